From an optimization exercise on the open Yosys and OpenROAD flow, aimed at small area, a short achievable clock period and few clock cycles; shortcuts taken in it are not production practice.
At most, simulation tests tie the RTL to the original design; equivalence was not proved.
Order is by start time. A run may have started before the one above it ended, and the first run may already hold edits.
Some runs may be left out. An edit can pass the tests and still lose a function that they never use.
Only the layout flow was run in runs 4 to 6; the RTL was not checked for function there.
Power figures rest on the tool's default switching activity, not on a simulated workload.

==> design/flow/run.sh <==
#!/bin/bash
# synth_recipe.tcl (not shown) runs the flow's synth.tcl, then flattens the netlist and writes it again
# the make line also repeats each setting of config.mk as NAME=value (left out here)
make -C /OpenROAD-flow-scripts/flow DESIGN_CONFIG=/design/flow/config.mk WORK_HOME=/design/flow/orfs CLKGATE_MAP_FILE= SYNTH_SCRIPT=/design/flow/synth_recipe.tcl finish
==> design/flow/config.mk <==
export PLATFORM = sky130hd
export DESIGN_NAME = dshot_core
export DESIGN_NICKNAME = dshot_core
export VERILOG_FILES = /design/flow/design.v
export SDC_FILE = /design/flow/constraint.sdc
export NUM_CORES = 4
export LEC_CHECK = 0
export CAP_MARGIN = 20
export CORE_MARGIN = 2
export CORE_UTILIZATION = 40
export PLACE_DENSITY = 0.6
export SLEW_MARGIN = 20
==> design/flow/constraint.sdc <==
create_clock -name core_clock -period 14.0 [get_ports {clk}]
set_input_delay 2.8000 -clock core_clock [delete_from_list [all_inputs] [get_ports {clk}]]
set_output_delay 2.8000 -clock core_clock [all_outputs]
set_load 0.01 [all_outputs]
==> design/flow/design.v <==
module dshot_core (
  input  wire         clk,
  input  wire         rst,
  input  wire         cmd_valid,
  output wire         cmd_ready,
  input  wire [39:0]  cmd,
  output reg          rdata_valid,
  output reg  [31:0]  rdata,
  output reg          ev_valid,
  output reg  [146:0] ev
);
  localparam [3:0] OP_CFGW   = 4'h1;
  localparam [3:0] OP_CFGR   = 4'h2;
  localparam [3:0] OP_START  = 4'h3;
  localparam [3:0] OP_SAMPLE = 4'h4;
  localparam [3:0] OP_END    = 4'h5;
  localparam [1:0] RUN_IDLE      = 2'b00;
  localparam [1:0] RUN_RUNNING   = 2'b01;
  localparam [1:0] RUN_FAULTED   = 2'b10;
  localparam [1:0] RUN_EXHAUSTED = 2'b11;
  localparam [1:0] BX_IDLE    = 2'b00;
  localparam [1:0] BX_STARTED = 2'b01;
  localparam [1:0] BX_BOUNDED = 2'b10;
  localparam [1:0] Q_NONE  = 2'b00;
  localparam [1:0] Q_START = 2'b01;
  localparam [1:0] Q_END   = 2'b10;
  localparam [1:0] Q_TMO   = 2'b11;
  localparam [2:0]  CAT_BIT      = 3'd0;
  localparam [2:0]  CAT_COMMAND  = 3'd1;
  localparam [2:0]  CAT_THROTTLE = 3'd2;
  localparam [2:0]  CAT_CHECKSUM = 3'd3;
  localparam [2:0]  CAT_ERROR    = 3'd4;
  localparam [15:0] ERR_BADLEN   = 16'd1;
  localparam [15:0] ERR_CKSUM    = 16'd2;
  localparam [2:0] S_CMD    = 3'd0;   
  localparam [2:0] S_DIV    = 3'd1;   
  localparam [2:0] S_CHECK  = 3'd2;   
  localparam [2:0] S_CLASS  = 3'd3;   
  localparam [2:0] S_CKSUM  = 3'd4;   
  localparam [2:0] S_CKERR  = 3'd5;   
  localparam [2:0] S_BADLEN = 3'd6;   
  localparam [26:0] DIVISOR = 27'd100000000;
  reg  [2:0]  state;
  reg         ctrl_bidir;
  reg  [1:0]  ctrl_rate;
  reg  [31:0] samplerate;
  reg  [63:0] idxbase;      
  reg  [1:0]  run;
  reg  [3:0]  fault;
  reg  [31:0] period;
  reg  [31:0] timeout;
  reg         prev_valid;
  reg         prev;
  reg  [31:0] idle;
  reg  [63:0] idx;
  reg  [1:0]  bx;
  reg  [63:0] pc_start;
  reg  [63:0] pc_end;
  reg  [15:0] shift;
  reg  [4:0]  bcnt;
  reg  [63:0] first_start;
  reg  [63:0] nib_start;
  reg  [63:0] last_next;
  reg  [41:0] div_q;
  reg  [26:0] div_rem;
  reg  [5:0]  div_cnt;
  wire [3:0]  op   = cmd[39:36];
  wire [3:0]  addr = cmd[35:32];
  wire [31:0] data = cmd[31:0];
  assign cmd_ready = (state == S_CMD);
  wire accept = cmd_valid && cmd_ready;
  wire running = (run == RUN_RUNNING);
  reg [9:0] rate_m;
  always @(*) begin
    case (ctrl_rate)
      2'b00:   rate_m = 10'd667;
      2'b01:   rate_m = 10'd333;
      2'b10:   rate_m = 10'd167;
      default: rate_m = 10'd83;
    endcase
  end
  wire [41:0] sr_product = samplerate * rate_m;
  wire [27:0] div_trial = {div_rem, div_q[41]};
  wire        div_ge    = (div_trial >= {1'b0, DIVISOR});
  wire [27:0] div_diff  = div_trial - {1'b0, DIVISOR};
  wire [26:0] div_rem_n = div_ge ? div_diff[26:0] : div_trial[26:0];
  wire [41:0] div_q_n   = {div_q[40:0], div_ge};
  wire        s_lvl   = data[0];
  wire [63:0] smp_idx = idx + 64'd1;
  wire [31:0] idle_n  = idle + 32'd1;
  wire        edge_d  = prev ^ s_lvl;
  wire        tmo     = (idle_n == timeout);
  reg [1:0] qev;
  always @(*) begin
    if (edge_d) begin
      if (s_lvl ^ ctrl_bidir) qev = Q_START;
      else                    qev = Q_END;
    end else if (tmo) begin
      qev = Q_TMO;
    end else begin
      qev = Q_NONE;
    end
  end
  wire        do_next  = (bx == BX_BOUNDED) && (qev == Q_START);
  wire        do_final = (bx == BX_BOUNDED) && (qev == Q_TMO);
  wire [63:0] bit_next = do_final ? (pc_start + {32'd0, period}) : smp_idx;
  wire [63:0] duty     = pc_end - pc_start;
  wire [63:0] bit_per  = bit_next - pc_start;
  wire        bit_val  = ({duty, 1'b0} > {1'b0, bit_per});
  wire [4:0]  bcnt_n = (bcnt == 5'd31) ? 5'd31 : bcnt + 5'd1;
  wire [10:0] payload11 = shift[15:5];
  wire [3:0]  crc_nib   = shift[3:0];
  wire [3:0]  crc_fold  = shift[15:12] ^ shift[11:8] ^ shift[7:4];
  wire [3:0]  crc_exp   = ctrl_bidir ? ~crc_fold : crc_fold;
  wire        is_cmd    = (payload11 < 11'd48);
  wire [31:0] status_word = {17'd0, bcnt, bx, fault, 2'b00, run};
  always @(posedge clk) begin
    if (rst) begin
      state       <= S_CMD;
      ctrl_bidir  <= 1'b0;
      ctrl_rate   <= 2'b00;
      samplerate  <= 32'd0;
      idxbase     <= 64'd0;
      run         <= RUN_IDLE;
      fault       <= 4'd0;
      period      <= 32'd0;
      timeout     <= 32'd0;
      prev_valid  <= 1'b0;
      prev        <= 1'b0;
      idle        <= 32'd0;
      idx         <= 64'd0;
      bx          <= BX_IDLE;
      pc_start    <= 64'd0;
      pc_end      <= 64'd0;
      shift       <= 16'd0;
      bcnt        <= 5'd0;
      first_start <= 64'd0;
      nib_start   <= 64'd0;
      last_next   <= 64'd0;
      div_q       <= 42'd0;
      div_rem     <= 27'd0;
      div_cnt     <= 6'd0;
      rdata_valid <= 1'b0;
      rdata       <= 32'd0;
      ev_valid    <= 1'b0;
      ev          <= 147'd0;
    end else begin
      rdata_valid <= 1'b0;
      ev_valid    <= 1'b0;
      case (state)
        S_CMD: begin
          if (accept) begin
            case (op)
              OP_CFGW: begin
                if (!running) begin
                  if (addr == 4'h0) begin
                    ctrl_bidir <= data[0];
                    ctrl_rate  <= data[2:1];
                  end else if (addr == 4'h1) begin
                    samplerate <= data;
                  end else if (addr == 4'h5) begin
                    idxbase[31:0] <= data;
                  end else if (addr == 4'h6) begin
                    idxbase[63:32] <= data;
                  end
                end
              end
              OP_CFGR: begin
                rdata_valid <= 1'b1;
                case (addr)
                  4'h0:    rdata <= {29'd0, ctrl_rate, ctrl_bidir};
                  4'h1:    rdata <= samplerate;
                  4'h2:    rdata <= status_word;
                  4'h3:    rdata <= period;
                  4'h4:    rdata <= timeout;
                  4'h5:    rdata <= idxbase[31:0];
                  4'h6:    rdata <= idxbase[63:32];
                  default: rdata <= 32'd0;
                endcase
              end
              OP_START: begin
                if (!running) begin
                  prev_valid  <= 1'b0;
                  prev        <= 1'b0;
                  idle        <= 32'd0;
                  idx         <= 64'd0;
                  bx          <= BX_IDLE;
                  pc_start    <= 64'd0;
                  pc_end      <= 64'd0;
                  shift       <= 16'd0;
                  bcnt        <= 5'd0;
                  first_start <= 64'd0;
                  nib_start   <= 64'd0;
                  last_next   <= 64'd0;
                  if (samplerate == 32'd0) begin
                    period  <= 32'd0;
                    timeout <= 32'd0;
                    fault   <= 4'd1;
                    run     <= RUN_FAULTED;
                  end else begin
                    div_q   <= sr_product;
                    div_rem <= 27'd0;
                    div_cnt <= 6'd0;
                    state   <= S_DIV;
                  end
                end
              end
              OP_SAMPLE: begin
                if (running) begin
                  prev <= s_lvl;
                  if (!prev_valid) begin
                    prev_valid <= 1'b1;
                    idx        <= idxbase;
                    idle       <= 32'd0;
                  end else begin
                    idx  <= smp_idx;
                    idle <= (qev == Q_NONE) ? idle_n : 32'd0;
                    case (bx)
                      BX_IDLE: begin
                        if (qev == Q_START) begin
                          pc_start <= smp_idx;
                          bx       <= BX_STARTED;
                        end
                      end
                      BX_STARTED: begin
                        if (qev == Q_END) begin
                          pc_end <= smp_idx;
                          bx     <= BX_BOUNDED;
                        end
                      end
                      BX_BOUNDED: begin
                        if (do_next || do_final) begin
                          ev_valid <= 1'b1;
                          ev       <= {pc_start, bit_next, CAT_BIT, 15'd0, bit_val};
                          shift     <= {shift[14:0], bit_val};
                          bcnt      <= bcnt_n;
                          last_next <= bit_next;
                          if (bcnt == 5'd0)  first_start <= pc_start;
                          if (bcnt == 5'd12) nib_start   <= pc_start;
                          if (do_next) begin
                            pc_start <= smp_idx;
                            bx       <= BX_STARTED;
                          end else begin
                            bx    <= BX_IDLE;
                            state <= (bcnt_n == 5'd16) ? S_CLASS : S_BADLEN;
                          end
                        end
                      end
                      default: ;
                    endcase
                  end
                end
              end
              OP_END: begin
                if (running) run <= RUN_EXHAUSTED;
              end
              default: ;
            endcase
          end
        end
        S_DIV: begin
          div_q   <= div_q_n;
          div_rem <= div_rem_n;
          div_cnt <= div_cnt + 6'd1;
          if (div_cnt == 6'd41) state <= S_CHECK;
        end
        S_CHECK: begin
          state <= S_CMD;
          if (div_q[31:0] == 32'd0) begin
            period  <= 32'd0;
            timeout <= 32'd0;
            fault   <= 4'd2;
            run     <= RUN_FAULTED;
          end else begin
            period  <= div_q[31:0];
            timeout <= div_q[31:0] * 32'd3;
            fault   <= 4'd0;
            run     <= RUN_RUNNING;
          end
        end
        S_CLASS: begin
          ev_valid <= 1'b1;
          ev       <= {first_start, nib_start, (is_cmd ? CAT_COMMAND : CAT_THROTTLE),
                       5'd0, payload11};
          state    <= S_CKSUM;
        end
        S_CKSUM: begin
          ev_valid <= 1'b1;
          ev       <= {nib_start, last_next, CAT_CHECKSUM, 8'd0, crc_exp, crc_nib};
          if (crc_exp != crc_nib) begin
            state <= S_CKERR;
          end else begin
            state       <= S_CMD;
            shift       <= 16'd0;
            bcnt        <= 5'd0;
            first_start <= 64'd0;
            nib_start   <= 64'd0;
            last_next   <= 64'd0;
          end
        end
        S_CKERR: begin
          ev_valid    <= 1'b1;
          ev          <= {nib_start, last_next, CAT_ERROR, ERR_CKSUM};
          state       <= S_CMD;
          shift       <= 16'd0;
          bcnt        <= 5'd0;
          first_start <= 64'd0;
          nib_start   <= 64'd0;
          last_next   <= 64'd0;
        end
        S_BADLEN: begin
          ev_valid    <= 1'b1;
          ev          <= {first_start, last_next, CAT_ERROR, ERR_BADLEN};
          state       <= S_CMD;
          shift       <= 16'd0;
          bcnt        <= 5'd0;
          first_start <= 64'd0;
          nib_start   <= 64'd0;
          last_next   <= 64'd0;
        end
        default: state <= S_CMD;
      endcase
    end
  end
endmodule
==> results by group, run 1 <==
Yosys
  – Simple-Gate Fraction of Synth Area: between 20% and 30%
  – Main flop type after synthesis: dfxtp_1
  – Mux share of post-synthesis cell area: 1.009%
  – FF+latch count, synth: about 860
  – Number of distinct library cells after synthesis: 92
  – Mean Syn Cell Area: roughly 7.6 µm²
  – FFs w/ async S/R, synth: 0%
  – Synth Warn #: 1
  – Post-synthesis sequential area ratio: 27.52%
  – XOR/XNOR share of the synthesized area: 5.286%
  – Compound-gate portion of the synthesized area: approximately a quarter
  – Main combinational cell family by area after synthesis: compound AO/OA/AOI/OAI gates
  – Post-Syn Area: 62640 µm²
  – Cells after Synth: 8237
  – Post-synth EDFFs: 0
  – Adder-Cell Fraction of Synth Area: 14.87%

Layout
  – Most common cell after layout, fill and taps aside: nand2_1
  – P&R area growth vs syn: 11.51%
  – Most frequent cells in the layout: nand2_1 (1008), a21oi_1 (961), dfxtp_1 (857), nor2_1 (735), o21ai_0 (415)
  – Final instance area: 69850 µm²
  – Nets: just under 9000
  – Layout cell share with drive strength beyond 1: 4.899%

GRT
  – Vias in the first global route: 58428
  – Antenna violations before repair: 16
  – Largest net degree at the start of global routing: 190
  – First-pass GRT wire length: 380.9 mm
  – Total grt overflow: 0
  – Total GRT Usage: about a third

Critical path
  – Worst r2r src: idle[4]
  – CP max FO: 46
  – Worst R2R Setup Slack: 3660 ps
  – Worst path required time: 14590 ps
  – Critical path arrival: 11920 ps
  – Largest stage delay on the critical path: a little under 800 ps
  – CP dominant cell by count: a21oi_1
  – Worst Setup EP: ev[0]
  – Reg-to-Reg End: ev[0]
  – WS Path Type: in -> reg
  – Crit path launch: cmd[0]
  – CP Capture Type: flop
  – Worst reg-to-reg path cell count: 32
  – Crit path launch type: input pin
  – Slowest CP cell: a2111oi_0

Power and ir drop
  – Pwr Total: 5.620 mW
  – Max VDD drop: 0.1045 mV
  – Pleak: 27.32 nW
  – PwrDens: 80.47 nW/µm²

Floorplan
  – Core area: roughly 160000 µm²
  – Chip Width: between 300 and 400 µm
  – Die H: 399.7 µm
  – Row count: 145
  – Initial Utilization: between 40% and 50%
  – Die area: 159800 µm²
  – IO Pins: 225

Timing
  – Max Fclk: 88.26 MHz
  – Final Setup Violations: 0
  – Final hold viol count: 0
  – Slew Limit Fails: 0
  – Worst-margin pin slew: 1215 ps
  – Setup TNS: 0 ps
  – Fin crit share: 80.93%
  – Minimum clock period: 11330 ps
  – RSZ-0062 raised after global routing: no
  – Final Skew: 32.58 ps
  – Rel. slew slack: about 18%

Clock tree
  – Clk root buf: clkbuf_16
  – Longest Clk Path Bufs: 3
  – Max H-tree Level: 3
  – Post-CTS Setup Repair Bufs: 0
  – Worst-Skew Late Latency: 760 ps
  – Number of hold buffers added after cts: 0
  – CTS Sinks: 861
  – CTS tree: done
  – Clock transition at the registers of the reported paths: 60 ps
  – Resize count post-CTS: 0
  – CTS Buf Count: 99

Placement
  – Port Buffers: about 220
  – Global placer's final weighted congestion: 1.005
  – Placed cell areas: 66330 µm²
  – HPWL Detailed: ~190 mm

Detailed routing
  – Initial DRC count: around 6900
  – DR vias/cell: 6.069
  – Detailed Routing Iterations Pass 1: 9
  – Wire per inst: around 25 µm
  – Vias: approximately 62000
  – Detail Route Antenna Nets: 0
  – DRC violations left: 0
  – DRT Wirelength: 258.1 mm

Hold path
  – Hold WC Path Type: reg -> reg

Outcome
  – Status: finished clean

Run
  – Max Cap Viol: 0
-- kinds of logic after synthesis --
family / after synthesis
flops: 861
compound gates: 2400
fa+ha+maj: 599
other cells: 1
xor+xnor: 378
buf+inv: 1025
simple gates: 2911
mux: 62
-- worst min path at each step --
stage | slack (ps) | end | depth (start not counted) | startpoint
2_1_floorplan | 430 | last_next[44] | 2 | last_next[44]
3_3_place_gp | 440 | last_next[6] | 2 | last_next[6]
3_5_place_dp | 440 | last_next[8] | 2 | last_next[8]
4_1_cts | 450 | last_next[8] | 2 | last_next[8]
5_1_grt | 460 | first_start[22] | 2 | first_start[22]
6_report | 450 | last_next[10] | 2 | last_next[10]
-- final cells by class --
| cell class | count | area [µm²] |
|---|---|---|
| fillers | 15747 | 86000 |
| multi-input cells | 6355 | 41680 |
| flip-flops and latches | 861 | 17250 |
| repair buffers | 364 | 3336 |
| clock buffers | 140 | 2863 |
| well taps | 2058 | 2575 |
| inverters | 406 | 1526 |
| clock inverters | 39 | 600.6 |
| diodes | 5 | 12.51 |
-- metal layers --
metal  wire, µm  track usage [%]
met5        152                0
met4      16990            17.92
met3      19920            5.510
met2     118300            51.05
met1     102800            39.30
-- synth_stat cells (88+ instances only) --
library cell,count,share of area [%]
xnor2_1,206,2.9
clkbuf_1,547,3.3
ha_1,357,7.1
a211oi_1,137,1.6
nor2b_1,112,1.1
nand3_1,375,3.0
a21o_1,142,1.7
a22oi_1,219,2.6
nor2_1,744,4.5
nand2b_1,88,0.88
inv_1,405,2.4
o21ai_0,415,3.3
xor2_1,172,2.4
fa_1,242,7.7
nand2_1,1010,6.1
dfxtp_1,861,28
a21oi_1,962,7.7
nor3_1,170,1.4
-- per-stage QoR --
| stage | hold WS [ps] | cells | util, % | worst slack, ps |
|---|---|---|---|---|
| 2_1_floorplan | 427.8 | 8241 | - | 4607 |
| 3_3_place_gp | 436.7 | 10042 | 42.56 | 2168 |
| 3_5_place_dp | 440.5 | 10042 | 42.56 | 2086 |
| 4_1_cts | 448.8 | 10221 | 44.78 | 2849 |
| 5_1_grt | 464.3 | 10226 | 44.81 | 2169 |
| 6_report | 447.3 | 10228 | 44.82 | 2670 |
-- registers in the layout (all words and copies together), names as in the netlist, 2 cells and up --
signal       count
bcnt             5
bx               2
ctrl_rate        2
div_cnt          6
div_q           42
div_rem         27
ev             142
fault            2
first_start     64
idle            32
idx             64
idxbase         64
last_next       64
nib_start       64
pc_end          64
pc_start        64
period          31
rdata           32
run              2
samplerate      32
shift           16
state            3
timeout         32
-- power by group --
| group | switching (mW) | total (mW) | internal (mW) |
|---|---|---|---|
| registers | 0.0121 | 2.47 | 2.46 |
| clock network | 1.16 | 2.82 | 1.65 |
| logic | 0.258 | 0.338 | 0.0795 |
| total | 1.43 | 5.62 | 4.19 |
-- critical path, delay by kind of cell --
family | cells | cell delay (ps)
buffers and inverters | 3 | 1690
AOI/OAI and AO/OA | 19 | 4540
and+or+nand+nor | 6 | 1590
muxes | 1 | 400
xor gates and xnor gates | 1 | 170
adders and majority gates | 2 | 640
Testbench counts, summed over its fixed seeds: cycles 41,051.
==> run 2: changes to the inputs <==
==> design/flow/design.v (replaced) <==
module dshot_core (
  input  wire         clk,
  input  wire         rst,
  input  wire         cmd_valid,
  output wire         cmd_ready,
  input  wire [39:0]  cmd,
  output reg          rdata_valid,
  output reg  [31:0]  rdata,
  output reg          ev_valid,
  output reg  [146:0] ev
);
  localparam [3:0] OP_CFGW   = 4'h1;
  localparam [3:0] OP_CFGR   = 4'h2;
  localparam [3:0] OP_START  = 4'h3;
  localparam [3:0] OP_SAMPLE = 4'h4;
  localparam [3:0] OP_END    = 4'h5;
  localparam [1:0] RUN_IDLE      = 2'b00;
  localparam [1:0] RUN_RUNNING   = 2'b01;
  localparam [1:0] RUN_FAULTED   = 2'b10;
  localparam [1:0] RUN_EXHAUSTED = 2'b11;
  localparam [1:0] BX_IDLE    = 2'b00;
  localparam [1:0] BX_STARTED = 2'b01;
  localparam [1:0] BX_BOUNDED = 2'b10;
  localparam [19:0] DIV5 = 20'd390625;    
  reg         ctrl_bidir;
  reg  [1:0]  ctrl_rate;
  reg  [31:0] samplerate;
  reg  [63:0] idxbase;
  reg  [1:0]  run;
  reg  [1:0]  fault;
  reg  [14:0] period;       
  reg  [16:0] timeout;      
  reg         rdy;
  reg         q_cfgr, q_start, q_sample, q_end;
  reg  [3:0]  q_addr;
  reg         q_s;
  reg         prev_valid;
  reg         prev;
  reg  [16:0] idle;
  reg  [63:0] idx;
  reg  [1:0]  bx;
  reg  [63:0] pc_start;
  reg         ps_load;      
  reg  [16:0] duty;         
  reg         dlong;        
  reg  [15:0] shift;
  reg  [4:0]  bcnt;
  reg  [63:0] first_start;
  reg  [63:0] nib_start;
  reg  [63:0] last_next;
  reg         e_bit;        
  reg         e_fin;        
  reg         e_l16;        
  reg         e_2;          
  reg         e_3;          
  reg         e_4;          
  reg         dv;
  reg  [5:0]  dv_cnt;
  reg  [41:0] w;
  wire [3:0]  op   = cmd[39:36];
  wire [3:0]  addr = cmd[35:32];
  wire [31:0] data = cmd[31:0];
  assign cmd_ready = rdy;
  wire accept  = cmd_valid && rdy;
  wire running = (run == RUN_RUNNING);
  wire run_after = running && !q_end;
  wire cfgw_ok = accept && (op == OP_CFGW) && !run_after;
  wire        smp     = q_sample && running;
  wire        ref_smp = smp && !prev_valid;
  wire        act_smp = smp && prev_valid;
  wire [63:0] smp_idx = idx + 64'd1;
  wire [16:0] idle_n  = idle + 17'd1;
  wire        edge_d  = prev ^ q_s;
  wire        tmo     = !edge_d && (idle_n == timeout);
  wire        e_start = edge_d && (q_s ^ ctrl_bidir);
  wire        e_end   = edge_d && !(q_s ^ ctrl_bidir);
  wire        bounded  = (bx == BX_BOUNDED);
  wire        do_next  = act_smp && bounded && e_start;
  wire        do_final = act_smp && bounded && tmo;
  wire        do_bit   = do_next || do_final;
  wire        val_next  = dlong || (duty > idle);
  wire        val_final = dlong || ({duty, 1'b1} >= {3'd0, period});
  wire        bit_val   = do_final ? val_final : val_next;
  wire [4:0]  bcnt_n  = (bcnt == 5'd31) ? 5'd31 : bcnt + 5'd1;
  wire [15:0] shift_n = {shift[14:0], bit_val};
  function [3:0] fold_exp(input [15:0] f, input bidir);
    fold_exp = (f[15:12] ^ f[11:8] ^ f[7:4]) ^ {4{bidir}};
  endfunction
  wire        bad_n   = (fold_exp(shift_n, ctrl_bidir) != shift_n[3:0]);
  wire        bad_now = (fold_exp(shift, ctrl_bidir) != shift[3:0]);
  reg [9:0] rate_m;
  always @(*) begin
    case (ctrl_rate)
      2'b00:   rate_m = 10'd667;
      2'b01:   rate_m = 10'd333;
      2'b10:   rate_m = 10'd167;
      default: rate_m = 10'd83;
    endcase
  end
  wire        dv_mul   = !dv_cnt[5];                     
  wire [10:0] mul_sum  = {1'b0, w[41:32]} + (w[0] ? {1'b0, rate_m} : 11'd0);
  wire [19:0] div_tr   = {w[41:23], w[22]};
  wire        div_ge   = (div_tr >= DIV5);
  wire [19:0] div_df   = div_tr - DIV5;
  wire [18:0] div_r    = div_ge ? div_df[18:0] : div_tr[18:0];
  wire        dv_last  = (dv_cnt == 6'd47);
  wire [14:0] n_res    = w[22:8];
  wire [31:0] status_word = {17'd0, bcnt, bx, 2'b00, fault, 2'b00, run};
  always @(*) begin
    rdata_valid = q_cfgr;
    case (q_addr)
      4'h0:    rdata = {29'd0, ctrl_rate, ctrl_bidir};
      4'h1:    rdata = samplerate;
      4'h2:    rdata = status_word;
      4'h3:    rdata = {17'd0, period};
      4'h4:    rdata = {15'd0, timeout};
      4'h5:    rdata = idxbase[31:0];
      4'h6:    rdata = idxbase[63:32];
      default: rdata = 32'd0;
    endcase
  end
  wire        is_cmd = (shift[15:5] < 11'd48);
  always @(*) begin
    ev_valid = e_bit || e_2 || e_3 || e_4;
    ev[146:83] = e_bit ? pc_start : (e_2 ? first_start : nib_start);
    ev[82:19]  = (e_bit && !e_fin) ? idx : ((e_2 && e_l16) ? nib_start : last_next);
    if (e_bit)
      ev[18:0] = {3'd0, 15'd0, shift[0]};
    else if (e_2 && e_l16)
      ev[18:0] = {(is_cmd ? 3'd1 : 3'd2), 5'd0, shift[15:5]};
    else if (e_2)
      ev[18:0] = {3'd4, 16'd1};
    else if (e_3)
      ev[18:0] = {3'd3, 8'd0, fold_exp(shift, ctrl_bidir), shift[3:0]};
    else
      ev[18:0] = {3'd4, 16'd2};
  end
  always @(posedge clk) begin
    if (rst) begin
      ctrl_bidir <= 1'b0;
      ctrl_rate  <= 2'b00;
      samplerate <= 32'd0;
      idxbase    <= 64'd0;
      run        <= RUN_IDLE;
      fault      <= 2'd0;
      period     <= 15'd0;
      timeout    <= 17'd0;
      rdy        <= 1'b1;
      q_cfgr     <= 1'b0;
      q_start    <= 1'b0;
      q_sample   <= 1'b0;
      q_end      <= 1'b0;
      prev_valid <= 1'b0;
      prev       <= 1'b0;
      idle       <= 17'd0;
      bx         <= BX_IDLE;
      ps_load    <= 1'b0;
      dlong      <= 1'b0;
      bcnt       <= 5'd0;
      e_bit      <= 1'b0;
      e_2        <= 1'b0;
      e_3        <= 1'b0;
      e_4        <= 1'b0;
      dv         <= 1'b0;
    end else begin
      q_cfgr   <= accept && (op == OP_CFGR);
      q_start  <= accept && (op == OP_START);
      q_sample <= accept && (op == OP_SAMPLE);
      q_end    <= accept && (op == OP_END);
      q_addr   <= addr;
      q_s      <= data[0];
      if (cfgw_ok) begin
        case (addr)
          4'h0: begin ctrl_bidir <= data[0]; ctrl_rate <= data[2:1]; end
          4'h1: samplerate <= data;
          4'h5: idxbase[31:0] <= data;
          4'h6: idxbase[63:32] <= data;
          default: ;
        endcase
      end
      rdy <= 1'b1;
      if (accept && (op == OP_START)) rdy <= 1'b0;
      if (q_end && running) run <= RUN_EXHAUSTED;
      if (q_start && !running) begin
        prev_valid <= 1'b0;
        prev       <= 1'b0;
        idle       <= 17'd0;
        bx         <= BX_IDLE;
        ps_load    <= 1'b0;
        dlong      <= 1'b0;
        bcnt       <= 5'd0;
        if (samplerate == 32'd0) begin
          period  <= 15'd0;
          timeout <= 17'd0;
          fault   <= 2'd1;
          run     <= RUN_FAULTED;
        end else begin
          w      <= {10'd0, samplerate};
          dv_cnt <= 6'd0;
          dv     <= 1'b1;
          rdy    <= 1'b0;
        end
      end
      if (dv) begin
        rdy    <= dv_last;
        dv_cnt <= dv_cnt + 6'd1;
        if (dv_last) begin
          dv <= 1'b0;
          if (n_res == 15'd0) begin
            period  <= 15'd0;
            timeout <= 17'd0;
            fault   <= 2'd2;
            run     <= RUN_FAULTED;
          end else begin
            period  <= n_res;
            timeout <= {2'd0, n_res} + {1'b0, n_res, 1'b0};
            fault   <= 2'd0;
            run     <= RUN_RUNNING;
          end
        end else if (dv_mul) begin
          w <= {mul_sum, w[31:1]};
        end else if (dv_cnt != 6'd47) begin
          w[41:23] <= div_r;
          w[22:8]  <= {w[21:8], div_ge};
        end
      end
      ps_load <= 1'b0;
      if (ps_load) pc_start <= idx;
      if (ref_smp) begin
        prev_valid <= 1'b1;
        prev       <= q_s;
        idx        <= idxbase;
        idle       <= 17'd0;
      end else if (act_smp) begin
        prev <= q_s;
        idx  <= smp_idx;
        idle <= (edge_d || tmo) ? 17'd0 : idle_n;
        case (bx)
          BX_IDLE: begin
            if (e_start) begin
              bx      <= BX_STARTED;
              ps_load <= 1'b1;
              dlong   <= 1'b0;
            end
          end
          BX_STARTED: begin
            if (e_end) begin
              bx   <= BX_BOUNDED;
              duty <= idle;
            end else if (tmo) begin
              dlong <= 1'b1;
            end
          end
          BX_BOUNDED: begin
            if (e_start) begin
              bx      <= BX_STARTED;
              ps_load <= 1'b1;
              dlong   <= 1'b0;
            end else if (tmo) begin
              bx <= BX_IDLE;
            end
          end
          default: ;
        endcase
      end
      if (do_bit) begin
        shift <= shift_n;
        bcnt  <= do_final ? 5'd0 : bcnt_n;
        if (bcnt == 5'd0)  first_start <= pc_start;
        if (bcnt == 5'd12) nib_start   <= pc_start;
        if (do_final) begin
          last_next <= pc_start + {49'd0, period};
          if ((bcnt_n == 5'd16) && bad_n) rdy <= 1'b0;
        end
      end
      e_bit <= do_bit;
      e_fin <= do_final;
      if (do_final) e_l16 <= (bcnt_n == 5'd16);
      e_2 <= e_bit && e_fin;
      e_3 <= e_2 && e_l16;
      e_4 <= e_3 && bad_now;
    end
  end
endmodule
==> run 2 against run 1 <==
Largest power group is now registers. Sequential cell count shrank 280. Worst setup slack gained 4500 ps. Critical path depth shrank 27. Critical endpoint is now ev[29].
==> results by group, run 2 <==
Run
  – Max Cap Viol: 0 (unchanged)

Detailed routing
  – Top routing layer in use: met5
  – Vias: 24161 (-61%)
  – Metal-1 WL: 42.99 mm (-58%)
  – DR vias/cell: 5.809 (-4.3%)
  – Detailed Routing Iterations Pass 1: 9 (unchanged)
  – Detail Route Antenna Nets: 0 (unchanged)
  – Routed wl met3: 7.198 mm (-64%)
  – DRT Wirelength: 99.87 mm (-61%)
  – Initial DRC count: 2657 (-61%)
  – WL met2: 46.82 mm (-60%)
  – DRC violations left: 0 (unchanged)
  – Wire per inst: 24.01 µm (-4.9%)

GRT
  – Total GRT Usage: 25.15% (-6.3 points)
  – Largest net degree at the start of global routing: 101 (-47%)
  – First-pass GRT wire length: 148.9 mm (-61%)
  – Antenna violations before repair: 7 (-9)
  – Total grt overflow: 0 (unchanged)
  – Vias in the first global route: 23239 (-60%)

Yosys
  – Main flop type after synthesis: edfxtp_1
  – Top cells by count, synth: nand2_1 (498), edfxtp_1 (408), o21ai_0 (249)
  – Post-Syn Area: 30200 µm² (-52%)
  – Post-synthesis sequential area ratio: 52.03% (+25 points)
  – Dominant cells by area after synthesis: edfxtp_1 (41%), dfxtp_1 (11%), nand2_1 (6.2%)
  – Count leader, synth: nand2_1
  – Largest area contributor in the netlist: edfxtp_1
  – FF+latch count, synth: 581 (-33%)
  – Post-synth EDFFs: 408 (+408)
  – FFs w/ async S/R, synth: 0% (unchanged)
  – Synth top area share: 40.56% (+13 points)
  – Number of distinct library cells after synthesis: 84 (-8.7%)
  – Synth Warn #: 1 (unchanged)
  – Mean Syn Cell Area: 10.10 µm² (+33%)
  – Cells after Synth: 2990 (-64%)

Clock tree
  – CTS Sinks: 581 (-33%)
  – Clock transition at the registers of the reported paths: 60 ps (about the same)
  – Resize count post-CTS: 0 (unchanged)
  – Worst-Skew Late Latency: 640 ps (-120 ps)
  – CTS tree: done
  – CTS Buf Count: 67 (-32%)
  – Post-CTS Setup Repair Bufs: 0 (unchanged)
  – Number of hold buffers added after cts: 0 (unchanged)
  – Max H-tree Level: 3 (unchanged)
  – Longest Clk Path Bufs: 3 (unchanged)
  – Clk root buf: clkbuf_16

Hold path
  – Hold WC Path Type: reg -> reg
  – WHS Path Cells: 2 (unchanged)
  – Hold Crit Start: fault[0]

Timing
  – Fin crit share: 48.94% (-32 points)
  – Final Skew: 41.68 ps (+9.104 ps)
  – Min Hold Slack: 463.3 ps (+16.08 ps)
  – Slew Limit Fails: 0 (unchanged)
  – Max Fclk: 145.9 MHz (+65%)
  – RSZ-0062 raised after global routing: no
  – Setup TNS: 0 ps (unchanged)
  – Rel. slew slack: 24.08% (+6.1 points)
  – Final setup margin: 7148 ps (+4478 ps)
  – Worst-margin pin slew: 1139 ps (-76.36 ps)
  – Final Setup Violations: 0 (unchanged)
  – Minimum clock period: 6852 ps (-4478 ps)
  – Final hold viol count: 0 (unchanged)

Power and ir drop
  – Pleak: 11.75 nW (-57%)
  – Internal power: 2.919 mW (-30%)
  – Switching Share: 21.84% (-3.7 points)
  – Max VDD drop: 0.07018 mV (-33%)
  – PwrDens: 105.2 nW/µm² (+31%)
  – Logic pwr share: 3.1% (-2.9 points)
  – Clock Power Share: 47.5% (-2.6 points)
  – Register share of total power: 49.3% (+5.4 points)
  – Total net switching power: 0.8156 mW (-43%)

Placement
  – Placed cell areas: 33280 µm² (-50%)
  – HPWL Detailed: 72.54 mm (-62%)
  – Worst slack, placed: 7653 ps (+5567 ps)
  – Global placer's final weighted congestion: 0.9500 (-5.5%)
  – Port Buffers: 219 (unchanged)

Layout
  – Nets: 3271 (-63%)
  – P&R area growth vs syn: 17.52%
  – Most common cell after layout, fill and taps aside: nand2_1
  – Layout cell share with drive strength beyond 1: 5.928% (+1.0 points)
  – Final instance area: 35500 µm² (-49%)
  – Most frequent cells in the layout: nand2_1 (498), edfxtp_1 (408), o21ai_0 (248), clkdlybuf4s50_1 (218), dfxtp_1 (171)

Floorplan
  – Core area: 74570 µm² (-52%)
  – Die area: 77720 µm² (-51%)
  – Initial Utilization: 40.50% (+0.31 points)
  – Row count: 100 (-31%)
  – Die H: 278.8 µm (-30%)
  – Chip Width: 278.8 µm (-30%)
  – IO Pins: 225 (unchanged)

Critical path
  – Crit path cell chain: nor2b_4, buf_4, nand2_1, o21ai_0, clkdlybuf4s50_1
  – Crit path launch type: flop
  – Worst reg-to-reg path cell count: 11 (-66%)
  – Reg-to-Reg End: first_start[26]
  – CP Capture Type: primary output
  – Worst r2r src: idle[0]
  – Largest stage delay on the critical path: 870 ps (+90 ps)
  – WS Path Type: reg -> out
  – Crit path depth: 5 (-84%)
  – CP max FO: 89 (+93%)
  – Worst path required time: 11200 ps (-3390 ps)
  – Crit path launch: e_bit
  – Worst Setup EP: ev[29]
  – Worst R2R Setup Slack: 8470 ps (+4810 ps)
  – Delay-heaviest family, CP: buffers and inverters
  – Critical path arrival: 4050 ps (-7870 ps)
  – CP Buf/Inv Count: 2 (-1)
  – Slowest CP cell: nor2b_4

Outcome
  – Status: finished clean
[run 2: cells by family (layout without fill, tap and decap cells)]
kind of cell / count (synthesis) / in the layout / synth area share (%)
XOR/XNOR: 199 / 199 / 5.816
other: 1 / 7 / 0.01242
AND/OR/NAND/NOR: 1025 / 1025 / 16.00
adder cells (fa/ha/maj): 93 / 93 / 3.927
buffers and inverters: 278 / 472 / 3.563
AO/OA/AOI/OAI: 645 / 645 / 13.05
multiplexers: 168 / 168 / 5.601
flip-flops: 581 / 581 / 52.03
[run 2: worst min-delay path by stage]
stage	to	slack, ps
final	fault[0]	460
after global routing	idxbase[61]	490
after CTS	fault[0]	460
after detailed placement	fault[0]	450
after global placement	fault[0]	450
after floorplan	duty[2]	400
[run 2: power groups by stage]
stage               Clock [mW]  Sequential [mW]  Combinational (mW)
floorplan                    0             1.87              0.0734
CTS                       1.79             1.84               0.116
global placement             0             1.88               0.113
finish                    1.78             1.84               0.117
detailed placement           0             1.88               0.115
global route              1.86             1.84               0.127
[run 2: worst reg2reg max path, stage by stage, from the launching register on]
cell and delay [ps]:
dfxtp_1 590, ha_1 450, nand4_4 210, nor3_4 360, nand3_1 190, o21ba_2 240
a221o_1 350, or3_1 580, a21oi_2 810, nor4b_4 330, buf_4 480, buf_4 560
[run 2: metal layers]
layer | vias to the layer above | GRT usage [%]
met1 | 11942 | 34.74
met5 | - | 0
met2 | 925 | 40.88
met4 | 2 | 8.147
met3 | 147 | 3.397
li1 | 11145 | -
[run 2: cell type report]
| class | instances | area (µm²) |
|---|---|---|
| Fill cell | 6842 | 39080 |
| Sequential cell | 581 | 15720 |
| Multi-Input combinational cell | 2135 | 13550 |
| Timing Repair Buffer | 250 | 2422 |
| Clock buffer | 92 | 1894 |
| Tap cell | 969 | 1212 |
| Inverter | 100 | 375.4 |
| Clock inverter | 30 | 310.3 |
| Antenna cell | 2 | 5.005 |
[run 2: metrics by stage]
stage | util [%] | total power, mW | cells
2_1_floorplan | - | 1.947 | 2994
3_3_place_gp | 44.62 | 1.990 | 4034
3_5_place_dp | 44.63 | 1.994 | 4034
4_1_cts | 47.58 | 3.751 | 4156
5_1_grt | 47.59 | 3.831 | 4157
6_report | 47.60 | 3.734 | 4159
Testbench counts for the RTL of run 2, summed over its fixed seeds: cycles 40,715.
==> run 3: changes to the inputs <==
==> design/flow/flow/run.sh (new file) <==
#!/bin/bash
# Standard ORFS layout, with timing repair aiming well below the clock period.
bash standard.sh SETUP_SLACK_MARGIN=10 TNS_END_PERCENT=100 finish > standard.log 2>&1
==> design/flow/standard.sh (new file) <==
#!/bin/bash
# synth_recipe.tcl (not shown) runs the flow's synth.tcl, then flattens the netlist and writes it again
# the make line also repeats each setting of config.mk as NAME=value (left out here)
make -C /OpenROAD-flow-scripts/flow DESIGN_CONFIG=/design/flow/config.mk WORK_HOME=/design/flow/orfs CLKGATE_MAP_FILE= SYNTH_SCRIPT=/design/flow/synth_recipe.tcl "${@:-finish}"
removed: design/flow/run.sh
==> run 3 against run 2 <==
Still clean on timing, DRC and antenna. Cell area up 14%. Clock power down 6%. Synthesized cell count unchanged. Highest routed layer unchanged.
==> results by group, run 3 <==
Timing
  – Setup TNS: 0 ps (unchanged)
  – RSZ-0062 raised after global routing: yes
  – Final Setup Violations: 0 (unchanged)
  – Final hold viol count: 0 (unchanged)
  – Final Skew: 34.17 ps (-7.510 ps)
  – Min Hold Slack: 479.8 ps (+16.48 ps)
  – Slew Limit Fails: 0 (unchanged)
  – Minimum clock period: 5448 ps (-1405 ps)
  – Rel. slew slack: 25.68% (+1.6 points)
  – Max Fclk: 183.6 MHz (+26%)
  – Fin crit share: 38.91% (-10 points)
  – Worst-margin pin slew: 1115 ps (-24.01 ps)

Clock tree
  – Worst-Skew Late Latency: 630 ps (about the same)
  – CTS tree: done
  – CTS Buf Count: 66 (-1.5%)
  – Longest Clk Path Bufs: 3 (unchanged)
  – Max H-tree Level: 3 (unchanged)
  – Clk root buf: clkbuf_16
  – CTS Sinks: 581 (unchanged)
  – Clock transition at the registers of the reported paths: 60 ps (about the same)

GRT
  – GRT Max-Usage Layer: met2
  – Met1 Use GR: 37.93% (+3.2 points)
  – M2 GR Usage: 44.13% (+3.2 points)
  – Met3 Usage GRT: 4.502% (+1.1 points)
  – Total grt overflow: 0 (unchanged)
  – First-pass GRT wire length: 163.0 mm (+9.5%)
  – Total GRT Usage: 27.70% (+2.5 points)
  – Vias in the first global route: 24971 (+7.5%)
  – Largest net degree at the start of global routing: 107 (+5.9%)
  – Antenna violations before repair: 5 (-2)

Floorplan
  – Initial Utilization: 40.50% (unchanged)
  – Die area: 77720 µm² (unchanged)
  – Core area: 74570 µm² (unchanged)
  – Die H: 278.8 µm (unchanged)
  – Chip Width: 278.8 µm (unchanged)
  – Row count: 100 (unchanged)
  – IO Pins: 225 (unchanged)

Placement
  – Port Buffers: 219 (unchanged)
  – Placed Instances: 4029 (-0.12%)
  – Placed cell areas: 33560 µm² (+0.85%)
  – Global placer's final weighted congestion: 0.9416 (-0.88%)
  – HPWL Detailed: 71.28 mm (-1.7%)

Layout
  – Most common cell after layout, fill and taps aside: nand2_1
  – Filler Cell Count: 6313 (-7.7%)
  – Core Util, Final: 54.23% (+6.6 points)
  – Most frequent cells in the layout: nand2_1 (409), edfxtp_1 (408), dfxtp_1 (164), buf_2 (148), mux2i_1 (129)
  – Nets: 3561 (+8.9%)
  – Layout cell share with drive strength beyond 1: 27.95% (+22 points)
  – Non-filler instance count after layout: 4448 (+6.9%)
  – Multi-input logic area: 15360 µm² (+13%)
  – P&R area growth vs syn: 33.89%
  – Reg area: 15730 µm² (about the same)
  – Final instance area: 40440 µm² (+14%)

Yosys
  – FF+latch count, synth: 581 (unchanged)
  – Number of distinct library cells after synthesis: 84 (unchanged)
  – Post-Syn Area: 30200 µm² (unchanged)
  – Top cells by count, synth: nand2_1 (498), edfxtp_1 (408), o21ai_0 (249)
  – Count leader, synth: nand2_1
  – Synth Warn #: 1 (unchanged)
  – Synth top area share: 40.56% (unchanged)
  – Main flop type after synthesis: edfxtp_1
  – Post-synth EDFFs: 408 (unchanged)
  – FFs w/ async S/R, synth: 0% (unchanged)
  – Largest area contributor in the netlist: edfxtp_1
  – Cells after Synth: 2990 (unchanged)
  – Dominant cells by area after synthesis: edfxtp_1 (41%), dfxtp_1 (11%), nand2_1 (6.2%)
  – Post-synthesis sequential area ratio: 52.03% (unchanged)
  – Mean Syn Cell Area: 10.10 µm² (unchanged)

Detailed routing
  – Detail Route Antenna Nets: 0 (unchanged)
  – Detailed Routing Iterations Pass 1: 9 (unchanged)
  – Vias: 26640 (+10%)
  – DR vias/cell: 5.989 (+3.1%)
  – Initial DRC count: 3480 (+31%)
  – DRC violations left: 0 (unchanged)
  – DRT Wirelength: 114.7 mm (+15%)
  – Wire per inst: 25.79 µm (+7.4%)

Critical path
  – Worst reg-to-reg path cell count: 9 (-2)
  – Critical path arrival: 2650 ps (-1400 ps)
  – Crit path launch type: flop
  – Worst R2R Setup Slack: 10160 ps (+1690 ps)
  – CP max FO: 5 (-94%)
  – WS Path Type: reg -> out
  – CP Capture Type: primary output
  – Worst path required time: 11200 ps (about the same)

Hold path
  – WHS Path Cells: 2 (unchanged)
  – Hold WC Path Type: reg -> reg

Run
  – Max Cap Viol: 0 (unchanged)

Power and ir drop
  – Max VDD drop: 0.06456 mV (-8.0%)
  – Pleak: 14.51 nW (+24%)
  – PwrDens: 90.99 nW/µm² (-14%)

Outcome
  – Status: finished clean
## run 3: cell counts after synthesis
No cell type changed its count.
## run 3: area by class of cell
cell class / instances / share of cell area (%)
diodes: 1 / 0.006188
clock buffers: 94 / 4.477
inverters: 100 / 0.9684
clock inverters: 27 / 0.6281
flip-flops and latches: 581 / 38.91
well taps: 969 / 2.998
multi-input cells: 2145 / 37.98
repair buffers: 531 / 14.04
## run 3: where the power goes
part | internal, mW | switching, mW | total [mW]
clock network | 0.937 | 0.741 | 1.68
logic | 0.0687 | 0.0905 | 0.159
registers | 1.83 | 0.0145 | 1.84
## run 3: final timing paths
check / start / to
worst min register to register: fault[0] / fault[0]
worst max register to register: idle[0] / nib_start[23]
worst max-delay path: q_addr[2] / rdata[6]
worst min-delay path: fault[0] / fault[0]
## run 3: critical path: stages, from the launching register on
cell and delay [ps]:
edfxtp_1 510, nand2b_4 160, buf_4 130, buf_4 110, nor2_4 50, buf_12 140, a222oi_1 510, nand2_1 230
buf_2 190
## run 3: metal layers
metal  share of wire [%]  up-vias
li1                    -    11780
met1                  41    13149
met2                  46     1409
met3                 9.1      294
met4                 4.3        8
met5               0.040        -
## run 3: per-stage QoR
stage	setup slack [ps]	power, mW
after floorplan	8106	1.955
after global placement	7906	1.994
after detailed placement	7794	1.997
after CTS	8753	3.679
after global routing	8496	3.772
final	8552	3.680
## run 3: kinds of logic after synthesis
| group | after synthesis | synth area share (%) |
|---|---|---|
| xor gates and xnor gates | 199 | 5.816 |
| adders and majority gates | 93 | 3.927 |
| muxes | 168 | 5.601 |
| other | 1 | 0.01242 |
| buffers and inverters | 278 | 3.563 |
| AOI/OAI and AO/OA | 645 | 13.05 |
| and+or+nand+nor | 1025 | 16.00 |
| DFF | 581 | 52.03 |
## run 3: timing repair
action	CTS	global route
setup endpoints to repair	468	449
gates cloned	39	9
hold buffers	0	0
resized for setup	1012	371
pin swaps	113	193
setup buffers	172	77
==> run 4: changes to the inputs <==
--- a/design/flow/design.v
+++ b/design/flow/design.v
@@ -26,12 +26,15 @@
   reg  [1:0]  ctrl_rate;
   reg  [31:0] samplerate;
+  reg         sr_set;       
   reg  [63:0] idxbase;
+  reg         base_lo_set, base_hi_set;
   reg  [1:0]  run;
   reg  [1:0]  fault;
   reg  [14:0] period;       
   reg  [16:0] timeout;      
+  reg         pt_set;       
   reg         rdy;
   reg         q_cfgr, q_start, q_sample, q_end;
-  reg  [3:0]  q_addr;
+  reg  [6:0]  q_rsel;       
   reg         q_s;
   reg         prev_valid;
@@ -44,9 +47,12 @@
   reg  [16:0] duty;         
   reg         dlong;        
+  reg  [14:0] kcnt;         
+  reg         k_done;
+  reg         ln_load;      
   reg  [15:0] shift;
   reg  [4:0]  bcnt;
   reg  [63:0] first_start;
   reg  [63:0] nib_start;
-  reg  [63:0] last_next;
+  reg  [63:0] last_next;    
   reg         e_bit;        
   reg         e_fin;        
@@ -55,7 +61,9 @@
   reg         e_3;          
   reg         e_4;          
+  reg         s_ps, s_fs, s_ns;       
+  reg         t_idx, t_ns, t_ln;      
   reg         dv;
-  reg  [5:0]  dv_cnt;
-  reg  [41:0] w;
+  reg  [6:0]  dv_cnt;
+  reg         t_prev, t_cy;
   wire [3:0]  op   = cmd[39:36];
   wire [3:0]  addr = cmd[35:32];
@@ -69,5 +77,20 @@
   wire        ref_smp = smp && !prev_valid;
   wire        act_smp = smp && prev_valid;
-  wire [63:0] smp_idx = idx + 64'd1;
+  wire [63:0] inc_c;
+  wire [8:0]  inc_bc;
+  assign inc_bc[0] = 1'b1;
+  genvar gb, gi;
+  generate
+    for (gb = 0; gb < 8; gb = gb + 1) begin : g_inc
+      wire [8:0] ic;
+      assign ic[0] = 1'b1;
+      assign inc_bc[gb+1] = inc_bc[gb] & (&idx[8*gb+7:8*gb]);
+      for (gi = 0; gi < 8; gi = gi + 1) begin : g_bit
+        assign ic[gi+1] = ic[gi] & idx[8*gb+gi];
+        assign inc_c[8*gb+gi] = inc_bc[gb] & ic[gi];
+      end
+    end
+  endgenerate
+  wire [63:0] smp_idx = idx ^ inc_c;
   wire [16:0] idle_n  = idle + 17'd1;
   wire        edge_d  = prev ^ q_s;
@@ -75,4 +98,5 @@
   wire        e_start = edge_d && (q_s ^ ctrl_bidir);
   wire        e_end   = edge_d && !(q_s ^ ctrl_bidir);
+  wire [14:0] kcnt_n  = kcnt + 15'd1;
   wire        bounded  = (bx == BX_BOUNDED);
   wire        do_next  = act_smp && bounded && e_start;
@@ -98,5 +122,9 @@
     endcase
   end
-  wire        dv_mul   = !dv_cnt[5];                     
+  wire [41:0] w        = pc_start[41:0];
+  wire        dv_mul   = (dv_cnt[6:5] == 2'b00);        
+  wire        dv_div   = (dv_cnt[6:5] == 2'b01) && (dv_cnt[4:0] < 5'd15);    
+  wire        dv_load  = (dv_cnt == 7'd47);             
+  wire        dv_last  = (dv_cnt == 7'd65);             
   wire [10:0] mul_sum  = {1'b0, w[41:32]} + (w[0] ? {1'b0, rate_m} : 11'd0);
   wire [19:0] div_tr   = {w[41:23], w[22]};
@@ -104,25 +132,23 @@
   wire [19:0] div_df   = div_tr - DIV5;
   wire [18:0] div_r    = div_ge ? div_df[18:0] : div_tr[18:0];
-  wire        dv_last  = (dv_cnt == 6'd47);
   wire [14:0] n_res    = w[22:8];
+  wire        sr_zero  = !sr_set || (samplerate == 32'd0);
+  wire [1:0]  t_sum    = {1'b0, timeout[0]} + {1'b0, t_prev} + {1'b0, t_cy};
   wire [31:0] status_word = {17'd0, bcnt, bx, 2'b00, fault, 2'b00, run};
   always @(*) begin
     rdata_valid = q_cfgr;
-    case (q_addr)
-      4'h0:    rdata = {29'd0, ctrl_rate, ctrl_bidir};
-      4'h1:    rdata = samplerate;
-      4'h2:    rdata = status_word;
-      4'h3:    rdata = {17'd0, period};
-      4'h4:    rdata = {15'd0, timeout};
-      4'h5:    rdata = idxbase[31:0];
-      4'h6:    rdata = idxbase[63:32];
-      default: rdata = 32'd0;
-    endcase
+    rdata = ({32{q_rsel[0]}} & {29'd0, ctrl_rate, ctrl_bidir})
+          | ({32{q_rsel[1]}} & samplerate)
+          | ({32{q_rsel[2]}} & status_word)
+          | ({32{q_rsel[3]}} & {17'd0, period})
+          | ({32{q_rsel[4]}} & {15'd0, timeout})
+          | ({32{q_rsel[5]}} & idxbase[31:0])
+          | ({32{q_rsel[6]}} & idxbase[63:32]);
   end
   wire        is_cmd = (shift[15:5] < 11'd48);
   always @(*) begin
     ev_valid = e_bit || e_2 || e_3 || e_4;
-    ev[146:83] = e_bit ? pc_start : (e_2 ? first_start : nib_start);
-    ev[82:19]  = (e_bit && !e_fin) ? idx : ((e_2 && e_l16) ? nib_start : last_next);
+    ev[146:83] = ({64{s_ps}} & pc_start) | ({64{s_fs}} & first_start) | ({64{s_ns}} & nib_start);
+    ev[82:19]  = ({64{t_idx}} & idx) | ({64{t_ns}} & nib_start) | ({64{t_ln}} & last_next);
     if (e_bit)
       ev[18:0] = {3'd0, 15'd0, shift[0]};
@@ -138,29 +164,38 @@
   always @(posedge clk) begin
     if (rst) begin
-      ctrl_bidir <= 1'b0;
-      ctrl_rate  <= 2'b00;
-      samplerate <= 32'd0;
-      idxbase    <= 64'd0;
-      run        <= RUN_IDLE;
-      fault      <= 2'd0;
-      period     <= 15'd0;
-      timeout    <= 17'd0;
-      rdy        <= 1'b1;
-      q_cfgr     <= 1'b0;
-      q_start    <= 1'b0;
-      q_sample   <= 1'b0;
-      q_end      <= 1'b0;
-      prev_valid <= 1'b0;
-      prev       <= 1'b0;
-      idle       <= 17'd0;
-      bx         <= BX_IDLE;
-      ps_load    <= 1'b0;
-      dlong      <= 1'b0;
-      bcnt       <= 5'd0;
-      e_bit      <= 1'b0;
-      e_2        <= 1'b0;
-      e_3        <= 1'b0;
-      e_4        <= 1'b0;
-      dv         <= 1'b0;
+      ctrl_bidir  <= 1'b0;
+      ctrl_rate   <= 2'b00;
+      sr_set      <= 1'b0;
+      base_lo_set <= 1'b0;
+      base_hi_set <= 1'b0;
+      run         <= RUN_IDLE;
+      fault       <= 2'd0;
+      pt_set      <= 1'b0;
+      rdy         <= 1'b1;
+      q_cfgr      <= 1'b0;
+      q_rsel      <= 7'd0;
+      s_ps        <= 1'b0;
+      s_fs        <= 1'b0;
+      s_ns        <= 1'b0;
+      t_idx       <= 1'b0;
+      t_ns        <= 1'b0;
+      t_ln        <= 1'b0;
+      q_start     <= 1'b0;
+      q_sample    <= 1'b0;
+      q_end       <= 1'b0;
+      prev_valid  <= 1'b0;
+      prev        <= 1'b0;
+      idle        <= 17'd0;
+      bx          <= BX_IDLE;
+      ps_load     <= 1'b0;
+      dlong       <= 1'b0;
+      k_done      <= 1'b1;
+      ln_load     <= 1'b0;
+      bcnt        <= 5'd0;
+      e_bit       <= 1'b0;
+      e_2         <= 1'b0;
+      e_3         <= 1'b0;
+      e_4         <= 1'b0;
+      dv          <= 1'b0;
     end else begin
       q_cfgr   <= accept && (op == OP_CFGR);
@@ -168,12 +203,18 @@
       q_sample <= accept && (op == OP_SAMPLE);
       q_end    <= accept && (op == OP_END);
-      q_addr   <= addr;
+      q_rsel[0] <= accept && (op == OP_CFGR) && (addr == 4'h0);
+      q_rsel[1] <= accept && (op == OP_CFGR) && (addr == 4'h1) && sr_set;
+      q_rsel[2] <= accept && (op == OP_CFGR) && (addr == 4'h2);
+      q_rsel[3] <= accept && (op == OP_CFGR) && (addr == 4'h3) && pt_set;
+      q_rsel[4] <= accept && (op == OP_CFGR) && (addr == 4'h4) && pt_set;
+      q_rsel[5] <= accept && (op == OP_CFGR) && (addr == 4'h5) && base_lo_set;
+      q_rsel[6] <= accept && (op == OP_CFGR) && (addr == 4'h6) && base_hi_set;
       q_s      <= data[0];
       if (cfgw_ok) begin
         case (addr)
           4'h0: begin ctrl_bidir <= data[0]; ctrl_rate <= data[2:1]; end
-          4'h1: samplerate <= data;
-          4'h5: idxbase[31:0] <= data;
-          4'h6: idxbase[63:32] <= data;
+          4'h1: begin samplerate <= data; sr_set <= 1'b1; end
+          4'h5: begin idxbase[31:0] <= data; base_lo_set <= 1'b1; end
+          4'h6: begin idxbase[63:32] <= data; base_hi_set <= 1'b1; end
           default: ;
         endcase
@@ -182,4 +223,8 @@
       if (accept && (op == OP_START)) rdy <= 1'b0;
       if (q_end && running) run <= RUN_EXHAUSTED;
+      ps_load <= 1'b0;
+      ln_load <= 1'b0;
+      if (ps_load) pc_start <= idx;
+      if (ln_load) last_next <= idx;
       if (q_start && !running) begin
         prev_valid <= 1'b0;
@@ -187,15 +232,14 @@
         idle       <= 17'd0;
         bx         <= BX_IDLE;
-        ps_load    <= 1'b0;
         dlong      <= 1'b0;
+        k_done     <= 1'b1;
         bcnt       <= 5'd0;
-        if (samplerate == 32'd0) begin
-          period  <= 15'd0;
-          timeout <= 17'd0;
-          fault   <= 2'd1;
-          run     <= RUN_FAULTED;
+        if (sr_zero) begin
+          pt_set <= 1'b0;
+          fault  <= 2'd1;
+          run    <= RUN_FAULTED;
         end else begin
-          w      <= {10'd0, samplerate};
-          dv_cnt <= 6'd0;
+          pc_start[41:0] <= {10'd0, samplerate};
+          dv_cnt <= 7'd0;
           dv     <= 1'b1;
           rdy    <= 1'b0;
@@ -204,31 +248,40 @@
       if (dv) begin
         rdy    <= dv_last;
-        dv_cnt <= dv_cnt + 6'd1;
+        dv_cnt <= dv_cnt + 7'd1;
+        if (dv_mul) begin
+          pc_start[41:0] <= {mul_sum, w[31:1]};
+        end
+        if (dv_div) begin
+          pc_start[41:23] <= div_r;
+          pc_start[22:8]  <= {w[21:8], div_ge};
+        end
+        if (dv_load) begin
+          period  <= n_res;
+          timeout <= {2'd0, n_res};
+          t_prev  <= 1'b0;
+          t_cy    <= 1'b0;
+        end
+        if ((dv_cnt > 7'd47) && !dv_last) begin
+          timeout <= {t_sum[0], timeout[16:1]};
+          t_prev  <= timeout[0];
+          t_cy    <= t_sum[1];
+        end
         if (dv_last) begin
           dv <= 1'b0;
-          if (n_res == 15'd0) begin
-            period  <= 15'd0;
-            timeout <= 17'd0;
-            fault   <= 2'd2;
-            run     <= RUN_FAULTED;
+          if (period == 15'd0) begin
+            pt_set <= 1'b0;
+            fault  <= 2'd2;
+            run    <= RUN_FAULTED;
           end else begin
-            period  <= n_res;
-            timeout <= {2'd0, n_res} + {1'b0, n_res, 1'b0};
-            fault   <= 2'd0;
-            run     <= RUN_RUNNING;
+            pt_set <= 1'b1;
+            fault  <= 2'd0;
+            run    <= RUN_RUNNING;
           end
-        end else if (dv_mul) begin
-          w <= {mul_sum, w[31:1]};
-        end else if (dv_cnt != 6'd47) begin
-          w[41:23] <= div_r;
-          w[22:8]  <= {w[21:8], div_ge};
         end
       end
-      ps_load <= 1'b0;
-      if (ps_load) pc_start <= idx;
       if (ref_smp) begin
         prev_valid <= 1'b1;
         prev       <= q_s;
-        idx        <= idxbase;
+        idx        <= {base_hi_set ? idxbase[63:32] : 32'd0, base_lo_set ? idxbase[31:0] : 32'd0};
         idle       <= 17'd0;
       end else if (act_smp) begin
@@ -236,4 +289,11 @@
         idx  <= smp_idx;
         idle <= (edge_d || tmo) ? 17'd0 : idle_n;
+        if (!k_done) begin
+          kcnt <= kcnt_n;
+          if (kcnt_n == period) begin
+            k_done  <= 1'b1;
+            ln_load <= 1'b1;
+          end
+        end
         case (bx)
           BX_IDLE: begin
@@ -242,4 +302,6 @@
               ps_load <= 1'b1;
               dlong   <= 1'b0;
+              kcnt    <= 15'd0;
+              k_done  <= 1'b0;
             end
           end
@@ -257,4 +319,7 @@
               ps_load <= 1'b1;
               dlong   <= 1'b0;
+              kcnt    <= 15'd0;
+              k_done  <= 1'b0;
+              ln_load <= 1'b0;
             end else if (tmo) begin
               bx <= BX_IDLE;
@@ -269,8 +334,5 @@
         if (bcnt == 5'd0)  first_start <= pc_start;
         if (bcnt == 5'd12) nib_start   <= pc_start;
-        if (do_final) begin
-          last_next <= pc_start + {49'd0, period};
-          if ((bcnt_n == 5'd16) && bad_n) rdy <= 1'b0;
-        end
+        if (do_final && (bcnt_n == 5'd16) && bad_n) rdy <= 1'b0;
       end
       e_bit <= do_bit;
@@ -280,4 +342,10 @@
       e_3 <= e_2 && e_l16;
       e_4 <= e_3 && bad_now;
+      s_ps  <= do_bit;
+      s_fs  <= e_bit && e_fin;
+      s_ns  <= (e_2 && e_l16) || (e_3 && bad_now);
+      t_idx <= do_next;
+      t_ns  <= e_bit && e_fin && e_l16;
+      t_ln  <= do_final || (e_bit && e_fin && !e_l16) || (e_2 && e_l16) || (e_3 && bad_now);
     end
   end
--- a/design/flow/config.mk
+++ b/design/flow/config.mk
@@ -8,5 +8,5 @@
 export CAP_MARGIN = 20
 export CORE_MARGIN = 2
-export CORE_UTILIZATION = 40
-export PLACE_DENSITY = 0.6
+export CORE_UTILIZATION = 60
+export PLACE_DENSITY = 0.7
 export SLEW_MARGIN = 20
==> run 4 against run 3 <==
Register-to-register slack got worse by 110 ps. First-iteration DRC count is 45% higher. Sequential cell count shrank 11. Sequential power is essentially flat. Routed wire length fell by 7.6%. Critical endpoint unchanged. Non-clock buffer count decreased by 38.
==> results by group, run 4 <==
Outcome
  – Status: finished clean

Detailed routing
  – DRT Wirelength: 106.0 mm (-7.6%)
  – Wire per inst: 30.86 µm (+20%)
  – Detail Route Antenna Nets: 0 (unchanged)
  – Detailed Routing Iterations Pass 1: 10 (+1)
  – Vias: 23832 (-11%)
  – Initial DRC count: 5043 (+45%)
  – DR vias/cell: 6.940 (+16%)
  – DRC violations left: 0 (unchanged)

Critical path
  – Crit path launch: samplerate[6]
  – Reg-to-Reg End: first_start[35]
  – Largest stage delay on the critical path: 710 ps (+200 ps)
  – Worst reg-to-reg path cell count: 12 (+3)
  – Critical path arrival: 2300 ps (-350 ps)
  – WS Path Type: reg -> out
  – Worst path required time: 11200 ps (about the same)
  – CP Capture Type: primary output
  – Worst r2r src: idle[1]
  – Slowest CP cell: a222oi_1
  – CP max FO: 3 (-2)
  – Crit path cell chain: a222oi_1, nand2_1, buf_2
  – Crit path launch type: flop
  – Worst R2R Setup Slack: 10050 ps (-110 ps)

Clock tree
  – Clock transition at the registers of the reported paths: 60 ps (about the same)
  – Clk root buf: clkbuf_16
  – Worst-Skew Late Latency: 640 ps (about the same)
  – CTS tree: done
  – Max H-tree Level: 2 (-1)
  – CTS Sinks: 570 (-1.9%)
  – CTS Buf Count: 58 (-12%)
  – Longest Clk Path Bufs: 3 (unchanged)

GRT
  – GRT Max-Usage Layer: met2
  – Vias in the first global route: 21874 (-12%)
  – Total GRT Usage: 41.71% (+14 points)
  – Total grt overflow: 0 (unchanged)
  – Met3 Usage GRT: 12.77% (+8.3 points)
  – Antenna violations before repair: 5 (unchanged)
  – First-pass GRT wire length: 145.1 mm (-11%)
  – M2 GR Usage: 62.01% (+18 points)
  – Largest net degree at the start of global routing: 113 (+5.6%)
  – Met1 Use GR: 55.99% (+18 points)

Timing
  – Setup TNS: 0 ps (unchanged)
  – Final hold viol count: 0 (unchanged)
  – Final Setup Violations: 0 (unchanged)
  – Slew Limit Fails: 0 (unchanged)
  – Final Skew: 21.87 ps (-12.31 ps)
  – Worst-margin pin slew: 1110 ps (-5.263 ps)
  – Min Hold Slack: 480.8 ps (+0.9640 ps)
  – Minimum clock period: 5102 ps (-345.7 ps)
  – RSZ-0062 raised after global routing: yes
  – Rel. slew slack: 26.03% (+0.35 points)
  – Max Fclk: 196.0 MHz (+6.8%)
  – Fin crit share: 36.44% (-2.5 points)

Hold path
  – WHS Path Cells: 2 (unchanged)
  – Hold Path Sink: pt_set
  – Hold WC Path Type: reg -> reg
  – Hold Crit Start: pt_set

Yosys
  – FFs w/ async S/R, synth: 0% (unchanged)
  – Post-synthesis sequential area ratio: 59.20% (+7.2 points)
  – Dominant cells by area after synthesis: edfxtp_1 (55%), a222oi_1 (5.3%), dfxtp_1 (4.5%)
  – Synth top area share: 54.74% (+14 points)
  – Top cells by count, synth: edfxtp_1 (508), inv_1 (205), nand2_1 (163)
  – Largest area contributor in the netlist: edfxtp_1
  – Post-Syn Area: 27870 µm² (-7.7%)
  – Mean Syn Cell Area: 11.75 µm² (+16%)
  – Synth Warn #: 1 (unchanged)
  – FF+latch count, synth: 570 (-1.9%)
  – Count leader, synth: edfxtp_1
  – Main flop type after synthesis: edfxtp_1
  – Post-synth EDFFs: 508 (+25%)
  – Number of distinct library cells after synthesis: 84 (unchanged)
  – Cells after Synth: 2371 (-21%)

Layout
  – P&R area growth vs syn: 28.19%
  – Most frequent cells in the layout: edfxtp_1 (508), inv_1 (204), nand2_1 (157), a222oi_1 (148), buf_4 (136)
  – Layout cell share with drive strength beyond 1: 25.23% (-2.7 points)
  – Nets: 2895 (-19%)
  – Non-filler instance count after layout: 3434 (-23%)
  – Most common cell after layout, fill and taps aside: edfxtp_1

Floorplan
  – Chip Width: 219.5 µm (-21%)
  – IO Pins: 225 (unchanged)
  – Row count: 78 (-22%)
  – Initial Utilization: 61.14% (+21 points)
  – Die area: 48180 µm² (-38%)
  – Core area: 45580 µm² (-39%)
  – Die H: 219.5 µm (-21%)

Placement
  – Placed Instances: 3069 (-24%)
  – HPWL Detailed: 56.40 mm (-21%)
  – Global placer's final weighted congestion: 0.9455 (+0.41%)
  – Port Buffers: 219 (unchanged)

Run
  – Max Cap Viol: 0 (unchanged)

Power and ir drop
  – Pleak: 14.13 nW (-2.6%)
  – PwrDens: 98.79 nW/µm² (+8.6%)
  – Max VDD drop: 0.1014 mV (+57%)
[run 4: cell count changes after synthesis, sizes merged, moves of 32 or more]
cell,delta
xnor2,-42
a21oi,-69
a222oi,+129
inv,+107
o21ai,-132
dfxtp,-111
nand2,-335
mux2i,-110
nand3,+37
clkbuf,-32
edfxtp,+100
[run 4: cell type report]
type                    instances  area, µm²
clock inverters                35      364.1
flip-flops and latches        570      16560
diodes                          4      10.01
fillers                      2728       9853
inverters                     207      780.7
repair buffers                493       5059
multi-input cells            1452      10670
clock buffers                  73       1538
well taps                     600      750.7
[run 4: metal layers]
layer  vias up  part of all wire, %  wire length (µm)
li1       9856                    -                 -
met1     11411                   34             36510
met2      2159                   44             46220
met3       400                   16             16520
met4         6                  6.2              6622
met5         -                0.095               101
[run 4: repair_timing]
item | in CTS | in global routing
setup buffers | 144 | 66
resized for setup | 642 | 316
pin swaps | 171 | 176
setup endpoints to repair | 549 | 408
gates cloned | 34 | 9
hold buffers | 0 | 0
[run 4: kinds of logic (layout without fill, tap and decap cells)]
group	after synthesis	count (layout)	synth area share, %
AO/OA/AOI/OAI	510	511	13.47
XOR/XNOR	152	152	4.777
adder cells (fa/ha/maj)	70	70	3.197
buffers and inverters	357	808	5.015
flip-flops	570	570	59.20
multiplexers	69	69	2.564
other	1	9	0.01346
AND/OR/NAND/NOR	642	645	11.77
[run 4: where the power goes]
| group | leakage [nW] | internal, mW | switching [mW] |
|---|---|---|---|
| Clock | 0.915 | 0.891 | 0.688 |
| Sequential | 5.13 | 1.84 | 0.0150 |
| Combinational | 8.09 | 0.0383 | 0.0540 |
[run 4: worst max-delay path by stage]
stage	slack, ps	end	cells past startpoint
after floorplan	7930	first_start[0]	2
after global routing	8880	rdata[6]	3
after CTS	9010	ev[131]	4
after global placement	8430	idxbase[19]	5
final	8900	rdata[6]	3
after detailed placement	8400	idxbase[19]	5
[run 4: worst max-delay path, delay by kind of cell, from the launching register on]
| kind | cells | cell delay (ps) |
|---|---|---|
| buffers and inverters | 1 | 210 |
| and+or+nand+nor | 1 | 260 |
| DFF | 1 | 490 |
| AOI/OAI and AO/OA | 1 | 710 |
[run 4: stage by stage]
step | power [mW] | cell area [µm²] | util [%] | worst slack [ps]
after CTS | 3.511 | 34680 | 76.09 | 9011
after global routing | 3.594 | 35710 | 78.36 | 8880
after floorplan | 1.935 | 28100 | - | 7928
after detailed placement | 1.972 | 30590 | 67.13 | 8401
final | 3.529 | 35720 | 78.38 | 8898
after global placement | 1.970 | 30570 | 67.06 | 8429
==> run 5: changes to the inputs <==
--- a/design/flow/design.v
+++ b/design/flow/design.v
@@ -40,5 +40,5 @@
   reg         prev_valid;
   reg         prev;
-  reg  [16:0] idle;
+  reg  [16:0] idle;         
   reg  [63:0] idx;
   reg  [1:0]  bx;
@@ -61,8 +61,6 @@
   reg         e_3;          
   reg         e_4;          
-  reg         s_ps, s_fs, s_ns;       
-  reg         t_idx, t_ns, t_ln;      
   reg         dv;
-  reg  [6:0]  dv_cnt;
+  reg         sr_nz;        
   reg         t_prev, t_cy;
   wire [3:0]  op   = cmd[39:36];
@@ -95,5 +93,5 @@
   wire [16:0] idle_n  = idle + 17'd1;
   wire        edge_d  = prev ^ q_s;
-  wire        tmo     = !edge_d && (idle_n == timeout);
+  wire        tmo     = !edge_d && (idle == timeout);
   wire        e_start = edge_d && (q_s ^ ctrl_bidir);
   wire        e_end   = edge_d && !(q_s ^ ctrl_bidir);
@@ -104,5 +102,5 @@
   wire        do_bit   = do_next || do_final;
   wire        val_next  = dlong || (duty > idle);
-  wire        val_final = dlong || ({duty, 1'b1} >= {3'd0, period});
+  wire        val_final = dlong || ({duty, 1'b0} > {3'd0, period});
   wire        bit_val   = do_final ? val_final : val_next;
   wire [4:0]  bcnt_n  = (bcnt == 5'd31) ? 5'd31 : bcnt + 5'd1;
@@ -123,4 +121,5 @@
   end
   wire [41:0] w        = pc_start[41:0];
+  wire [6:0]  dv_cnt   = idle[6:0];                   
   wire        dv_mul   = (dv_cnt[6:5] == 2'b00);        
   wire        dv_div   = (dv_cnt[6:5] == 2'b01) && (dv_cnt[4:0] < 5'd15);    
@@ -133,32 +132,44 @@
   wire [18:0] div_r    = div_ge ? div_df[18:0] : div_tr[18:0];
   wire [14:0] n_res    = w[22:8];
-  wire        sr_zero  = !sr_set || (samplerate == 32'd0);
   wire [1:0]  t_sum    = {1'b0, timeout[0]} + {1'b0, t_prev} + {1'b0, t_cy};
   wire [31:0] status_word = {17'd0, bcnt, bx, 2'b00, fault, 2'b00, run};
-  always @(*) begin
-    rdata_valid = q_cfgr;
-    rdata = ({32{q_rsel[0]}} & {29'd0, ctrl_rate, ctrl_bidir})
-          | ({32{q_rsel[1]}} & samplerate)
-          | ({32{q_rsel[2]}} & status_word)
-          | ({32{q_rsel[3]}} & {17'd0, period})
-          | ({32{q_rsel[4]}} & {15'd0, timeout})
-          | ({32{q_rsel[5]}} & idxbase[31:0])
-          | ({32{q_rsel[6]}} & idxbase[63:32]);
-  end
+  wire        n_bit = do_bit;
+  wire        n_2   = e_bit && e_fin;
+  wire        n_3   = e_2 && e_l16;
+  wire        n_4   = e_3 && bad_now;
   wire        is_cmd = (shift[15:5] < 11'd48);
+  reg  [18:0] ev_lo;
   always @(*) begin
-    ev_valid = e_bit || e_2 || e_3 || e_4;
-    ev[146:83] = ({64{s_ps}} & pc_start) | ({64{s_fs}} & first_start) | ({64{s_ns}} & nib_start);
-    ev[82:19]  = ({64{t_idx}} & idx) | ({64{t_ns}} & nib_start) | ({64{t_ln}} & last_next);
-    if (e_bit)
-      ev[18:0] = {3'd0, 15'd0, shift[0]};
-    else if (e_2 && e_l16)
-      ev[18:0] = {(is_cmd ? 3'd1 : 3'd2), 5'd0, shift[15:5]};
-    else if (e_2)
-      ev[18:0] = {3'd4, 16'd1};
-    else if (e_3)
-      ev[18:0] = {3'd3, 8'd0, fold_exp(shift, ctrl_bidir), shift[3:0]};
+    if (n_bit)
+      ev_lo = {3'd0, 15'd0, bit_val};
+    else if (n_2 && e_l16)
+      ev_lo = {(is_cmd ? 3'd1 : 3'd2), 5'd0, shift[15:5]};
+    else if (n_2)
+      ev_lo = {3'd4, 16'd1};
+    else if (n_3)
+      ev_lo = {3'd3, 8'd0, fold_exp(shift, ctrl_bidir), shift[3:0]};
     else
-      ev[18:0] = {3'd4, 16'd2};
+      ev_lo = {3'd4, 16'd2};
+  end
+  always @(posedge clk) begin
+    rdata <= ({32{q_rsel[0]}} & {29'd0, ctrl_rate, ctrl_bidir})
+           | ({32{q_rsel[1]}} & samplerate)
+           | ({32{q_rsel[2]}} & status_word)
+           | ({32{q_rsel[3]}} & {17'd0, period})
+           | ({32{q_rsel[4]}} & {15'd0, timeout})
+           | ({32{q_rsel[5]}} & idxbase[31:0])
+           | ({32{q_rsel[6]}} & idxbase[63:32]);
+    ev[146:83] <= ({64{n_bit}} & pc_start) | ({64{n_2}} & first_start)
+                | ({64{n_3 || n_4}} & nib_start);
+    ev[82:19]  <= ({64{do_next}} & smp_idx) | ({64{n_2 && e_l16}} & nib_start)
+                | ({64{do_final || (n_2 && !e_l16) || n_3 || n_4}} & last_next);
+    ev[18:0]   <= ev_lo;
+    if (rst) begin
+      rdata_valid <= 1'b0;
+      ev_valid    <= 1'b0;
+    end else begin
+      rdata_valid <= q_cfgr;
+      ev_valid    <= n_bit || n_2 || n_3 || n_4;
+    end
   end
   always @(posedge clk) begin
@@ -175,10 +186,4 @@
       q_cfgr      <= 1'b0;
       q_rsel      <= 7'd0;
-      s_ps        <= 1'b0;
-      s_fs        <= 1'b0;
-      s_ns        <= 1'b0;
-      t_idx       <= 1'b0;
-      t_ns        <= 1'b0;
-      t_ln        <= 1'b0;
       q_start     <= 1'b0;
       q_sample    <= 1'b0;
@@ -235,5 +240,5 @@
         k_done     <= 1'b1;
         bcnt       <= 5'd0;
-        if (sr_zero) begin
+        if (!sr_set) begin
           pt_set <= 1'b0;
           fault  <= 2'd1;
@@ -241,5 +246,5 @@
         end else begin
           pc_start[41:0] <= {10'd0, samplerate};
-          dv_cnt <= 7'd0;
+          sr_nz  <= 1'b0;
           dv     <= 1'b1;
           rdy    <= 1'b0;
@@ -248,7 +253,8 @@
       if (dv) begin
         rdy    <= dv_last;
-        dv_cnt <= dv_cnt + 7'd1;
+        idle   <= idle_n;
         if (dv_mul) begin
           pc_start[41:0] <= {mul_sum, w[31:1]};
+          sr_nz <= sr_nz | w[0];
         end
         if (dv_div) begin
@@ -269,5 +275,9 @@
         if (dv_last) begin
           dv <= 1'b0;
-          if (period == 15'd0) begin
+          if (!sr_nz) begin
+            pt_set <= 1'b0;
+            fault  <= 2'd1;
+            run    <= RUN_FAULTED;
+          end else if (period == 15'd0) begin
             pt_set <= 1'b0;
             fault  <= 2'd2;
@@ -284,12 +294,12 @@
         prev       <= q_s;
         idx        <= {base_hi_set ? idxbase[63:32] : 32'd0, base_lo_set ? idxbase[31:0] : 32'd0};
-        idle       <= 17'd0;
+        idle       <= 17'd1;
       end else if (act_smp) begin
         prev <= q_s;
         idx  <= smp_idx;
-        idle <= (edge_d || tmo) ? 17'd0 : idle_n;
+        idle <= (edge_d || tmo) ? 17'd1 : idle_n;
         if (!k_done) begin
           kcnt <= kcnt_n;
-          if (kcnt_n == period) begin
+          if (kcnt == period) begin
             k_done  <= 1'b1;
             ln_load <= 1'b1;
@@ -302,5 +312,5 @@
               ps_load <= 1'b1;
               dlong   <= 1'b0;
-              kcnt    <= 15'd0;
+              kcnt    <= 15'd1;
               k_done  <= 1'b0;
             end
@@ -319,5 +329,5 @@
               ps_load <= 1'b1;
               dlong   <= 1'b0;
-              kcnt    <= 15'd0;
+              kcnt    <= 15'd1;
               k_done  <= 1'b0;
               ln_load <= 1'b0;
@@ -342,10 +352,4 @@
       e_3 <= e_2 && e_l16;
       e_4 <= e_3 && bad_now;
-      s_ps  <= do_bit;
-      s_fs  <= e_bit && e_fin;
-      s_ns  <= (e_2 && e_l16) || (e_3 && bad_now);
-      t_idx <= do_next;
-      t_ns  <= e_bit && e_fin && e_l16;
-      t_ln  <= do_final || (e_bit && e_fin && !e_l16) || (e_2 && e_l16) || (e_3 && bad_now);
     end
   end
--- a/design/flow/config.mk
+++ b/design/flow/config.mk
@@ -8,5 +8,5 @@
 export CAP_MARGIN = 20
 export CORE_MARGIN = 2
-export CORE_UTILIZATION = 60
-export PLACE_DENSITY = 0.7
+export CORE_UTILIZATION = 45
+export PLACE_DENSITY = 0.65
 export SLEW_MARGIN = 20
==> run 5 against run 4 <==
Still clean on timing, DRC and antenna. Global-route usage shrank 15 points. Sequential cell count increased by 165. Cell area up 1.6%. Fmax up 28%. Sequential power grew 25%. Clock skew up 18 ps. Synthesized cell count increased by 5.2%. First-iteration DRC count shrank 45%. Area after synthesis grew 9.3%. Total power is 29% higher.
==> results by group, run 5 <==
Outcome
  – Status: finished clean

Yosys
  – Cells after Synth: 2494 (+5.2%)
  – Main flop type after synthesis: edfxtp_1
  – Synth top area share: 49.48% (-5.3 points)
  – Post-synthesis sequential area ratio: 64.79% (+5.6 points)
  – FFs w/ async S/R, synth: 0% (unchanged)
  – Count leader, synth: edfxtp_1
  – Synth Warn #: 1 (unchanged)
  – Dominant cells by area after synthesis: edfxtp_1 (49%), dfxtp_1 (15%), a22oi_1 (3.9%)
  – Top cells by count, synth: edfxtp_1 (502), nand2_1 (287), dfxtp_1 (233)
  – Post-synth EDFFs: 502 (-1.2%)
  – Post-Syn Area: 30470 µm² (+9.3%)
  – Number of distinct library cells after synthesis: 75 (-11%)
  – Largest area contributor in the netlist: edfxtp_1
  – Mean Syn Cell Area: 12.22 µm² (+3.9%)
  – FF+latch count, synth: 735 (+29%)

Hold path
  – Hold WC Path Type: reg -> reg
  – Hold Crit Start: q_cfgr

Clock tree
  – CTS Sinks: 735 (+29%)
  – Worst-Skew Late Latency: 660 ps (+20 ps)
  – Clk root buf: clkbuf_16
  – CTS Buf Count: 78 (+34%)
  – CTS tree: done
  – Max H-tree Level: 3 (+1)
  – Clock transition at the registers of the reported paths: 60 ps (about the same)
  – Longest Clk Path Bufs: 3 (unchanged)
  – Number of hold buffers added after cts: 0 (unchanged)

Floorplan
  – Row count: 95 (+22%)
  – Die H: 264.2 µm (+20%)
  – Core area: 67160 µm² (+47%)
  – IO Pins: 225 (unchanged)
  – Die area: 69800 µm² (+45%)
  – Initial Utilization: 45.37% (-16 points)
  – Chip Width: 264.2 µm (+20%)

Timing
  – Max Fclk: 250.7 MHz (+28%)
  – Final hold viol count: 0 (unchanged)
  – Worst-margin pin slew: 991.4 ps (-118.2 ps)
  – Rel. slew slack: 33.41% (+7.4 points)
  – Final Setup Violations: 0 (unchanged)
  – Slew Limit Fails: 0 (unchanged)
  – Minimum clock period: 3989 ps (-1112 ps)
  – RSZ-0062 raised after global routing: yes
  – Min Hold Slack: 439.2 ps (-41.56 ps)
  – Fin crit share: 28.50% (-7.9 points)
  – Final Skew: 40.11 ps (+18.24 ps)
  – Final setup margin: 10010 ps (+1112 ps)
  – Setup TNS: 0 ps (unchanged)

Detailed routing
  – DRC violations left: 0 (unchanged)
  – DR vias/cell: 5.981 (-14%)
  – Initial DRC count: 2779 (-45%)
  – Detailed Routing Iterations Pass 1: 10 (unchanged)
  – DRT Wirelength: 93.51 mm (-12%)
  – Detail Route Antenna Nets: 0 (unchanged)
  – Wire per inst: 25.51 µm (-17%)
  – Vias: 21925 (-8.0%)

Run
  – Max Cap Viol: 0 (unchanged)

Layout
  – Core Util, Final: 54.03% (-24 points)
  – Most common cell after layout, fill and taps aside: edfxtp_1
  – P&R area growth vs syn: 19.08%
  – Biggest register: ev
  – Most frequent cells in the layout: edfxtp_1 (502), nand2_1 (286), dfxtp_1 (219), a21oi_1 (164), a22oi_1 (158)
  – Antenna diode instance count: 0 (-4)
  – Nets: 2838 (-2.0%)
  – Layout cell share with drive strength beyond 1: 14.79% (-10 points)
  – Non-filler instance count after layout: 3666 (+6.8%)
  – Final instance area: 36280 µm² (+1.6%)
  – Filler Cell Count: 5583 (+100%)
  – Number of flip-flops in the largest register: 142

Critical path
  – Reg-to-Reg End: ev[27]
  – Worst path required time: 14350 ps (+3150 ps)
  – Crit path cell chain: clkdlybuf4s50_1, nor3_4, and3_4, buf_12
  – Worst r2r src: run[0]
  – Worst Setup EP: samplerate[11]
  – CP Capture Type: flop
  – Slowest CP cell: clkdlybuf4s50_1
  – Largest stage delay on the critical path: 530 ps (-180 ps)
  – Worst reg-to-reg path cell count: 7 (-5)
  – Worst R2R Setup Slack: 10110 ps (+60 ps)
  – Crit path launch type: input pin
  – Critical path arrival: 4340 ps (+2040 ps)
  – WS Path Type: in -> reg
  – CP max FO: 16 (+13)
  – Crit path launch: cmd[35]

GRT
  – Antenna violations before repair: 3 (-2)
  – Total grt overflow: 0 (unchanged)
  – GRT Max-Usage Layer: met2
  – First-pass GRT wire length: 138.0 mm (-4.9%)
  – Met3 Usage GRT: 6.236% (-6.5 points)
  – Vias in the first global route: 21216 (-3.0%)
  – Total GRT Usage: 26.44% (-15 points)
  – Met1 Use GR: 35.42% (-21 points)
  – Largest net degree at the start of global routing: 66 (-42%)
  – M2 GR Usage: 41.59% (-20 points)

Placement
  – HPWL Detailed: 62.54 mm (+11%)
  – Placed Instances: 3487 (+14%)
  – Global placer's final weighted congestion: 0.8932 (-5.5%)
  – Port Buffers: 219 (unchanged)
  – Worst slack, placed: 8497 ps (+95.77 ps)
  – Placed cell areas: 33620 µm² (+9.9%)

Power and ir drop
  – Pleak: 13.48 nW (-4.6%)
  – PwrDens: 125.8 nW/µm² (+27%)
  – Max VDD drop: 0.1033 mV (+1.9%)
  – Pwr Total: 4.564 mW (+29%)
-- run 5: logic make-up (layout without fill, tap and decap cells) --
logic type                 Yosys count  count (layout)  synth area share (%)
DFF                                735             735                 64.79
muxes                               59              59                 2.004
other                                1               5               0.01231
and+or+nand+nor                    693             697                 10.75
AOI/OAI and AO/OA                  568             568                 12.24
adders and majority gates           68              68                 2.842
xor gates and xnor gates           144             144                 4.374
buffers and inverters              226             517                 2.990
-- run 5: worst min-delay path by stage --
| stage | slack [ps] | endpoint | cells after the start |
|---|---|---|---|
| floorplan | 410 | duty[2] | 0 |
| global placement | 430 | rdata_valid | 1 |
| detailed placement | 430 | rdata_valid | 1 |
| CTS | 440 | rdata_valid | 1 |
| global route | 460 | rdata_valid | 1 |
| finish | 440 | rdata_valid | 1 |
-- run 5: final cells by class --
class	instances	area, µm²	share of cell area (%)
Clock buffer	110	2257	6.221
Clock inverter	36	444.2	1.224
Inverter	91	349.1	0.9621
Multi-Input combinational cell	1541	10110	27.85
Sequential cell	735	19760	54.45
Tap cell	873	1092	3.011
Timing Repair Buffer	280	2277	6.276
-- run 5: where the power goes --
group          internal (mW)  leakage, nW  switching [mW]
combinational         0.0359         5.68          0.0486
sequential              2.31         6.47          0.0191
clock                   1.25         1.33           0.893
total                   3.60         13.5           0.961
-- run 5: critical path, delay by kind of cell --
| kind | cells | cell delay, ps |
|---|---|---|
| and+or+nand+nor | 2 | 810 |
| buffers and inverters | 2 | 700 |
-- run 5: repair_timing --
item / CTS / global route
gates resized for setup: 586 / 43
setup buffers: 19 / 9
cloned: 5 / 0
pin swaps: 8 / 4
setup endpoints to repair: 415 / 106
-- run 5: per-layer routing --
layer | share of wire, % | routed length, µm
met5 | 0.044 | 41
met4 | 3.5 | 3303
met3 | 10 | 9715
met2 | 46 | 43170
met1 | 40 | 37280
==> run 6: changes to the inputs <==
--- a/design/flow/design.v
+++ b/design/flow/design.v
@@ -32,5 +32,4 @@
   reg  [1:0]  fault;
   reg  [14:0] period;       
-  reg  [16:0] timeout;      
   reg         pt_set;       
   reg         rdy;
@@ -40,10 +39,12 @@
   reg         prev_valid;
   reg         prev;
-  reg  [16:0] idle;         
+  reg  [1:0]  iq;           
+  reg  [14:0] ir;
   reg  [63:0] idx;
   reg  [1:0]  bx;
   reg  [63:0] pc_start;
   reg         ps_load;      
-  reg  [16:0] duty;         
+  reg  [1:0]  dq;           
+  reg  [14:0] dr;
   reg         dlong;        
   reg  [14:0] kcnt;         
@@ -63,5 +64,4 @@
   reg         dv;
   reg         sr_nz;        
-  reg         t_prev, t_cy;
   wire [3:0]  op   = cmd[39:36];
   wire [3:0]  addr = cmd[35:32];
@@ -91,7 +91,8 @@
   endgenerate
   wire [63:0] smp_idx = idx ^ inc_c;
-  wire [16:0] idle_n  = idle + 17'd1;
+  wire [14:0] ir_n    = ir + 15'd1;
+  wire        ir_top  = (ir == period);
   wire        edge_d  = prev ^ q_s;
-  wire        tmo     = !edge_d && (idle == timeout);
+  wire        tmo     = !edge_d && (iq == 2'd2) && ir_top;
   wire        e_start = edge_d && (q_s ^ ctrl_bidir);
   wire        e_end   = edge_d && !(q_s ^ ctrl_bidir);
@@ -101,6 +102,6 @@
   wire        do_final = act_smp && bounded && tmo;
   wire        do_bit   = do_next || do_final;
-  wire        val_next  = dlong || (duty > idle);
-  wire        val_final = dlong || ({duty, 1'b0} > {3'd0, period});
+  wire        val_next  = dlong || ({dq, dr} > {iq, ir});
+  wire        val_final = dlong || (dq != 2'd0) || ({dr, 1'b0} > {1'b0, period});
   wire        bit_val   = do_final ? val_final : val_next;
   wire [4:0]  bcnt_n  = (bcnt == 5'd31) ? 5'd31 : bcnt + 5'd1;
@@ -121,17 +122,16 @@
   end
   wire [41:0] w        = pc_start[41:0];
-  wire [6:0]  dv_cnt   = idle[6:0];                   
+  wire [6:0]  dv_cnt   = ir[6:0];                     
   wire        dv_mul   = (dv_cnt[6:5] == 2'b00);        
   wire        dv_div   = (dv_cnt[6:5] == 2'b01) && (dv_cnt[4:0] < 5'd15);    
-  wire        dv_load  = (dv_cnt == 7'd47);             
-  wire        dv_last  = (dv_cnt == 7'd65);             
+  wire        dv_last  = (dv_cnt == 7'd47);             
   wire [10:0] mul_sum  = {1'b0, w[41:32]} + (w[0] ? {1'b0, rate_m} : 11'd0);
   wire [19:0] div_tr   = {w[41:23], w[22]};
-  wire        div_ge   = (div_tr >= DIV5);
-  wire [19:0] div_df   = div_tr - DIV5;
+  wire [20:0] div_df   = {1'b0, div_tr} - {1'b0, DIV5};
+  wire        div_ge   = !div_df[20];
   wire [18:0] div_r    = div_ge ? div_df[18:0] : div_tr[18:0];
   wire [14:0] n_res    = w[22:8];
-  wire [1:0]  t_sum    = {1'b0, timeout[0]} + {1'b0, t_prev} + {1'b0, t_cy};
   wire [31:0] status_word = {17'd0, bcnt, bx, 2'b00, fault, 2'b00, run};
+  wire [16:0] timeout_v = {1'b0, period, 1'b0} + {2'd0, period};
   wire        n_bit = do_bit;
   wire        n_2   = e_bit && e_fin;
@@ -157,5 +157,5 @@
            | ({32{q_rsel[2]}} & status_word)
            | ({32{q_rsel[3]}} & {17'd0, period})
-           | ({32{q_rsel[4]}} & {15'd0, timeout})
+           | ({32{q_rsel[4]}} & {15'd0, timeout_v})
            | ({32{q_rsel[5]}} & idxbase[31:0])
            | ({32{q_rsel[6]}} & idxbase[63:32]);
@@ -191,5 +191,6 @@
       prev_valid  <= 1'b0;
       prev        <= 1'b0;
-      idle        <= 17'd0;
+      iq          <= 2'd0;
+      ir          <= 15'd0;
       bx          <= BX_IDLE;
       ps_load     <= 1'b0;
@@ -235,5 +236,5 @@
         prev_valid <= 1'b0;
         prev       <= 1'b0;
-        idle       <= 17'd0;
+        ir         <= 15'd0;
         bx         <= BX_IDLE;
         dlong      <= 1'b0;
@@ -253,5 +254,5 @@
       if (dv) begin
         rdy    <= dv_last;
-        idle   <= idle_n;
+        ir     <= ir_n;
         if (dv_mul) begin
           pc_start[41:0] <= {mul_sum, w[31:1]};
@@ -262,22 +263,12 @@
           pc_start[22:8]  <= {w[21:8], div_ge};
         end
-        if (dv_load) begin
-          period  <= n_res;
-          timeout <= {2'd0, n_res};
-          t_prev  <= 1'b0;
-          t_cy    <= 1'b0;
-        end
-        if ((dv_cnt > 7'd47) && !dv_last) begin
-          timeout <= {t_sum[0], timeout[16:1]};
-          t_prev  <= timeout[0];
-          t_cy    <= t_sum[1];
-        end
         if (dv_last) begin
-          dv <= 1'b0;
+          dv     <= 1'b0;
+          period <= n_res;
           if (!sr_nz) begin
             pt_set <= 1'b0;
             fault  <= 2'd1;
             run    <= RUN_FAULTED;
-          end else if (period == 15'd0) begin
+          end else if (n_res == 15'd0) begin
             pt_set <= 1'b0;
             fault  <= 2'd2;
@@ -294,9 +285,18 @@
         prev       <= q_s;
         idx        <= {base_hi_set ? idxbase[63:32] : 32'd0, base_lo_set ? idxbase[31:0] : 32'd0};
-        idle       <= 17'd1;
+        iq         <= 2'd0;
+        ir         <= 15'd1;
       end else if (act_smp) begin
         prev <= q_s;
         idx  <= smp_idx;
-        idle <= (edge_d || tmo) ? 17'd1 : idle_n;
+        if (edge_d || tmo) begin
+          iq <= 2'd0;
+          ir <= 15'd1;
+        end else if (ir_top) begin
+          iq <= iq + 2'd1;
+          ir <= 15'd1;
+        end else begin
+          ir <= ir_n;
+        end
         if (!k_done) begin
           kcnt <= kcnt_n;
@@ -319,5 +319,6 @@
             if (e_end) begin
               bx   <= BX_BOUNDED;
-              duty <= idle;
+              dq   <= iq;
+              dr   <= ir;
             end else if (tmo) begin
               dlong <= 1'b1;
==> run 6 against run 5 <==
Largest cell class unchanged. Area after synthesis fell by 1.1%. Register-to-register slack improved by 50 ps. Clock-buffer cell count rose by 1. Fmax fell by 1.0%. Sequential cell count fell by 19. Non-clock buffer count fell by 3. Critical path type unchanged. Critical endpoint is now idxbase[32]. Global-route usage fell by 0.38 points.
==> results by group, run 6 <==
Critical path
  – CP max FO: 8 (-8)
  – Slowest CP cell: nor4b_4
  – Worst path required time: 14340 ps (about the same)
  – Crit path launch type: input pin
  – WS Path Type: in -> reg
  – CP Capture Type: flop
  – Crit path cell chain: buf_6, nand3b_1, nor4b_4, o21ai_2, buf_4, buf_6, nor4_4, buf_6, buf_12, buf_16
  – CP dominant cell by count: buf_6
  – Critical path arrival: 4370 ps (+30 ps)
  – Largest stage delay on the critical path: 270 ps (-260 ps)

Power and ir drop
  – Clock Power Share: 46.8% (-0.2 points)
  – Max VDD drop: 0.07581 mV (-27%)
  – Pleak: 13.88 nW (+2.9%)
  – Switching Share: 20.70% (-0.35 points)
  – Register share of total power: 51.4% (+0.3 points)
  – PwrDens: 121.7 nW/µm² (-3.2%)
  – Pwr Total: 4.420 mW (-3.2%)
  – Logic pwr share: 1.8% (about the same)
  – Internal power: 3.505 mW (-2.7%)
  – Total net switching power: 0.9149 mW (-4.8%)

Timing
  – Rel. slew slack: 25.33% (-8.1 points)
  – Slew Limit Fails: 0 (unchanged)
  – Final Skew: 43.73 ps (+3.621 ps)
  – Minimum clock period: 4030 ps (+40.47 ps)
  – Min Hold Slack: 440.2 ps (+0.9960 ps)
  – Final hold viol count: 0 (unchanged)
  – Final Setup Violations: 0 (unchanged)
  – Max Fclk: 248.1 MHz (-1.0%)
  – Fin crit share: 28.78% (+0.29 points)
  – Final setup margin: 9970 ps (-40.47 ps)
  – Setup TNS: 0 ps (unchanged)
  – RSZ-0062 raised after global routing: yes
  – Worst-margin pin slew: 1120 ps (+128.6 ps)

Layout
  – Nets: 2768 (-2.5%)
  – Reg area: 19180 µm² (-2.9%)
  – P&R area growth vs syn: 20.54%
  – Most common cell after layout, fill and taps aside: edfxtp_1
  – Biggest register: ev
  – Core Util, Final: 55.02% (+1.0 points)
  – Number of flip-flops in the largest register: 142 (unchanged)
  – Most frequent cells in the layout: edfxtp_1 (483), dfxtp_1 (225), nor2_1 (150), nand2_1 (142)
  – Filler Cell Count: 5491 (-1.6%)
  – Final instance area: 36300 µm² (about the same)
  – Multi-input logic area: 10070 µm² (-0.37%)
  – Layout cell share with drive strength beyond 1: 13.68% (-1.1 points)
  – Non-filler instance count after layout: 3570 (-2.6%)

Floorplan
  – Core area: 65980 µm² (-1.8%)
  – Row count: 94 (-1.1%)
  – Die H: 262.7 µm (-0.57%)
  – Initial Utilization: 45.65% (+0.28 points)
  – Chip Width: 262.7 µm (-0.57%)
  – IO Pins: 225 (unchanged)
  – Die area: 69010 µm² (-1.1%)

Detailed routing
  – Detailed Routing Iterations Pass 1: 9 (-1)
  – Detail Route Antenna Nets: 0 (unchanged)
  – DR vias/cell: 6.090 (+1.8%)
  – Vias: 21740 (-0.84%)
  – DRC violations left: 0 (unchanged)
  – DRT Wirelength: 92.45 mm (-1.1%)
  – Wire per inst: 25.90 µm (+1.5%)
  – Initial DRC count: 2894 (+4.1%)

Yosys
  – Main flop type after synthesis: edfxtp_1
  – Mean Syn Cell Area: 12.51 µm² (+2.4%)
  – Largest area contributor in the netlist: edfxtp_1
  – Synth top area share: 48.16% (-1.3 points)
  – FF+latch count, synth: 716 (-2.6%)
  – Post-Syn Area: 30120 µm² (-1.1%)
  – Number of distinct library cells after synthesis: 77 (+2.7%)
  – Post-synth EDFFs: 483 (-3.8%)
  – Cells after Synth: 2407 (-3.5%)
  – Count leader, synth: edfxtp_1
  – Post-synthesis sequential area ratio: 63.65% (-1.1 points)
  – Dominant cells by area after synthesis: edfxtp_1 (48%), dfxtp_1 (15%), ha_1 (3.4%)
  – FFs w/ async S/R, synth: 0% (unchanged)
  – Synth Warn #: 1 (unchanged)
  – Top cells by count, synth: edfxtp_1 (483), dfxtp_1 (233), nor2_1 (156)

Clock tree
  – Longest Clk Path Bufs: 3 (unchanged)
  – Clock transition at the registers of the reported paths: 60 ps (about the same)
  – Clk root buf: clkbuf_16
  – CTS Buf Count: 75 (-3.8%)
  – Max H-tree Level: 3 (unchanged)
  – CTS tree: done
  – Worst-Skew Late Latency: 650 ps (about the same)
  – CTS Sinks: 716 (-2.6%)

Placement
  – Port Buffers: 219 (unchanged)
  – Placed Instances: 3394 (-2.7%)
  – HPWL Detailed: 61.73 mm (-1.3%)
  – Placed cell areas: 33200 µm² (-1.3%)
  – Global placer's final weighted congestion: 0.9428 (+5.6%)
  – Worst slack, placed: 8249 ps (-248.1 ps)

GRT
  – First-pass GRT wire length: 135.5 mm (-1.8%)
  – Largest net degree at the start of global routing: 96 (+45%)
  – Antenna violations before repair: 2 (-1)
  – Total GRT Usage: 26.06% (-0.38 points)
  – Vias in the first global route: 20995 (-1.0%)
  – Total grt overflow: 0 (unchanged)

Hold path
  – Hold WC Path Type: reg -> reg

Outcome
  – Status: finished clean

Run
  – Max Cap Viol: 0 (unchanged)
[run 6: cell count changes in the layout (fill, tap and decap cells not counted), sizes merged, moves of 28 or more]
cell           delta
nand2           -142
a22oi           -116
a222oi           +60
buf              -56
clkdlybuf4s15    +52
inv              +50
o21ai            -32
a21o             +28
[run 6: logic make-up (layout without fill, tap and decap cells)]
| logic type | Yosys count | in the layout | share of synthesized area [%] |
|---|---|---|---|
| other | 1 | 6 | 0.01245 |
| adder cells (fa/ha/maj) | 83 | 83 | 3.498 |
| buffers and inverters | 266 | 558 | 3.569 |
| AO/OA/AOI/OAI | 551 | 551 | 13.38 |
| AND/OR/NAND/NOR | 592 | 594 | 9.742 |
| XOR/XNOR | 150 | 150 | 4.549 |
| multiplexers | 48 | 48 | 1.608 |
| flip-flops | 716 | 716 | 63.65 |
[run 6: repair_timing]
item                                    4_1_cts  5_1_grt
hold buffers                                  0        0
pin swaps                                     8        4
gates resized for setup                     516       48
cloned                                       11        2
endpoints found under the setup margin      484      271
setup buffers                                22        0
[run 6: cell type report]
class	instances	area share, %
Multi-Input combinational cell	1431	27.73
Sequential cell	716	52.83
Clock inverter	29	0.6859
Tap cell	864	2.978
Clock buffer	111	6.517
Antenna cell	1	0.006893
Timing Repair inverter	1	0.03102
Inverter	140	1.530
Timing Repair Buffer	277	7.689
[run 6: power by group through the flow]
stage	registers [mW]	logic, mW	clock network [mW]
global placement	2.32	0.0722	0
finish	2.27	0.0782	2.07
detailed placement	2.32	0.0736	0
floorplan	2.30	0.0456	0
CTS	2.27	0.0759	2.10
global route	2.27	0.0843	2.18
[run 6: critical path: cells and delay by family]
kind	cells	cell delay [ps]
AOI/OAI and AO/OA	1	90
buffers and inverters	6	760
and+or+nand+nor	3	710
[run 6: final timing paths]
check               startpoint              end  slack, ps  cells past startpoint
setup reg to reg     period[7]  first_start[41]      10160                     10
hold / removal    last_next[8]           ev[27]        440                      1
hold reg to reg   last_next[8]           ev[27]        440                      1
setup / recovery       cmd[39]      idxbase[32]       9970                     10
[run 6: routing by layer]
metal,vias to the layer above,share of wire (%),global-route usage (%)
li1,9616,-,-
met3,230,9.1,4.854
met5,-,0.014,0
met4,2,4.8,12.08
met1,10653,38,33.42
met2,1239,48,42.91
==> run 7: changes to the inputs <==
--- a/design/flow/design.v
+++ b/design/flow/design.v
@@ -59,4 +59,5 @@
   reg         e_fin;        
   reg         e_l16;        
+  reg         e_bidir;      
   reg         e_2;          
   reg         e_3;          
@@ -111,5 +112,5 @@
   endfunction
   wire        bad_n   = (fold_exp(shift_n, ctrl_bidir) != shift_n[3:0]);
-  wire        bad_now = (fold_exp(shift, ctrl_bidir) != shift[3:0]);
+  wire        bad_now = (fold_exp(shift, e_bidir) != shift[3:0]);
   reg [9:0] rate_m;
   always @(*) begin
@@ -148,5 +149,5 @@
       ev_lo = {3'd4, 16'd1};
     else if (n_3)
-      ev_lo = {3'd3, 8'd0, fold_exp(shift, ctrl_bidir), shift[3:0]};
+      ev_lo = {3'd3, 8'd0, fold_exp(shift, e_bidir), shift[3:0]};
     else
       ev_lo = {3'd4, 16'd2};
@@ -349,5 +350,8 @@
       e_bit <= do_bit;
       e_fin <= do_final;
-      if (do_final) e_l16 <= (bcnt_n == 5'd16);
+      if (do_final) begin
+        e_l16   <= (bcnt_n == 5'd16);
+        e_bidir <= ctrl_bidir;
+      end
       e_2 <= e_bit && e_fin;
       e_3 <= e_2 && e_l16;
==> run 7 against run 6 <==
Non-clock buffer count up 1. Final cell count up 2.9%. Utilization down 0.50 points. Cell area down 0.74%. Sequential cell count up 1. Global-route usage up 0.26 points. Critical path type unchanged.
==> results by group, run 7 <==
Layout
  – Number of flip-flops in the largest register: 142 (unchanged)
  – Non-filler instance count after layout: 3673 (+2.9%)
  – Antenna diode instance count: 0 (-1)
  – Biggest register: ev
  – Layout cell share with drive strength beyond 1: 12.85% (-0.83 points)
  – Most frequent cells in the layout: edfxtp_1 (484), nand2_1 (248), dfxtp_1 (220), nor2_1 (185), a21oi_1 (179)
  – Nets: 2871 (+3.7%)
  – P&R area growth vs syn: 19.28%
  – Most common cell after layout, fill and taps aside: edfxtp_1

Floorplan
  – Chip Width: 263.1 µm (+0.15%)
  – IO Pins: 225 (unchanged)
  – Die H: 263.1 µm (+0.15%)
  – Die area: 69220 µm² (+0.30%)
  – Initial Utilization: 45.70% (+0.057 points)
  – Row count: 94 (unchanged)
  – Core area: 66100 µm² (+0.18%)

Critical path
  – Crit path launch: cmd[39]
  – Delay-heaviest family, CP: buffers and inverters
  – Crit path depth: 9 (-1)
  – CP Buf/Inv Count: 5 (-1)
  – Largest stage delay on the critical path: 270 ps (about the same)
  – CP max FO: 8 (unchanged)
  – Reg-to-Reg End: first_start[55]
  – Slowest CP cell: nor4_4
  – Worst reg-to-reg path cell count: 10 (unchanged)
  – Crit path launch type: input pin
  – CP Capture Type: flop
  – WS Path Type: in -> reg
  – Worst R2R Setup Slack: 10230 ps (+70 ps)
  – Worst Setup EP: idxbase[34]
  – Worst path required time: 14340 ps (about the same)
  – Crit path cell chain: dlygate4sd2_1, nand3b_1, nor4_4, nand3b_1, buf_6, buf_6, nor2_4, buf_12, clkbuf_16
  – Worst r2r src: period[7]
  – Critical path arrival: 4350 ps (-20 ps)

Placement
  – Placed Instances: 3489 (+2.8%)
  – Port Buffers: 219 (unchanged)
  – HPWL Detailed: 62.11 mm (+0.61%)
  – Global placer's final weighted congestion: 0.9481 (+0.56%)
  – Worst slack, placed: 8278 ps (+29.61 ps)

Timing
  – RSZ-0062 raised after global routing: no
  – Final hold viol count: 0 (unchanged)
  – Worst-margin pin slew: 1108 ps (-11.77 ps)
  – Final Setup Violations: 0 (unchanged)
  – Setup TNS: 0 ps (unchanged)
  – Max Fclk: 249.1 MHz (+0.37%)
  – Minimum clock period: 4015 ps (-14.85 ps)
  – Final Skew: 26.29 ps (-17.44 ps)
  – Rel. slew slack: 26.11% (+0.77 points)
  – Fin crit share: 28.68% (-0.11 points)
  – Final setup margin: 9985 ps (+14.85 ps)
  – Slew Limit Fails: 0 (unchanged)

Yosys
  – Count leader, synth: edfxtp_1
  – FF+latch count, synth: 717 (+0.14%)
  – Top cells by count, synth: edfxtp_1 (484), nand2_1 (250), dfxtp_1 (233)
  – Largest area contributor in the netlist: edfxtp_1
  – Post-synth EDFFs: 484 (+0.21%)
  – Post-synthesis sequential area ratio: 63.55% (-0.093 points)
  – Main flop type after synthesis: edfxtp_1
  – FFs w/ async S/R, synth: 0% (unchanged)
  – Mean Syn Cell Area: 12.05 µm² (-3.7%)
  – Cells after Synth: 2507 (+4.2%)
  – Number of distinct library cells after synthesis: 75 (-2.6%)
  – Post-Syn Area: 30210 µm² (+0.30%)
  – Dominant cells by area after synthesis: edfxtp_1 (48%), dfxtp_1 (15%), ha_1 (3.4%)
  – Synth Warn #: 1 (unchanged)
  – Synth top area share: 48.11% (about the same)

Power and ir drop
  – PwrDens: 122.3 nW/µm² (+0.45%)
  – Pleak: 13.52 nW (-2.6%)
  – Max VDD drop: 0.08498 mV (+12%)
  – Logic pwr share: 1.8% (about the same)
  – Internal power: 3.496 mW (-0.25%)
  – Register share of total power: 51.6% (+0.2 points)
  – Switching Share: 20.67% (-0.034 points)
  – Total net switching power: 0.9107 mW (-0.46%)
  – Clock Power Share: 46.6% (-0.2 points)

Clock tree
  – Longest Clk Path Bufs: 3 (unchanged)
  – CTS Buf Count: 76 (+1.3%)
  – Clock transition at the registers of the reported paths: 60 ps (about the same)
  – Clk root buf: clkbuf_16
  – Number of hold buffers added after cts: 0 (unchanged)
  – Max H-tree Level: 3 (unchanged)
  – Worst-Skew Late Latency: 630 ps (-20 ps)
  – CTS tree: done
  – CTS Sinks: 717 (+0.14%)

GRT
  – Largest net degree at the start of global routing: 77 (-20%)
  – First-pass GRT wire length: 138.1 mm (+1.9%)
  – Total GRT Usage: 26.32% (+0.26 points)
  – Vias in the first global route: 21586 (+2.8%)
  – Total grt overflow: 0 (unchanged)
  – Antenna violations before repair: 1 (-1)

Hold path
  – WHS Path Cells: 1 (unchanged)
  – Hold WC Path Type: reg -> reg

Detailed routing
  – DRC violations left: 0 (unchanged)
  – DRT Wirelength: 93.18 mm (+0.79%)
  – Vias: 21975 (+1.1%)
  – Initial DRC count: 2765 (-4.5%)
  – Detailed Routing Iterations Pass 1: 12 (+3)
  – DR vias/cell: 5.983 (-1.8%)
  – Detail Route Antenna Nets: 0 (unchanged)
  – Wire per inst: 25.37 µm (-2.0%)

Run
  – Max Cap Viol: 0 (unchanged)

Outcome
  – Status: finished clean
[run 7: cell types whose count changed after synthesis, sizes merged, moves of 16 or more]
cell / delta
a21o: -24
nand2: +106
and2: -21
inv: -31
a222oi: -41
a22oi: +44
nor2: +37
nor4: -16
a21oi: +42
[run 7: layout make-up]
cell class	instances	area, µm²
well taps	864	1081
inverters	107	426.7
multi-input cells	1565	10320
fillers	5568	30060
repair buffers	278	2420
flip-flops and latches	717	19210
clock inverters	29	255.2
clock buffers	113	2315
[run 7: per-stage QoR]
stage	instance area [µm²]	utilization, %	power, mW	hold slack [ps]
3_5_place_dp	33290	50.37	2.391	420.3
5_1_grt	36030	54.52	4.527	468.7
6_report	36030	54.52	4.407	449.9
4_1_cts	36150	54.69	4.428	452.7
2_1_floorplan	30390	-	2.353	406.4
3_3_place_gp	33280	50.36	2.388	416.5
[run 7: cells by family after synthesis]
logic type | count (synthesis) | share of synthesized area (%)
flip-flops | 717 | 63.55
XOR/XNOR | 156 | 4.738
multiplexers | 46 | 1.528
adder cells (fa/ha/maj) | 83 | 3.487
AO/OA/AOI/OAI | 557 | 12.62
buffers and inverters | 239 | 3.181
other | 1 | 0.01241
AND/OR/NAND/NOR | 708 | 10.88
[run 7: power by group through the flow]
stage | logic [mW] | clock network, mW | registers (mW)
2_1_floorplan | 0.0451 | 0 | 2.31
3_3_place_gp | 0.0701 | 0 | 2.32
3_5_place_dp | 0.0722 | 0 | 2.32
4_1_cts | 0.0744 | 2.08 | 2.27
5_1_grt | 0.0831 | 2.17 | 2.27
6_report | 0.0774 | 2.06 | 2.27
[run 7: worst reg2reg max path, cell delays in order (launching register included)]
cell	delay [ps]
edfxtp_1	580
xnor2_1	230
nand4_1	130
nor4_2	490
and3_1	310
nand3_1	260
inv_1	220
nor2_2	80
nor4b_4	250
buf_4	240
and2_2	590
[run 7: repair_timing]
| action | in CTS | in global routing |
|---|---|---|
| setup endpoints to repair | 461 | 228 |
| setup buffers | 16 | 12 |
| cloned | 12 | 2 |
| pin swaps | 11 | 4 |
| resized for setup | 485 | 68 |
[run 7: worst min-delay path by stage]
stage | from | to | slack [ps]
after floorplan | ir[4] | dr[4] | 410
after global placement | iq[0] | dq[0] | 420
after detailed placement | iq[0] | dq[0] | 420
after CTS | q_cfgr | rdata_valid | 450
after global routing | iq[0] | dq[0] | 470
final | q_cfgr | rdata_valid | 450
[run 7: per-layer routing]
metal  part of all wire, %  wire [µm]  track usage, %
met4                   4.5       4148           11.20
met5                     0          0               0
met3                   9.7       8995           6.379
met2                    47      43380           42.37
met1                    39      36660           34.01
Testbench counts for the RTL of run 7, summed over its fixed seeds: cycles 40,723.
==> run 8: changes to the inputs <==
--- a/design/flow/design.v
+++ b/design/flow/design.v
@@ -186,15 +186,10 @@
       rdy         <= 1'b1;
       q_cfgr      <= 1'b0;
-      q_rsel      <= 7'd0;
       q_start     <= 1'b0;
       q_sample    <= 1'b0;
       q_end       <= 1'b0;
       prev_valid  <= 1'b0;
-      prev        <= 1'b0;
-      iq          <= 2'd0;
-      ir          <= 15'd0;
       bx          <= BX_IDLE;
       ps_load     <= 1'b0;
-      dlong       <= 1'b0;
       k_done      <= 1'b1;
       ln_load     <= 1'b0;
@@ -210,18 +205,10 @@
       q_sample <= accept && (op == OP_SAMPLE);
       q_end    <= accept && (op == OP_END);
-      q_rsel[0] <= accept && (op == OP_CFGR) && (addr == 4'h0);
-      q_rsel[1] <= accept && (op == OP_CFGR) && (addr == 4'h1) && sr_set;
-      q_rsel[2] <= accept && (op == OP_CFGR) && (addr == 4'h2);
-      q_rsel[3] <= accept && (op == OP_CFGR) && (addr == 4'h3) && pt_set;
-      q_rsel[4] <= accept && (op == OP_CFGR) && (addr == 4'h4) && pt_set;
-      q_rsel[5] <= accept && (op == OP_CFGR) && (addr == 4'h5) && base_lo_set;
-      q_rsel[6] <= accept && (op == OP_CFGR) && (addr == 4'h6) && base_hi_set;
-      q_s      <= data[0];
       if (cfgw_ok) begin
         case (addr)
           4'h0: begin ctrl_bidir <= data[0]; ctrl_rate <= data[2:1]; end
-          4'h1: begin samplerate <= data; sr_set <= 1'b1; end
-          4'h5: begin idxbase[31:0] <= data; base_lo_set <= 1'b1; end
-          4'h6: begin idxbase[63:32] <= data; base_hi_set <= 1'b1; end
+          4'h1: sr_set      <= 1'b1;
+          4'h5: base_lo_set <= 1'b1;
+          4'h6: base_hi_set <= 1'b1;
           default: ;
         endcase
@@ -232,12 +219,7 @@
       ps_load <= 1'b0;
       ln_load <= 1'b0;
-      if (ps_load) pc_start <= idx;
-      if (ln_load) last_next <= idx;
       if (q_start && !running) begin
         prev_valid <= 1'b0;
-        prev       <= 1'b0;
-        ir         <= 15'd0;
         bx         <= BX_IDLE;
-        dlong      <= 1'b0;
         k_done     <= 1'b1;
         bcnt       <= 5'd0;
@@ -247,6 +229,4 @@
           run    <= RUN_FAULTED;
         end else begin
-          pc_start[41:0] <= {10'd0, samplerate};
-          sr_nz  <= 1'b0;
           dv     <= 1'b1;
           rdy    <= 1'b0;
@@ -254,17 +234,7 @@
       end
       if (dv) begin
-        rdy    <= dv_last;
-        ir     <= ir_n;
-        if (dv_mul) begin
-          pc_start[41:0] <= {mul_sum, w[31:1]};
-          sr_nz <= sr_nz | w[0];
-        end
-        if (dv_div) begin
-          pc_start[41:23] <= div_r;
-          pc_start[22:8]  <= {w[21:8], div_ge};
-        end
+        rdy <= dv_last;
         if (dv_last) begin
-          dv     <= 1'b0;
-          period <= n_res;
+          dv <= 1'b0;
           if (!sr_nz) begin
             pt_set <= 1'b0;
@@ -284,26 +254,8 @@
       if (ref_smp) begin
         prev_valid <= 1'b1;
-        prev       <= q_s;
-        idx        <= {base_hi_set ? idxbase[63:32] : 32'd0, base_lo_set ? idxbase[31:0] : 32'd0};
-        iq         <= 2'd0;
-        ir         <= 15'd1;
       end else if (act_smp) begin
-        prev <= q_s;
-        idx  <= smp_idx;
-        if (edge_d || tmo) begin
-          iq <= 2'd0;
-          ir <= 15'd1;
-        end else if (ir_top) begin
-          iq <= iq + 2'd1;
-          ir <= 15'd1;
-        end else begin
-          ir <= ir_n;
-        end
-        if (!k_done) begin
-          kcnt <= kcnt_n;
-          if (kcnt == period) begin
-            k_done  <= 1'b1;
-            ln_load <= 1'b1;
-          end
+        if (!k_done && (kcnt == period)) begin
+          k_done  <= 1'b1;
+          ln_load <= 1'b1;
         end
         case (bx)
@@ -312,17 +264,9 @@
               bx      <= BX_STARTED;
               ps_load <= 1'b1;
-              dlong   <= 1'b0;
-              kcnt    <= 15'd1;
               k_done  <= 1'b0;
             end
           end
           BX_STARTED: begin
-            if (e_end) begin
-              bx   <= BX_BOUNDED;
-              dq   <= iq;
-              dr   <= ir;
-            end else if (tmo) begin
-              dlong <= 1'b1;
-            end
+            if (e_end) bx <= BX_BOUNDED;
           end
           BX_BOUNDED: begin
@@ -330,6 +274,4 @@
               bx      <= BX_STARTED;
               ps_load <= 1'b1;
-              dlong   <= 1'b0;
-              kcnt    <= 15'd1;
               k_done  <= 1'b0;
               ln_load <= 1'b0;
@@ -342,19 +284,89 @@
       end
       if (do_bit) begin
-        shift <= shift_n;
-        bcnt  <= do_final ? 5'd0 : bcnt_n;
-        if (bcnt == 5'd0)  first_start <= pc_start;
-        if (bcnt == 5'd12) nib_start   <= pc_start;
+        bcnt <= do_final ? 5'd0 : bcnt_n;
         if (do_final && (bcnt_n == 5'd16) && bad_n) rdy <= 1'b0;
       end
       e_bit <= do_bit;
-      e_fin <= do_final;
-      if (do_final) begin
-        e_l16   <= (bcnt_n == 5'd16);
-        e_bidir <= ctrl_bidir;
-      end
-      e_2 <= e_bit && e_fin;
-      e_3 <= e_2 && e_l16;
-      e_4 <= e_3 && bad_now;
+      e_2   <= e_bit && e_fin;
+      e_3   <= e_2 && e_l16;
+      e_4   <= e_3 && bad_now;
+    end
+  end
+  always @(posedge clk) begin
+    q_rsel[0] <= accept && (op == OP_CFGR) && (addr == 4'h0);
+    q_rsel[1] <= accept && (op == OP_CFGR) && (addr == 4'h1) && sr_set;
+    q_rsel[2] <= accept && (op == OP_CFGR) && (addr == 4'h2);
+    q_rsel[3] <= accept && (op == OP_CFGR) && (addr == 4'h3) && pt_set;
+    q_rsel[4] <= accept && (op == OP_CFGR) && (addr == 4'h4) && pt_set;
+    q_rsel[5] <= accept && (op == OP_CFGR) && (addr == 4'h5) && base_lo_set;
+    q_rsel[6] <= accept && (op == OP_CFGR) && (addr == 4'h6) && base_hi_set;
+    q_s       <= data[0];
+    if (cfgw_ok) begin
+      case (addr)
+        4'h1: samplerate     <= data;
+        4'h5: idxbase[31:0]  <= data;
+        4'h6: idxbase[63:32] <= data;
+        default: ;
+      endcase
+    end
+    if (ps_load) pc_start <= idx;
+    if (ln_load) last_next <= idx;
+    if (q_start && !running && sr_set) begin
+      pc_start[41:0] <= {10'd0, samplerate};
+      sr_nz <= 1'b0;
+      ir    <= 15'd0;
+    end
+    if (dv) begin
+      ir <= ir_n;
+      if (dv_mul) begin
+        pc_start[41:0] <= {mul_sum, w[31:1]};
+        sr_nz <= sr_nz | w[0];
+      end
+      if (dv_div) begin
+        pc_start[41:23] <= div_r;
+        pc_start[22:8]  <= {w[21:8], div_ge};
+      end
+      if (dv_last) period <= n_res;
+    end
+    if (ref_smp) begin
+      prev <= q_s;
+      idx  <= {base_hi_set ? idxbase[63:32] : 32'd0, base_lo_set ? idxbase[31:0] : 32'd0};
+      iq   <= 2'd0;
+      ir   <= 15'd1;
+    end else if (act_smp) begin
+      prev <= q_s;
+      idx  <= smp_idx;
+      if (edge_d || tmo) begin
+        iq <= 2'd0;
+        ir <= 15'd1;
+      end else if (ir_top) begin
+        iq <= iq + 2'd1;
+        ir <= 15'd1;
+      end else begin
+        ir <= ir_n;
+      end
+      if (!k_done) kcnt <= kcnt_n;
+      if (e_start && ((bx == BX_IDLE) || bounded)) begin
+        dlong <= 1'b0;
+        kcnt  <= 15'd1;
+      end
+      if (bx == BX_STARTED) begin
+        if (e_end) begin
+          dq <= iq;
+          dr <= ir;
+        end else if (tmo) begin
+          dlong <= 1'b1;
+        end
+      end
+    end
+    if (do_bit) begin
+      shift <= shift_n;
+      if (bcnt == 5'd0)  first_start <= pc_start;
+      if (bcnt == 5'd12) nib_start   <= pc_start;
+    end
+    e_fin <= do_final;
+    if (do_final) begin
+      e_l16   <= (bcnt_n == 5'd16);
+      e_bidir <= ctrl_bidir;
     end
   end
==> design/flow/flow/run.sh (replaced) <==
#!/bin/bash
# Standard ORFS layout, with timing repair aiming well below the clock period.
bash standard.sh SETUP_SLACK_MARGIN=10.25 TNS_END_PERCENT=100 finish > standard.log 2>&1
--- a/design/flow/config.mk
+++ b/design/flow/config.mk
@@ -9,4 +9,6 @@
 export CORE_MARGIN = 2
 export CORE_UTILIZATION = 45
+export CTS_CLUSTER_DIAMETER = 100
+export CTS_CLUSTER_SIZE = 24
 export PLACE_DENSITY = 0.65
 export SLEW_MARGIN = 20
==> run 8 against run 7 <==
Critical endpoint is now idxbase[56]. Still clean. Worst setup slack improved by 60 ps. Worst hold slack got worse by 2.7 ps. Die area decreased by 2.0%. Fmax increased by 1.5%. Synthesized cell count decreased by 3.6%. Critical path depth increased by 1. Area after synthesis decreased by 2.0%. Global-route usage decreased by 0.33 points. Critical path type unchanged. Sequential cell count unchanged.
==> results by group, run 8 <==
Outcome
  – Status: finished clean

Timing
  – RSZ-0062 raised after global routing: yes
  – Max Fclk: 252.9 MHz (+1.5%)
  – Slew Limit Fails: 0 (unchanged)
  – Final Skew: 41.36 ps (+15.07 ps)
  – Rel. slew slack: 26.94% (+0.83 points)
  – Worst-margin pin slew: 1096 ps (-12.27 ps)
  – Setup TNS: 0 ps (unchanged)
  – Final hold viol count: 0 (unchanged)
  – Fin crit share: 28.25% (-0.43 points)
  – Minimum clock period: 3955 ps (-60.32 ps)
  – Final Setup Violations: 0 (unchanged)

Detailed routing
  – Detail Route Antenna Nets: 0 (unchanged)
  – DRT Wirelength: 89.48 mm (-4.0%)
  – Vias: 21301 (-3.1%)
  – DRC violations left: 0 (unchanged)
  – Initial DRC count: 3110 (+12%)
  – Detailed Routing Iterations Pass 1: 8 (-4)
  – Wire per inst: 25.46 µm (+0.35%)
  – DR vias/cell: 6.060 (+1.3%)

Layout
  – P&R area growth vs syn: 16.12%
  – Most frequent cells in the layout: edfxtp_1 (441), dfxtp_1 (179), nand2_1 (160), a21oi_1 (155), nor2_1 (150)
  – Nets: 2747 (-4.3%)
  – Core Util, Final: 52.56% (-2.0 points)
  – Filler Cell Count: 5585 (+0.31%)
  – Biggest register: ev
  – Most common cell after layout, fill and taps aside: edfxtp_1
  – Layout cell share with drive strength beyond 1: 16.69% (+3.8 points)
  – Number of flip-flops in the largest register: 142 (unchanged)

Yosys
  – Number of distinct library cells after synthesis: 75 (unchanged)
  – Synth Warn #: 1 (unchanged)
  – Mean Syn Cell Area: 12.24 µm² (+1.6%)
  – Post-synth EDFFs: 441 (-8.9%)
  – Synth top area share: 44.74% (-3.4 points)
  – FFs w/ async S/R, synth: 0% (unchanged)
  – Post-synthesis sequential area ratio: 63.40% (-0.15 points)
  – Count leader, synth: edfxtp_1
  – Dominant cells by area after synthesis: edfxtp_1 (45%), dfxtp_1 (19%), ha_1 (3.4%)
  – Cells after Synth: 2418 (-3.6%)
  – Largest area contributor in the netlist: edfxtp_1
  – Post-Syn Area: 29600 µm² (-2.0%)
  – FF+latch count, synth: 717 (unchanged)
  – Main flop type after synthesis: edfxtp_1
  – Top cells by count, synth: edfxtp_1 (441), dfxtp_1 (276), nand2_1 (164)

Floorplan
  – IO Pins: 225 (unchanged)
  – Row count: 94 (unchanged)
  – Chip Width: 260.5 µm (-0.99%)
  – Die area: 67850 µm² (-2.0%)
  – Core area: 65390 µm² (-1.1%)
  – Die H: 260.5 µm (-0.99%)
  – Initial Utilization: 45.27% (-0.43 points)

GRT
  – Largest net degree at the start of global routing: 85 (+10%)
  – Vias in the first global route: 20485 (-5.1%)
  – First-pass GRT wire length: 131.6 mm (-4.7%)
  – Total GRT Usage: 25.99% (-0.33 points)
  – Total grt overflow: 0 (unchanged)
  – Antenna violations before repair: 3 (+2)

Placement
  – Global placer's final weighted congestion: 0.9600 (+1.3%)
  – Port Buffers: 219 (unchanged)
  – HPWL Detailed: 58.93 mm (-5.1%)

Critical path
  – Largest stage delay on the critical path: 270 ps (about the same)
  – WS Path Type: in -> reg
  – Critical path arrival: 4280 ps (-70 ps)
  – Crit path launch type: input pin
  – CP Capture Type: flop
  – Slowest CP cell: o2111a_2
  – CP max FO: 10 (+2)
  – Worst path required time: 14320 ps (-20 ps)
  – CP dominant cell by count: buf_6
  – Crit path cell chain: buf_6, nand3b_1, nor2_2, o2111a_2, buf_6, buf_12, nand2_8, buf_6, nor2_4, buf_12

Clock tree
  – CTS Buf Count: 36 (-53%)
  – Clk root buf: clkbuf_16
  – CTS Sinks: 717 (unchanged)
  – Clock transition at the registers of the reported paths: 100 ps (+40 ps)
  – Longest Clk Path Bufs: 3 (unchanged)
  – CTS tree: done
  – Max H-tree Level: 2 (-1)
  – Worst-Skew Late Latency: 610 ps (-20 ps)
  – Number of hold buffers added after cts: 0 (unchanged)

Hold path
  – Hold WC Path Type: reg -> reg

Run
  – Max Cap Viol: 0 (unchanged)
==> run 8: cell count changes after synthesis, sizes merged, moves of 13 or more <==
cell,before,now
a22oi,86,45
nor2,193,161
edfxtp,484,441
a21oi,179,155
nand2,251,164
xor2,67,43
nand3,77,64
a22o,4,17
dfxtp,233,276
a21o,10,27
xnor2,86,102
inv,107,144
a222oi,53,91
==> run 8: final cells by class <==
| class | instances | area [µm²] | share of cell area [%] |
|---|---|---|---|
| clock inverter | 4 | 45.04 | 0.1310 |
| tap | 864 | 1081 | 3.145 |
| antenna | 2 | 5.005 | 0.01456 |
| multi-input combinational | 1440 | 10060 | 29.28 |
| inverter | 144 | 540.5 | 1.573 |
| clock buffer | 61 | 1037 | 3.018 |
| timing repair buffer | 283 | 2701 | 7.859 |
| sequential | 717 | 18900 | 54.98 |
==> run 8: kinds of logic (layout without fill, tap and decap cells) <==
logic type,Yosys count,in the layout,synth area share (%)
buffers and inverters,269,492,3.643
DFF,717,717,63.40
muxes,50,50,1.699
other,1,7,0.01267
adders and majority gates,82,82,3.517
xor gates and xnor gates,148,148,4.599
and+or+nand+nor,603,607,9.996
AOI/OAI and AO/OA,548,548,13.13
==> run 8: timing repair <==
action                     in CTS  in global routing
setup endpoints to repair     468                432
gates resized for setup       886                 91
setup buffers                  28                  6
pin swaps                      10                 11
gates cloned                    9                  0
hold endpoints to repair        0                  0
==> run 8: path summary, 6_finish.rpt <==
check,end,slack (ps),start,depth (start not counted)
min,dq[0],450,iq[0],0
max,idxbase[56],10050,cmd[39],10
max reg2reg,nib_start[18],10340,period[1],10
min reg2reg,dq[0],450,iq[0],0
==> run 8: metal layers <==
metal / track usage, % / up-vias / share of wire (%)
met5: 0 / - / 0.016
met4: 10.71 / 2 / 4.3
met1: 35.87 / 10514 / 40
met3: 4.429 / 170 / 9.6
met2: 40.76 / 1169 / 46
li1: - / 9446 / -
==> run 8: critical path: cells and delay by family <==
kind | cells | cell delay [ps]
buffers and inverters | 5 | 660
and+or+nand+nor | 4 | 530
AOI/OAI and AO/OA | 1 | 270
==> run 8: stage by stage <==
stage / setup WS [ps] / cell area (µm²) / hold slack (ps) / cells
2_1_floorplan: 9705 / 29730 / 402.9 / 2422
3_3_place_gp: 8789 / 32650 / 416.3 / 3405
3_5_place_dp: 8696 / 32650 / 415.2 / 3405
4_1_cts: 10060 / 33970 / 445.5 / 3507
5_1_grt: 10060 / 34370 / 463.0 / 3514
6_report: 10050 / 34370 / 447.1 / 3515
Testbench counts for the RTL of run 8, summed over its fixed seeds: cycles 40,723.
Power of run 8 is not shown: the default activity estimate is doubtful for this run.
==> run 9: changes to the inputs <==
==> design/flow/flow/run.sh (replaced) <==
#!/bin/bash
# Standard ORFS layout, with timing repair aiming well below the clock period and
# plain buf_2 cells for the port buffers.
bash standard.sh SETUP_SLACK_MARGIN=10.5 TNS_END_PERCENT=100 "BUFFER_PORTS_ARGS=-buffer_cell sky130_fd_sc_hd__buf_2" finish > standard.log 2>&1
==> run 9 against run 8 <==
Still clean. Non-clock buffer count grew 35. Sequential share of layout area decreased by 0.46 points. Critical path depth is the same. Fmax about the same. Utilization rose by 0.37 points. Synthesized cell count unchanged. Worst hold slack better by 19 ps. First-iteration DRC count is 6.2% lower. Clock-buffer cell count is 2 lower. Worst setup slack improved by 1.3 ps. Critical path type unchanged.
==> results by group, run 9 <==
GRT
  – Antenna violations before repair: 7 (+4)
  – Total GRT Usage: 27.04% (+1.1 points)
  – Vias in the first global route: 20418 (-0.33%)
  – Largest net degree at the start of global routing: 69 (-19%)
  – First-pass GRT wire length: 136.3 mm (+3.6%)
  – Total grt overflow: 0 (unchanged)

Yosys
  – Post-Syn Area: 29600 µm² (unchanged)
  – Main flop type after synthesis: edfxtp_1
  – Largest area contributor in the netlist: edfxtp_1
  – Count leader, synth: edfxtp_1
  – Post-synth EDFFs: 441 (unchanged)
  – FF+latch count, synth: 717 (unchanged)
  – Dominant cells by area after synthesis: edfxtp_1 (45%), dfxtp_1 (19%), ha_1 (3.4%)
  – Synth Warn #: 1 (unchanged)
  – Post-synthesis sequential area ratio: 63.40% (unchanged)
  – Synth top area share: 44.74% (unchanged)
  – Top cells by count, synth: edfxtp_1 (441), dfxtp_1 (276), nand2_1 (164)
  – Number of distinct library cells after synthesis: 75 (unchanged)
  – FFs w/ async S/R, synth: 0% (unchanged)
  – Cells after Synth: 2418 (unchanged)
  – Mean Syn Cell Area: 12.24 µm² (unchanged)

Floorplan
  – Die H: 260.5 µm (unchanged)
  – Chip Width: 260.5 µm (unchanged)
  – Initial Utilization: 45.27% (unchanged)
  – Row count: 94 (unchanged)
  – Die area: 67850 µm² (unchanged)
  – Core area: 65390 µm² (unchanged)
  – IO Pins: 225 (unchanged)

Clock tree
  – Clk root buf: clkbuf_16
  – CTS Sinks: 717 (unchanged)
  – CTS tree: done
  – CTS Buf Count: 37 (+2.8%)
  – Number of hold buffers added after cts: 0 (unchanged)
  – Longest Clk Path Bufs: 3 (unchanged)
  – Clock transition at the registers of the reported paths: 100 ps (about the same)
  – Worst-Skew Late Latency: 610 ps (about the same)
  – Max H-tree Level: 2 (unchanged)

Layout
  – P&R area growth vs syn: 16.93%
  – Biggest register: ev
  – Nets: 2784 (+1.3%)
  – Most common cell after layout, fill and taps aside: edfxtp_1
  – Layout cell share with drive strength beyond 1: 18.97% (+2.3 points)
  – Most frequent cells in the layout: edfxtp_1 (441), dfxtp_1 (199), nand2_1 (158), a21oi_1 (155), nor2_1 (149)
  – Number of flip-flops in the largest register: 142 (unchanged)
  – Antenna diode instance count: 0 (-2)

Critical path
  – CP dominant cell by count: buf_6
  – WS Path Type: in -> reg
  – Largest stage delay on the critical path: 280 ps (about the same)
  – Worst Setup EP: idxbase[35]
  – Worst path required time: 14320 ps (about the same)
  – Reg-to-Reg End: first_start[29]
  – Worst R2R Setup Slack: 10650 ps (+310 ps)
  – Crit path launch: cmd[39]
  – Worst r2r src: period[10]
  – Worst reg-to-reg path cell count: 13 (+3)
  – Delay-heaviest family, CP: buffers and inverters
  – Crit path launch type: input pin
  – CP Buf/Inv Count: 5 (unchanged)
  – Slowest CP cell: o2111a_2
  – CP Capture Type: flop
  – Crit path depth: 10 (unchanged)
  – Crit path cell chain: buf_6, nand3b_1, nor2_2, o2111a_2, buf_6, buf_12, nand2_8, buf_6, nor2_4, buf_12
  – Critical path arrival: 4280 ps (about the same)
  – CP max FO: 7 (-3)

Timing
  – Max Fclk: 252.9 MHz (about the same)
  – Rel. slew slack: 24.08% (-2.9 points)
  – Final setup margin: 10050 ps (+1.300 ps)
  – Setup TNS: 0 ps (unchanged)
  – Worst-margin pin slew: 1139 ps (+42.92 ps)
  – Final hold viol count: 0 (unchanged)
  – RSZ-0062 raised after global routing: yes
  – Fin crit share: 28.24% (about the same)
  – Slew Limit Fails: 0 (unchanged)
  – Final Setup Violations: 0 (unchanged)
  – Final Skew: 35.11 ps (-6.247 ps)
  – Minimum clock period: 3953 ps (-1.300 ps)

Placement
  – HPWL Detailed: 62.89 mm (+6.7%)
  – Port Buffers: 219 (unchanged)
  – Global placer's final weighted congestion: 0.9561 (-0.41%)
  – Worst slack, placed: 8371 ps (-325.5 ps)

Detailed routing
  – DR vias/cell: 6.115 (+0.90%)
  – Wire per inst: 26.68 µm (+4.8%)
  – Detail Route Antenna Nets: 0 (unchanged)
  – DRT Wirelength: 94.76 mm (+5.9%)
  – Detailed Routing Iterations Pass 1: 10 (+2)
  – Vias: 21719 (+2.0%)
  – Initial DRC count: 2918 (-6.2%)
  – DRC violations left: 0 (unchanged)

Run
  – Max Cap Viol: 0 (unchanged)

Hold path
  – Hold WC Path Type: reg -> reg

Outcome
  – Status: finished clean
## run 9: worst register-to-register path, cell delays in order (launching register included)
cell and delay (ps):
edfxtp_1 460, xnor2_1 240, nand4_1 180, nor4_4 400, nand2_2 160, nor2_4 200
nor2_4 80, inv_4 170, buf_16 190, nand3b_1 140, buf_4 190, nor3_4 150
buf_12 150, bufbuf_16 340
## run 9: area by class of cell
type                    instances  area [µm²]
fillers                      5614       30780
flip-flops and latches        717       18870
multi-input cells            1441       10100
repair buffers                318        2869
well taps                     864        1081
clock buffers                  59        1051
inverters                     144       543.0
clock inverters                 9       96.34
## run 9: logic make-up (layout without fill, tap and decap cells)
| group | Yosys count | after routing | synth area share, % |
|---|---|---|---|
| and+or+nand+nor | 603 | 608 | 9.996 |
| AOI/OAI and AO/OA | 548 | 548 | 13.13 |
| DFF | 717 | 717 | 63.40 |
| other | 1 | 5 | 0.01267 |
| xor gates and xnor gates | 148 | 148 | 4.599 |
| buffers and inverters | 269 | 530 | 3.643 |
| adders and majority gates | 82 | 82 | 3.517 |
| muxes | 50 | 50 | 1.699 |
## run 9: repair_timing
item,4_1_cts,5_1_grt
gates resized for setup,107,121
endpoints found under the setup margin,539,491
pin swaps,13,10
setup buffers,37,23
gates cloned,13,4
## run 9: metrics by stage
stage,hold WS (ps),utilization [%],cells,area [µm²]
global placement,411.9,48.28,3407,31570
finish,465.9,52.93,3552,34610
detailed placement,437.7,48.28,3407,31570
floorplan,402.9,-,2422,29730
CTS,461.6,51.81,3525,33880
global route,474.6,52.93,3552,34610
## run 9: metal layers
layer  vias to the layer above  part of all wire (%)  track usage, %
met5                         -                 0.080               0
met4                        12                   4.1           9.190
met3                       193                   8.8           4.351
met2                      1154                    48           44.66
met1                     10845                    39           36.34
li1                       9515                     -               -
## run 9: worst min-delay path by stage
| stage | depth (start not counted) | slack, ps | start | to |
|---|---|---|---|---|
| after floorplan | 0 | 400 | ir[4] | dr[4] |
| after global routing | 0 | 470 | iq[0] | dq[0] |
| after global placement | 0 | 410 | iq[0] | dq[0] |
| final | 0 | 470 | iq[0] | dq[0] |
| after CTS | 0 | 460 | iq[0] | dq[0] |
| after detailed placement | 0 | 440 | iq[0] | dq[0] |
Power of run 9 is not shown: the default activity estimate is doubtful for this run.
==> run 10: changes to the inputs <==
==> design/flow/flow/run.sh (replaced) <==
#!/bin/bash
# Standard ORFS layout, with timing repair aiming well below the clock period and
# plain buf_2 cells for the port buffers.
bash standard.sh SETUP_SLACK_MARGIN=10 TNS_END_PERCENT=100 "BUFFER_PORTS_ARGS=-buffer_cell sky130_fd_sc_hd__buf_2" finish > standard.log 2>&1
==> run 10 against run 9 <==
Register-to-register slack got worse by 470 ps. Fmax increased by 0.35%. Utilization down 2.5 points. Worst setup slack better by 14 ps. Non-clock buffer count is 65 lower. Critical path type is now reg -> out. Critical endpoint is now ev[26]. Highest routed layer unchanged.
==> results by group, run 10 <==
Outcome
  – Status: finished clean

Yosys
  – Cells after Synth: 2418 (unchanged)
  – Compound-gate portion of the synthesized area: 13.13% (unchanged)
  – Number of distinct library cells after synthesis: 75 (unchanged)
  – Post-Syn Area: 29600 µm² (unchanged)
  – Mux share of post-synthesis cell area: 1.699% (unchanged)
  – FFs w/ async S/R, synth: 0% (unchanged)
  – FF+latch count, synth: 717 (unchanged)
  – Dominant cells by area after synthesis: edfxtp_1 (45%), dfxtp_1 (19%), ha_1 (3.4%)
  – Count leader, synth: edfxtp_1
  – Synth Warn #: 1 (unchanged)
  – XOR/XNOR share of the synthesized area: 4.599% (unchanged)
  – Mean Syn Cell Area: 12.24 µm² (unchanged)
  – Top cells by count, synth: edfxtp_1 (441), dfxtp_1 (276), nand2_1 (164)
  – Largest area contributor in the netlist: edfxtp_1
  – Main combinational cell family by area after synthesis: compound AO/OA/AOI/OAI gates
  – Post-synth EDFFs: 441 (unchanged)
  – Simple-Gate Fraction of Synth Area: 9.996% (unchanged)
  – Post-synthesis sequential area ratio: 63.40% (unchanged)
  – Adder-Cell Fraction of Synth Area: 3.517% (unchanged)
  – Main flop type after synthesis: edfxtp_1
  – Synth top area share: 44.74% (unchanged)

Floorplan
  – Die H: 260.5 µm (unchanged)
  – IO Pins: 225 (unchanged)
  – Die area: 67850 µm² (unchanged)
  – Row count: 94 (unchanged)
  – Initial Utilization: 45.27% (unchanged)
  – Core area: 65390 µm² (unchanged)
  – Chip Width: 260.5 µm (unchanged)

Timing
  – Final Skew: 34.83 ps (-0.2828 ps)
  – Fin crit share: 28.14% (-0.099 points)
  – Final Setup Violations: 0 (unchanged)
  – Minimum clock period: 3940 ps (-13.80 ps)
  – Worst-margin pin slew: 1122 ps (-16.47 ps)
  – Rel. slew slack: 25.17% (+1.1 points)
  – Slew Limit Fails: 0 (unchanged)
  – Setup TNS: 0 ps (unchanged)
  – RSZ-0062 raised after global routing: no
  – Final hold viol count: 0 (unchanged)
  – Max Fclk: 253.8 MHz (+0.35%)

Critical path
  – Crit path cell chain: buf_2
  – CP Capture Type: primary output
  – Worst path required time: 11200 ps (-3120 ps)
  – WS Path Type: reg -> out
  – Slowest CP cell: dfxtp_2
  – Crit path launch type: flop
  – Critical path arrival: 1140 ps (-3140 ps)
  – Worst R2R Setup Slack: 10180 ps (-470 ps)
  – Delay-heaviest family, CP: flip-flops
  – CP max FO: 1 (-6)
  – Largest stage delay on the critical path: 390 ps (+110 ps)
  – CP Buf/Inv Count: 1 (-4)

Layout
  – Reg area: 18780 µm² (-0.50%)
  – Final instance area: 32950 µm² (-4.8%)
  – Number of flip-flops in the largest register: 142 (unchanged)
  – Filler Cell Count: 5825 (+3.8%)
  – P&R area growth vs syn: 11.31%
  – Most common cell after layout, fill and taps aside: edfxtp_1
  – Non-filler instance count after layout: 3491 (-1.7%)
  – Multi-input logic area: 9945 µm² (-1.6%)
  – Biggest register: ev
  – Nets: 2718 (-2.4%)
  – Layout cell share with drive strength beyond 1: 13.42% (-5.5 points)
  – Core Util, Final: 50.39% (-2.5 points)
  – Most frequent cells in the layout: edfxtp_1 (441), dfxtp_1 (270), buf_2 (219), nand2_1 (162), a21oi_1 (155)

GRT
  – Antenna violations before repair: 10 (+3)
  – Vias in the first global route: 20022 (-1.9%)
  – Largest net degree at the start of global routing: 86 (+25%)
  – First-pass GRT wire length: 131.2 mm (-3.7%)
  – Total GRT Usage: 26.01% (-1.0 points)
  – Total grt overflow: 0 (unchanged)

Clock tree
  – CTS tree: done
  – Clock transition at the registers of the reported paths: 90 ps (about the same)
  – CTS Sinks: 717 (unchanged)
  – CTS Buf Count: 37 (unchanged)
  – Longest Clk Path Bufs: 3 (unchanged)
  – Clk root buf: clkbuf_16
  – Worst-Skew Late Latency: 620 ps (about the same)
  – Number of hold buffers added after cts: 0 (unchanged)
  – Max H-tree Level: 2 (unchanged)

Detailed routing
  – Detail Route Antenna Nets: 0 (unchanged)
  – Wire per inst: 25.83 µm (-3.2%)
  – Initial DRC count: 2686 (-8.0%)
  – DR vias/cell: 6.022 (-1.5%)
  – DRC violations left: 0 (unchanged)
  – DRT Wirelength: 90.16 mm (-4.9%)
  – Vias: 21022 (-3.2%)
  – Detailed Routing Iterations Pass 1: 8 (-2)

Hold path
  – Hold WC Path Type: reg -> reg

Placement
  – Placed cell areas: 31540 µm² (-0.11%)
  – HPWL Detailed: 62.53 mm (-0.57%)
  – Placed Instances: 3403 (-0.12%)
  – Global placer's final weighted congestion: 0.9732 (+1.8%)
  – Port Buffers: 219 (unchanged)

Run
  – Max Cap Viol: 0 (unchanged)
==> run 10: timing repair <==
action / CTS / global route
setup endpoints to repair: 229 / 134
cloned: 4 / 1
pin swaps: 7 / 2
resized for setup: 14 / 3
setup buffers: 7 / 3
==> run 10: layer usage <==
layer / vias to the layer above / global-route usage, % / wire (µm)
li1: 9378 / - / -
met1: 10375 / 34.68 / 36540
met2: 1072 / 42.26 / 42450
met3: 185 / 4.206 / 7263
met4: 12 / 10.95 / 3830
met5: - / 0 / 80
==> run 10: metrics by stage <==
| stage | hold WS, ps | setup WS, ps |
|---|---|---|
| 2_1_floorplan | 402.9 | 9705 |
| 3_3_place_gp | 410.5 | 8557 |
| 3_5_place_dp | 422.1 | 8378 |
| 4_1_cts | 441.9 | 9993 |
| 5_1_grt | 455.9 | 10000 |
| 6_report | 452.8 | 10060 |
==> run 10: final cells by class <==
type / instances / share of cell area, %
tap: 864 / 3.281
clock inverter: 8 / 0.3152
inverter: 144 / 1.640
timing repair buffer: 253 / 4.427
clock buffer: 60 / 3.133
sequential: 717 / 56.99
multi-input combinational: 1440 / 30.18
antenna: 5 / 0.03797
==> run 10: path summary, 6_finish.rpt <==
check / from / to / cells after the start
worst min-delay path: last_next[48] / ev[67] / 1
worst max register to register: idx[0] / ev[76] / 11
worst min register to register: last_next[48] / ev[67] / 1
worst max-delay path: ev[26] / ev[26] / 1
==> run 10: kinds of logic after synthesis <==
family,Yosys count
other cells,1
compound gates,548
mux,50
xor+xnor,148
flops,717
fa+ha+maj,82
buf+inv,269
simple gates,603
Power of run 10 is not shown: the default activity estimate is doubtful for this run.
==> run 11: changes to the inputs <==
--- a/design/flow/config.mk
+++ b/design/flow/config.mk
@@ -11,4 +11,4 @@
 export CTS_CLUSTER_DIAMETER = 100
 export CTS_CLUSTER_SIZE = 24
-export PLACE_DENSITY = 0.65
+export PLACE_DENSITY = 0.8
 export SLEW_MARGIN = 20
==> run 11 against run 10 <==
Still clean on timing, DRC and antenna. Register-to-register slack worse by 100 ps. Sequential cell count unchanged. Critical path depth unchanged. Final cell count down 0.14%. Clock-buffer cell count down 1. Synthesized cell count unchanged. Critical path type unchanged.
==> results by group, run 11 <==
Detailed routing
  – DR vias/cell: 6.104 (+1.4%)
  – Vias: 21280 (+1.2%)
  – DRC violations left: 0 (unchanged)
  – Initial DRC count: 3141 (+17%)
  – Wire per inst: 25.10 µm (-2.8%)
  – Detailed Routing Iterations Pass 1: 9 (+1)
  – DRT Wirelength: 87.51 mm (-2.9%)
  – Detail Route Antenna Nets: 0 (unchanged)

Layout
  – Final instance area: 32860 µm² (-0.29%)
  – P&R area growth vs syn: 10.99%
  – Most common cell after layout, fill and taps aside: edfxtp_1
  – Most frequent cells in the layout: edfxtp_1 (441), dfxtp_1 (268), buf_2 (219), nand2_1 (162), a21oi_1 (154)
  – Nets: 2711 (-0.26%)
  – Layout cell share with drive strength beyond 1: 13.16% (-0.26 points)
  – Number of flip-flops in the largest register: 142 (unchanged)
  – Biggest register: ev

Timing
  – Final Setup Violations: 0 (unchanged)
  – Minimum clock period: 3961 ps (+21.50 ps)
  – Final hold viol count: 0 (unchanged)
  – Final setup margin: 10040 ps (-21.50 ps)
  – Slew Limit Fails: 0 (unchanged)
  – Setup TNS: 0 ps (unchanged)
  – Final Skew: 40.41 ps (+5.577 ps)
  – Worst-margin pin slew: 1111 ps (-11.88 ps)
  – Rel. slew slack: 25.97% (+0.79 points)
  – Fin crit share: 28.29% (+0.15 points)
  – Max Fclk: 252.5 MHz (-0.54%)
  – RSZ-0062 raised after global routing: no
  – Min Hold Slack: 441.8 ps (-11.04 ps)

Yosys
  – Largest area contributor in the netlist: edfxtp_1
  – FF+latch count, synth: 717 (unchanged)
  – Cells after Synth: 2418 (unchanged)
  – Mean Syn Cell Area: 12.24 µm² (unchanged)
  – FFs w/ async S/R, synth: 0% (unchanged)
  – Post-synth EDFFs: 441 (unchanged)
  – Number of distinct library cells after synthesis: 75 (unchanged)
  – Dominant cells by area after synthesis: edfxtp_1 (45%), dfxtp_1 (19%), ha_1 (3.4%)
  – Count leader, synth: edfxtp_1
  – Synth Warn #: 1 (unchanged)
  – Synth top area share: 44.74% (unchanged)
  – Top cells by count, synth: edfxtp_1 (441), dfxtp_1 (276), nand2_1 (164)
  – Post-Syn Area: 29600 µm² (unchanged)
  – Main flop type after synthesis: edfxtp_1
  – Post-synthesis sequential area ratio: 63.40% (unchanged)

Hold path
  – Hold WC Path Type: reg -> reg

Clock tree
  – CTS Sinks: 717 (unchanged)
  – CTS tree: done
  – Worst-Skew Late Latency: 620 ps (about the same)
  – Clock transition at the registers of the reported paths: 100 ps (about the same)
  – Number of hold buffers added after cts: 0 (unchanged)
  – Clk root buf: clkbuf_16
  – Longest Clk Path Bufs: 3 (unchanged)
  – Max H-tree Level: 2 (unchanged)
  – CTS Buf Count: 36 (-2.7%)

Floorplan
  – Chip Width: 260.5 µm (unchanged)
  – Core area: 65390 µm² (unchanged)
  – Initial Utilization: 45.27% (unchanged)
  – Row count: 94 (unchanged)
  – IO Pins: 225 (unchanged)
  – Die H: 260.5 µm (unchanged)
  – Die area: 67850 µm² (unchanged)

Critical path
  – Crit path launch type: flop
  – Largest stage delay on the critical path: 390 ps (about the same)
  – WS Path Type: reg -> out
  – Slowest CP cell: dfxtp_1
  – CP Capture Type: primary output
  – Critical path arrival: 1160 ps (+20 ps)
  – CP max FO: 1 (unchanged)
  – Crit path cell chain: buf_2
  – Delay-heaviest family, CP: flip-flops
  – Worst path required time: 11200 ps (about the same)
  – CP Buf/Inv Count: 1 (unchanged)

Placement
  – Worst slack, placed: 9130 ps (+752.2 ps)
  – Global placer's final weighted congestion: 0.9919 (+1.9%)
  – HPWL Detailed: 60.34 mm (-3.5%)
  – Port Buffers: 219 (unchanged)
  – Placed cell areas: 31520 µm² (about the same)

GRT
  – Antenna violations before repair: 15 (+5)
  – Total grt overflow: 0 (unchanged)
  – Total GRT Usage: 25.12% (-0.89 points)
  – Vias in the first global route: 19737 (-1.4%)
  – First-pass GRT wire length: 127.9 mm (-2.6%)
  – Largest net degree at the start of global routing: 82 (-4.7%)

Outcome
  – Status: finished clean

Run
  – Max Cap Viol: 0 (unchanged)
[run 11: cell counts after synthesis]
No cell type changed its count.
[run 11: worst paths after layout]
check | startpoint | endpoint | slack [ps] | depth (start not counted)
worst max-delay path | ev[75] | ev[75] | 10040 | 1
worst min-delay path | iq[0] | dq[0] | 440 | 0
worst max register to register | idx[0] | ev[63] | 10080 | 9
worst min register to register | iq[0] | dq[0] | 440 | 0
[run 11: final cells by class]
cell class                 instances  area, µm²
timing repair buffer             249       1416
antenna                            8      20.02
fill                            5728      32540
tap                              864       1081
clock buffer                      59       1008
sequential                       717      18780
clock inverter                     7      98.84
inverter                         144      541.8
multi-input combinational       1438       9910
[run 11: repair_timing]
item                                    in CTS  in global routing
endpoints found under the setup margin     225                148
gates resized for setup                      8                  5
setup buffers                                4                  3
pin swaps                                    4                  1
cloned                                       2                  1
[run 11: routing by layer]
layer  GRT usage [%]  part of all wire, %  wire [µm]  up-vias
met4           6.714                  2.5       2172       16
met1           35.24                   40      34700    10416
met3           5.662                   12      10160      140
met2           39.39                   46      40370     1337
met5               0                 0.12        103        -
li1                -                    -          -     9371
[run 11: cells by family after synthesis]
logic type	share of synthesized area (%)
flip-flops	63.40
AND/OR/NAND/NOR	9.996
AO/OA/AOI/OAI	13.13
buffers and inverters	3.643
XOR/XNOR	4.599
adder cells (fa/ha/maj)	3.517
multiplexers	1.699
other	0.01267
[run 11: per-stage QoR]
stage / util (%) / std cells
finish: 50.24 / 3486
global route: 50.22 / 3480
CTS: 50.06 / 3473
detailed placement: 48.20 / 3401
global placement: 48.20 / 3401
floorplan: - / 2422
Power of run 11 is not shown: the default activity estimate is doubtful for this run.
==> run 12: changes to the inputs <==
--- a/design/flow/config.mk
+++ b/design/flow/config.mk
@@ -8,7 +8,7 @@
 export CAP_MARGIN = 20
 export CORE_MARGIN = 2
-export CORE_UTILIZATION = 45
+export CORE_UTILIZATION = 60
 export CTS_CLUSTER_DIAMETER = 100
 export CTS_CLUSTER_SIZE = 24
-export PLACE_DENSITY = 0.8
+export PLACE_DENSITY = 0.75
 export SLEW_MARGIN = 20
==> run 12 against run 11 <==
Still clean on timing, DRC and antenna. Register-to-register slack improved by 50 ps. Clock-buffer cell count rose by 2. Routed wire length fell by 4.0%. Highest routed layer unchanged.
==> results by group, run 12 <==
Outcome
  – Status: finished clean

Yosys
  – Cells after Synth: 2418 (unchanged)
  – Mux share of post-synthesis cell area: 1.699% (unchanged)
  – Top cells by count, synth: edfxtp_1 (441), dfxtp_1 (276), nand2_1 (164)
  – Main combinational cell family by area after synthesis: compound AO/OA/AOI/OAI gates
  – Post-Syn Area: 29600 µm² (unchanged)
  – Largest area contributor in the netlist: edfxtp_1
  – FFs w/ async S/R, synth: 0% (unchanged)
  – Compound-gate portion of the synthesized area: 13.13% (unchanged)
  – Adder-Cell Fraction of Synth Area: 3.517% (unchanged)
  – Dominant cells by area after synthesis: edfxtp_1 (45%), dfxtp_1 (19%), ha_1 (3.4%)
  – FF+latch count, synth: 717 (unchanged)
  – Number of distinct library cells after synthesis: 75 (unchanged)
  – Count leader, synth: edfxtp_1
  – Main flop type after synthesis: edfxtp_1
  – Synth top area share: 44.74% (unchanged)
  – Synth Warn #: 1 (unchanged)
  – XOR/XNOR share of the synthesized area: 4.599% (unchanged)
  – Mean Syn Cell Area: 12.24 µm² (unchanged)
  – Post-synthesis sequential area ratio: 63.40% (unchanged)
  – Simple-Gate Fraction of Synth Area: 9.996% (unchanged)
  – Post-synth EDFFs: 441 (unchanged)

Layout
  – Nets: 2710 (-0.037%)
  – Biggest register: ev
  – Most frequent cells in the layout: edfxtp_1 (441), dfxtp_1 (274), buf_2 (219), nand2_1 (162), a21oi_1 (154)
  – Number of flip-flops in the largest register: 142 (unchanged)
  – P&R area growth vs syn: 9.781%
  – Layout cell share with drive strength beyond 1: 12.72% (-0.44 points)
  – Most common cell after layout, fill and taps aside: edfxtp_1

GRT
  – Largest net degree at the start of global routing: 107 (+30%)
  – Total GRT Usage: 32.66% (+7.5 points)
  – Total grt overflow: 0 (unchanged)
  – First-pass GRT wire length: 124.9 mm (-2.3%)
  – Antenna violations before repair: 8 (-7)
  – Vias in the first global route: 20120 (+1.9%)

Clock tree
  – Clk root buf: clkbuf_16
  – CTS Buf Count: 35 (-2.8%)
  – Clock transition at the registers of the reported paths: 90 ps (about the same)
  – Max H-tree Level: 2 (unchanged)
  – Number of hold buffers added after cts: 0 (unchanged)
  – CTS Sinks: 717 (unchanged)
  – CTS tree: done
  – Longest Clk Path Bufs: 3 (unchanged)
  – Worst-Skew Late Latency: 610 ps (about the same)

Floorplan
  – Chip Width: 226.1 µm (-13%)
  – IO Pins: 225 (unchanged)
  – Row count: 81 (-14%)
  – Die H: 226.1 µm (-13%)
  – Initial Utilization: 60.60% (+15 points)
  – Die area: 51130 µm² (-25%)
  – Core area: 48850 µm² (-25%)

Critical path
  – CP Buf/Inv Count: 1 (unchanged)
  – Slowest CP cell: dfxtp_1
  – Crit path launch type: flop
  – WS Path Type: reg -> out
  – CP max FO: 1 (unchanged)
  – Critical path arrival: 1200 ps (+40 ps)
  – Crit path cell chain: buf_2
  – CP Capture Type: primary output
  – Delay-heaviest family, CP: flip-flops
  – Largest stage delay on the critical path: 420 ps (+30 ps)
  – Worst r2r src: period[4]
  – Crit path launch: ev[90]
  – Worst path required time: 11200 ps (about the same)

Timing
  – Setup TNS: 0 ps (unchanged)
  – Worst-margin pin slew: 1147 ps (+36.08 ps)
  – Fin crit share: 28.54% (+0.24 points)
  – RSZ-0062 raised after global routing: no
  – Final Setup Violations: 0 (unchanged)
  – Final hold viol count: 0 (unchanged)
  – Rel. slew slack: 23.56% (-2.4 points)
  – Minimum clock period: 3995 ps (+34.00 ps)
  – Max Fclk: 250.3 MHz (-0.85%)
  – Final Skew: 36.65 ps (-3.759 ps)
  – Slew Limit Fails: 0 (unchanged)

Hold path
  – Hold Crit Start: last_next[48]
  – Hold WC Path Type: reg -> reg

Run
  – Max Cap Viol: 0 (unchanged)

Placement
  – HPWL Detailed: 56.26 mm (-6.8%)
  – Global placer's final weighted congestion: 0.9748 (-1.7%)
  – Port Buffers: 219 (unchanged)

Detailed routing
  – Vias: 21395 (+0.54%)
  – Initial DRC count: 3172 (+0.99%)
  – DR vias/cell: 6.525 (+6.9%)
  – DRC violations left: 0 (unchanged)
  – DRT Wirelength: 83.99 mm (-4.0%)
  – Detail Route Antenna Nets: 0 (unchanged)
  – Detailed Routing Iterations Pass 1: 9 (unchanged)
  – Wire per inst: 25.61 µm (+2.0%)
run 12: worst paths after layout:
check	to	slack, ps	cells past startpoint
worst min-delay path	ev[67]	450	1
worst max-delay path	ev[90]	10000	1
worst min register to register	ev[67]	450	1
worst max register to register	nib_start[22]	10130	10
run 12: logic make-up after synthesis:
kind of cell	after synthesis
simple gates	603
mux	50
buf+inv	269
xor+xnor	148
other cells	1
compound gates	548
flops	717
fa+ha+maj	82
run 12: cell type report:
cell class	instances	area, µm²
Antenna cell	5	12.51
Clock buffer	61	1016
Clock inverter	1	5.005
Fill cell	3705	16350
Inverter	144	540.5
Multi-Input combinational cell	1438	9905
Sequential cell	717	18770
Tap cell	664	830.8
Timing Repair Buffer	249	1415
run 12: metal layers:
layer / GRT usage, % / routed length (µm) / up-vias
met5: 0 / 28 / -
met4: 15.07 / 4025 / 4
met3: 4.996 / 8592 / 209
met2: 50.98 / 38750 / 1407
met1: 45.40 / 32590 / 10403
li1: - / - / 9372
run 12: timing repair:
item,in CTS,in global routing
gates resized for setup,3,3
cloned,2,0
endpoints found under the setup margin,98,139
setup buffers,3,2
pin swaps,2,2
run 12: through the flow:
stage	util, %	hold WS (ps)	setup slack, ps	area (µm²)	cells
2_1_floorplan	-	402.9	9705	29710	2422
3_3_place_gp	64.05	419.9	9195	31290	3204
3_5_place_dp	64.05	428.7	9137	31290	3204
4_1_cts	66.32	450.9	9957	32390	3271
5_1_grt	66.52	468.7	10010	32490	3277
6_report	66.53	447.9	10000	32500	3279
Power of run 12 is not shown: the default activity estimate is doubtful for this run.
==> run 13: changes to the inputs <==
--- a/design/flow/design.v
+++ b/design/flow/design.v
@@ -134,5 +134,30 @@
   wire [14:0] n_res    = w[22:8];
   wire [31:0] status_word = {17'd0, bcnt, bx, 2'b00, fault, 2'b00, run};
-  wire [16:0] timeout_v = {1'b0, period, 1'b0} + {2'd0, period};
+  wire [16:0] t_a = {1'b0, period, 1'b0};
+  wire [16:0] t_b = {2'd0, period};
+  wire [16:0] t_g = t_a & t_b;
+  wire [16:0] t_p = t_a ^ t_b;
+  wire [17:0] t_c;
+  wire [4:0]  t_bg, t_bp;
+  assign t_c[0] = 1'b0;
+  genvar gk, gm;
+  generate
+    for (gk = 0; gk < 5; gk = gk + 1) begin : g_tb
+      localparam integer LO = 4 * gk;
+      localparam integer HI = (4 * gk + 3 > 16) ? 16 : 4 * gk + 3;
+      wire [HI-LO+1:0] cg;
+      assign cg[0] = 1'b0;
+      for (gm = LO; gm <= HI; gm = gm + 1) begin : g_bg
+        assign cg[gm-LO+1] = t_g[gm] | (t_p[gm] & cg[gm-LO]);
+      end
+      assign t_bg[gk] = cg[HI-LO+1];
+      assign t_bp[gk] = &t_p[HI:LO];
+      for (gm = LO; gm <= HI; gm = gm + 1) begin : g_bc
+        if (gm > LO) assign t_c[gm] = t_g[gm-1] | (t_p[gm-1] & t_c[gm-1]);
+      end
+      if (gk > 0) assign t_c[LO] = t_bg[gk-1] | (t_bp[gk-1] & t_c[LO-4]);
+    end
+  endgenerate
+  wire [16:0] timeout_v = t_p ^ t_c[16:0];
   wire        n_bit = do_bit;
   wire        n_2   = e_bit && e_fin;
==> run 13 against run 12 <==
Still clean. Sequential share of layout area is essentially flat. Routed wire length is 1.5% lower. Final cell count increased by 1.0%. Synthesized cell count is 0.91% higher. Area after synthesis fell by 0.39%. Critical path type unchanged. Largest cell class unchanged.
==> results by group, run 13 <==
Outcome
  – Status: finished clean

Timing
  – Final hold viol count: 0 (unchanged)
  – Max Fclk: 250.0 MHz (-0.11%)
  – Minimum clock period: 3999 ps (+4.300 ps)
  – Setup TNS: 0 ps (unchanged)
  – Fin crit share: 28.57% (+0.031 points)
  – RSZ-0062 raised after global routing: yes
  – Rel. slew slack: 24.22% (+0.66 points)
  – Final Setup Violations: 0 (unchanged)
  – Final setup margin: 10000 ps (-4.300 ps)
  – Slew Limit Fails: 0 (unchanged)
  – Final Skew: 31.73 ps (-4.916 ps)
  – Worst-margin pin slew: 1137 ps (-9.914 ps)

Yosys
  – Post-synth EDFFs: 441 (unchanged)
  – Simple-Gate Fraction of Synth Area: 10.72% (+0.73 points)
  – FFs w/ async S/R, synth: 0% (unchanged)
  – XOR/XNOR share of the synthesized area: 4.498% (-0.10 points)
  – Count leader, synth: edfxtp_1
  – Main flop type after synthesis: edfxtp_1
  – Number of distinct library cells after synthesis: 79 (+5.3%)
  – Largest area contributor in the netlist: edfxtp_1
  – Main combinational cell family by area after synthesis: compound AO/OA/AOI/OAI gates
  – Mean Syn Cell Area: 12.08 µm² (-1.3%)
  – Adder-Cell Fraction of Synth Area: 4.082% (+0.57 points)
  – Compound-gate portion of the synthesized area: 12.26% (-0.87 points)
  – Post-Syn Area: 29490 µm² (-0.39%)
  – Post-synthesis sequential area ratio: 63.65% (+0.25 points)
  – Top cells by count, synth: edfxtp_1 (441), nand2_1 (293), dfxtp_1 (276)
  – Synth Warn #: 1 (unchanged)
  – FF+latch count, synth: 717 (unchanged)
  – Dominant cells by area after synthesis: edfxtp_1 (45%), dfxtp_1 (19%), nand2_1 (3.7%)
  – Cells after Synth: 2440 (+0.91%)
  – Synth top area share: 44.91% (+0.17 points)
  – Mux share of post-synthesis cell area: 1.574% (-0.12 points)

Floorplan
  – IO Pins: 225 (unchanged)
  – Initial Utilization: 60.49% (-0.11 points)
  – Core area: 48750 µm² (-0.21%)
  – Chip Width: 225.7 µm (-0.19%)
  – Die H: 225.7 µm (-0.19%)
  – Row count: 81 (unchanged)
  – Die area: 50930 µm² (-0.38%)

Clock tree
  – CTS Sinks: 717 (unchanged)
  – Max H-tree Level: 2 (unchanged)
  – Clk root buf: clkbuf_16
  – CTS Buf Count: 35 (unchanged)
  – CTS tree: done
  – Number of hold buffers added after cts: 0 (unchanged)
  – Longest Clk Path Bufs: 3 (unchanged)
  – Clock transition at the registers of the reported paths: 110 ps (+20 ps)
  – Worst-Skew Late Latency: 600 ps (about the same)

GRT
  – Antenna violations before repair: 4 (-4)
  – First-pass GRT wire length: 123.6 mm (-1.0%)
  – Total GRT Usage: 32.44% (-0.22 points)
  – Total grt overflow: 0 (unchanged)
  – Largest net degree at the start of global routing: 101 (-5.6%)
  – Vias in the first global route: 20104 (-0.080%)

Layout
  – Non-filler instance count after layout: 3312 (+1.0%)
  – Nets: 2754 (+1.6%)
  – Layout cell share with drive strength beyond 1: 13.27% (+0.54 points)
  – P&R area growth vs syn: 10.15%
  – Most common cell after layout, fill and taps aside: edfxtp_1
  – Most frequent cells in the layout: edfxtp_1 (441), nand2_1 (291), dfxtp_1 (272), buf_2 (219), a21oi_1 (160)
  – Number of flip-flops in the largest register: 142 (unchanged)
  – Biggest register: ev

Critical path
  – Crit path launch type: flop
  – Worst path required time: 11200 ps (about the same)
  – CP max FO: 1 (unchanged)
  – WS Path Type: reg -> out
  – Slowest CP cell: dfxtp_1
  – Delay-heaviest family, CP: flip-flops
  – CP Capture Type: primary output
  – Critical path arrival: 1200 ps (about the same)
  – Crit path cell chain: buf_2
  – CP Buf/Inv Count: 1 (unchanged)
  – Worst r2r src: period[1]
  – Crit path launch: rdata[14]
  – Largest stage delay on the critical path: 430 ps (about the same)

Detailed routing
  – Vias: 21043 (-1.6%)
  – Wire per inst: 24.98 µm (-2.5%)
  – DR vias/cell: 6.354 (-2.6%)
  – DRT Wirelength: 82.74 mm (-1.5%)
  – Initial DRC count: 3067 (-3.3%)
  – Detail Route Antenna Nets: 0 (unchanged)
  – DRC violations left: 0 (unchanged)
  – Detailed Routing Iterations Pass 1: 8 (-1)

Run
  – Max Cap Viol: 0 (unchanged)

Power and ir drop
  – Pwr Total: 3.505 mW
  – Pleak: 12.54 nW
  – Max VDD drop: 0.09282 mV
  – PwrDens: 107.9 nW/µm²

Placement
  – Placed Instances: 3228 (+0.75%)
  – Worst slack, placed: 9083 ps (-53.84 ps)
  – HPWL Detailed: 56.65 mm (+0.69%)
  – Port Buffers: 219 (unchanged)
  – Global placer's final weighted congestion: 0.9746 (about the same)

Hold path
  – Hold WC Path Type: reg -> reg
  – Hold Crit Start: q_cfgr
run 13: cell types whose count changed in the layout (fill, tap and decap cells not counted), moves of 9 or more:
cell and delta:
nand2_1 +129, a22oi_1 +86, a222oi_1 -56, inv_1 -46, xnor2_1 -25, xor2_1 +21, a21o_1 -19, buf_4 +18
o21ai_0 -18, a22o_1 -17, and3_1 -14, nor3_1 -9
run 13: timing repair:
item / in CTS / in global routing
pin swaps: 5 / 3
gates cloned: 3 / 0
resized for setup: 6 / 4
setup buffers: 9 / 8
setup endpoints to repair: 207 / 86
run 13: kinds of logic (layout without fill, tap and decap cells):
family | Yosys count | count (layout)
xor gates and xnor gates | 144 | 144
AOI/OAI and AO/OA | 527 | 527
other | 1 | 7
DFF | 717 | 717
adders and majority gates | 89 | 89
and+or+nand+nor | 690 | 693
muxes | 46 | 46
buffers and inverters | 226 | 425
run 13: worst paths after layout:
kind | end | slack [ps] | cells past startpoint
max reg2reg | rdata[10] | 10110 | 15
min | rdata_valid | 450 | 1
max | rdata[14] | 10000 | 1
min reg2reg | rdata_valid | 450 | 1
run 13: where the power goes:
part           total [mW]  leakage (nW)  internal, mW  switching, mW
sequential           2.26          6.19          2.24         0.0281
clock                1.15         0.490         0.505          0.650
combinational      0.0869          5.86        0.0341         0.0527
total                3.51          12.5          2.77          0.731
run 13: layout make-up:
class                      instances  area (µm²)
multi-input combinational       1504        9946
clock buffer                      61        1026
fill                            3626       16270
sequential                       717       18780
tap                              664       830.8
timing repair buffer             265        1519
inverter                          99       379.1
antenna                            2       5.005
run 13: metrics by stage:
stage	area (µm²)	hold WS, ps	util (%)
after CTS	32360	457.5	66.38
after detailed placement	31190	440.3	63.97
after global routing	32480	462.6	66.63
after global placement	31180	417.7	63.96
after floorplan	29600	402.9	-
final	32480	451.6	66.63
run 13: worst reg2reg max path, cell delays in order (launching register included):
cell and delay (ps):
edfxtp_1 440, ha_1 180, inv_1 50, fa_1 380, fa_2 380, nor2b_1 140, o21a_1 120, o21a_1 140
o21a_1 140, nor2_1 60, fa_1 390, fa_1 400, fa_1 510, inv_1 50, a22oi_1 180, nand3_1 190
run 13: layer usage:
layer,up-vias,wire (µm),part of all wire (%),global-route usage (%)
met4,2,3484,4.2,12.80
li1,9328,-,-,-
met3,194,9670,12,7.507
met2,1353,37880,46,50.94
met1,10166,31690,38,44.02
met5,-,14,0.017,0
Testbench counts for the RTL of run 13, summed over its fixed seeds: cycles 40,723.
==> run 14: changes to the inputs <==
--- a/design/flow/config.mk
+++ b/design/flow/config.mk
@@ -8,7 +8,7 @@
 export CAP_MARGIN = 20
 export CORE_MARGIN = 2
-export CORE_UTILIZATION = 60
+export CORE_UTILIZATION = 70
 export CTS_CLUSTER_DIAMETER = 100
 export CTS_CLUSTER_SIZE = 24
-export PLACE_DENSITY = 0.75
+export PLACE_DENSITY = 0.85
 export SLEW_MARGIN = 20
==> run 14 against run 13 <==
Utilization grew 11 points. Still clean on timing, DRC and antenna. Worst setup slack gained 64 ps. Via count grew 1.8%. Critical path depth is the same. Cell area shrank 0.60%. Non-clock buffer count shrank 3. Total power shrank 0.34%. Highest routed layer is now met4. Final cell count shrank 3.8%. Clock power is essentially flat. Sequential share of layout area grew 0.35 points. Sequential cell count is the same. Clock skew shrank 7.6 ps.
==> results by group, run 14 <==
Outcome
  – Status: finished clean

Detailed routing
  – Wire per inst: 25.59 µm (+2.4%)
  – Detail Route Antenna Nets: 0 (unchanged)
  – Top routing layer in use: met4
  – Vias: 21422 (+1.8%)
  – DR vias/cell: 6.726 (+5.9%)
  – Metal-1 WL: 29.48 mm (-7.0%)
  – Detailed Routing Iterations Pass 1: 7 (-1)
  – DRC violations left: 0 (unchanged)
  – WL met2: 37.50 mm (-1.0%)
  – Routed wl met3: 10.41 mm (+7.6%)
  – Initial DRC count: 3286 (+7.1%)
  – DRT Wirelength: 81.50 mm (-1.5%)

Power and ir drop
  – Max VDD drop: 0.09428 mV (+1.6%)
  – Pleak: 12.52 nW (-0.18%)
  – PwrDens: 108.2 nW/µm² (+0.26%)
  – Pwr Total: 3.494 mW (-0.34%)

Critical path
  – Slowest CP cell: dfxtp_1
  – Worst reg-to-reg path cell count: 11 (-4)
  – Largest stage delay on the critical path: 380 ps (-50 ps)
  – Worst R2R Setup Slack: 10140 ps (+30 ps)
  – CP max FO: 1 (unchanged)
  – Worst r2r src: period[1]
  – Worst Setup EP: ev[91]
  – Worst path required time: 11200 ps (about the same)
  – CP Capture Type: primary output
  – Crit path depth: 1 (unchanged)
  – Critical path arrival: 1140 ps (-60 ps)
  – Crit path cell chain: buf_2
  – Crit path launch: ev[91]
  – WS Path Type: reg -> out
  – CP Buf/Inv Count: 1 (unchanged)
  – Crit path launch type: flop
  – Reg-to-Reg End: first_start[59]
  – Delay-heaviest family, CP: flip-flops

Timing
  – Minimum clock period: 3936 ps (-63.60 ps)
  – Final hold viol count: 0 (unchanged)
  – RSZ-0062 raised after global routing: yes
  – Final Skew: 24.18 ps (-7.550 ps)
  – Setup TNS: 0 ps (unchanged)
  – Min Hold Slack: 458.7 ps (+7.080 ps)
  – Final Setup Violations: 0 (unchanged)
  – Rel. slew slack: 23.48% (-0.74 points)
  – Fin crit share: 28.11% (-0.45 points)
  – Final setup margin: 10060 ps (+63.60 ps)
  – Max Fclk: 254.1 MHz (+1.6%)
  – Slew Limit Fails: 0 (unchanged)
  – Worst-margin pin slew: 1148 ps (+11.09 ps)

Yosys
  – FFs w/ async S/R, synth: 0% (unchanged)
  – Count leader, synth: edfxtp_1
  – Mean Syn Cell Area: 12.08 µm² (unchanged)
  – Synth top area share: 44.91% (unchanged)
  – Post-Syn Area: 29490 µm² (unchanged)
  – Mux share of post-synthesis cell area: 1.574% (unchanged)
  – Simple-Gate Fraction of Synth Area: 10.72% (unchanged)
  – Largest area contributor in the netlist: edfxtp_1
  – Main flop type after synthesis: edfxtp_1
  – Post-synth EDFFs: 441 (unchanged)
  – Compound-gate portion of the synthesized area: 12.26% (unchanged)
  – XOR/XNOR share of the synthesized area: 4.498% (unchanged)
  – Top cells by count, synth: edfxtp_1 (441), nand2_1 (293), dfxtp_1 (276)
  – Post-synthesis sequential area ratio: 63.65% (unchanged)
  – Synth Warn #: 1 (unchanged)
  – Cells after Synth: 2440 (unchanged)
  – Dominant cells by area after synthesis: edfxtp_1 (45%), dfxtp_1 (19%), nand2_1 (3.7%)
  – Main combinational cell family by area after synthesis: compound AO/OA/AOI/OAI gates
  – FF+latch count, synth: 717 (unchanged)
  – Number of distinct library cells after synthesis: 79 (unchanged)
  – Adder-Cell Fraction of Synth Area: 4.082% (unchanged)

GRT
  – Total GRT Usage: 36.92% (+4.5 points)
  – Largest net degree at the start of global routing: 86 (-15%)
  – Total grt overflow: 0 (unchanged)
  – First-pass GRT wire length: 121.3 mm (-1.9%)
  – Vias in the first global route: 20287 (+0.91%)
  – Antenna violations before repair: 1 (-3)

Placement
  – Global placer's final weighted congestion: 0.9487 (-2.7%)
  – Port Buffers: 219 (unchanged)
  – Placed cell areas: 31030 µm² (-0.49%)
  – Worst slack, placed: 9106 ps (+22.90 ps)
  – Placed Instances: 3104 (-3.8%)
  – HPWL Detailed: 55.33 mm (-2.3%)

Floorplan
  – Initial Utilization: 70.61% (+10 points)
  – IO Pins: 225 (unchanged)
  – Row count: 75 (-7.4%)
  – Core area: 41760 µm² (-14%)
  – Die area: 43780 µm² (-14%)
  – Chip Width: 209.2 µm (-7.3%)
  – Die H: 209.2 µm (-7.3%)

Clock tree
  – Worst-Skew Late Latency: 610 ps (about the same)
  – Clock transition at the registers of the reported paths: 100 ps (about the same)
  – CTS Buf Count: 35 (unchanged)
  – CTS tree: done
  – Longest Clk Path Bufs: 3 (unchanged)
  – Max H-tree Level: 2 (unchanged)
  – Clk root buf: clkbuf_16
  – CTS Sinks: 717 (unchanged)
  – Number of hold buffers added after cts: 0 (unchanged)

Layout
  – Non-filler instance count after layout: 3185 (-3.8%)
  – Final instance area: 32290 µm² (-0.60%)
  – Biggest register: ev
  – Number of flip-flops in the largest register: 142 (unchanged)
  – Core Util, Final: 77.32% (+11 points)
  – Layout cell share with drive strength beyond 1: 13.31% (+0.043 points)
  – P&R area growth vs syn: 9.496%
  – Most frequent cells in the layout: edfxtp_1 (441), nand2_1 (291), dfxtp_1 (271), buf_2 (219), a21oi_1 (160)
  – Nets: 2751 (-0.11%)
  – Most common cell after layout, fill and taps aside: edfxtp_1

Run
  – Max Cap Viol: 0 (unchanged)

Hold path
  – Hold WC Path Type: reg -> reg
  – WHS Path Cells: 1 (unchanged)
## run 14: report_power, final
| group | leakage (nW) | total, mW | switching [mW] | internal (mW) |
|---|---|---|---|---|
| combinational | 5.84 | 0.0867 | 0.0526 | 0.0341 |
| clock | 0.487 | 1.14 | 0.651 | 0.492 |
| sequential | 6.19 | 2.26 | 0.0280 | 2.24 |
| total | 12.5 | 3.49 | 0.732 | 2.76 |
## run 14: how the worst min path moves through the flow
stage                   to  slack (ps)  startpoint
2_1_floorplan      e_bidir         400  ctrl_bidir
3_3_place_gp   rdata_valid         420      q_cfgr
3_5_place_dp   rdata_valid         440      q_cfgr
4_1_cts        rdata_valid         460      q_cfgr
5_1_grt        rdata_valid         470      q_cfgr
6_report       rdata_valid         460      q_cfgr
## run 14: kinds of logic (layout without fill, tap and decap cells)
group,Yosys count,in the layout
muxes,46,46
other,1,6
AOI/OAI and AO/OA,527,527
adders and majority gates,89,89
and+or+nand+nor,690,693
buffers and inverters,226,424
xor gates and xnor gates,144,144
DFF,717,717
## run 14: final cells by class
class,instances,area [µm²]
diodes,1,2.502
clock buffers,60,991.0
clock inverters,3,30.03
fillers,2549,9472
inverters,99,376.6
multi-input cells,1504,9952
flip-flops and latches,717,18780
well taps,539,674.4
repair buffers,262,1484
## run 14: timing repair
action                                  in CTS  in global routing
resized for setup                            4                  9
endpoints found under the setup margin     103                237
gates cloned                                 3                  0
pin swaps                                    5                  7
setup buffers                                3                 10
## run 14: per-layer routing
layer,track usage (%),vias up
met5,0,-
li1,-,9330
met2,57.80,1558
met4,16.97,0
met3,9.573,241
met1,48.96,10293
==> run 15: changes to the inputs <==
--- a/design/flow/design.v
+++ b/design/flow/design.v
@@ -43,6 +43,5 @@
   reg  [63:0] idx;
   reg  [1:0]  bx;
-  reg  [63:0] pc_start;
-  reg         ps_load;      
+  reg         fs_load;      
   reg  [1:0]  dq;           
   reg  [14:0] dr;
@@ -55,5 +54,4 @@
   reg  [63:0] first_start;
   reg  [63:0] nib_start;
-  reg  [63:0] last_next;    
   reg         e_bit;        
   reg         e_fin;        
@@ -122,5 +120,5 @@
     endcase
   end
-  wire [41:0] w        = pc_start[41:0];
+  wire [41:0] w        = first_start[41:0];
   wire [6:0]  dv_cnt   = ir[6:0];                     
   wire        dv_mul   = (dv_cnt[6:5] == 2'b00);        
@@ -165,4 +163,5 @@
   wire        n_4   = e_3 && bad_now;
   wire        is_cmd = (shift[15:5] < 11'd48);
+  wire        bcnt_zero = (bcnt == 5'd0);
   reg  [18:0] ev_lo;
   always @(*) begin
@@ -186,8 +185,12 @@
            | ({32{q_rsel[5]}} & idxbase[31:0])
            | ({32{q_rsel[6]}} & idxbase[63:32]);
-    ev[146:83] <= ({64{n_bit}} & pc_start) | ({64{n_2}} & first_start)
-                | ({64{n_3 || n_4}} & nib_start);
-    ev[82:19]  <= ({64{do_next}} & smp_idx) | ({64{n_2 && e_l16}} & nib_start)
-                | ({64{do_final || (n_2 && !e_l16) || n_3 || n_4}} & last_next);
+    if (n_bit || n_2 || n_3)
+      ev[146:83] <= ({64{(n_bit && bcnt_zero) || n_2}} & first_start)
+                  | ({64{(n_bit && !bcnt_zero) || n_3}} & ev[82:19]);
+    else if (ln_load && !n_4)
+      ev[146:83] <= idx;     
+    if (n_bit || (n_2 && e_l16) || n_3)
+      ev[82:19] <= ({64{do_next}} & smp_idx) | ({64{do_final}} & ev[146:83])
+                 | ({64{n_2 || n_3}} & nib_start);
     ev[18:0]   <= ev_lo;
     if (rst) begin
@@ -216,5 +219,5 @@
       prev_valid  <= 1'b0;
       bx          <= BX_IDLE;
-      ps_load     <= 1'b0;
+      fs_load     <= 1'b0;
       k_done      <= 1'b1;
       ln_load     <= 1'b0;
@@ -242,5 +245,5 @@
       if (accept && (op == OP_START)) rdy <= 1'b0;
       if (q_end && running) run <= RUN_EXHAUSTED;
-      ps_load <= 1'b0;
+      fs_load <= 1'b0;
       ln_load <= 1'b0;
       if (q_start && !running) begin
@@ -288,5 +291,5 @@
             if (e_start) begin
               bx      <= BX_STARTED;
-              ps_load <= 1'b1;
+              fs_load <= 1'b1;
               k_done  <= 1'b0;
             end
@@ -298,5 +301,4 @@
             if (e_start) begin
               bx      <= BX_STARTED;
-              ps_load <= 1'b1;
               k_done  <= 1'b0;
               ln_load <= 1'b0;
@@ -335,8 +337,7 @@
       endcase
     end
-    if (ps_load) pc_start <= idx;
-    if (ln_load) last_next <= idx;
+    if (fs_load) first_start <= idx;
     if (q_start && !running && sr_set) begin
-      pc_start[41:0] <= {10'd0, samplerate};
+      first_start[41:0] <= {10'd0, samplerate};
       sr_nz <= 1'b0;
       ir    <= 15'd0;
@@ -345,10 +346,10 @@
       ir <= ir_n;
       if (dv_mul) begin
-        pc_start[41:0] <= {mul_sum, w[31:1]};
+        first_start[41:0] <= {mul_sum, w[31:1]};
         sr_nz <= sr_nz | w[0];
       end
       if (dv_div) begin
-        pc_start[41:23] <= div_r;
-        pc_start[22:8]  <= {w[21:8], div_ge};
+        first_start[41:23] <= div_r;
+        first_start[22:8]  <= {w[21:8], div_ge};
       end
       if (dv_last) period <= n_res;
@@ -387,6 +388,8 @@
     if (do_bit) begin
       shift <= shift_n;
-      if (bcnt == 5'd0)  first_start <= pc_start;
-      if (bcnt == 5'd12) nib_start   <= pc_start;
+      if (bcnt == 5'd12) nib_start <= ev[82:19];    
+    end
+    if (n_2 && e_l16) begin
+      nib_start <= ev[82:19];                         
     end
     e_fin <= do_final;
==> run 15 against run 14 <==
Worst hold slack got worse by 20 ps. Sequential share of layout area decreased by 4.3 points. Die area is 8.7% lower. Highest routed layer is now met5. Clock power shrank 19%. Worst setup slack lost 170 ps. Sequential power is 16% lower. Critical path depth is the same. Non-clock buffer count rose by 93. Critical endpoint is now ev[27]. Cell area fell by 6.7%. Fmax decreased by 4.2%.
==> results by group, run 15 <==
Layout
  – Layout cell share with drive strength beyond 1: 16.84% (+3.5 points)
  – Final instance area: 30130 µm² (-6.7%)
  – Most frequent cells in the layout: edfxtp_1 (441), buf_2 (209), nand2_1 (174), a21oi_1 (169), dfxtp_1 (145)
  – Number of flip-flops in the largest register: 142 (unchanged)
  – Biggest register: ev
  – Antenna diode instance count: 0 (-1)
  – Non-filler instance count after layout: 3059 (-4.0%)
  – Filler Cell Count: 2265 (-11%)
  – P&R area growth vs syn: 12.07%
  – Most common cell after layout, fill and taps aside: edfxtp_1
  – Nets: 2660 (-3.3%)

Yosys
  – Number of distinct library cells after synthesis: 75 (-5.1%)
  – Dominant cells by area after synthesis: edfxtp_1 (49%), dfxtp_1 (11%), ha_1 (3.6%)
  – Synth top area share: 49.26% (+4.4 points)
  – Largest area contributor in the netlist: edfxtp_1
  – Mean Syn Cell Area: 11.84 µm² (-2.1%)
  – Post-synth EDFFs: 441 (unchanged)
  – Post-synthesis sequential area ratio: 60.29% (-3.4 points)
  – FF+latch count, synth: 589 (-18%)
  – Top cells by count, synth: edfxtp_1 (441), nand2_1 (181), a21oi_1 (169)
  – Cells after Synth: 2271 (-6.9%)
  – Synth Warn #: 1 (unchanged)
  – Main flop type after synthesis: edfxtp_1
  – Post-Syn Area: 26880 µm² (-8.8%)
  – FFs w/ async S/R, synth: 0% (unchanged)
  – Count leader, synth: edfxtp_1

Critical path
  – Worst Setup EP: ev[27]
  – Worst R2R Setup Slack: 10120 ps (-20 ps)
  – CP max FO: 2 (+1)
  – Worst r2r src: period[1]
  – Reg-to-Reg End: rdata[14]
  – WS Path Type: reg -> out
  – Slowest CP cell: edfxtp_1
  – CP Buf/Inv Count: 1 (unchanged)
  – Largest stage delay on the critical path: 500 ps (+120 ps)
  – Delay-heaviest family, CP: flip-flops
  – Critical path arrival: 1310 ps (+170 ps)
  – Crit path launch: ev[27]
  – CP Capture Type: primary output
  – Worst reg-to-reg path cell count: 18 (+7)
  – Crit path depth: 1 (unchanged)
  – Crit path launch type: flop
  – Worst path required time: 11200 ps (about the same)
  – Crit path cell chain: buf_2

Placement
  – Placed cell areas: 28350 µm² (-8.6%)
  – Global placer's final weighted congestion: 0.9917 (+4.5%)
  – Placed Instances: 2898 (-6.6%)
  – HPWL Detailed: 51.01 mm (-7.8%)
  – Port Buffers: 219 (unchanged)
  – Worst slack, placed: 8932 ps (-174.2 ps)

Timing
  – Fin crit share: 29.36% (+1.2 points)
  – Final Setup Violations: 0 (unchanged)
  – Final setup margin: 9890 ps (-174.0 ps)
  – Max Fclk: 243.3 MHz (-4.2%)
  – Final Skew: 18.87 ps (-5.314 ps)
  – Slew Limit Fails: 0 (unchanged)
  – Minimum clock period: 4110 ps (+174.0 ps)
  – Rel. slew slack: 22.26% (-1.2 points)
  – RSZ-0062 raised after global routing: yes
  – Setup TNS: 0 ps (unchanged)
  – Final hold viol count: 0 (unchanged)
  – Worst-margin pin slew: 1166 ps (+18.32 ps)

Power and ir drop
  – Max VDD drop: 0.1211 mV (+28%)
  – PwrDens: 95.98 nW/µm² (-11%)
  – Pleak: 11.93 nW (-4.7%)
  – Pwr Total: 2.891 mW (-17%)

Detailed routing
  – DR vias/cell: 6.899 (+2.6%)
  – DRC violations left: 0 (unchanged)
  – Detail Route Antenna Nets: 0 (unchanged)
  – DRT Wirelength: 78.45 mm (-3.7%)
  – Initial DRC count: 3464 (+5.4%)
  – Wire per inst: 25.64 µm (+0.21%)
  – Detailed Routing Iterations Pass 1: 12 (+5)
  – Vias: 21103 (-1.5%)

GRT
  – Vias in the first global route: 19991 (-1.5%)
  – Total grt overflow: 0 (unchanged)
  – Antenna violations before repair: 1 (unchanged)
  – Total GRT Usage: 38.54% (+1.6 points)
  – Largest net degree at the start of global routing: 73 (-15%)
  – First-pass GRT wire length: 115.9 mm (-4.4%)

Clock tree
  – Max H-tree Level: 1 (-1)
  – CTS Buf Count: 28 (-20%)
  – Clk root buf: clkbuf_16
  – CTS tree: done
  – Clock transition at the registers of the reported paths: 100 ps (about the same)
  – Longest Clk Path Bufs: 3 (unchanged)
  – Number of hold buffers added after cts: 0 (unchanged)
  – CTS Sinks: 589 (-18%)
  – Worst-Skew Late Latency: 610 ps (about the same)

Hold path
  – Hold WC Path Type: reg -> reg

Floorplan
  – Chip Width: 200.0 µm (-4.4%)
  – Row count: 71 (-5.3%)
  – Die area: 39980 µm² (-8.7%)
  – Die H: 200.0 µm (-4.4%)
  – Initial Utilization: 71.20% (+0.59 points)
  – IO Pins: 225 (unchanged)
  – Core area: 37760 µm² (-9.6%)

Outcome
  – Status: finished clean

Run
  – Max Cap Viol: 0 (unchanged)
[run 15: cell type report]
cell class,instances,area [µm²],area share [%]
Sequential cell,589,16210,53.81
Multi-Input combinational cell,1408,9689,32.16
Timing Repair Buffer,355,2217,7.360
Clock buffer,49,800.8,2.658
Tap cell,511,639.4,2.122
Inverter,146,550.5,1.827
Clock inverter,1,16.27,0.05399
[run 15: repair_timing]
item                       in CTS  in global routing
hold endpoints to repair        0                  0
resized for setup               3                 14
pin swaps                       2                  2
cloned                          1                  0
setup endpoints to repair     143                177
setup buffers                  67                 43
[run 15: power by group]
part	internal (mW)	total, mW	switching, mW	leakage [nW]
Combinational	0.0316	0.0739	0.0423	6.01
Sequential	1.87	1.89	0.0253	5.53
Clock	0.393	0.926	0.534	0.388
[run 15: how the worst min path moves through the flow]
stage | slack [ps] | from | depth (start not counted) | endpoint
finish | 440 | iq[0] | 0 | dq[0]
global route | 450 | iq[0] | 0 | dq[0]
CTS | 440 | iq[0] | 0 | dq[0]
detailed placement | 420 | iq[0] | 0 | dq[0]
global placement | 420 | iq[0] | 0 | dq[0]
floorplan | 400 | ir[12] | 0 | dr[12]
[run 15: cells by family after synthesis]
logic type | count (synthesis) | share of synthesized area [%]
other | 1 | 0.01395
AOI/OAI and AO/OA | 570 | 14.37
xor gates and xnor gates | 135 | 4.399
DFF | 589 | 60.29
adders and majority gates | 89 | 4.478
and+or+nand+nor | 557 | 10.29
buffers and inverters | 279 | 4.264
muxes | 51 | 1.899
[run 15: layer usage]
metal | share of wire [%] | vias to the layer above | global-route usage, %
met5 | 0.010 | - | 0
li1 | - | 9027 | -
met1 | 36 | 10049 | 53.34
met3 | 14 | 271 | 8.837
met4 | 4.3 | 2 | 14.98
met2 | 45 | 1754 | 59.95
[run 15: stage by stage]
| stage | utilization, % | hold WS (ps) |
|---|---|---|
| CTS | 78.74 | 442.2 |
| finish | 79.79 | 438.7 |
| detailed placement | 75.09 | 419.7 |
| global placement | 75.09 | 417.2 |
| floorplan | - | 402.9 |
| global route | 79.79 | 453.1 |
Testbench counts for the RTL of run 15, summed over its fixed seeds: cycles 40,723.
==> run 16: changes to the inputs <==
--- a/design/flow/config.mk
+++ b/design/flow/config.mk
@@ -8,7 +8,7 @@
 export CAP_MARGIN = 20
 export CORE_MARGIN = 2
-export CORE_UTILIZATION = 70
+export CORE_UTILIZATION = 60
 export CTS_CLUSTER_DIAMETER = 100
 export CTS_CLUSTER_SIZE = 24
-export PLACE_DENSITY = 0.85
+export PLACE_DENSITY = 0.75
 export SLEW_MARGIN = 20
==> run 16 against run 15 <==
Largest cell class unchanged. Still clean. Via count down 2.2%. Worst hold slack better by 11 ps. Sequential cell count unchanged. Clock power up 1%.
==> results by group, run 16 <==
Detailed routing
  – DRT Wirelength: 78.91 mm (+0.59%)
  – DR vias/cell: 6.568 (-4.8%)
  – Wire per inst: 25.11 µm (-2.1%)
  – Initial DRC count: 3474 (+0.29%)
  – Detailed Routing Iterations Pass 1: 14 (+2)
  – Detail Route Antenna Nets: 0 (unchanged)
  – Vias: 20636 (-2.2%)
  – DRC violations left: 0 (unchanged)

Yosys
  – FFs w/ async S/R, synth: 0% (unchanged)
  – Post-synth EDFFs: 441 (unchanged)
  – Number of distinct library cells after synthesis: 75 (unchanged)
  – FF+latch count, synth: 589 (unchanged)
  – Post-synthesis sequential area ratio: 60.29% (unchanged)
  – Top cells by count, synth: edfxtp_1 (441), nand2_1 (181), a21oi_1 (169)
  – Largest area contributor in the netlist: edfxtp_1
  – Main flop type after synthesis: edfxtp_1
  – Synth Warn #: 1 (unchanged)
  – Post-Syn Area: 26880 µm² (unchanged)
  – Mean Syn Cell Area: 11.84 µm² (unchanged)
  – Cells after Synth: 2271 (unchanged)
  – Synth top area share: 49.26% (unchanged)
  – Count leader, synth: edfxtp_1
  – Dominant cells by area after synthesis: edfxtp_1 (49%), dfxtp_1 (11%), ha_1 (3.6%)

Critical path
  – WS Path Type: reg -> out
  – Crit path launch: ev[35]
  – Worst r2r src: period[1]
  – CP max FO: 3 (+1)
  – Crit path cell chain: buf_2
  – Worst path required time: 11200 ps (about the same)
  – Slowest CP cell: edfxtp_1
  – Critical path arrival: 1280 ps (-30 ps)
  – Worst reg-to-reg path cell count: 18 (unchanged)
  – CP Buf/Inv Count: 1 (unchanged)
  – Largest stage delay on the critical path: 490 ps (about the same)
  – Crit path launch type: flop
  – Delay-heaviest family, CP: flip-flops
  – CP Capture Type: primary output
  – Crit path depth: 1 (unchanged)

Floorplan
  – Die H: 215.7 µm (+7.9%)
  – Initial Utilization: 60.79% (-10 points)
  – Die area: 46510 µm² (+16%)
  – Core area: 44220 µm² (+17%)
  – Row count: 77 (+8.5%)
  – IO Pins: 225 (unchanged)
  – Chip Width: 215.7 µm (+7.9%)

Layout
  – Reg area: 16210 µm² (unchanged)
  – Layout cell share with drive strength beyond 1: 16.75% (-0.092 points)
  – Most common cell after layout, fill and taps aside: edfxtp_1
  – Number of flip-flops in the largest register: 142 (unchanged)
  – P&R area growth vs syn: 12.55%
  – Most frequent cells in the layout: edfxtp_1 (441), buf_2 (208), nand2_1 (177), a21oi_1 (169), dfxtp_1 (145)
  – Multi-input logic area: 9723 µm² (+0.35%)
  – Nets: 2660 (unchanged)
  – Biggest register: ev
  – Filler Cell Count: 3285 (+45%)
  – Antenna diode instance count: 0 (unchanged)

Power and ir drop
  – Max VDD drop: 0.08426 mV (-30%)
  – Total net switching power: 0.6102 mW (+1.5%)
  – Internal power: 2.293 mW (+0.12%)
  – Clock Power Share: 32.3% (+0.3 points)
  – Pleak: 11.93 nW (about the same)
  – PwrDens: 95.96 nW/µm² (about the same)
  – Logic pwr share: 2.5% (about the same)
  – Switching Share: 21.02% (+0.23 points)
  – Register share of total power: 65.2% (-0.2 points)

GRT
  – Largest net degree at the start of global routing: 69 (-5.5%)
  – Antenna violations before repair: 0 (-1)
  – First-pass GRT wire length: 117.7 mm (+1.5%)
  – Total GRT Usage: 32.89% (-5.6 points)
  – Vias in the first global route: 19418 (-2.9%)
  – Total grt overflow: 0 (unchanged)

Clock tree
  – Max H-tree Level: 1 (unchanged)
  – CTS Buf Count: 28 (unchanged)
  – Worst-Skew Late Latency: 610 ps (about the same)
  – Clk root buf: clkbuf_16
  – Clock transition at the registers of the reported paths: 100 ps (about the same)
  – CTS Sinks: 589 (unchanged)
  – CTS tree: done
  – Longest Clk Path Bufs: 3 (unchanged)

Timing
  – Final Setup Violations: 0 (unchanged)
  – Final Skew: 24.90 ps (+6.036 ps)
  – Final hold viol count: 0 (unchanged)
  – Min Hold Slack: 449.8 ps (+11.16 ps)
  – Minimum clock period: 4078 ps (-31.69 ps)
  – RSZ-0062 raised after global routing: yes
  – Fin crit share: 29.13% (-0.23 points)
  – Worst-margin pin slew: 1107 ps (-59.01 ps)
  – Rel. slew slack: 26.20% (+3.9 points)
  – Slew Limit Fails: 0 (unchanged)
  – Max Fclk: 245.2 MHz (+0.78%)
  – Setup TNS: 0 ps (unchanged)

Placement
  – Global placer's final weighted congestion: 0.9588 (-3.3%)
  – Port Buffers: 219 (unchanged)
  – HPWL Detailed: 52.26 mm (+2.4%)

Hold path
  – Hold WC Path Type: reg -> reg
  – WHS Path Cells: 0 (unchanged)
  – Hold Crit Start: iq[0]

Run
  – Max Cap Viol: 0 (unchanged)

Outcome
  – Status: finished clean
==> run 16: cell counts after synthesis <==
No cell type changed its count.
==> run 16: cells by family after synthesis <==
| logic type | Yosys count | share of synthesized area, % |
|---|---|---|
| compound gates | 570 | 14.37 |
| xor+xnor | 135 | 4.399 |
| fa+ha+maj | 89 | 4.478 |
| buf+inv | 279 | 4.264 |
| flops | 589 | 60.29 |
| mux | 51 | 1.899 |
| other cells | 1 | 0.01395 |
| simple gates | 557 | 10.29 |
==> run 16: power by group through the flow <==
stage / Clock (mW) / Sequential (mW) / Combinational [mW]
final: 0.938 / 1.89 / 0.0728
after global placement: 0 / 1.93 / 0.0672
after global routing: 0.995 / 1.89 / 0.0806
after detailed placement: 0 / 1.93 / 0.0701
after CTS: 0.944 / 1.89 / 0.0709
after floorplan: 0 / 1.92 / 0.0494
==> run 16: metrics by stage <==
step	setup slack [ps]	total power, mW	cells	cell area (µm²)	util [%]
after floorplan	9609	1.967	2275	26960	-
after global placement	9063	1.998	2976	28440	64.32
after detailed placement	9012	2.001	2976	28440	64.32
after CTS	9917	2.905	3101	29860	67.53
after global routing	9884	2.969	3142	30250	68.42
final	9922	2.903	3142	30250	68.42
==> run 16: timing repair <==
item,CTS,global route
gates resized for setup,5,17
hold endpoints to repair,0,0
hold buffers,0,0
endpoints found under the setup margin,213,192
setup buffers,72,40
pin swaps,2,4
cloned,1,1
==> run 16: metal layers <==
metal,global-route usage [%],part of all wire [%],up-vias
li1,-,-,9033
met1,48.27,39,10009
met2,50.96,46,1443
met3,4.214,12,151
met4,11.31,3.1,0
met5,0,0,-
==> run 16: area by class of cell <==
| type | count | area share [%] |
|---|---|---|
| timing repair buffer | 354 | 7.283 |
| tap | 592 | 2.448 |
| multi-input combinational | 1409 | 32.14 |
| clock inverter | 1 | 0.05376 |
| sequential | 589 | 53.59 |
| inverter | 146 | 1.820 |
| clock buffer | 51 | 2.672 |
==> run 16: path summary, 6_finish.rpt <==
| check | end | slack [ps] |
|---|---|---|
| hold reg to reg | dq[0] | 450 |
| setup / recovery | ev[35] | 9920 |
| setup reg to reg | rdata[14] | 10080 |
| hold / removal | dq[0] | 450 |
==> run 17: changes to the inputs <==
==> design/flow/flow/run.sh (replaced) <==
#!/bin/bash
# Standard ORFS layout, with timing repair aiming well below the clock period and
# plain buf_2 cells for the port buffers.
bash standard.sh SETUP_SLACK_MARGIN=9.9 TNS_END_PERCENT=100 "BUFFER_PORTS_ARGS=-buffer_cell sky130_fd_sc_hd__buf_2" finish > standard.log 2>&1
==> run 17 against run 16 <==
Area after synthesis unchanged. Clock skew shrank 7.3 ps. Worst hold slack lost 8.9 ps. Non-clock buffer count shrank 100. Critical path type unchanged. Largest cell class unchanged.
==> results by group, run 17 <==
Clock tree
  – Max H-tree Level: 1 (unchanged)
  – Clock transition at the registers of the reported paths: 100 ps (about the same)
  – Worst-Skew Late Latency: 610 ps (about the same)
  – CTS Buf Count: 28 (unchanged)
  – Longest Clk Path Bufs: 3 (unchanged)
  – CTS Sinks: 589 (unchanged)
  – CTS tree: done
  – Clk root buf: clkbuf_16
  – Number of hold buffers added after cts: 0 (unchanged)

Placement
  – Placed Instances: 2977 (+0.034%)
  – Port Buffers: 219 (unchanged)
  – Placed cell areas: 28450 µm² (about the same)
  – Global placer's final weighted congestion: 0.9834 (+2.6%)
  – HPWL Detailed: 51.22 mm (-2.0%)

Layout
  – Non-filler instance count after layout: 3040 (-3.2%)
  – Final instance area: 29420 µm² (-2.8%)
  – Core Util, Final: 66.53% (-1.9 points)
  – Most frequent cells in the layout: edfxtp_1 (441), buf_2 (219), nand2_1 (177), a21oi_1 (169), dfxtp_1 (146)
  – Nets: 2559 (-3.8%)
  – Layout cell share with drive strength beyond 1: 13.40% (-3.3 points)
  – Filler Cell Count: 3340 (+1.7%)
  – Biggest register: ev
  – P&R area growth vs syn: 9.440%
  – Number of flip-flops in the largest register: 142 (unchanged)
  – Most common cell after layout, fill and taps aside: edfxtp_1
  – Antenna diode instance count: 0 (unchanged)

Timing
  – Max Fclk: 245.1 MHz (about the same)
  – RSZ-0062 raised after global routing: yes
  – Worst-margin pin slew: 1106 ps (-1.135 ps)
  – Final hold viol count: 0 (unchanged)
  – Rel. slew slack: 26.27% (+0.076 points)
  – Slew Limit Fails: 0 (unchanged)
  – Minimum clock period: 4079 ps (+1.270 ps)
  – Final Setup Violations: 0 (unchanged)
  – Final Skew: 17.63 ps (-7.274 ps)
  – Setup TNS: 0 ps (unchanged)
  – Fin crit share: 29.14% (about the same)

Detailed routing
  – Detail Route Antenna Nets: 0 (unchanged)
  – Wire per inst: 25.06 µm (-0.24%)
  – Initial DRC count: 2955 (-15%)
  – DRC violations left: 0 (unchanged)
  – DRT Wirelength: 76.17 mm (-3.5%)
  – DR vias/cell: 6.567 (about the same)
  – Vias: 19964 (-3.3%)
  – Detailed Routing Iterations Pass 1: 9 (-5)

Critical path
  – CP max FO: 2 (-1)
  – Delay-heaviest family, CP: flip-flops
  – Crit path launch type: flop
  – Critical path arrival: 1280 ps (about the same)
  – WS Path Type: reg -> out
  – Crit path cell chain: buf_2
  – Worst path required time: 11200 ps (about the same)
  – Largest stage delay on the critical path: 490 ps (about the same)
  – CP Capture Type: primary output
  – Slowest CP cell: edfxtp_1
  – CP Buf/Inv Count: 1 (unchanged)

Run
  – Max Cap Viol: 0 (unchanged)

Yosys
  – Dominant cells by area after synthesis: edfxtp_1 (49%), dfxtp_1 (11%), ha_1 (3.6%)
  – Mux share of post-synthesis cell area: 1.899% (unchanged)
  – Number of distinct library cells after synthesis: 75 (unchanged)
  – XOR/XNOR share of the synthesized area: 4.399% (unchanged)
  – FFs w/ async S/R, synth: 0% (unchanged)
  – Simple-Gate Fraction of Synth Area: 10.29% (unchanged)
  – Main combinational cell family by area after synthesis: compound AO/OA/AOI/OAI gates
  – Post-synthesis sequential area ratio: 60.29% (unchanged)
  – Synth top area share: 49.26% (unchanged)
  – Post-synth EDFFs: 441 (unchanged)
  – Main flop type after synthesis: edfxtp_1
  – Largest area contributor in the netlist: edfxtp_1
  – Mean Syn Cell Area: 11.84 µm² (unchanged)
  – FF+latch count, synth: 589 (unchanged)
  – Post-Syn Area: 26880 µm² (unchanged)
  – Compound-gate portion of the synthesized area: 14.37% (unchanged)
  – Top cells by count, synth: edfxtp_1 (441), nand2_1 (181), a21oi_1 (169)
  – Adder-Cell Fraction of Synth Area: 4.478% (unchanged)
  – Count leader, synth: edfxtp_1
  – Cells after Synth: 2271 (unchanged)
  – Synth Warn #: 1 (unchanged)

Floorplan
  – Initial Utilization: 60.79% (unchanged)
  – Die H: 215.7 µm (unchanged)
  – Chip Width: 215.7 µm (unchanged)
  – IO Pins: 225 (unchanged)
  – Core area: 44220 µm² (unchanged)
  – Row count: 77 (unchanged)
  – Die area: 46510 µm² (unchanged)

GRT
  – Largest net degree at the start of global routing: 78 (+13%)
  – Total GRT Usage: 32.17% (-0.72 points)
  – Total grt overflow: 0 (unchanged)
  – Antenna violations before repair: 2 (+2)
  – First-pass GRT wire length: 114.9 mm (-2.3%)
  – Vias in the first global route: 19115 (-1.6%)

Hold path
  – Hold WC Path Type: reg -> reg

Power and ir drop
  – Max VDD drop: 0.1034 mV (+23%)
  – Pleak: 11.37 nW (-4.7%)
  – PwrDens: 98.41 nW/µm² (+2.6%)
  – Pwr Total: 2.895 mW (-0.28%)

Outcome
  – Status: finished clean
run 17: layer usage:
layer / wire [µm] / GRT usage (%) / vias to the layer above
met5: 0 / 0 / -
met4: 3141 / 12.67 / 0
met3: 7992 / 4.764 / 187
met2: 34350 / 50.10 / 1285
met1: 30690 / 45.89 / 9674
li1: - / - / 8818
run 17: repair_timing:
item | in CTS | in global routing
pin swaps | 2 | 3
endpoints found under the setup margin | 67 | 4
setup buffers | 4 | 7
gates cloned | 1 | 0
resized for setup | 2 | 4
run 17: final timing paths:
path	cells past startpoint	startpoint	slack [ps]	end
setup / recovery	1	ev[115]	9920	ev[115]
hold / removal	0	iq[0]	440	dq[0]
setup reg to reg	8	ctrl_bidir	10070	ev[98]
hold reg to reg	0	iq[0]	440	dq[0]
run 17: cells by family after synthesis:
logic type / Yosys count
other: 1
AND/OR/NAND/NOR: 557
AO/OA/AOI/OAI: 570
XOR/XNOR: 135
multiplexers: 51
buffers and inverters: 279
flip-flops: 589
adder cells (fa/ha/maj): 89
run 17: per-stage QoR:
step / worst slack, ps / hold WS (ps)
final: 9921 / 441.0
after global routing: 9880 / 445.6
after CTS: 9917 / 439.7
after detailed placement: 8919 / 415.7
after global placement: 9027 / 414.3
after floorplan: 9609 / 402.9
run 17: area by class of cell:
type | instances | area (µm²) | area share [%]
clock buffers | 50 | 804.5 | 2.735
clock inverters | 1 | 16.27 | 0.05529
flip-flops and latches | 589 | 16210 | 55.10
multi-input cells | 1408 | 9699 | 32.97
repair buffers | 254 | 1396 | 4.747
well taps | 592 | 740.7 | 2.518
inverters | 146 | 550.5 | 1.871
run 17: power breakdown:
part	internal, mW	total, mW	switching (mW)
clock network	0.394	0.931	0.537
logic	0.0315	0.0719	0.0405
registers	1.87	1.89	0.0259
total	2.29	2.90	0.604

## afterwards: timing with drivers on the ports
No port has a modelled driver above. Below, the same layouts with a new extraction and two added sets of constraints.
Step 1: set_driving_cell puts a clkbuf_16 on clk and a buf_2 on each other input, an assumption about the parent block.
Step 2 moves the port delays by t, midway between the first and last clock arrival at a register: inputs arrive t later, outputs are due t later. That takes back most of the time a late clock gives input paths.
Three values: no drivers, after step 1, after step 2; two values: the first two.
run | shift t [ns] | slack for setup (ns) | latest minus earliest clock arrival (ns) | pins driven straight from the clock port
run 1 | 0.828 | 2.670 / 2.702 / 1.874 | 0.033 / 0.034 | 1
run 2 | 0.680 | 7.148 / 7.083 / 7.763 | 0.043 / 0.043 | 1
run 3 | 0.674 | 8.552 / 8.487 / 9.161 | 0.034 / 0.035 | 1
run 4 | 0.689 | 8.898 / 8.836 / 9.205 | 0.023 / 0.023 | 1
run 5 | 0.706 | 10.011 / 9.956 / 9.343 | 0.043 / 0.043 | 1
run 6 | 0.687 | 9.970 / 9.960 / 9.287 | 0.044 / 0.044 | 1
run 7 | 0.689 | 9.985 / 9.966 / 9.345 | 0.027 / 0.027 | 1
run 8 | 0.650 | 10.045 / 10.038 / 9.426 | 0.042 / 0.042 | 1
run 9 | 0.651 | 10.047 / 10.029 / 9.425 | 0.036 / 0.036 | 1
run 10 | 0.661 | 10.060 / 9.999 / 9.441 | 0.035 / 0.035 | 1
run 11 | 0.659 | 10.039 / 9.980 / 9.531 | 0.041 / 0.040 | 1
run 12 | 0.649 | 10.005 / 9.944 / 9.518 | 0.036 / 0.037 | 1
run 13 | 0.645 | 10.001 / 9.938 / 9.513 | 0.032 / 0.032 | 1
run 14 | 0.665 | 10.064 / 10.001 / 9.554 | 0.025 / 0.024 | 1
run 15 | 0.659 | 9.890 / 9.831 / 9.336 | 0.021 / 0.020 | 1
run 16 | 0.659 | 9.922 / 9.861 / 9.399 | 0.025 / 0.026 | 1
run 17 | 0.661 | 9.921 / 9.861 / 9.390 | 0.018 / 0.018 | 1
After both steps every run listed still meets setup and hold. The setup slack of run 1, which loses most, moves by +0.032 ns with the drivers and by -0.796 ns with both steps.
